Source: an optimization exercise on an open RTL-to-GDS flow (aim: small area, a short achievable clock period and few clock cycles). Production flows keep margins and buffers that such runs may drop. Only simulation tests tie the RTL to the original design; equivalence was not proved. Order is by start time. A run may have started before the one above it ended, and the first run may already hold edits. Some runs may be left out. An edit can pass the tests and still lose a function that they never use. Power and IR drop assume default switching activity.

--- flow/config.mk ---
export PLATFORM = sky130hd
export DESIGN_NAME = intq_mm
export DESIGN_NICKNAME = intq_mm
export VERILOG_FILES = /design/flow/design.v
export SDC_FILE = /design/flow/constraint.sdc
export NUM_CORES = 4
export LEC_CHECK = 0
export CAP_MARGIN = 20
export CORE_MARGIN = 2
export CORE_UTILIZATION = 40
export PLACE_DENSITY = 0.6
export SLEW_MARGIN = 20
--- flow/constraint.sdc ---
create_clock -name core_clock -period 16.0 [get_ports {clk}]
set_input_delay 3.2000 -clock core_clock [delete_from_list [all_inputs] [get_ports {clk}]]
set_output_delay 3.2000 -clock core_clock [all_outputs]
set_load 0.01 [all_outputs]
--- flow/design.v ---
module intq_mm (
    input  wire        clk,
    input  wire        rst,           
    input  wire        start,
    input  wire [2:0]  mode,          
    input  wire [15:0] rows,
    input  wire [15:0] cols,
    input  wire [31:0] src0,          
    input  wire [31:0] src1,          
    input  wire [31:0] bias_base,     
    input  wire [31:0] out_base,      
    input  wire [31:0] thr_base,      
    input  wire [15:0] thr_stride,
    input  wire [7:0]  z_a,
    input  wire [7:0]  z_out,
    input  wire [31:0] fold_m,
    input  wire [7:0]  fold_n,
    output wire        busy,
    output reg         done,
    output reg  [31:0] result,
    output wire        mem_req,
    output wire        mem_we,
    output wire [31:0] mem_addr,
    output wire [31:0] mem_wdata,
    output wire [3:0]  mem_wstrb,
    input  wire        mem_gnt,
    input  wire        mem_rvalid,
    input  wire [31:0] mem_rdata
);
    localparam [3:0] S_IDLE   = 4'd0,
                     S_ZA0    = 4'd1,    
                     S_ZA1    = 4'd2,    
                     S_ZMUL   = 4'd3,    
                     S_BIAS   = 4'd4,    
                     S_A0     = 4'd5,    
                     S_A1     = 4'd6,    
                     S_W0     = 4'd7,    
                     S_W1     = 4'd8,    
                     S_MAC    = 4'd9,    
                     S_AFF    = 4'd10,   
                     S_THR    = 4'd11,   
                     S_WR0    = 4'd12,   
                     S_WR1    = 4'd13,   
                     S_PACK   = 4'd14;   
    reg [3:0] state;
    reg        pol, wb4, k2;
    reg [15:0] n_cols;
    reg [16:0] n_rows;
    reg [31:0] b_base, o_base, o1_base;
    reg [16:0] t_step;         
    reg [7:0]  za, zo, fn;
    reg [31:0] fm;
    reg [16:0] rowbytes;       
    reg [16:0] r;              
    reg [15:0] c;              
    reg        i;              
    reg [3:0]  t;              
    reg [1:0]  q;              
    reg [31:0] w_row0;         
    reg [31:0] thr_pair;       
    reg [31:0] thr_row;        
    reg        sent;           
    reg [31:0] sum0, sum1, zoff0, zoff1;
    reg signed [31:0] acc00, acc01, acc10, acc11;   
    reg signed [15:0] a0, a1;
    reg [7:0]  w0, w1;
    reg [3:0]  lv00, lv01, lv10, lv11;
    reg        f00, f01, f10, f11;                  
    reg [7:0]  pbuf0, pbuf1;                        
    wire        pair2    = (r + 17'd1) < n_rows;    
    wire [3:0]  kmax     = k2 ? 4'd3 : 4'd15;
    wire [3:0]  nthr     = k2 ? 4'd3 : 4'd15;       
    wire [31:0] act_addr0 = b_base + {15'd0, c, 1'b0};
    wire [31:0] act_addr1 = b_base + {15'd0, n_cols, 1'b0} + {15'd0, c, 1'b0};
    wire [31:0] w_off     = wb4 ? {17'd0, c[15:1]} : {16'd0, c};
    wire [31:0] w_addr0   = w_row0 + w_off;
    wire [31:0] w_addr1   = w_row0 + {15'd0, rowbytes} + w_off;
    wire [31:0] bias_addr = b_base_bias + {13'd0, r + {16'd0, i}, 2'b00};
    wire [31:0] thr_addr  = thr_row + {27'd0, t, 1'b0};
    reg  [31:0] b_base_bias;
    wire [16:0] out_idx   = k2 ? {2'b00, r[16:2]} : {1'b0, r[16:1]};
    wire [31:0] wr_addr0  = o_base  + {15'd0, out_idx};
    wire [31:0] wr_addr1  = o1_base + {15'd0, out_idx};
    reg [31:0] rd_addr;
    always @(*) begin
        case (state)
            S_ZA0, S_A0: rd_addr = act_addr0;
            S_ZA1, S_A1: rd_addr = act_addr1;
            S_W0:        rd_addr = w_addr0;
            S_W1:        rd_addr = w_addr1;
            S_BIAS:      rd_addr = bias_addr;
            default:     rd_addr = thr_addr;
        endcase
    end
    wire is_read  = (state == S_ZA0) || (state == S_ZA1) || (state == S_BIAS) ||
                    (state == S_A0)  || (state == S_A1)  || (state == S_W0)   ||
                    (state == S_W1)  || (state == S_THR);
    wire is_write = (state == S_WR0) || (state == S_WR1);
    wire [31:0] wr_addr = (state == S_WR0) ? wr_addr0 : wr_addr1;
    wire [7:0]  wr_byte = (state == S_WR0) ? pbuf0 : pbuf1;
    assign mem_req   = (is_read && !sent) || is_write;
    assign mem_we    = is_write;
    assign mem_addr  = is_write ? {wr_addr[31:2], 2'b00} : {rd_addr[31:2], 2'b00};
    assign mem_wdata = {4{wr_byte}};
    assign mem_wstrb = is_write ? (4'b0001 << wr_addr[1:0]) : 4'b0000;
    wire        rd_done = is_read && sent && mem_rvalid;
    wire [15:0] rd_half = rd_addr[1] ? mem_rdata[31:16] : mem_rdata[15:0];
    reg  [7:0]  rd_byte;
    always @(*) begin
        case (rd_addr[1:0])
            2'd0: rd_byte = mem_rdata[7:0];
            2'd1: rd_byte = mem_rdata[15:8];
            2'd2: rd_byte = mem_rdata[23:16];
            default: rd_byte = mem_rdata[31:24];
        endcase
    end
    wire [7:0]  rd_weight = wb4 ? (c[0] ? {4'd0, rd_byte[7:4]} : {4'd0, rd_byte[3:0]}) : rd_byte;
    reg signed [31:0] aff_s;
    always @(*) begin
        case (q)
            2'd0: aff_s = acc00;
            2'd1: aff_s = acc01;
            2'd2: aff_s = acc10;
            default: aff_s = acc11;
        endcase
    end
    wire signed [7:0]  nz     = fn;
    wire        [7:0]  n1     = nz[7] ? (8'd0 - fn) : 8'd0;    
    wire        [7:0]  n2     = nz[7] ? 8'd0 : fn;             
    wire        [31:0] aff_t  = (n1 >= 8'd32) ? 32'd0 : (aff_s << n1[4:0]);
    wire signed [63:0] aff_pr = $signed(aff_t) * $signed(fm);
    wire signed [31:0] aff_p  = aff_pr[63:32];
    wire signed [31:0] aff_u  = (n2 >= 8'd32) ? $signed({32{aff_p[31]}}) : (aff_p >>> n2[4:0]);
    wire        [3:0]  aff_v  = aff_u[31] ? 4'd0 :
                                (aff_u > $signed({28'd0, kmax})) ? kmax : aff_u[3:0];
    wire        [3:0]  aff_q0 = aff_v + zo[3:0];
    wire        [3:0]  aff_q  = k2 ? {2'b00, aff_q0[1:0]} : aff_q0;
    wire signed [15:0] thr_val = rd_half;
    wire signed [15:0] s_i0    = i ? acc10[15:0] : acc00[15:0];
    wire signed [15:0] s_i1    = i ? acc11[15:0] : acc01[15:0];
    wire               lt0     = s_i0 < thr_val;
    wire               lt1     = s_i1 < thr_val;
    wire signed [8:0]  w0s = {1'b0, w0};
    wire signed [8:0]  w1s = {1'b0, w1};
    wire signed [24:0] p00 = w0s * a0;
    wire signed [24:0] p01 = w0s * a1;
    wire signed [24:0] p10 = w1s * a0;
    wire signed [24:0] p11 = w1s * a1;
    wire [7:0] pk4_0 = {pair2 ? lv10 : 4'd0, lv00};
    wire [7:0] pk4_1 = {pair2 ? lv11 : 4'd0, lv01};
    wire [3:0] cr0   = {pair2 ? lv10[1:0] : 2'd0, lv00[1:0]};
    wire [3:0] cr1   = {pair2 ? lv11[1:0] : 2'd0, lv01[1:0]};
    wire       last_pair = (r + 17'd2) >= n_rows;
    assign busy = (state != S_IDLE);
    task start_requant;
        begin
            c       <= 16'd0;
            q       <= 2'd0;
            t       <= 4'd0;
            i       <= 1'b0;
            thr_row <= thr_pair;
            {f00, f01, f10, f11} <= 4'b0000;
            {lv00, lv01, lv10, lv11} <= {4{kmax}};
            state   <= pol ? S_THR : S_AFF;
        end
    endtask
    task pack_levels;
        begin
            if (k2) begin
                if (r[1]) begin
                    pbuf0 <= {cr0, pbuf0[3:0]};
                    pbuf1 <= {cr1, pbuf1[3:0]};
                end else begin
                    pbuf0 <= {4'd0, cr0};
                    pbuf1 <= {4'd0, cr1};
                end
                if (r[1] || last_pair) state <= S_WR0;
                else                   next_pair;
            end else begin
                pbuf0 <= pk4_0;
                pbuf1 <= pk4_1;
                state <= S_WR0;
            end
        end
    endtask
    task next_pair;
        begin
            if (last_pair) begin
                state  <= S_IDLE;
                done   <= 1'b1;
                result <= o1_base + (o1_base - o_base);
            end else begin
                r        <= r + 17'd2;
                w_row0   <= w_row0 + {14'd0, rowbytes, 1'b0};
                thr_pair <= thr_pair + {14'd0, t_step, 1'b0};
                i      <= 1'b0;
                state  <= S_BIAS;
            end
        end
    endtask
    always @(posedge clk) begin
        if (rst) begin
            state <= S_IDLE;
            done  <= 1'b0;
            sent  <= 1'b0;
        end else begin
            done <= 1'b0;
            if (is_read && !sent && mem_gnt) sent <= 1'b1;
            if (rd_done) sent <= 1'b0;
            case (state)
                S_IDLE: begin
                    if (start) begin
                        pol         <= mode[0];
                        wb4         <= mode[1];
                        k2          <= mode[2];
                        n_rows      <= {1'b0, rows};
                        n_cols      <= cols;
                        w_row0      <= src0;
                        b_base      <= src1;
                        b_base_bias <= bias_base;
                        o_base      <= out_base;
                        o1_base     <= out_base + (mode[2] ? ({16'd0, rows} + 32'd3) >> 2
                                                           : ({16'd0, rows} + 32'd1) >> 1);
                        thr_pair    <= thr_base;
                        t_step      <= (thr_stride != 16'd0) ? {thr_stride, 1'b0}
                                                             : (mode[2] ? 17'd6 : 17'd30);
                        za          <= z_a;
                        zo          <= z_out;
                        fm          <= fold_m;
                        fn          <= fold_n;
                        rowbytes    <= mode[1] ? ({1'b0, cols} + 17'd1) >> 1 : {1'b0, cols};
                        r           <= 17'd0;
                        c           <= 16'd0;
                        i           <= 1'b0;
                        sum0        <= 32'd0;
                        sum1        <= 32'd0;
                        if (rows == 16'd0) begin
                            done   <= 1'b1;
                            result <= out_base;
                        end else if (cols == 16'd0) begin
                            state <= S_ZMUL;
                        end else begin
                            state <= S_ZA0;
                        end
                    end
                end
                S_ZA0: if (rd_done) begin
                    sum0  <= sum0 + {{16{rd_half[15]}}, rd_half};
                    state <= S_ZA1;
                end
                S_ZA1: if (rd_done) begin
                    sum1 <= sum1 + {{16{rd_half[15]}}, rd_half};
                    if (c == n_cols - 16'd1) begin
                        c     <= 16'd0;
                        state <= S_ZMUL;
                    end else begin
                        c     <= c + 16'd1;
                        state <= S_ZA0;
                    end
                end
                S_ZMUL: begin
                    zoff0 <= sum0 * {24'd0, za};
                    zoff1 <= sum1 * {24'd0, za};
                    state <= S_BIAS;
                end
                S_BIAS: if (rd_done) begin
                    if (!i) begin
                        acc00 <= mem_rdata - zoff0;
                        acc01 <= mem_rdata - zoff1;
                    end else begin
                        acc10 <= mem_rdata - zoff0;
                        acc11 <= mem_rdata - zoff1;
                    end
                    if (!i && pair2) begin
                        i <= 1'b1;
                    end else begin
                        i <= 1'b0;
                        c <= 16'd0;
                        if (n_cols == 16'd0) begin
                            start_requant;
                        end else begin
                            state <= S_A0;
                        end
                    end
                end
                S_A0: if (rd_done) begin
                    a0    <= rd_half;
                    state <= S_A1;
                end
                S_A1: if (rd_done) begin
                    a1    <= rd_half;
                    state <= S_W0;
                end
                S_W0: if (rd_done) begin
                    w0    <= rd_weight;
                    w1    <= 8'd0;
                    state <= pair2 ? S_W1 : S_MAC;
                end
                S_W1: if (rd_done) begin
                    w1    <= rd_weight;
                    state <= S_MAC;
                end
                S_MAC: begin
                    acc00 <= acc00 + {{7{p00[24]}}, p00};
                    acc01 <= acc01 + {{7{p01[24]}}, p01};
                    acc10 <= acc10 + {{7{p10[24]}}, p10};
                    acc11 <= acc11 + {{7{p11[24]}}, p11};
                    if (c == n_cols - 16'd1) begin
                        start_requant;
                    end else begin
                        c     <= c + 16'd1;
                        state <= S_A0;
                    end
                end
                S_AFF: begin
                    case (q)
                        2'd0: lv00 <= aff_q;
                        2'd1: lv01 <= aff_q;
                        2'd2: lv10 <= aff_q;
                        default: lv11 <= aff_q;
                    endcase
                    if (q == 2'd3 || (q == 2'd1 && !pair2)) state <= S_PACK;
                    else q <= q + 2'd1;
                end
                S_THR: if (rd_done) begin
                    if (!i) begin
                        if (!f00 && lt0) begin lv00 <= {t}; f00 <= 1'b1; end
                        if (!f01 && lt1) begin lv01 <= {t}; f01 <= 1'b1; end
                    end else begin
                        if (!f10 && lt0) begin lv10 <= {t}; f10 <= 1'b1; end
                        if (!f11 && lt1) begin lv11 <= {t}; f11 <= 1'b1; end
                    end
                    if (t == nthr - 4'd1) begin
                        t <= 4'd0;
                        if (!i && pair2) begin
                            i       <= 1'b1;
                            thr_row <= thr_row + {15'd0, t_step};
                        end else begin
                            i     <= 1'b0;
                            state <= S_PACK;
                        end
                    end else begin
                        t <= t + 4'd1;
                    end
                end
                S_PACK: pack_levels;
                S_WR0: if (mem_gnt) state <= S_WR1;
                S_WR1: if (mem_gnt) next_pair;
                default: state <= S_IDLE;
            endcase
        end
    end
endmodule
--- flow/run.sh ---
#!/bin/bash
# synth_recipe.tcl (not shown) runs the flow's synth.tcl, then flattens the netlist and writes it again
# the make line also repeats each setting of config.mk as NAME=value (left out here)
make -C /OpenROAD-flow-scripts/flow DESIGN_CONFIG=/design/flow/config.mk WORK_HOME=/design/flow/orfs CLKGATE_MAP_FILE= SYNTH_SCRIPT=/design/flow/synth_recipe.tcl finish
==> key figures, run 1 <==
Placed design
  – Dpl ws: 0.168 ns
  – Placer Congestion: 0.962
  – Port buffer count: 401
  – DP Wirelength: 325000 µm
  – DP Cell Count: 18200

Route
  – Starting DRT DRC Count: 7359
  – Routed WL: 400000 µm
  – Drt drc: 0
  – Routed vias: 99700
  – Detail Route Antenna Nets: 0
  – TritonRoute pass-1 iters: 7
  – WL/cell: 21.8 µm
  – Via density: 5.42

Worst setup path
  – CP Launch Type: flop
  – CP Capture Type: flop
  – Critical R2R Launch: q[0]
  – CP arrival: 15.90 ns
  – WS Path Type: reg2reg
  – Reg2reg end: lv11[3]
  – Crit path largest cell delay: 0.59 ns
  – R2R setup slack: 0.87 ns
  – CP Max Fanout: 30
  – R2R depth: 56
  – WP data required: 16.77 ns
  – Slowest-stage cell, CP: fa_1

Status
  – Status: no timing/DRC/antenna violations

Timing
  – Max-slew violation count: 0
  – Crit share post-route: 94.6%
  – Worst slew margin: 14.0%
  – TNS Setup: 0 ns
  – Final Hold Vio Count: 0
  – Final setup skew: 0.106 ns
  – PnR worst setup slack: 0.871 ns
  – # setup viols final: 0
  – RSZ-0062 raised after global routing: false
  – Final worst path period need: 15.13 ns
  – Worst-Margin Slew: 1.25 ns
  – Peak Freq: 66.1 MHz

Clocking
  – Clock latency (worst-skew pair): 0.93 ns
  – CTS root buf: clkbuf_16
  – Clock sinks: 760
  – Bufs on Longest Clock Path: 4
  – Clock transition at the registers of the reported paths: 0.06 ns
  – CTS tree: built
  – Number of CTS-inserted buffers: 105
  – Hold-fix buffers, CTS: 0
  – CTS HTree Levels: 3

Floorplanning
  – CORE AREA: 318000 µm²
  – Std-Cell Rows: 207
  – Initial core utilization: 40.1%
  – Die W: 568 µm
  – I/O pins: 408
  – Die height: 568 µm
  – Die area: 323000 µm²

GRT
  – Grt ovf: 0
  – Vias in the first global route: 101000
  – Met3 Use GR: 3.95%
  – Gr usage total: 24.7%
  – GR met2 Demand/Resource: 40.1%
  – Initial antenna violation count: 41
  – Largest net degree at the start of global routing: 156
  – Grt peak-use layer: met2
  – Met1 track demand over resource: 32.8%
  – First-pass GRT wire length: 617000 µm

Cells and area
  – Share of layout cells above drive strength 1: 4.47%
  – Final net count: 17200
  – Commonest cells after routing, fill and taps aside: inv_1, fa_1, nand2_1, ha_1, and2_1
  – Layout area overhead: 9.70%
  – Post-route non-filler standard cell count: 18400
  – Commonest non-fill, non-tap cell in the layout: inv_1

Synth
  – Yosys cell types: 101
  – Instance count of the mapped netlist: 14000
  – Post-synthesis mux area share: 1.45%
  – Flops & latches, synth: 760
  – Avg Inst Size Synth: 9.10 µm²
  – Number of synthesized flops with an enable pin: 754
  – Yosys warning total: 1
  – Simple logic cell fraction of the synthesized area: 16.7%
  – Synthesized-area fraction occupied by adder cells: 38.8%
  – Seq/Total Area, Yosys: 17.9%
  – Prevailing post-synth register cell: edfxtp_1
  – Compound-Gate Fraction of Synth Area: 11.6%
  – Synthesized area: 127000 µm²
  – XOR/XNOR share of the synthesized area: 5.30%
  – FFs w/ async S/R, synth: 0%
  – Largest family of logic cells by synthesized area: adder cells

Worst hold path
  – Hold Path Class: reg2reg
  – Worst hold start: sent
  – Worst Hold Depth: 2
  – Worst-case hold path end point: sent

Flow run
  – MaxCap Viol Count: 0
-- Yosys cell counts, types with 203 or more instances --
cell	n	share of area [%]
inv_1	2123	6.3
fa_1	1854	29
nand2_1	1694	5.0
ha_1	987	9.7
and2_1	936	4.6
edfxtp_1	754	18
nor2_1	654	1.9
a21oi_1	593	2.3
o21ai_0	587	2.3
clkbuf_1	564	1.7
xnor2_1	490	3.4
xor2_1	274	1.9
nor3_1	219	0.86
and3_1	213	1.0
nand3_1	203	0.80
-- final cells by class --
type / instances / area, µm²
fillers: 31000 / 178000
inverters: 2125 / 7980
flip-flops and latches: 760 / 22800
clock inverters: 70 / 790
clock buffers: 119 / 2680
repair buffers: 610 / 5600
well taps: 4180 / 5230
diodes: 25 / 62.6
multi-input cells: 10500 / 94700
-- worst max-delay path, delay by kind of cell, from the launching register on --
family / cells / cell delay [ns]
simple gates: 9 / 1.90
compound gates: 23 / 5.31
buf+inv: 8 / 1.16
xor+xnor: 1 / 0.21
flops: 1 / 0.44
fa+ha+maj: 12 / 5.30
mux: 3 / 0.60
-- sequential cells by signal (all words and copies together), names as in the netlist, 32 cells and up --
signal       cells
sum0            32
zoff0           32
sum1            32
thr_row         32
acc01           32
o1_base         32
acc10           32
b_base_bias     32
o_base          32
zoff1           32
fm              32
thr_pair        32
b_base          32
acc11           32
acc00           32
w_row0          32
result          32
-- cell families (layout without fill, tap and decap cells) --
group | count (synthesis) | after routing
compound gates | 2305 | 2306
xor+xnor | 767 | 767
fa+ha+maj | 2841 | 2841
buf+inv | 2748 | 2924
flops | 760 | 760
mux | 170 | 170
other cells | 1 | 27
simple gates | 4406 | 4406
-- per-layer routing --
layer,routed length [µm],up-vias
met2,184000,3124
met4,19400,22
met3,27400,632
met1,170000,49700
li1,-,46200
met5,138,-
-- worst max-delay path by stage --
stage | start | end | depth (start not counted)
2_1_floorplan | rst | b_base[0] | 3
3_3_place_gp | q[0] | lv10[3] | 57
3_5_place_dp | q[0] | lv10[3] | 57
4_1_cts | q[0] | lv11[3] | 57
5_1_grt | q[0] | lv11[3] | 58
6_report | q[0] | lv11[3] | 56
-- what timing repair did --
item                       in CTS  in global routing
resized for setup               0                 22
setup buffers                   0                  2
setup endpoints to repair       0                 16
-- stage by stage --
stage | hold WS [ns] | area, µm² | utilization [%]
after global routing | 0.572 | 140000 | 44.0
after CTS | 0.550 | 140000 | 44.0
after floorplan | 0.491 | 127000 | -
after global placement | 0.526 | 136000 | 42.9
after detailed placement | 0.537 | 136000 | 42.9
final | 0.553 | 140000 | 44.0
Testbench counts, summed over its fixed seeds: cycles 413,958.
Power of run 1 is not shown: default switching activity piles up to over one toggle a cycle in this logic, so the estimate is an artifact.
==> run 2: changes to the inputs <==
==> flow/design.v (replaced) <==
module intq_mm (
    input  wire        clk,
    input  wire        rst,           
    input  wire        start,
    input  wire [2:0]  mode,          
    input  wire [15:0] rows,
    input  wire [15:0] cols,
    input  wire [31:0] src0,          
    input  wire [31:0] src1,          
    input  wire [31:0] bias_base,     
    input  wire [31:0] out_base,      
    input  wire [31:0] thr_base,      
    input  wire [15:0] thr_stride,
    input  wire [7:0]  z_a,
    input  wire [7:0]  z_out,
    input  wire [31:0] fold_m,
    input  wire [7:0]  fold_n,
    output wire        busy,
    output reg         done,
    output wire [31:0] result,
    output wire        mem_req,
    output wire        mem_we,
    output wire [31:0] mem_addr,
    output wire [31:0] mem_wdata,
    output wire [3:0]  mem_wstrb,
    input  wire        mem_gnt,
    input  wire        mem_rvalid,
    input  wire [31:0] mem_rdata
);
    localparam [1:0] S_IDLE = 2'd0, S_SET1 = 2'd1, S_SET2 = 2'd2, S_RUN = 2'd3;
    reg [1:0]  state;
    reg        pol, wb4, k2;
    reg [15:0] n_cols, n_rows;
    reg [7:0]  za;
    reg [3:0]  zo;
    reg [31:0] fm;
    reg [4:0]  n1s, n2s;           
    reg        n1big, n2big;       
    reg [15:0] tstep;              
    reg        h0a, h0b;           
    reg [15:0] klast;              
    reg [1:0]  wdelta;             
    reg [31:2] wa;                 
    reg [31:2] aa0, aa1;           
    reg [31:2] sb0, sb1;           
    reg [31:2] bia;                
    reg [31:1] ta;                 
    reg [31:2] tw;                 
    reg [31:0] oa0, oa1;           
    assign result = oa1;           
    localparam [2:0] I_BIAS = 3'd0, I_ACT0 = 3'd1, I_ACT1 = 3'd2, I_THR = 3'd3, I_DONE = 3'd4;
    localparam [2:0] OP_BIAS = 3'd0, OP_WGT = 3'd1, OP_ACT0 = 3'd2, OP_ACT1 = 3'd3, OP_THR = 3'd4;
    reg [2:0]  iph;
    reg [15:0] ir;                 
    reg [15:0] k;                  
    reg [2:0]  tk;                 
    reg [5:0]  wq;                 
    reg        rq_claim;           
    reg        rq_v, rq_we;
    reg [31:2] rq_a;
    reg [3:0]  rq_strb;
    reg [7:0]  rq_byte;
    assign mem_req   = rq_v;
    assign mem_we    = rq_we;
    assign mem_addr  = {rq_a, 2'b00};
    assign mem_wdata = {4{rq_byte}};
    assign mem_wstrb = rq_strb;
    localparam TW = 10;
    reg [TW-1:0] tq [0:3];
    reg [1:0]  tq_wp, tq_rp;
    reg [2:0]  tq_n;
    reg [1:0]  wph;
    reg [7:0]  wb0, wb1;
    wire       win8   = !wb4;
    wire [5:0] wq1    = wq + 6'd1;
    wire       need_w = win8 ? (wq1 >= 6'd8) : (wq1 >= 6'd16);
    wire [16:0] c2    = {k, 1'b0};
    wire [15:0] nthr  = k2 ? 16'd3 : 16'd15;
    wire [2:0]  nwl   = k2 ? 3'd1 : 3'd7;     
    wire        k_last = (k == klast);
    wire        tk_last = (tk == nwl);
    wire        row_last = (ir == n_rows - 16'd1);
    wire        av0_lo = !(k == 16'd0 && h0a) && ((c2 - {16'd0, h0a}) < {1'b0, n_cols});
    wire        av0_hi = ((c2 + 17'd1 - {16'd0, h0a}) < {1'b0, n_cols});
    wire        av1_lo = !(k == 16'd0 && h0b) && ((c2 - {16'd0, h0b}) < {1'b0, n_cols});
    wire        av1_hi = ((c2 + 17'd1 - {16'd0, h0b}) < {1'b0, n_cols});
    wire [3:0]  pos0 = wq[3:0] - {3'd0, h0a};
    wire [3:0]  pos1 = wq[3:0] - {3'd0, h0b};
    wire        ht   = ta[1];
    wire [3:0]  tidx = {tk, 1'b0} - {3'd0, ht};
    wire        tvlo = !(tk == 3'd0 && ht) && ({12'd0, tidx} < nthr);
    wire [3:0]  tidh = {tk, 1'b1} - {3'd0, ht};
    wire        tvhi = ({12'd0, tidh} < nthr);
    reg         nx_v, nx_we, nx_read;
    reg [31:0]  nx_addr_f;         
    reg [31:0]  nx_ptr;            
    reg [31:0]  nx_inc;            
    reg [3:0]   nx_sel;            
    reg [TW-1:0] nx_tag;
    localparam [3:0] P_NONE = 4'd0, P_WA = 4'd1, P_AA0 = 4'd2, P_AA1 = 4'd3, P_BIA = 4'd4,
                     P_TW = 4'd5, P_TA = 4'd6, P_OA0 = 4'd7, P_OA1 = 4'd8,
                     P_SET1 = 4'd9, P_SET2 = 4'd10;
    reg         row_end_ok;
    always @(*) begin
        nx_v    = 1'b0;
        nx_we   = 1'b0;
        nx_read = 1'b0;
        nx_ptr  = {wa, 2'b00};
        nx_inc  = 32'd4;
        nx_sel  = P_NONE;
        nx_tag  = {TW{1'b0}};
        row_end_ok = !rq_claim || pol;
        if (state == S_SET1) begin
            nx_ptr = oa0;
            nx_inc = k2 ? ({16'd0, n_rows} + 32'd3) >> 2 : ({16'd0, n_rows} + 32'd1) >> 1;
            nx_sel = P_SET1;
        end else if (state == S_SET2) begin
            nx_ptr = {sb0, h0a, 1'b0};
            nx_inc = {15'd0, n_cols, 1'b0};
            nx_sel = P_SET2;
        end else if (state == S_RUN) begin
            if (wph == 2'd1) begin
                nx_v = 1'b1; nx_we = 1'b1; nx_ptr = oa0; nx_inc = 32'd1; nx_sel = P_OA0;
            end else if (wph == 2'd2) begin
                nx_v = 1'b1; nx_we = 1'b1; nx_ptr = oa1; nx_inc = 32'd1; nx_sel = P_OA1;
            end else if (tq_n <= 3'd3) begin
                case (iph)
                    I_BIAS: if (n_cols != 16'd0 || row_end_ok) begin
                        nx_v = 1'b1; nx_read = 1'b1; nx_ptr = {bia, 2'b00}; nx_sel = P_BIA;
                        nx_tag = {OP_BIAS, 4'd0, 2'b00, n_cols == 16'd0};
                    end
                    I_ACT0: begin
                        nx_v = 1'b1; nx_read = 1'b1;
                        if (need_w) begin
                            nx_ptr = {wa, 2'b00}; nx_sel = P_WA;
                            nx_tag = {OP_WGT, 7'd0};
                        end else begin
                            nx_ptr = {aa0, 2'b00}; nx_sel = P_AA0;
                            nx_tag = {OP_ACT0, pos0, av0_lo, av0_hi, 1'b0};
                        end
                    end
                    I_ACT1: if (!k_last || row_end_ok) begin
                        nx_v = 1'b1; nx_read = 1'b1; nx_ptr = {aa1, 2'b00}; nx_sel = P_AA1;
                        nx_tag = {OP_ACT1, pos1, av1_lo, av1_hi, k_last};
                    end
                    I_THR: begin
                        nx_v = 1'b1; nx_read = 1'b1;
                        nx_v = !(tk_last && row_last) || (pr == ir && wph == 2'd0);
                        if (tk_last) begin
                            nx_ptr = {ta, 1'b0}; nx_inc = {15'd0, tstep, 1'b0}; nx_sel = P_TA;
                        end else begin
                            nx_ptr = {tw, 2'b00}; nx_sel = P_TW;
                        end
                        nx_tag = {OP_THR, tidx, tvlo, tvhi, tk_last};
                    end
                    default: ;
                endcase
            end
        end
    end
    always @(*) nx_addr_f = (nx_sel == P_TA) ? {tw, 2'b00} : nx_ptr;
    wire [31:0] nx_sum = nx_ptr + nx_inc;
    wire        rq_free = !rq_v || mem_gnt;
    wire        take = rq_free && nx_v;            
    reg         rv0;
    reg [31:0]  d0;
    wire [TW-1:0] t0 = tq[tq_rp];
    wire [2:0]  t0_op   = t0[9:7];
    wire [3:0]  t0_p    = t0[6:3];
    wire        t0_vlo  = t0[2];
    wire        t0_vhi  = t0[1];
    wire        t0_last = t0[0];
    reg [63:0]  win;               
    wire [3:0]  pA_hi = t0_p + 4'd1;
    reg  [7:0]  wsel_lo, wsel_hi;
    always @(*) begin
        if (wb4) begin
            wsel_lo = {4'd0, win[{t0_p, 2'b00} +: 4]};
            wsel_hi = {4'd0, win[{pA_hi, 2'b00} +: 4]};
        end else begin
            wsel_lo = win[{t0_p[2:0], 3'b000} +: 8];
            wsel_hi = win[{pA_hi[2:0], 3'b000} +: 8];
        end
    end
    wire [8:0]  wz_lo = t0_vlo ? ({1'b0, wsel_lo} - {1'b0, za}) : 9'd0;
    wire [8:0]  wz_hi = t0_vhi ? ({1'b0, wsel_hi} - {1'b0, za}) : 9'd0;
    reg         v1;
    reg [2:0]   op1;
    reg [3:0]   p1;
    reg         vlo1, vhi1, last1;
    reg [31:0]  d1;
    reg [8:0]   wl1, wh1;
    wire signed [24:0] pr_lo = $signed(wl1) * $signed(d1[15:0]);
    wire signed [24:0] pr_hi = $signed(wh1) * $signed(d1[31:16]);
    wire signed [25:0] pr_sum = pr_lo + pr_hi;
    reg         v2;
    reg [2:0]   op2;
    reg [3:0]   p2;
    reg         vlo2, vhi2, last2;
    reg [31:0]  val2;
    reg [31:0]  acc0, acc1;
    reg         f0, f1;            
    reg [3:0]   lv0, lv1;
    reg         xfer;              
    wire [3:0]  kmax = k2 ? 4'd3 : 4'd15;
    wire [3:0]  p2_hi = p2 + 4'd1;
    wire        lt0_lo = $signed(acc0[15:0]) < $signed(val2[15:0]);
    wire        lt0_hi = $signed(acc0[15:0]) < $signed(val2[31:16]);
    wire        lt1_lo = $signed(acc1[15:0]) < $signed(val2[15:0]);
    wire        lt1_hi = $signed(acc1[15:0]) < $signed(val2[31:16]);
    reg  [3:0]  tl0, tl1;
    reg         tf0, tf1;
    always @(*) begin
        tl0 = lv0; tf0 = f0;
        if (!tf0 && vlo2 && lt0_lo) begin tl0 = p2; tf0 = 1'b1; end
        if (!tf0 && vhi2 && lt0_hi) begin tl0 = p2_hi; tf0 = 1'b1; end
        tl1 = lv1; tf1 = f1;
        if (!tf1 && vlo2 && lt1_lo) begin tl1 = p2; tf1 = 1'b1; end
        if (!tf1 && vhi2 && lt1_hi) begin tl1 = p2_hi; tf1 = 1'b1; end
    end
    wire        thr_ev = v2 && op2 == OP_THR && last2;
    localparam [2:0] R_IDLE = 3'd0, R_SHL = 3'd1, R_MUL = 3'd2, R_SHR = 3'd3, R_FIN = 3'd4, R_OUT = 3'd5;
    reg [2:0]   rph;
    reg         rsec;              
    reg [31:0]  rt;                
    reg [31:0]  rbuf;              
    reg signed [32:0] rs;          
    reg [4:0]   rcnt;
    reg [3:0]   rl0, rl1;          
    wire [4:0]  rdig = {(rcnt[2:0] == 3'd7) ? rt[3] : 1'b0, rt[3:0]};
    wire signed [36:0] rprod = $signed(fm) * $signed(rdig);
    wire signed [36:0] rnext = ($signed({{4{rs[32]}}, rs}) + rprod) >>> 4;
    wire [3:0]  rv = rs[32] ? 4'd0 :
                     (rs > $signed({29'd0, kmax})) ? kmax : rs[3:0];
    wire [3:0]  rlev0 = rv + zo;
    wire [3:0]  rlev  = k2 ? {2'b00, rlev0[1:0]} : rlev0;
    reg [15:0]  pr;                
    reg [7:0]   pb0, pb1;
    wire [1:0]  slot = k2 ? pr[1:0] : {1'b0, pr[0]};
    wire        pk_full = (k2 ? (slot == 2'd3) : (slot == 2'd1)) || (pr == n_rows - 16'd1);
    wire        rq_ev_ok = (rph == R_OUT) && !(pk_full && wph != 2'd0);
    wire        pk_ev = thr_ev || rq_ev_ok;
    wire [3:0]  pl0 = pol ? tl0 : rl0;
    wire [3:0]  pl1 = pol ? tl1 : rl1;
    wire [2:0]  sh  = k2 ? {slot, 1'b0} : {slot[0], 2'b00};
    wire [7:0]  nb0 = (slot == 2'd0 ? 8'd0 : pb0) | ({4'd0, pl0} << sh);
    wire [7:0]  nb1 = (slot == 2'd0 ? 8'd0 : pb1) | ({4'd0, pl1} << sh);
    assign busy = (state != S_IDLE);
    wire all_done = (iph == I_DONE) && (pr == n_rows) && (wph == 2'd0) && !rq_v;
    always @(posedge clk) begin
        if (rst) begin
            state <= S_IDLE;
            done  <= 1'b0;
            rq_v  <= 1'b0;
            rq_we <= 1'b0;
            tq_wp <= 2'd0;
            tq_rp <= 2'd0;
            tq_n  <= 3'd0;
            rv0   <= 1'b0;
            v1    <= 1'b0;
            v2    <= 1'b0;
            xfer  <= 1'b0;
            rph   <= R_IDLE;
            wph   <= 2'd0;
            iph   <= I_DONE;
            rq_claim <= 1'b0;
        end else begin
            done <= 1'b0;
            case (state)
                S_IDLE: if (start) begin
                    pol    <= mode[0];
                    wb4    <= mode[1];
                    k2     <= mode[2];
                    n_rows <= rows;
                    n_cols <= cols;
                    za     <= z_a;
                    zo     <= z_out[3:0];
                    fm     <= fold_m;
                    n1s    <= fold_n[7] ? 5'd0 - fold_n[4:0] : 5'd0;
                    n1big  <= fold_n[7] && (fold_n <= 8'hE0);
                    n2s    <= fold_n[7] ? 5'd0 : fold_n[4:0];
                    n2big  <= !fold_n[7] && (fold_n >= 8'd32);
                    tstep  <= (thr_stride != 16'd0) ? thr_stride : (mode[2] ? 16'd3 : 16'd15);
                    wa     <= src0[31:2];
                    wq     <= mode[1] ? {3'b010, src0[1:0], 1'b0} : {4'b0010, src0[1:0]};
                    sb0    <= src1[31:2];
                    aa0    <= src1[31:2];
                    h0a    <= src1[1];
                    bia    <= bias_base[31:2];
                    ta     <= thr_base[31:1];
                    tw     <= thr_base[31:2];
                    oa0    <= out_base;
                    oa1    <= out_base;
                    ir     <= 16'd0;
                    k      <= 16'd0;
                    tk     <= 3'd0;
                    pr     <= 16'd0;
                    iph    <= I_BIAS;
                    if (rows == 16'd0) begin
                        done <= 1'b1;
                    end else begin
                        state <= S_SET1;
                    end
                end
                S_SET1: begin
                    oa1   <= nx_sum;
                    state <= S_SET2;
                end
                S_SET2: begin
                    sb1   <= nx_sum[31:2];
                    aa1   <= nx_sum[31:2];
                    h0b   <= nx_sum[1];
                    klast <= (({1'b0, n_cols} + {16'd0, h0a} + 17'd1) >> 1) - 17'd1;
                    wdelta <= (n_cols[0] ? (wb4 ? 2'd0 : 2'd3) : (h0a ? 2'd2 : 2'd0));
                    state <= S_RUN;
                end
                S_RUN: if (all_done) begin
                    state <= S_IDLE;
                    done  <= 1'b1;
                end
                default: state <= S_IDLE;
            endcase
            if (rq_free) rq_v <= 1'b0;
            if (take) begin
                rq_v    <= 1'b1;
                rq_we   <= nx_we;
                rq_a    <= nx_addr_f[31:2];
                rq_strb <= nx_we ? (4'b0001 << nx_addr_f[1:0]) : 4'b0000;
                rq_byte <= (nx_sel == P_OA0) ? wb0 : wb1;
                case (nx_sel)
                    P_WA:  wa  <= nx_sum[31:2];
                    P_AA0: aa0 <= nx_sum[31:2];
                    P_AA1: aa1 <= nx_sum[31:2];
                    P_BIA: bia <= nx_sum[31:2];
                    P_TW:  tw  <= nx_sum[31:2];
                    P_TA:  begin ta <= nx_sum[31:1]; tw <= nx_sum[31:2]; end
                    P_OA0: oa0 <= nx_sum;
                    P_OA1: oa1 <= nx_sum;
                    default: ;
                endcase
                if (nx_we) begin
                    wph <= (wph == 2'd1) ? 2'd2 : 2'd0;
                end else begin
                    case (iph)
                        I_BIAS: begin
                            if (n_cols != 16'd0) iph <= I_ACT0;
                            else begin
                                if (!pol) rq_claim <= 1'b1;
                                if (pol) iph <= I_THR;
                                else begin
                                    ir  <= ir + 16'd1;
                                    iph <= row_last ? I_DONE : I_BIAS;
                                end
                            end
                        end
                        I_ACT0: begin
                            if (need_w) wq <= wq - (win8 ? 6'd4 : 6'd8);
                            else        iph <= I_ACT1;
                        end
                        I_ACT1: begin
                            if (k_last) begin
                                k   <= 16'd0;
                                aa0 <= sb0;
                                aa1 <= sb1;
                                wq  <= wq + 6'd2 + {{4{wdelta[1]}}, wdelta};
                                if (!pol) rq_claim <= 1'b1;
                                if (pol) iph <= I_THR;
                                else begin
                                    ir  <= ir + 16'd1;
                                    iph <= row_last ? I_DONE : I_BIAS;
                                end
                            end else begin
                                k   <= k + 16'd1;
                                wq  <= wq + 6'd2;
                                iph <= I_ACT0;
                            end
                        end
                        I_THR: begin
                            if (tk_last) begin
                                tk  <= 3'd0;
                                ir  <= ir + 16'd1;
                                iph <= row_last ? I_DONE : I_BIAS;
                            end else begin
                                tk  <= tk + 3'd1;
                            end
                        end
                        default: ;
                    endcase
                end
            end
            if (take && nx_read) begin
                tq[tq_wp] <= nx_tag;
                tq_wp <= tq_wp + 2'd1;
            end
            if (rv0) tq_rp <= tq_rp + 2'd1;
            tq_n <= tq_n + ((take && nx_read) ? 3'd1 : 3'd0) - (rv0 ? 3'd1 : 3'd0);
            rv0 <= mem_rvalid && state == S_RUN;
            d0  <= mem_rdata;
            v1 <= rv0;
            if (rv0) begin
                op1   <= t0_op;
                p1    <= t0_p;
                vlo1  <= t0_vlo;
                vhi1  <= t0_vhi;
                last1 <= t0_last;
                d1    <= d0;
                wl1   <= wz_lo;
                wh1   <= wz_hi;
                if (t0_op == OP_WGT) win <= {d0, win[63:32]};
            end
            v2 <= v1 && op1 != OP_WGT;
            if (v1) begin
                op2   <= op1;
                p2    <= p1;
                vlo2  <= vlo1;
                vhi2  <= vhi1;
                last2 <= last1;
                val2  <= (op1 == OP_ACT0 || op1 == OP_ACT1) ? {{6{pr_sum[25]}}, pr_sum} : d1;
            end
            xfer <= v2 && last2 && (op2 == OP_BIAS || op2 == OP_ACT1) && !pol;
            if (v2) begin
                case (op2)
                    OP_BIAS: begin
                        acc0 <= val2;
                        acc1 <= val2;
                        f0   <= 1'b0;
                        f1   <= 1'b0;
                        lv0  <= kmax;
                        lv1  <= kmax;
                    end
                    OP_ACT0: acc0 <= acc0 + val2;
                    OP_ACT1: acc1 <= acc1 + val2;
                    OP_THR: begin
                        lv0 <= tl0; f0 <= tf0;
                        lv1 <= tl1; f1 <= tf1;
                    end
                    default: ;
                endcase
            end
            case (rph)
                R_IDLE: if (xfer) begin
                    rt   <= acc0;
                    rbuf <= acc1;
                    rsec <= 1'b0;
                    rs   <= 33'd0;
                    rcnt <= n1s;
                    rph  <= R_SHL;
                end
                R_SHL: begin
                    if (n1big) begin
                        rph  <= R_FIN;
                    end else if (rcnt[4:2] != 3'd0) begin
                        rcnt <= rcnt - 5'd4;
                        rt   <= {rt[27:0], 4'd0};
                    end else if (rcnt[1:0] != 2'd0) begin
                        rcnt <= rcnt - 5'd1;
                        rt   <= {rt[30:0], 1'b0};
                    end else begin
                        rph  <= R_MUL;
                    end
                end
                R_MUL: begin
                    rs   <= n2big && rcnt[2:0] == 3'd7 ? 33'd0 : rnext[32:0];
                    rt   <= {4'd0, rt[31:4]};
                    rcnt <= rcnt + 5'd1;
                    if (rcnt[2:0] == 3'd7) begin
                        rcnt <= n2s;
                        rph  <= n2big ? R_FIN : R_SHR;
                    end
                end
                R_SHR: begin
                    if (rcnt[4:2] != 3'd0) begin
                        rcnt <= rcnt - 5'd4;
                        rs   <= rs >>> 4;
                    end else if (rcnt[1:0] != 2'd0) begin
                        rcnt <= rcnt - 5'd1;
                        rs   <= rs >>> 1;
                    end else begin
                        rph  <= R_FIN;
                    end
                end
                R_FIN: begin
                    rs   <= 33'd0;
                    rcnt <= n1s;
                    if (!rsec) begin
                        rl0  <= rlev;
                        rt   <= rbuf;
                        rsec <= 1'b1;
                        rph  <= R_SHL;
                    end else begin
                        rl1  <= rlev;
                        rph  <= R_OUT;
                    end
                end
                R_OUT: if (rq_ev_ok) begin
                    rph      <= R_IDLE;
                    rq_claim <= 1'b0;
                end
                default: rph <= R_IDLE;
            endcase
            if (pk_ev) begin
                pr <= pr + 16'd1;
                if (pk_full) begin
                    wb0 <= nb0;
                    wb1 <= nb1;
                    wph <= 2'd1;
                end else begin
                    pb0 <= nb0;
                    pb1 <= nb1;
                end
            end
        end
    end
endmodule
==> run 2 against run 1 <==
Effect of this change:
- clock skew shrank 0.075 ns
- via count shrank 39%
- wire length shrank 38%
- register-to-register slack gained 6.7 ns
- non-clock buffer count shrank 99
- sequential share of layout area grew 18 points
- still clean on timing, DRC and antenna
- clock-buffer cell count grew 27
- worst hold slack lost 0.10 ns
- cell count shrank 44%
- flip-flop and latch count grew 253
- synthesized cell count shrank 46%
- die area shrank 40%
==> key figures, run 2 <==
Placed design
  – Placed instance area: 82700 µm² (-39%)
  – Port buffer count: 397 (-1.0%)
  – Dpl ws: 8.00 ns (+7.83 ns)
  – Placer Congestion: 0.949 (-1.3%)
  – DP Wirelength: 179000 µm (-45%)

GRT
  – Grt ovf: 0 (unchanged)
  – First-pass GRT wire length: 374000 µm (-39%)
  – Vias in the first global route: 59900 (-40%)
  – Gr usage total: 25.2% (+0.49 points)
  – Initial antenna violation count: 8 (-80%)
  – Largest net degree at the start of global routing: 131 (-16%)

Clocking
  – Hold-fix buffers, CTS: 0 (unchanged)
  – CTS HTree Levels: 3 (unchanged)
  – Clock transition at the registers of the reported paths: 0.07 ns (about the same)
  – Clock sinks: 1013 (+33%)
  – # Post-CTS Setup Buffers: 0 (unchanged)
  – Clock latency (worst-skew pair): 0.78 ns (-0.15 ns)
  – Bufs on Longest Clock Path: 3 (-1)
  – Cts repair resizes: 0 (unchanged)
  – CTS tree: built
  – CTS root buf: clkbuf_16
  – Number of CTS-inserted buffers: 117 (+11%)

Route
  – Routed vias: 60600 (-39%)
  – Detail Route Antenna Nets: 0 (unchanged)
  – Via density: 5.85 (+7.9%)
  – Drt drc: 0 (unchanged)
  – TritonRoute pass-1 iters: 6 (-1)
  – WL/cell: 24.0 µm (+10%)
  – Starting DRT DRC Count: 6987 (-5.1%)
  – Routed WL: 249000 µm (-38%)

Synth
  – Avg Inst Size Synth: 10.1 µm² (+11%)
  – Synthesized area: 76300 µm² (-40%)
  – Simple logic cell fraction of the synthesized area: 14.6% (-2.1 points)
  – Share of the synthesized area in the top cell type: 38.8% (+9.7 points)
  – Seq/Total Area, Yosys: 39.5% (+22 points)
  – Yosys warning total: 1 (unchanged)
  – FFs w/ async S/R, synth: 0% (unchanged)
  – Most common cell in the synthesized netlist: nand2_1
  – Number of synthesized flops with an enable pin: 986 (+31%)
  – Synth top area cells: edfxtp_1, fa_1, ha_1, nand2_1, inv_1
  – Prevailing post-synth register cell: edfxtp_1
  – XOR/XNOR share of the synthesized area: 3.99% (-1.3 points)
  – Synthesized-area fraction occupied by adder cells: 18.2% (-21 points)
  – Instance count of the mapped netlist: 7569 (-46%)
  – Yosys cell types: 105 (+4.0%)
  – Top cells by count, synth: nand2_1, edfxtp_1, inv_1
  – Compound-Gate Fraction of Synth Area: 13.8% (+2.1 points)
  – Largest family of logic cells by synthesized area: adder cells
  – Post-synthesis mux area share: 4.57% (+3.1 points)
  – Flops & latches, synth: 1013 (+33%)
  – Synth area leader: edfxtp_1

Worst setup path
  – CP Capture Type: flop
  – WS Path Type: reg2reg
  – CP arrival: 8.95 ns (-6.95 ns)
  – R2R setup slack: 7.59 ns (+6.72 ns)
  – Reg2reg end: aa1[24]
  – CP Max Fanout: 18 (-40%)
  – R2R depth: 25 (-55%)
  – Crit path largest cell delay: 0.94 ns (+0.35 ns)
  – Critical R2R Launch: k[4]
  – Slowest-stage cell, CP: xnor2_1
  – WP data required: 16.54 ns (-0.23 ns)
  – CP Launch Type: flop

Timing
  – Worst Hold Slack: 0.449 ns (-0.104 ns)
  – Peak Freq: 119 MHz (+80%)
  – TNS Setup: 0 ns (unchanged)
  – Max-slew violation count: 0 (unchanged)
  – RSZ-0062 raised after global routing: false
  – Final setup skew: 0.0308 ns (-0.0749 ns)
  – Final Hold Vio Count: 0 (unchanged)
  – PnR worst setup slack: 7.59 ns (+6.72 ns)
  – Final worst path period need: 8.41 ns (-6.72 ns)
  – Crit share post-route: 52.5% (-42 points)
  – # setup viols final: 0 (unchanged)
  – Worst-Margin Slew: 1.21 ns (-0.0407 ns)
  – Worst slew margin: 18.8% (+4.8 points)

Floorplanning
  – Die area: 194000 µm² (-40%)
  – Die W: 441 µm (-22%)
  – Initial core utilization: 40.2% (+0.049 points)
  – Std-Cell Rows: 160 (-23%)
  – CORE AREA: 190000 µm² (-40%)
  – Die height: 441 µm (-22%)
  – I/O pins: 408 (unchanged)

Cells and area
  – Fillers: 17600 (-43%)
  – Layout area overhead: 13.7%
  – Max reg flops: 64
  – Share of layout cells above drive strength 1: 6.92% (+2.5 points)
  – Commonest cells after routing, fill and taps aside: nand2_1, edfxtp_1, inv_1, nor2_1, ha_1
  – Final instance area: 86800 µm² (-38%)
  – Regs by FF count: win: 64 flops, tq: 40 flops, rs: 33 flops
  – Most flops, register: win
  – Final net count: 8902 (-48%)
  – Commonest non-fill, non-tap cell in the layout: nand2_1

Worst hold path
  – Hold Path Class: reg2reg
  – Worst Hold Depth: 0 (-2)
  – Worst-case hold path end point: op2[0]
  – Worst hold start: op1[0]

Power
  – VDD IR max: 0.000125 V
  – Leakage: 33.8 nW
  – Power Density: 134 nW/µm²

Status
  – Status: no timing/DRC/antenna violations

Flow run
  – MaxCap Viol Count: 0 (unchanged)
## run 2: changes by cell type after synthesis, moves of 130 or more
cell and change:
clkbuf_1 -205, ha_1 -556, nor2_1 -157, inv_1 -1534, a21oi_1 -214, o21ai_0 -189
xnor2_1 -283, nand2_1 -655, edfxtp_1 +232, and3_1 -130, xor2_1 -138, and2_1 -750
nor3_1 -131, fa_1 -1430
## run 2: logic make-up after synthesis
logic type | count (synthesis)
simple gates | 2413
mux | 259
other cells | 1
flops | 1013
fa+ha+maj | 855
buf+inv | 1048
compound gates | 1635
xor+xnor | 345
## run 2: area by class of cell
| cell class | instances | area (µm²) | share of cell area, % |
|---|---|---|---|
| Antenna cell | 9 | 22.5 | 0.0260 |
| Clock buffer | 146 | 3160 | 3.64 |
| Clock inverter | 75 | 796 | 0.917 |
| Inverter | 591 | 2230 | 2.57 |
| Multi-Input combinational cell | 5509 | 42400 | 48.8 |
| Sequential cell | 1013 | 30200 | 34.8 |
| Tap cell | 2511 | 3140 | 3.62 |
| Timing Repair Buffer | 511 | 4900 | 5.65 |
## run 2: worst max-delay path by stage
stage                     depth (start not counted)      end  from
after floorplan                                   3   win[0]   rst
after global placement                           25  aa1[24]  k[4]
after detailed placement                         25  aa1[24]  k[4]
after CTS                                        25  aa1[24]  k[4]
after global routing                             25  aa1[24]  k[4]
final                                            25  aa1[24]  k[4]
## run 2: layer usage
| metal | global-route usage (%) | wire length (µm) |
|---|---|---|
| met5 | 0 | 0 |
| met3 | 4.49 | 21400 |
| met1 | 34.7 | 104000 |
| met4 | 11.0 | 11500 |
| met2 | 38.9 | 112000 |
## run 2: where the power goes
| group | total (mW) | internal [mW] | switching [mW] |
|---|---|---|---|
| Clock | 2.81 | 1.63 | 1.19 |
| Sequential | 3.77 | 3.42 | 0.349 |
| Combinational | 5.01 | 1.94 | 3.07 |
## run 2: critical path, delay by kind of cell (launching register included)
| family | cells | cell delay, ns |
|---|---|---|
| compound gates | 11 | 3.42 |
| simple gates | 8 | 1.70 |
| xor+xnor | 2 | 1.18 |
| buf+inv | 3 | 0.82 |
| flops | 1 | 0.60 |
| fa+ha+maj | 1 | 0.36 |
## run 2: metrics by stage
step / power [mW] / utilization, % / instances
after floorplan: 7.16 / - / 7570
after detailed placement: 8.70 / 43.5 / 10100
final: 11.6 / 45.7 / 10400
after global routing: 12.3 / 45.7 / 10400
after CTS: 11.5 / 45.6 / 10400
after global placement: 8.59 / 43.5 / 10100
Testbench counts for the RTL of run 2, summed over its fixed seeds: cycles 113,003.
==> run 3: changes to the inputs <==
--- a/flow/design.v
+++ b/flow/design.v
@@ -29,3 +29,3 @@
 );
-    localparam [1:0] S_IDLE = 2'd0, S_SET1 = 2'd1, S_SET2 = 2'd2, S_RUN = 2'd3;
+    localparam [1:0] S_IDLE = 2'd0, S_SET = 2'd1, S_RUN = 2'd2;
     reg [1:0]  state;
@@ -38,12 +38,10 @@
     reg        n1big, n2big;       
-    reg [15:0] tstep;              
+    reg [17:0] tinc;               
     reg        h0a, h0b;           
-    reg [15:0] klast;              
     reg [1:0]  wdelta;             
     reg [31:2] wa;                 
-    reg [31:2] aa0, aa1;           
-    reg [31:2] sb0, sb1;           
+    reg [31:2] sb0;                
     reg [31:2] bia;                
-    reg [31:1] ta;                 
     reg [31:2] tw;                 
+    reg        ht;                 
     reg [31:0] oa0, oa1;           
@@ -52,2 +50,5 @@
     localparam [2:0] OP_BIAS = 3'd0, OP_WGT = 3'd1, OP_ACT0 = 3'd2, OP_ACT1 = 3'd3, OP_THR = 3'd4;
+    localparam [2:0] P_WA = 3'd0, P_ACT = 3'd1, P_BIA = 3'd2, P_TW = 3'd3, P_TL = 3'd4,
+                     P_OA0 = 3'd5, P_OA1 = 3'd6, P_SET = 3'd7;
+    localparam TGW = 10;
     reg [2:0]  iph;
@@ -58,2 +59,9 @@
     reg        rq_claim;           
+    reg [1:0]  wph;
+    reg [7:0]  wb0, wb1;
+    reg         pl_v, pl_we;
+    reg [2:0]   pl_sel;
+    reg [15:0]  pl_off;
+    reg [TGW-1:0] pl_tag;
+    reg [7:0]   pl_byte;
     reg        rq_v, rq_we;
@@ -67,88 +75,76 @@
     assign mem_wstrb = rq_strb;
-    localparam TW = 10;
-    reg [TW-1:0] tq [0:3];
+    reg [TGW-1:0] tq [0:3];
     reg [1:0]  tq_wp, tq_rp;
     reg [2:0]  tq_n;
-    reg [1:0]  wph;
-    reg [7:0]  wb0, wb1;
-    wire       win8   = !wb4;
-    wire [5:0] wq1    = wq + 6'd1;
-    wire       need_w = win8 ? (wq1 >= 6'd8) : (wq1 >= 6'd16);
-    wire [16:0] c2    = {k, 1'b0};
-    wire [15:0] nthr  = k2 ? 16'd3 : 16'd15;
-    wire [2:0]  nwl   = k2 ? 3'd1 : 3'd7;     
-    wire        k_last = (k == klast);
+    reg [15:0] pr;                 
+    wire       win8    = !wb4;
+    wire [5:0] wq1     = wq + 6'd1;
+    wire       need_w  = win8 ? (wq1 >= 6'd8) : (wq1 >= 6'd16);
+    wire [15:0] k1     = k + 16'd1;
+    wire [16:0] c2     = {k, 1'b0};
+    wire [16:0] c2p    = {k1, 1'b0};
+    wire        c_lt   = c2 < {1'b0, n_cols};
+    wire        c_eq   = c2 == {1'b0, n_cols};
+    wire        cp_lt  = c2p < {1'b0, n_cols};
+    wire        cp_eq  = c2p == {1'b0, n_cols};
+    wire        k0     = (k == 16'd0);
+    wire        k_last = h0a ? !(cp_lt || cp_eq) : !cp_lt;
+    wire [2:0]  nwl    = k2 ? 3'd1 : 3'd7;     
     wire        tk_last = (tk == nwl);
-    wire        row_last = (ir == n_rows - 16'd1);
-    wire        av0_lo = !(k == 16'd0 && h0a) && ((c2 - {16'd0, h0a}) < {1'b0, n_cols});
-    wire        av0_hi = ((c2 + 17'd1 - {16'd0, h0a}) < {1'b0, n_cols});
-    wire        av1_lo = !(k == 16'd0 && h0b) && ((c2 - {16'd0, h0b}) < {1'b0, n_cols});
-    wire        av1_hi = ((c2 + 17'd1 - {16'd0, h0b}) < {1'b0, n_cols});
+    wire [15:0] ir1    = ir + 16'd1;
+    wire        row_last = (ir1 == n_rows);
+    wire [15:0] dofs   = ({1'b0, n_cols} + {16'd0, h0a}) >> 1;    
+    wire        alo0 = !(k0 && h0a) && (c_lt || (h0a && c_eq));
+    wire        ahi0 = h0a ? c_lt : (cp_lt || cp_eq);
+    wire        alo1 = !(k0 && h0b) && (c_lt || (h0b && c_eq));
+    wire        ahi1 = h0b ? c_lt : (cp_lt || cp_eq);
     wire [3:0]  pos0 = wq[3:0] - {3'd0, h0a};
     wire [3:0]  pos1 = wq[3:0] - {3'd0, h0b};
-    wire        ht   = ta[1];
     wire [3:0]  tidx = {tk, 1'b0} - {3'd0, ht};
-    wire        tvlo = !(tk == 3'd0 && ht) && ({12'd0, tidx} < nthr);
     wire [3:0]  tidh = {tk, 1'b1} - {3'd0, ht};
-    wire        tvhi = ({12'd0, tidh} < nthr);
-    reg         nx_v, nx_we, nx_read;
-    reg [31:0]  nx_addr_f;         
-    reg [31:0]  nx_ptr;            
-    reg [31:0]  nx_inc;            
-    reg [3:0]   nx_sel;            
-    reg [TW-1:0] nx_tag;
-    localparam [3:0] P_NONE = 4'd0, P_WA = 4'd1, P_AA0 = 4'd2, P_AA1 = 4'd3, P_BIA = 4'd4,
-                     P_TW = 4'd5, P_TA = 4'd6, P_OA0 = 4'd7, P_OA1 = 4'd8,
-                     P_SET1 = 4'd9, P_SET2 = 4'd10;
-    reg         row_end_ok;
+    wire        tvlo = !(tk == 3'd0 && ht) && (k2 ? tidx < 4'd3 : tidx < 4'd15);
+    wire        tvhi = k2 ? tidh < 4'd3 : tidh < 4'd15;
+    wire        row_end_ok = !rq_claim || pol;
+    wire        rq_free = !rq_v || mem_gnt;
+    wire        pl_take = pl_v && rq_free && (pl_we || tq_n != 3'd4);
+    wire        pl_room = !pl_v || pl_take;
+    reg         nx_v, nx_we;
+    reg [2:0]   nx_sel;
+    reg [15:0]  nx_off;
+    reg [TGW-1:0] nx_tag;
     always @(*) begin
-        nx_v    = 1'b0;
-        nx_we   = 1'b0;
-        nx_read = 1'b0;
-        nx_ptr  = {wa, 2'b00};
-        nx_inc  = 32'd4;
-        nx_sel  = P_NONE;
-        nx_tag  = {TW{1'b0}};
-        row_end_ok = !rq_claim || pol;
-        if (state == S_SET1) begin
-            nx_ptr = oa0;
-            nx_inc = k2 ? ({16'd0, n_rows} + 32'd3) >> 2 : ({16'd0, n_rows} + 32'd1) >> 1;
-            nx_sel = P_SET1;
-        end else if (state == S_SET2) begin
-            nx_ptr = {sb0, h0a, 1'b0};
-            nx_inc = {15'd0, n_cols, 1'b0};
-            nx_sel = P_SET2;
-        end else if (state == S_RUN) begin
-            if (wph == 2'd1) begin
-                nx_v = 1'b1; nx_we = 1'b1; nx_ptr = oa0; nx_inc = 32'd1; nx_sel = P_OA0;
-            end else if (wph == 2'd2) begin
-                nx_v = 1'b1; nx_we = 1'b1; nx_ptr = oa1; nx_inc = 32'd1; nx_sel = P_OA1;
-            end else if (tq_n <= 3'd3) begin
+        nx_v   = 1'b0;
+        nx_we  = 1'b0;
+        nx_sel = P_WA;
+        nx_off = k;
+        nx_tag = {OP_WGT, 7'd0};
+        if (state == S_RUN) begin
+            if (wph != 2'd0) begin
+                nx_v = 1'b1; nx_we = 1'b1; nx_sel = (wph == 2'd1) ? P_OA0 : P_OA1;
+            end else begin
                 case (iph)
-                    I_BIAS: if (n_cols != 16'd0 || row_end_ok) begin
-                        nx_v = 1'b1; nx_read = 1'b1; nx_ptr = {bia, 2'b00}; nx_sel = P_BIA;
-                        nx_tag = {OP_BIAS, 4'd0, 2'b00, n_cols == 16'd0};
+                    I_BIAS: begin
+                        nx_v   = (n_cols != 16'd0) || row_end_ok;
+                        nx_sel = P_BIA;
+                        nx_tag = {OP_BIAS, 6'd0, n_cols == 16'd0};
                     end
                     I_ACT0: begin
-                        nx_v = 1'b1; nx_read = 1'b1;
+                        nx_v = 1'b1;
                         if (need_w) begin
-                            nx_ptr = {wa, 2'b00}; nx_sel = P_WA;
+                            nx_sel = P_WA;
                             nx_tag = {OP_WGT, 7'd0};
                         end else begin
-                            nx_ptr = {aa0, 2'b00}; nx_sel = P_AA0;
-                            nx_tag = {OP_ACT0, pos0, av0_lo, av0_hi, 1'b0};
+                            nx_sel = P_ACT;
+                            nx_tag = {OP_ACT0, pos0, alo0, ahi0, 1'b0};
                         end
                     end
-                    I_ACT1: if (!k_last || row_end_ok) begin
-                        nx_v = 1'b1; nx_read = 1'b1; nx_ptr = {aa1, 2'b00}; nx_sel = P_AA1;
-                        nx_tag = {OP_ACT1, pos1, av1_lo, av1_hi, k_last};
+                    I_ACT1: begin
+                        nx_v   = !k_last || row_end_ok;
+                        nx_sel = P_ACT;
+                        nx_off = k + dofs;
+                        nx_tag = {OP_ACT1, pos1, alo1, ahi1, k_last};
                     end
                     I_THR: begin
-                        nx_v = 1'b1; nx_read = 1'b1;
-                        nx_v = !(tk_last && row_last) || (pr == ir && wph == 2'd0);
-                        if (tk_last) begin
-                            nx_ptr = {ta, 1'b0}; nx_inc = {15'd0, tstep, 1'b0}; nx_sel = P_TA;
-                        end else begin
-                            nx_ptr = {tw, 2'b00}; nx_sel = P_TW;
-                        end
+                        nx_v   = !(tk_last && row_last) || (pr == ir && wph == 2'd0);
+                        nx_sel = tk_last ? P_TL : P_TW;
                         nx_tag = {OP_THR, tidx, tvlo, tvhi, tk_last};
@@ -160,9 +156,20 @@
     end
-    always @(*) nx_addr_f = (nx_sel == P_TA) ? {tw, 2'b00} : nx_ptr;
-    wire [31:0] nx_sum = nx_ptr + nx_inc;
-    wire        rq_free = !rq_v || mem_gnt;
-    wire        take = rq_free && nx_v;            
-    reg         rv0;
-    reg [31:0]  d0;
-    wire [TW-1:0] t0 = tq[tq_rp];
+    wire        plan = pl_room && nx_v;
+    reg  [31:0] ad_a, ad_b;
+    always @(*) begin
+        case (pl_sel)
+            P_WA:    begin ad_a = {wa, 2'b00};     ad_b = 32'd4; end
+            P_ACT:   begin ad_a = {sb0, 2'b00};    ad_b = {14'd0, pl_off, 2'b00}; end
+            P_BIA:   begin ad_a = {bia, 2'b00};    ad_b = 32'd4; end
+            P_TW:    begin ad_a = {tw, 2'b00};     ad_b = 32'd4; end
+            P_TL:    begin ad_a = {tw, ht, 1'b0};  ad_b = {{14{tinc[17]}}, tinc}; end
+            P_OA0:   begin ad_a = oa0;             ad_b = 32'd1; end
+            P_OA1:   begin ad_a = oa1;             ad_b = 32'd1; end
+            default: begin ad_a = oa0;             ad_b = k2 ? ({16'd0, n_rows} + 32'd3) >> 2
+                                                             : ({16'd0, n_rows} + 32'd1) >> 1; end
+        endcase
+    end
+    wire [31:0] ad_sum  = ad_a + ad_b;
+    wire [31:0] ad_addr = (pl_sel == P_ACT) ? ad_sum : ad_a;
+    wire [TGW-1:0] t0 = tq[tq_rp];
     wire [2:0]  t0_op   = t0[9:7];
@@ -172,4 +179,8 @@
     wire        t0_last = t0[0];
-    reg [63:0]  win;               
+    reg [47:0]  win;
     wire [3:0]  pA_hi = t0_p + 4'd1;
+    wire [3:0]  nlo = t0_p - 4'd4;
+    wire [3:0]  nhi = pA_hi - 4'd4;
+    wire [2:0]  blo = t0_p[2:0] - 3'd2;
+    wire [2:0]  bhi = pA_hi[2:0] - 3'd2;
     reg  [7:0]  wsel_lo, wsel_hi;
@@ -177,7 +188,7 @@
         if (wb4) begin
-            wsel_lo = {4'd0, win[{t0_p, 2'b00} +: 4]};
-            wsel_hi = {4'd0, win[{pA_hi, 2'b00} +: 4]};
+            wsel_lo = {4'd0, win[{nlo, 2'b00} +: 4]};
+            wsel_hi = {4'd0, win[{nhi, 2'b00} +: 4]};
         end else begin
-            wsel_lo = win[{t0_p[2:0], 3'b000} +: 8];
-            wsel_hi = win[{pA_hi[2:0], 3'b000} +: 8];
+            wsel_lo = win[{blo, 3'b000} +: 8];
+            wsel_hi = win[{bhi, 3'b000} +: 8];
         end
@@ -194,3 +205,3 @@
     wire signed [24:0] pr_hi = $signed(wh1) * $signed(d1[31:16]);
-    wire signed [25:0] pr_sum = pr_lo + pr_hi;
+    wire        act1 = (op1 == OP_ACT0 || op1 == OP_ACT1);
     reg         v2;
@@ -199,3 +210,4 @@
     reg         vlo2, vhi2, last2;
-    reg [31:0]  val2;
+    reg [24:0]  x2, y2;
+    wire [31:0] d2 = {y2[15:0], x2[15:0]};
     reg [31:0]  acc0, acc1;
@@ -204,8 +216,10 @@
     reg         xfer;              
+    wire [31:0] acc_s = (op2 == OP_ACT1) ? acc1 : acc0;
+    wire [31:0] acc_n = acc_s + {{7{x2[24]}}, x2} + {{7{y2[24]}}, y2};
     wire [3:0]  kmax = k2 ? 4'd3 : 4'd15;
     wire [3:0]  p2_hi = p2 + 4'd1;
-    wire        lt0_lo = $signed(acc0[15:0]) < $signed(val2[15:0]);
-    wire        lt0_hi = $signed(acc0[15:0]) < $signed(val2[31:16]);
-    wire        lt1_lo = $signed(acc1[15:0]) < $signed(val2[15:0]);
-    wire        lt1_hi = $signed(acc1[15:0]) < $signed(val2[31:16]);
+    wire        lt0_lo = $signed(acc0[15:0]) < $signed(d2[15:0]);
+    wire        lt0_hi = $signed(acc0[15:0]) < $signed(d2[31:16]);
+    wire        lt1_lo = $signed(acc1[15:0]) < $signed(d2[15:0]);
+    wire        lt1_hi = $signed(acc1[15:0]) < $signed(d2[31:16]);
     reg  [3:0]  tl0, tl1;
@@ -236,6 +250,6 @@
     wire [3:0]  rlev  = k2 ? {2'b00, rlev0[1:0]} : rlev0;
-    reg [15:0]  pr;                
     reg [7:0]   pb0, pb1;
+    wire [15:0] pr1 = pr + 16'd1;
     wire [1:0]  slot = k2 ? pr[1:0] : {1'b0, pr[0]};
-    wire        pk_full = (k2 ? (slot == 2'd3) : (slot == 2'd1)) || (pr == n_rows - 16'd1);
+    wire        pk_full = (k2 ? (slot == 2'd3) : (slot == 2'd1)) || (pr1 == n_rows);
     wire        rq_ev_ok = (rph == R_OUT) && !(pk_full && wph != 2'd0);
@@ -248,3 +262,3 @@
     assign busy = (state != S_IDLE);
-    wire all_done = (iph == I_DONE) && (pr == n_rows) && (wph == 2'd0) && !rq_v;
+    wire all_done = (iph == I_DONE) && (pr == n_rows) && (wph == 2'd0) && !pl_v && !rq_v;
     always @(posedge clk) begin
@@ -254,3 +268,3 @@
             rq_v  <= 1'b0;
-            rq_we <= 1'b0;
+            pl_v  <= 1'b0;
             tq_wp <= 2'd0;
@@ -258,3 +272,2 @@
             tq_n  <= 3'd0;
-            rv0   <= 1'b0;
             v1    <= 1'b0;
@@ -282,3 +295,7 @@
                     n2big  <= !fold_n[7] && (fold_n >= 8'd32);
-                    tstep  <= (thr_stride != 16'd0) ? thr_stride : (mode[2] ? 16'd3 : 16'd15);
+                    tinc   <= {1'b0, (thr_stride != 16'd0) ? thr_stride : (mode[2] ? 16'd3 : 16'd15), 1'b0}
+                              - (mode[2] ? 18'd4 : 18'd28);
+                    h0a    <= src1[1];
+                    h0b    <= src1[1] ^ cols[0];
+                    wdelta <= (cols[0] ? (mode[1] ? 2'd0 : 2'd3) : (src1[1] ? 2'd2 : 2'd0));
                     wa     <= src0[31:2];
@@ -286,7 +303,5 @@
                     sb0    <= src1[31:2];
-                    aa0    <= src1[31:2];
-                    h0a    <= src1[1];
                     bia    <= bias_base[31:2];
-                    ta     <= thr_base[31:1];
                     tw     <= thr_base[31:2];
+                    ht     <= thr_base[1];
                     oa0    <= out_base;
@@ -298,2 +313,3 @@
                     iph    <= I_BIAS;
+                    pl_sel <= P_SET;
                     if (rows == 16'd0) begin
@@ -301,15 +317,7 @@
                     end else begin
-                        state <= S_SET1;
+                        state <= S_SET;
                     end
                 end
-                S_SET1: begin
-                    oa1   <= nx_sum;
-                    state <= S_SET2;
-                end
-                S_SET2: begin
-                    sb1   <= nx_sum[31:2];
-                    aa1   <= nx_sum[31:2];
-                    h0b   <= nx_sum[1];
-                    klast <= (({1'b0, n_cols} + {16'd0, h0a} + 17'd1) >> 1) - 17'd1;
-                    wdelta <= (n_cols[0] ? (wb4 ? 2'd0 : 2'd3) : (h0a ? 2'd2 : 2'd0));
+                S_SET: begin
+                    oa1   <= ad_sum;
                     state <= S_RUN;
@@ -323,19 +331,32 @@
             if (rq_free) rq_v <= 1'b0;
-            if (take) begin
+            if (pl_take) begin
                 rq_v    <= 1'b1;
-                rq_we   <= nx_we;
-                rq_a    <= nx_addr_f[31:2];
-                rq_strb <= nx_we ? (4'b0001 << nx_addr_f[1:0]) : 4'b0000;
-                rq_byte <= (nx_sel == P_OA0) ? wb0 : wb1;
-                case (nx_sel)
-                    P_WA:  wa  <= nx_sum[31:2];
-                    P_AA0: aa0 <= nx_sum[31:2];
-                    P_AA1: aa1 <= nx_sum[31:2];
-                    P_BIA: bia <= nx_sum[31:2];
-                    P_TW:  tw  <= nx_sum[31:2];
-                    P_TA:  begin ta <= nx_sum[31:1]; tw <= nx_sum[31:2]; end
-                    P_OA0: oa0 <= nx_sum;
-                    P_OA1: oa1 <= nx_sum;
+                rq_we   <= pl_we;
+                rq_a    <= ad_addr[31:2];
+                rq_strb <= pl_we ? (4'b0001 << ad_a[1:0]) : 4'b0000;
+                rq_byte <= pl_byte;
+                case (pl_sel)
+                    P_WA:  wa  <= ad_sum[31:2];
+                    P_BIA: bia <= ad_sum[31:2];
+                    P_TW:  tw  <= ad_sum[31:2];
+                    P_TL:  begin tw <= ad_sum[31:2]; ht <= ad_sum[1]; end
+                    P_OA0: oa0 <= ad_sum;
+                    P_OA1: oa1 <= ad_sum;
                     default: ;
                 endcase
+                if (!pl_we) begin
+                    tq[tq_wp] <= pl_tag;
+                    tq_wp <= tq_wp + 2'd1;
+                end
+            end
+            if (pl_take) pl_v <= 1'b0;
+            tq_n <= tq_n + ((pl_take && !pl_we) ? 3'd1 : 3'd0) - (mem_rvalid && state == S_RUN ? 3'd1 : 3'd0);
+            if (mem_rvalid && state == S_RUN) tq_rp <= tq_rp + 2'd1;
+            if (plan) begin
+                pl_v    <= 1'b1;
+                pl_we   <= nx_we;
+                pl_sel  <= nx_sel;
+                pl_off  <= nx_off;
+                pl_tag  <= nx_tag;
+                pl_byte <= (wph == 2'd1) ? wb0 : wb1;
                 if (nx_we) begin
@@ -346,9 +367,7 @@
                             if (n_cols != 16'd0) iph <= I_ACT0;
+                            else if (pol) iph <= I_THR;
                             else begin
-                                if (!pol) rq_claim <= 1'b1;
-                                if (pol) iph <= I_THR;
-                                else begin
-                                    ir  <= ir + 16'd1;
-                                    iph <= row_last ? I_DONE : I_BIAS;
-                                end
+                                rq_claim <= 1'b1;
+                                ir  <= ir1;
+                                iph <= row_last ? I_DONE : I_BIAS;
                             end
@@ -362,9 +381,7 @@
                                 k   <= 16'd0;
-                                aa0 <= sb0;
-                                aa1 <= sb1;
                                 wq  <= wq + 6'd2 + {{4{wdelta[1]}}, wdelta};
-                                if (!pol) rq_claim <= 1'b1;
                                 if (pol) iph <= I_THR;
                                 else begin
-                                    ir  <= ir + 16'd1;
+                                    rq_claim <= 1'b1;
+                                    ir  <= ir1;
                                     iph <= row_last ? I_DONE : I_BIAS;
@@ -372,3 +389,3 @@
                             end else begin
-                                k   <= k + 16'd1;
+                                k   <= k1;
                                 wq  <= wq + 6'd2;
@@ -380,3 +397,3 @@
                                 tk  <= 3'd0;
-                                ir  <= ir + 16'd1;
+                                ir  <= ir1;
                                 iph <= row_last ? I_DONE : I_BIAS;
@@ -390,12 +407,4 @@
             end
-            if (take && nx_read) begin
-                tq[tq_wp] <= nx_tag;
-                tq_wp <= tq_wp + 2'd1;
-            end
-            if (rv0) tq_rp <= tq_rp + 2'd1;
-            tq_n <= tq_n + ((take && nx_read) ? 3'd1 : 3'd0) - (rv0 ? 3'd1 : 3'd0);
-            rv0 <= mem_rvalid && state == S_RUN;
-            d0  <= mem_rdata;
-            v1 <= rv0;
-            if (rv0) begin
+            v1 <= mem_rvalid && state == S_RUN && t0_op != OP_WGT;
+            if (mem_rvalid) begin
                 op1   <= t0_op;
@@ -405,8 +414,8 @@
                 last1 <= t0_last;
-                d1    <= d0;
+                d1    <= mem_rdata;
                 wl1   <= wz_lo;
                 wh1   <= wz_hi;
-                if (t0_op == OP_WGT) win <= {d0, win[63:32]};
+                if (t0_op == OP_WGT) win <= {mem_rdata, win[47:32]};
             end
-            v2 <= v1 && op1 != OP_WGT;
+            v2 <= v1;
             if (v1) begin
@@ -417,3 +426,4 @@
                 last2 <= last1;
-                val2  <= (op1 == OP_ACT0 || op1 == OP_ACT1) ? {{6{pr_sum[25]}}, pr_sum} : d1;
+                x2    <= act1 ? pr_lo : {9'd0, d1[15:0]};
+                y2    <= act1 ? pr_hi : {9'd0, d1[31:16]};
             end
@@ -423,4 +433,4 @@
                     OP_BIAS: begin
-                        acc0 <= val2;
-                        acc1 <= val2;
+                        acc0 <= d2;
+                        acc1 <= d2;
                         f0   <= 1'b0;
@@ -430,4 +440,4 @@
                     end
-                    OP_ACT0: acc0 <= acc0 + val2;
-                    OP_ACT1: acc1 <= acc1 + val2;
+                    OP_ACT0: acc0 <= acc_n;
+                    OP_ACT1: acc1 <= acc_n;
                     OP_THR: begin
@@ -501,3 +511,3 @@
             if (pk_ev) begin
-                pr <= pr + 16'd1;
+                pr <= pr1;
                 if (pk_full) begin
==> run 3 against run 2 <==
Effect of this change:
- sequential power decreased by 23%
- clock power down 8.9%
- power down 15%
- clock skew increased by 0.018 ns
- register-to-register slack improved by 0.98 ns
- core utilization is 0.24 points higher
- largest power group unchanged
- maximum frequency grew 13%
- worst hold slack got worse by 0.042 ns
- synthesized area is 9.8% lower
==> key figures, run 3 <==
Timing
  – Max-slew violation count: 0 (unchanged)
  – Final worst path period need: 7.43 ns (-0.981 ns)
  – TNS Setup: 0 ns (unchanged)
  – Crit share post-route: 46.4% (-6.1 points)
  – Final Hold Vio Count: 0 (unchanged)
  – Final setup skew: 0.0493 ns (+0.0184 ns)
  – Worst Hold Slack: 0.407 ns (-0.0417 ns)
  – Peak Freq: 135 MHz (+13%)
  – RSZ-0062 raised after global routing: false
  – Worst slew margin: 24.4% (+5.6 points)
  – Worst-Margin Slew: 1.13 ns (-0.0867 ns)
  – # setup viols final: 0 (unchanged)

Cells and area
  – Post-route non-filler standard cell count: 9396 (-9.3%)
  – Layout area overhead: 14.3%
  – Regs by FF count: win: 48 flops, tq: 40 flops, rs: 33 flops
  – Most flops, register: win
  – Final net count: 8104 (-9.0%)
  – Commonest non-fill, non-tap cell in the layout: nand2_1
  – Fillers: 16100 (-8.4%)
  – Commonest cells after routing, fill and taps aside: nand2_1, edfxtp_1, inv_1, fa_1, ha_1
  – Area of the multi-input gates: 38900 µm² (-8.1%)
  – Share of layout cells above drive strength 1: 6.98% (+0.060 points)
  – Max reg flops: 48 (-25%)
  – Reg area: 26300 µm² (-13%)
  – Utilization after layout: 45.9% (+0.24 points)

Floorplanning
  – Die area: 175000 µm² (-9.7%)
  – Die W: 419 µm (-5.0%)
  – CORE AREA: 171000 µm² (-9.8%)
  – I/O pins: 408 (unchanged)
  – Std-Cell Rows: 152 (-5.0%)
  – Initial core utilization: 40.2% (about the same)
  – Die height: 419 µm (-5.0%)

Clocking
  – Clock sinks: 886 (-13%)
  – # Post-CTS Setup Buffers: 0 (unchanged)
  – Cts repair resizes: 0 (unchanged)
  – CTS tree: built
  – Number of CTS-inserted buffers: 104 (-11%)
  – Clock latency (worst-skew pair): 0.75 ns (-0.03 ns)
  – CTS root buf: clkbuf_16
  – Bufs on Longest Clock Path: 3 (unchanged)
  – Hold-fix buffers, CTS: 0 (unchanged)
  – Clock transition at the registers of the reported paths: 0.06 ns (about the same)
  – CTS HTree Levels: 3 (unchanged)

Worst setup path
  – CP Launch Type: flop
  – CP most frequent cell: fa_1
  – R2R depth: 20 (-20%)
  – Reg2reg end: rs[27]
  – WS Path Type: reg2reg
  – CP Max Fanout: 33 (+15)
  – WP data required: 16.46 ns (-0.08 ns)
  – Slowest-stage cell, CP: o31ai_1
  – CP Capture Type: flop
  – Critical R2R Launch: rcnt[0]
  – CP Capture Point: rs[27]
  – R2R setup slack: 8.57 ns (+0.98 ns)
  – CP arrival: 7.89 ns (-1.06 ns)
  – Crit. Startpoint: rcnt[0]
  – Crit path largest cell delay: 0.55 ns (-0.39 ns)
  – Crit path cell chain: ha_1, ha_1, nand2_1, buf_4, or2_2, fa_1, fa_1, fa_1, fa_1, fa_1, nor2b_1, o2111ai_1, a21boi_0, o21ai_1, o31ai_1, o221ai_1, o21ai_1, a31o_2, xnor2_1, o22ai_1

Synth
  – Yosys cell types: 102 (-2.9%)
  – Yosys warning total: 1 (unchanged)
  – Flops & latches, synth: 886 (-13%)
  – FFs w/ async S/R, synth: 0% (unchanged)
  – Share of the synthesized area in the top cell type: 37.5% (-1.3 points)
  – Number of synthesized flops with an enable pin: 860 (-13%)
  – Prevailing post-synth register cell: edfxtp_1
  – Synthesized-area fraction occupied by adder cells: 19.3% (+1.1 points)
  – Largest family of logic cells by synthesized area: adder cells
  – Synth top area cells: edfxtp_1, fa_1, ha_1, nand2_1, inv_1
  – Instance count of the mapped netlist: 6778 (-10%)
  – Avg Inst Size Synth: 10.2 µm² (+0.71%)
  – Compound-Gate Fraction of Synth Area: 12.3% (-1.4 points)
  – Seq/Total Area, Yosys: 38.3% (-1.2 points)
  – XOR/XNOR share of the synthesized area: 4.35% (+0.35 points)
  – Simple logic cell fraction of the synthesized area: 14.4% (-0.18 points)
  – Post-synthesis mux area share: 5.85% (+1.3 points)
  – Synth area leader: edfxtp_1
  – Top cells by count, synth: nand2_1, edfxtp_1, inv_1
  – Most common cell in the synthesized netlist: nand2_1
  – Synthesized area: 68800 µm² (-9.8%)

Power
  – Power Density: 126 nW/µm² (-6.0%)
  – Leakage: 31.5 nW (-6.7%)
  – VDD IR max: 0.000130 V (+4.0%)

Worst hold path
  – Worst hold start: p1[3]
  – Worst Hold Depth: 0 (unchanged)
  – Hold Path Class: reg2reg

GRT
  – Vias in the first global route: 51500 (-14%)
  – Grt ovf: 0 (unchanged)
  – Largest net degree at the start of global routing: 95 (-27%)
  – First-pass GRT wire length: 308000 µm (-18%)
  – Gr usage total: 22.5% (-2.7 points)
  – Initial antenna violation count: 15 (+7)

Placed design
  – DP Cell Count: 9187 (-9.3%)
  – DP Wirelength: 149000 µm (-17%)
  – Placer Congestion: 0.914 (-3.7%)
  – Port buffer count: 397 (unchanged)

Route
  – Via density: 5.52 (-5.6%)
  – Routed vias: 51900 (-14%)
  – Routed WL: 200000 µm (-20%)
  – Drt drc: 0 (unchanged)
  – TritonRoute pass-1 iters: 7 (+1)
  – WL/cell: 21.3 µm (-11%)
  – Detail Route Antenna Nets: 0 (unchanged)
  – Starting DRT DRC Count: 4400 (-37%)

Flow run
  – MaxCap Viol Count: 0 (unchanged)

Status
  – Status: no timing/DRC/antenna violations
==> run 3: cell type report <==
class / count / share of cell area [%]
Clock buffer: 124 / 3.48
Timing Repair Buffer: 471 / 5.82
Inverter: 596 / 2.85
Sequential cell: 886 / 33.5
Clock inverter: 72 / 1.18
Tap cell: 2310 / 3.67
Multi-Input combinational cell: 4927 / 49.5
Antenna cell: 10 / 0.0318
==> run 3: layer usage <==
metal,part of all wire [%],GRT usage [%]
met1,44,31.4
met4,3.8,8.66
met3,5.9,2.79
met2,46,35.8
met5,0.0065,0
==> run 3: how the worst min path moves through the flow <==
stage / end
2_1_floorplan: last2
3_3_place_gp: vhi2
3_5_place_dp: p2[2]
4_1_cts: p2[3]
5_1_grt: p2[3]
6_report: p2[3]
==> run 3: kinds of logic after synthesis <==
group | after synthesis
flip-flops | 886
AO/OA/AOI/OAI | 1348
adder cells (fa/ha/maj) | 814
multiplexers | 309
buffers and inverters | 966
other | 1
XOR/XNOR | 340
AND/OR/NAND/NOR | 2114
==> run 3: worst max-delay path: cells and delay by family, from the launching register on <==
family,cells,cell delay [ns]
buffers and inverters,1,0.28
AOI/OAI and AO/OA,8,2.44
DFF,1,0.44
adders and majority gates,7,3.26
and+or+nand+nor,3,0.62
xor gates and xnor gates,1,0.12
==> run 3: metrics by stage <==
step | power, mW | setup slack (ns) | instance area (µm²)
after floorplan | 6.24 | 4.86 | 68800
after global placement | 7.28 | 7.72 | 74900
after detailed placement | 7.35 | 7.66 | 74900
after CTS | 9.95 | 8.42 | 78600
after global routing | 10.6 | 8.26 | 78700
final | 9.88 | 8.57 | 78700
==> run 3: power breakdown <==
part | internal, mW | total, mW | switching [mW]
clock | 1.51 | 2.56 | 1.05
combinational | 1.92 | 4.39 | 2.47
sequential | 2.75 | 2.92 | 0.178
Testbench counts for the RTL of run 3, summed over its fixed seeds: cycles 113,003.
==> run 4: changes to the inputs <==
==> flow/design.v (replaced) <==
module intq_mm (
    input  wire        clk,
    input  wire        rst,           
    input  wire        start,
    input  wire [2:0]  mode,          
    input  wire [15:0] rows,
    input  wire [15:0] cols,
    input  wire [31:0] src0,          
    input  wire [31:0] src1,          
    input  wire [31:0] bias_base,     
    input  wire [31:0] out_base,      
    input  wire [31:0] thr_base,      
    input  wire [15:0] thr_stride,
    input  wire [7:0]  z_a,
    input  wire [7:0]  z_out,
    input  wire [31:0] fold_m,
    input  wire [7:0]  fold_n,
    output wire        busy,
    output reg         done,
    output wire [31:0] result,
    output wire        mem_req,
    output wire        mem_we,
    output wire [31:0] mem_addr,
    output wire [31:0] mem_wdata,
    output wire [3:0]  mem_wstrb,
    input  wire        mem_gnt,
    input  wire        mem_rvalid,
    input  wire [31:0] mem_rdata
);
    localparam [1:0] S_IDLE = 2'd0, S_SET = 2'd1, S_RUN = 2'd2;
    reg [1:0]  state;
    reg        pol, wb4, k2;
    reg [15:0] n_cols, n_rows;
    reg [7:0]  za;
    reg [3:0]  zo;
    reg [31:0] fm;
    reg [4:0]  n1s, n2s;           
    reg        rzero;              
    reg [17:0] tinc;               
    reg        h0a, h0b;           
    reg [1:0]  wdelta;             
    reg [1:0]  x0;                 
    wire [16:0] rb = wb4 ? ({1'b0, n_cols} + 17'd1) >> 1 : {1'b0, n_cols};    
    reg [31:2] wa0, wa1;           
    reg [31:0] rs1;                
    reg [31:2] sb0;                
    reg [31:2] bia;                
    reg [31:2] tw;                 
    reg        ht;                 
    reg [31:0] oa0, oa1;           
    assign result = oa1;           
    localparam [2:0] I_BIAS0 = 3'd0, I_BIAS1 = 3'd1, I_ACT0 = 3'd2, I_ACT1 = 3'd3, I_THR = 3'd4,
                     I_DONE = 3'd5;
    localparam [2:0] OP_BIAS = 3'd0, OP_WGT = 3'd1, OP_ACT0 = 3'd2, OP_ACT1 = 3'd3, OP_THR = 3'd4;
    localparam [2:0] P_WA0 = 3'd0, P_WA1 = 3'd1, P_ACT = 3'd2, P_BIA = 3'd3, P_TW = 3'd4,
                     P_TL = 3'd5, P_OA0 = 3'd6, P_OA1 = 3'd7;
    localparam TGW = 14;
    reg [2:0]  iph;
    reg [15:0] ir;                 
    reg [15:0] k;                  
    reg [2:0]  tk;                 
    reg        tl;                 
    reg [5:0]  wq0, wq1;           
    reg [1:0]  x1;                 
    reg        pht;                
    reg        swp;                
    reg        rq_claim;           
    reg [1:0]  wph;
    reg [7:0]  wb0, wb1;
    reg         pl_v, pl_we, pl_swp;
    reg [2:0]   pl_sel;
    reg [15:0]  pl_off;
    reg [TGW-1:0] pl_tag;
    reg [7:0]   pl_byte;
    reg        rq_v, rq_we;
    reg [31:2] rq_a;
    reg [3:0]  rq_strb;
    reg [7:0]  rq_byte;
    assign mem_req   = rq_v;
    assign mem_we    = rq_we;
    assign mem_addr  = {rq_a, 2'b00};
    assign mem_wdata = {4{rq_byte}};
    assign mem_wstrb = rq_strb;
    reg [TGW-1:0] tq [0:3];
    reg [1:0]  tq_wp, tq_rp;
    reg [2:0]  tq_n;
    reg [15:0] pr;                 
    wire       win8    = !wb4;
    wire [5:0] wq0p    = wq0 + 6'd1;
    wire [5:0] wq1p    = wq1 + 6'd1;
    wire       need_w0 = win8 ? (wq0p >= 6'd8) : (wq0p >= 6'd16);
    wire       need_w1 = win8 ? (wq1p >= 6'd8) : (wq1p >= 6'd16);
    wire [5:0] wstep   = win8 ? 6'd4 : 6'd8;
    wire [5:0] wq_init = win8 ? {4'b0010, x1} : {3'b010, x1, 1'b0};
    wire [1:0] x1n     = x1 + {rb[0], 1'b0};
    wire [15:0] k1     = k + 16'd1;
    wire [16:0] c2     = {k, 1'b0};
    wire [16:0] c2p    = {k1, 1'b0};
    wire        c_lt   = c2 < {1'b0, n_cols};
    wire        c_eq   = c2 == {1'b0, n_cols};
    wire        cp_lt  = c2p < {1'b0, n_cols};
    wire        cp_eq  = c2p == {1'b0, n_cols};
    wire        k0     = (k == 16'd0);
    wire        k_last = h0a ? !(cp_lt || cp_eq) : !cp_lt;
    wire [2:0]  nwl    = k2 ? 3'd1 : 3'd7;     
    wire        tk_last = (tk == nwl);
    wire [15:0] ir1    = ir + 16'd1;
    wire [15:0] ir2    = ir + 16'd2;
    wire        two    = (ir1 != n_rows);      
    wire        pair_last = !two || (ir2 == n_rows);
    wire [15:0] dofs   = ({1'b0, n_cols} + {16'd0, h0a}) >> 1;    
    wire        alo0 = !(k0 && h0a) && (c_lt || (h0a && c_eq));
    wire        ahi0 = h0a ? c_lt : (cp_lt || cp_eq);
    wire        alo1 = !(k0 && h0b) && (c_lt || (h0b && c_eq));
    wire        ahi1 = h0b ? c_lt : (cp_lt || cp_eq);
    wire [3:0]  pos00 = wq0[3:0] - {3'd0, h0a};
    wire [3:0]  pos01 = wq1[3:0] - {3'd0, h0a};
    wire [3:0]  pos10 = wq0[3:0] - {3'd0, h0b};
    wire [3:0]  pos11 = wq1[3:0] - {3'd0, h0b};
    wire [3:0]  tidx = {tk, 1'b0} - {3'd0, pht};
    wire [3:0]  tidh = {tk, 1'b1} - {3'd0, pht};
    wire        tvlo = !(tk == 3'd0 && pht) && (k2 ? tidx < 4'd3 : tidx < 4'd15);
    wire        tvhi = k2 ? tidh < 4'd3 : tidh < 4'd15;
    wire        thr_lane_last = (tl || !two);
    wire [15:0] thr_row = tl ? ir1 : ir;
    wire        row_end_ok = !rq_claim || pol;
    wire        rq_free = !rq_v || mem_gnt;
    wire        pl_take = pl_v && rq_free && (pl_we || tq_n != 3'd4);
    wire        pl_room = !pl_v || pl_take;
    reg         nx_v, nx_we;
    reg [2:0]   nx_sel;
    reg [15:0]  nx_off;
    reg [TGW-1:0] nx_tag;
    always @(*) begin
        nx_v   = 1'b0;
        nx_we  = 1'b0;
        nx_sel = P_WA0;
        nx_off = k;
        nx_tag = {OP_WGT, 11'd0};
        if (state == S_RUN) begin
            if (wph != 2'd0) begin
                nx_v = 1'b1; nx_we = 1'b1; nx_sel = (wph == 2'd1) ? P_OA0 : P_OA1;
            end else begin
                case (iph)
                    I_BIAS0: begin
                        nx_v   = (n_cols != 16'd0) || two || row_end_ok;
                        nx_sel = P_BIA;
                        nx_tag = {OP_BIAS, 1'b0, swp, 7'd0, two, n_cols == 16'd0 && !two};
                    end
                    I_BIAS1: begin
                        nx_v   = (n_cols != 16'd0) || row_end_ok;
                        nx_sel = P_BIA;
                        nx_tag = {OP_BIAS, 1'b1, 1'b0, 7'd0, 1'b1, n_cols == 16'd0};
                    end
                    I_ACT0: begin
                        nx_v = 1'b1;
                        if (need_w0) begin
                            nx_sel = P_WA0;
                            nx_tag = {OP_WGT, 1'b0, 10'd0};
                        end else if (need_w1 && two) begin
                            nx_sel = P_WA1;
                            nx_tag = {OP_WGT, 1'b1, 10'd0};
                        end else begin
                            nx_sel = P_ACT;
                            nx_tag = {OP_ACT0, pos00, pos01, alo0, ahi0, 1'b0};
                        end
                    end
                    I_ACT1: begin
                        nx_v   = !k_last || row_end_ok;
                        nx_sel = P_ACT;
                        nx_off = k + dofs;
                        nx_tag = {OP_ACT1, pos10, pos11, alo1, ahi1, k_last};
                    end
                    I_THR: begin
                        nx_v   = !(tk_last && thr_lane_last && pair_last) ||
                                 (pr == thr_row && wph == 2'd0);
                        nx_sel = tk_last ? P_TL : P_TW;
                        nx_tag = {OP_THR, tl, tk == 3'd0, 2'd0, tidx, tvlo, tvhi, tk_last};
                    end
                    default: ;
                endcase
            end
        end
    end
    wire        plan = pl_room && nx_v;
    reg  [31:0] ad_a, ad_b;
    always @(*) begin
        case (pl_sel)
            P_WA0:   begin ad_a = {wa0, 2'b00};    ad_b = 32'd4; end
            P_WA1:   begin ad_a = {wa1, 2'b00};    ad_b = 32'd4; end
            P_ACT:   begin ad_a = {sb0, 2'b00};    ad_b = {14'd0, pl_off, 2'b00}; end
            P_BIA:   begin ad_a = {bia, 2'b00};    ad_b = 32'd4; end
            P_TW:    begin ad_a = {tw, 2'b00};     ad_b = 32'd4; end
            P_TL:    begin ad_a = {tw, ht, 1'b0};  ad_b = {{14{tinc[17]}}, tinc}; end
            P_OA0:   begin ad_a = oa0;             ad_b = 32'd1; end
            default: begin ad_a = oa1;             ad_b = 32'd1; end
        endcase
        if (state == S_SET) begin
            ad_a = oa0;
            ad_b = k2 ? ({16'd0, n_rows} + 32'd3) >> 2 : ({16'd0, n_rows} + 32'd1) >> 1;
        end
    end
    wire [31:0] ad_sum  = ad_a + ad_b;
    wire [31:0] ad_addr = (pl_sel == P_ACT) ? ad_sum : ad_a;
    wire [31:0] rs1_sum = (state == S_SET) ? ({wa0, x0} + {15'd0, rb})
                                           : (rs1 + {14'd0, rb, 1'b0});
    wire [TGW-1:0] t0 = tq[tq_rp];
    wire [2:0]  t0_op  = t0[13:11];
    wire        t0_ln  = t0[10];
    wire        t0_swp = t0[9];
    wire        rv     = mem_rvalid && state == S_RUN;
    reg [47:0]  win0, win1;
    function [7:0] wsel;
        input [47:0] w;
        input [3:0]  p;
        input        nib;
        reg   [3:0]  n;
        reg   [2:0]  b;
        begin
            n = p - 4'd4;
            b = p[2:0] - 3'd2;
            wsel = nib ? {4'd0, w[{n, 2'b00} +: 4]} : w[{b, 3'b000} +: 8];
        end
    endfunction
    wire [3:0]  q0 = t0[10:7];
    wire [3:0]  q1 = t0[6:3];
    wire [7:0]  w0lo = wsel(win0, q0, wb4);
    wire [7:0]  w0hi = wsel(win0, q0 + 4'd1, wb4);
    wire [7:0]  w1lo = wsel(win1, q1, wb4);
    wire [7:0]  w1hi = wsel(win1, q1 + 4'd1, wb4);
    wire [8:0]  z0lo = t0[2] ? ({1'b0, w0lo} - {1'b0, za}) : 9'd0;
    wire [8:0]  z0hi = t0[1] ? ({1'b0, w0hi} - {1'b0, za}) : 9'd0;
    wire [8:0]  z1lo = t0[2] ? ({1'b0, w1lo} - {1'b0, za}) : 9'd0;
    wire [8:0]  z1hi = t0[1] ? ({1'b0, w1hi} - {1'b0, za}) : 9'd0;
    reg         v1;
    reg [TGW-1:0] t1;
    reg [31:0]  d1;
    reg [8:0]   wa_lo, wa_hi, wb_lo, wb_hi;
    wire [2:0]  op1  = t1[13:11];
    wire        act1 = (op1 == OP_ACT0 || op1 == OP_ACT1);
    wire signed [25:0] s_a = $signed(wa_lo) * $signed(d1[15:0]) + $signed(wa_hi) * $signed(d1[31:16]);
    wire signed [25:0] s_b = $signed(wb_lo) * $signed(d1[15:0]) + $signed(wb_hi) * $signed(d1[31:16]);
    reg         v2;
    reg [TGW-1:0] t2;
    reg [25:0]  sa2, sb2;
    wire [2:0]  op2   = t2[13:11];
    wire        ln2   = t2[10];
    wire        last2 = t2[0];
    wire [31:0] d2    = {sb2[15:0], sa2[15:0]};
    reg [31:0]  a00, a01, a10, a11;    
    reg         f0, f1;                
    reg [3:0]   lv0, lv1;
    reg         xfer;                  
    wire        j2 = (op2 == OP_ACT1);
    wire [31:0] a0n = (j2 ? a01 : a00) + {{6{sa2[25]}}, sa2};
    wire [31:0] a1n = (j2 ? a11 : a10) + {{6{sb2[25]}}, sb2};
    wire [3:0]  kmax = k2 ? 4'd3 : 4'd15;
    wire [3:0]  p2   = t2[6:3];
    wire [3:0]  p2h  = p2 + 4'd1;
    wire        vlo2 = t2[2];
    wire        vhi2 = t2[1];
    wire        frst = t2[9];
    wire [15:0] s0 = ln2 ? a10[15:0] : a00[15:0];
    wire [15:0] s1 = ln2 ? a11[15:0] : a01[15:0];
    wire        lt0_lo = $signed(s0) < $signed(d2[15:0]);
    wire        lt0_hi = $signed(s0) < $signed(d2[31:16]);
    wire        lt1_lo = $signed(s1) < $signed(d2[15:0]);
    wire        lt1_hi = $signed(s1) < $signed(d2[31:16]);
    reg  [3:0]  tl0, tl1;
    reg         tf0, tf1;
    always @(*) begin
        tl0 = frst ? kmax : lv0; tf0 = !frst && f0;
        if (!tf0 && vlo2 && lt0_lo) begin tl0 = p2; tf0 = 1'b1; end
        if (!tf0 && vhi2 && lt0_hi) begin tl0 = p2h; tf0 = 1'b1; end
        tl1 = frst ? kmax : lv1; tf1 = !frst && f1;
        if (!tf1 && vlo2 && lt1_lo) begin tl1 = p2; tf1 = 1'b1; end
        if (!tf1 && vhi2 && lt1_hi) begin tl1 = p2h; tf1 = 1'b1; end
    end
    wire        thr_ev = v2 && op2 == OP_THR && last2;
    localparam [2:0] R_IDLE = 3'd0, R_SHL = 3'd1, R_MUL = 3'd2, R_SHR = 3'd3, R_FIN = 3'd4, R_OUT = 3'd5;
    reg [2:0]   rph;
    reg [1:0]   rnum;              
    reg         rtwo;              
    reg [31:0]  rt;                
    reg [31:0]  rq1, rq2, rq3;     
    reg signed [32:0] rs;          
    reg [4:0]   rcnt;
    reg [3:0]   rl0, rl1;          
    wire [4:0]  rdig = {(rcnt[2:0] == 3'd7) ? rt[3] : 1'b0, rt[3:0]};
    wire signed [36:0] rprod = $signed(fm) * $signed(rdig);
    reg  signed [36:0] rp;         
    wire signed [36:0] rnext = ($signed({{4{rs[32]}}, rs}) + rp) >>> 4;
    wire [3:0]  rv4 = rs[32] ? 4'd0 :
                      (rs > $signed({29'd0, kmax})) ? kmax : rs[3:0];
    wire [3:0]  rlev0 = rv4 + zo;
    wire [2:0]  r_first = rzero ? R_FIN : (n1s != 5'd0) ? R_SHL : R_MUL;
    wire [4:0]  rcnt_dn = rcnt - (rcnt[4:2] != 3'd0 ? 5'd4 : 5'd1);
    wire [3:0]  rlev  = k2 ? {2'b00, rlev0[1:0]} : rlev0;
    reg [7:0]   pb0, pb1;
    wire [15:0] pr1 = pr + 16'd1;
    wire [1:0]  slot = k2 ? pr[1:0] : {1'b0, pr[0]};
    wire        pk_full = (k2 ? (slot == 2'd3) : (slot == 2'd1)) || (pr1 == n_rows);
    wire        rq_ev_ok = (rph == R_OUT) && !(pk_full && wph != 2'd0);
    wire        pk_ev = thr_ev || rq_ev_ok;
    wire [3:0]  pl0 = pol ? tl0 : rl0;
    wire [3:0]  pl1 = pol ? tl1 : rl1;
    wire [2:0]  sh  = k2 ? {slot, 1'b0} : {slot[0], 2'b00};
    wire [7:0]  nb0 = (slot == 2'd0 ? 8'd0 : pb0) | ({4'd0, pl0} << sh);
    wire [7:0]  nb1 = (slot == 2'd0 ? 8'd0 : pb1) | ({4'd0, pl1} << sh);
    assign busy = (state != S_IDLE);
    wire all_done = (iph == I_DONE) && (pr == n_rows) && (wph == 2'd0) && !pl_v && !rq_v;
    always @(posedge clk) begin
        done <= 1'b0;
        case (state)
            S_IDLE: begin
                pol    <= mode[0];
                wb4    <= mode[1];
                k2     <= mode[2];
                n_rows <= rows;
                n_cols <= cols;
                za     <= z_a;
                zo     <= z_out[3:0];
                fm     <= fold_m;
                n1s    <= fold_n[7] ? 5'd0 - fold_n[4:0] : 5'd0;
                n2s    <= fold_n[7] ? 5'd0 : fold_n[4:0];
                rzero  <= (fold_n[7] && (fold_n <= 8'hE0)) || (!fold_n[7] && (fold_n >= 8'd32)) ||
                          (fold_m == 32'd0);
                tinc   <= {1'b0, (thr_stride != 16'd0) ? thr_stride : (mode[2] ? 16'd3 : 16'd15), 1'b0}
                          - (mode[2] ? 18'd4 : 18'd28);
                h0a    <= src1[1];
                h0b    <= src1[1] ^ cols[0];
                wdelta <= (cols[0] ? (mode[1] ? 2'd0 : 2'd3) : (src1[1] ? 2'd2 : 2'd0));
                wa0    <= src0[31:2];
                x0     <= src0[1:0];
                wq0    <= mode[1] ? {3'b010, src0[1:0], 1'b0} : {4'b0010, src0[1:0]};
                sb0    <= src1[31:2];
                bia    <= bias_base[31:2];
                tw     <= thr_base[31:2];
                ht     <= thr_base[1];
                pht    <= thr_base[1];
                oa0    <= out_base;
                oa1    <= out_base;
                ir     <= 16'd0;
                k      <= 16'd0;
                tk     <= 3'd0;
                tl     <= 1'b0;
                swp    <= 1'b0;
                pr     <= 16'd0;
                iph    <= I_BIAS0;
                if (start && rows == 16'd0) begin
                    done <= 1'b1;
                end else if (start) begin
                    state <= S_SET;
                end
            end
            S_SET: begin
                oa1   <= ad_sum;
                rs1   <= rs1_sum;
                wa1   <= rs1_sum[31:2];
                x1    <= rs1_sum[1:0];
                wq1   <= win8 ? {4'b0010, rs1_sum[1:0]} : {3'b010, rs1_sum[1:0], 1'b0};
                state <= S_RUN;
            end
            S_RUN: if (all_done) begin
                state <= S_IDLE;
                done  <= 1'b1;
            end
            default: state <= S_IDLE;
        endcase
        if (rq_free) rq_v <= 1'b0;
        if (pl_take) begin
            rq_v    <= 1'b1;
            rq_we   <= pl_we;
            rq_a    <= ad_addr[31:2];
            rq_strb <= pl_we ? (4'b0001 << ad_a[1:0]) : 4'b0000;
            rq_byte <= pl_byte;
            case (pl_sel)
                P_WA0: wa0 <= ad_sum[31:2];
                P_WA1: wa1 <= ad_sum[31:2];
                P_BIA: bia <= ad_sum[31:2];
                P_TW:  tw  <= ad_sum[31:2];
                P_TL:  begin tw <= ad_sum[31:2]; ht <= ad_sum[1]; end
                P_OA0: oa0 <= ad_sum;
                P_OA1: oa1 <= ad_sum;
                default: ;
            endcase
            if (pl_swp) begin
                wa0 <= wa1;
                rs1 <= rs1_sum;
                wa1 <= rs1_sum[31:2];
            end
            if (!pl_we) begin
                tq[tq_wp] <= pl_tag;
                tq_wp <= tq_wp + 2'd1;
            end
        end
        if (pl_take) pl_v <= 1'b0;
        tq_n <= tq_n + ((pl_take && !pl_we) ? 3'd1 : 3'd0) - (rv ? 3'd1 : 3'd0);
        if (rv) tq_rp <= tq_rp + 2'd1;
        if (plan) begin
            pl_v    <= 1'b1;
            pl_we   <= nx_we;
            pl_sel  <= nx_sel;
            pl_off  <= nx_off;
            pl_tag  <= nx_tag;
            pl_byte <= (wph == 2'd1) ? wb0 : wb1;
            pl_swp  <= !nx_we && iph == I_BIAS0 && swp;
            if (nx_we) begin
                wph <= (wph == 2'd1) ? 2'd2 : 2'd0;
            end else begin
                case (iph)
                    I_BIAS0: begin
                        swp <= 1'b0;
                        if (two) iph <= I_BIAS1;
                        else if (n_cols != 16'd0) iph <= I_ACT0;
                        else if (pol) iph <= I_THR;
                        else begin
                            rq_claim <= 1'b1;
                            iph <= I_DONE;
                        end
                    end
                    I_BIAS1: begin
                        if (n_cols != 16'd0) iph <= I_ACT0;
                        else if (pol) iph <= I_THR;
                        else begin
                            rq_claim <= 1'b1;
                            ir  <= ir2;
                            swp <= 1'b1;
                            x1  <= x1n;
                            wq0 <= wq1;
                            wq1 <= win8 ? {4'b0010, x1n} : {3'b010, x1n, 1'b0};
                            iph <= pair_last ? I_DONE : I_BIAS0;
                        end
                    end
                    I_ACT0: begin
                        if (need_w0)           wq0 <= wq0 - wstep;
                        else if (need_w1 && two) wq1 <= wq1 - wstep;
                        else                   iph <= I_ACT1;
                    end
                    I_ACT1: begin
                        if (k_last) begin
                            k   <= 16'd0;
                            if (pol) begin
                                iph <= I_THR;
                                wq0 <= wq0 + 6'd2 + {{4{wdelta[1]}}, wdelta};
                                wq1 <= wq1 + 6'd2 + {{4{wdelta[1]}}, wdelta};
                            end else begin
                                rq_claim <= 1'b1;
                                ir  <= ir2;
                                swp <= 1'b1;
                                x1  <= x1n;
                                wq0 <= wq1 + 6'd2 + {{4{wdelta[1]}}, wdelta};
                                wq1 <= win8 ? {4'b0010, x1n} : {3'b010, x1n, 1'b0};
                                iph <= pair_last ? I_DONE : I_BIAS0;
                            end
                        end else begin
                            k   <= k1;
                            wq0 <= wq0 + 6'd2;
                            wq1 <= wq1 + 6'd2;
                            iph <= I_ACT0;
                        end
                    end
                    I_THR: begin
                        if (tk_last) begin
                            tk  <= 3'd0;
                            pht <= pht ^ tinc[1];
                            if (!thr_lane_last) tl <= 1'b1;
                            else begin
                                tl  <= 1'b0;
                                ir  <= ir2;
                                swp <= 1'b1;
                                x1  <= x1n;
                                wq0 <= wq1;
                                wq1 <= win8 ? {4'b0010, x1n} : {3'b010, x1n, 1'b0};
                                iph <= pair_last ? I_DONE : I_BIAS0;
                            end
                        end else begin
                            tk <= tk + 3'd1;
                        end
                    end
                    default: ;
                endcase
            end
        end
        v1 <= rv && t0_op != OP_WGT;
        t1 <= t0;
        d1 <= mem_rdata;
        wa_lo <= z0lo;
        wa_hi <= z0hi;
        wb_lo <= z1lo;
        wb_hi <= z1hi;
        if (rv && t0_op == OP_WGT) begin
            if (t0_ln) win1 <= {mem_rdata, win1[47:32]};
            else       win0 <= {mem_rdata, win0[47:32]};
        end
        if (rv && t0_op == OP_BIAS && t0_swp) win0 <= win1;
        v2  <= v1;
        t2  <= t1;
        sa2 <= act1 ? s_a : {10'd0, d1[15:0]};
        sb2 <= act1 ? s_b : {10'd0, d1[31:16]};
        xfer <= v2 && last2 && (op2 == OP_BIAS || op2 == OP_ACT1) && !pol;
        if (v2) begin
            case (op2)
                OP_BIAS: begin
                    if (ln2) begin a10 <= d2; a11 <= d2; end
                    else     begin a00 <= d2; a01 <= d2; end
                end
                OP_ACT0: begin a00 <= a0n; a10 <= a1n; end
                OP_ACT1: begin a01 <= a0n; a11 <= a1n; end
                OP_THR: begin
                    lv0 <= tl0; f0 <= tf0;
                    lv1 <= tl1; f1 <= tf1;
                end
                default: ;
            endcase
        end
        case (rph)
            R_IDLE: if (xfer) begin
                rt   <= a00;
                rq1  <= a01;
                rq2  <= a10;
                rq3  <= a11;
                rtwo <= (pr1 != n_rows);
                rnum <= 2'd0;
                rs   <= 33'd0;
                rcnt <= n1s;
                rph  <= r_first;
            end
            R_SHL: begin
                rcnt <= rcnt_dn;
                rt   <= rcnt[4:2] != 3'd0 ? {rt[27:0], 4'd0} : {rt[30:0], 1'b0};
                if (rcnt_dn == 5'd0) rph <= R_MUL;
            end
            R_MUL: begin
                rp   <= rprod;
                if (rcnt != 5'd0) rs <= rnext[32:0];
                rt   <= {4'd0, rt[31:4]};
                rcnt <= rcnt + 5'd1;
                if (rcnt[3]) begin
                    rcnt <= n2s;
                    rph  <= (n2s != 5'd0) ? R_SHR : R_FIN;
                end
            end
            R_SHR: begin
                rcnt <= rcnt_dn;
                rs   <= rcnt[4:2] != 3'd0 ? rs >>> 4 : rs >>> 1;
                if (rcnt_dn == 5'd0) rph <= R_FIN;
            end
            R_FIN: begin
                rs   <= 33'd0;
                rcnt <= n1s;
                if (!rnum[0]) rl0 <= rlev;
                else          rl1 <= rlev;
                rt   <= rq1;
                rq1  <= rq2;
                rq2  <= rq3;
                rnum <= rnum + 2'd1;
                rph  <= rnum[0] ? R_OUT : r_first;
            end
            R_OUT: if (rq_ev_ok) begin
                if (rnum == 2'd2 && rtwo) begin
                    rph <= r_first;
                end else begin
                    rph      <= R_IDLE;
                    rq_claim <= 1'b0;
                end
            end
            default: rph <= R_IDLE;
        endcase
        if (pk_ev) begin
            pr <= pr1;
            if (pk_full) begin
                wb0 <= nb0;
                wb1 <= nb1;
                wph <= 2'd1;
            end else begin
                pb0 <= nb0;
                pb1 <= nb1;
            end
        end
        if (rst) begin
            state <= S_IDLE;
            done  <= 1'b0;
            rq_v  <= 1'b0;
            pl_v  <= 1'b0;
            tq_wp <= 2'd0;
            tq_rp <= 2'd0;
            tq_n  <= 3'd0;
            v1    <= 1'b0;
            v2    <= 1'b0;
            xfer  <= 1'b0;
            rph   <= R_IDLE;
            wph   <= 2'd0;
            iph   <= I_DONE;
            rq_claim <= 1'b0;
        end
    end
endmodule
==> run 4 against run 3 <==
Effect of this change:
- non-clock buffer count rose by 76
- largest power group unchanged
- critical path type unchanged
- clock-buffer cell count rose by 51
- setup slack got worse by 0.57 ns
- still clean on timing, DRC and antenna
- synthesized area rose by 42%
- worst hold slack got worse by 0.083 ns
- register-to-register slack got worse by 0.57 ns
- highest routed layer unchanged
- sequential power rose by 45%
- maximum frequency fell by 7.1%
- power rose by 140%
- sequential share of layout area fell by 4.1 points
==> key figures, run 4 <==
Status
  – Status: no timing/DRC/antenna violations

Route
  – TritonRoute pass-1 iters: 9 (+2)
  – Via density: 5.76 (+4.4%)
  – WL/cell: 23.9 µm (+12%)
  – Drt drc: 0 (unchanged)
  – Starting DRT DRC Count: 8089 (+84%)
  – Routed vias: 80500 (+55%)
  – Detail Route Antenna Nets: 0 (unchanged)
  – Routed WL: 334000 µm (+67%)

Timing
  – Crit share post-route: 50.0% (+3.5 points)
  – Final worst path period need: 7.99 ns (+0.565 ns)
  – Worst Hold Slack: 0.325 ns (-0.0826 ns)
  – Max-slew violation count: 0 (unchanged)
  – RSZ-0062 raised after global routing: false
  – PnR worst setup slack: 8.01 ns (-0.565 ns)
  – TNS Setup: 0 ns (unchanged)
  – Peak Freq: 125 MHz (-7.1%)
  – Final Hold Vio Count: 0 (unchanged)
  – # setup viols final: 0 (unchanged)
  – Worst-Margin Slew: 1.21 ns (+0.0794 ns)
  – Worst slew margin: 19.3% (-5.1 points)
  – Final setup skew: 0.0537 ns (+0.00448 ns)

Floorplanning
  – CORE AREA: 243000 µm² (+42%)
  – Std-Cell Rows: 181 (+19%)
  – Die area: 249000 µm² (+42%)
  – Initial core utilization: 40.2% (+0.061 points)
  – Die W: 499 µm (+19%)
  – Die height: 499 µm (+19%)
  – I/O pins: 408 (unchanged)

Placed design
  – DP Wirelength: 251000 µm (+69%)
  – Placer Congestion: 0.976 (+6.8%)
  – Port buffer count: 397 (unchanged)
  – DP Cell Count: 13700 (+49%)
  – Dpl ws: 7.97 ns (+0.316 ns)

Synth
  – Prevailing post-synth register cell: edfxtp_1
  – Most common cell in the synthesized netlist: nand2_1
  – Synth area leader: edfxtp_1
  – Flops & latches, synth: 1219 (+38%)
  – Seq/Total Area, Yosys: 33.0% (-5.3 points)
  – FFs w/ async S/R, synth: 0% (unchanged)
  – Share of the synthesized area in the top cell type: 24.1% (-13 points)
  – Number of synthesized flops with an enable pin: 787 (-8.5%)
  – Yosys cell types: 111 (+8.8%)
  – Yosys warning total: 1 (unchanged)
  – Synthesized area: 98000 µm² (+42%)
  – Avg Inst Size Synth: 9.31 µm² (-8.4%)
  – Synth top area cells: edfxtp_1, fa_1, dfxtp_1, ha_1, nand2_1
  – Instance count of the mapped netlist: 10500 (+55%)
  – Top cells by count, synth: nand2_1, inv_1, edfxtp_1

Clocking
  – Clock transition at the registers of the reported paths: 0.07 ns (about the same)
  – Number of CTS-inserted buffers: 145 (+39%)
  – CTS HTree Levels: 4 (+1)
  – CTS root buf: clkbuf_16
  – CTS tree: built
  – Clock latency (worst-skew pair): 0.84 ns (+0.09 ns)
  – Clock sinks: 1219 (+38%)
  – Cts repair resizes: 0 (unchanged)
  – # Post-CTS Setup Buffers: 0 (unchanged)
  – Hold-fix buffers, CTS: 0 (unchanged)
  – Bufs on Longest Clock Path: 3 (unchanged)

Worst setup path
  – CP Max Fanout: 19 (-42%)
  – Reg2reg end: sa2[25]
  – CP arrival: 8.69 ns (+0.80 ns)
  – R2R depth: 20 (unchanged)
  – CP Launch Type: flop
  – WS Path Type: reg2reg
  – Critical R2R Launch: d1[4]
  – Crit. Startpoint: d1[4]
  – WP data required: 16.69 ns (+0.23 ns)
  – CP Capture Type: flop
  – R2R setup slack: 8.01 ns (-0.57 ns)
  – CP Capture Point: sa2[25]

GRT
  – Gr usage total: 26.3% (+3.7 points)
  – Initial antenna violation count: 34 (+19)
  – Vias in the first global route: 78700 (+53%)
  – First-pass GRT wire length: 500000 µm (+62%)
  – Grt ovf: 0 (unchanged)
  – Largest net degree at the start of global routing: 144 (+52%)

Cells and area
  – Max reg flops: 56 (+17%)
  – Commonest cells after routing, fill and taps aside: nand2_1, inv_1, edfxtp_1, fa_1, ha_1
  – Layout area overhead: 12.2%
  – Share of layout cells above drive strength 1: 6.88% (-0.097 points)
  – Regs by FF count: tq: 56 flops, win0: 48 flops, win1: 48 flops
  – Post-route non-filler standard cell count: 14000 (+49%)
  – Most flops, register: tq
  – Final net count: 12300 (+51%)
  – Commonest non-fill, non-tap cell in the layout: nand2_1
  – Fillers: 23100 (+43%)

Flow run
  – MaxCap Viol Count: 0 (unchanged)

Worst hold path
  – Hold Path Class: reg2reg

Power
  – VDD IR max: 0.000849 V (+550%)
  – Leakage: 46.5 nW (+48%)
  – Power Density: 212 nW/µm² (+69%)
-- run 4: logic make-up (layout without fill, tap and decap cells) --
| kind of cell | after synthesis | count (layout) | synth area share (%) |
|---|---|---|---|
| and+or+nand+nor | 3513 | 3513 | 16.2 |
| AOI/OAI and AO/OA | 2157 | 2157 | 13.9 |
| buffers and inverters | 1469 | 1707 | 5.85 |
| adders and majority gates | 1316 | 1316 | 22.1 |
| DFF | 1219 | 1219 | 33.0 |
| xor gates and xnor gates | 515 | 515 | 4.62 |
| muxes | 335 | 335 | 4.44 |
| other | 1 | 16 | 0.00383 |
-- run 4: layout make-up --
cell class | instances | area, µm² | area share, %
Clock buffer | 175 | 3860 | 3.52
Tap cell | 3202 | 4010 | 3.64
Clock inverter | 94 | 1070 | 0.970
Antenna cell | 14 | 35.0 | 0.0319
Timing Repair Buffer | 547 | 5110 | 4.65
Multi-Input combinational cell | 7838 | 60200 | 54.8
Sequential cell | 1219 | 32300 | 29.4
Inverter | 891 | 3350 | 3.05
-- run 4: how the worst min path moves through the flow --
stage / slack, ns / end / startpoint / depth (start not counted)
after floorplan: 0.31 / t2[0] / t1[0] / 0
after CTS: 0.32 / t2[9] / t1[9] / 0
after detailed placement: 0.31 / t2[6] / t1[6] / 0
final: 0.32 / t2[9] / t1[9] / 0
after global placement: 0.31 / t2[10] / t1[10] / 0
after global routing: 0.33 / t2[6] / t1[6] / 0
-- run 4: worst max-delay path: stages (launching register included) --
cell and delay (ns):
dfxtp_1 1.00, nand2_1 0.17, fa_1 0.53, fa_1 0.56
inv_1 0.06, fa_1 0.49, fa_1 0.57, fa_1 0.44
fa_1 0.51, fa_1 0.42, ha_1 0.34, nand2_1 0.09
o21ai_1 0.08, o41a_1 0.38, a41o_1 0.28, o41ai_1 0.69
o2111ai_1 0.30, a211o_1 0.39, a221oi_1 0.32, xnor2_1 0.16
nor2_1 0.06
-- run 4: where the power goes --
group          switching, mW  internal, mW  leakage (nW)  total (mW)
clock network           1.51          1.93          2.38        3.44
logic                   9.15          6.48          33.2        15.6
registers              0.497          3.74          10.9        4.23
-- run 4: routing by layer --
metal	GRT usage, %	up-vias	share of wire, %
met5	0	-	0.025
met4	8.57	14	3.4
met3	5.02	503	9.0
met2	38.9	3501	43
met1	38.3	39900	45
li1	-	36600	-
-- run 4: stage by stage --
stage | power (mW) | area (µm²) | utilization [%]
final | 23.3 | 110000 | 45.2
after detailed placement | 19.6 | 105000 | 43.1
after CTS | 23.2 | 110000 | 45.1
after global routing | 25.4 | 110000 | 45.1
after global placement | 19.2 | 105000 | 43.1
after floorplan | 15.0 | 98000 | -
Testbench counts for the RTL of run 4, summed over its fixed seeds: cycles 75,596.
==> run 5: changes to the inputs <==
==> flow/design.v (replaced) <==
module intq_mm (
    input  wire        clk,
    input  wire        rst,           
    input  wire        start,
    input  wire [2:0]  mode,          
    input  wire [15:0] rows,
    input  wire [15:0] cols,
    input  wire [31:0] src0,          
    input  wire [31:0] src1,          
    input  wire [31:0] bias_base,     
    input  wire [31:0] out_base,      
    input  wire [31:0] thr_base,      
    input  wire [15:0] thr_stride,
    input  wire [7:0]  z_a,
    input  wire [7:0]  z_out,
    input  wire [31:0] fold_m,
    input  wire [7:0]  fold_n,
    output wire        busy,
    output reg         done,
    output wire [31:0] result,
    output wire        mem_req,
    output wire        mem_we,
    output wire [31:0] mem_addr,
    output wire [31:0] mem_wdata,
    output wire [3:0]  mem_wstrb,
    input  wire        mem_gnt,
    input  wire        mem_rvalid,
    input  wire [31:0] mem_rdata
);
    localparam [1:0] S_IDLE = 2'd0, S_SET = 2'd1, S_RUN = 2'd2;
    reg [1:0]  state;
    reg        pol, wb4, k2;
    reg [15:0] n_cols, n_rows;
    reg [7:0]  za;
    reg [3:0]  zo;
    reg [31:0] fm;
    reg [4:0]  n1s, n2s;           
    reg        rzero;              
    reg [17:0] tinc;               
    reg        h0a, h0b;           
    reg [1:0]  wdelta;             
    reg [31:2] wa;                 
    reg [31:2] sb0;                
    reg [31:2] bia;                
    reg [31:2] tw;                 
    reg        ht;                 
    reg [31:0] oa0, oa1;           
    assign result = oa1;           
    localparam [2:0] I_BIAS = 3'd0, I_ACT0 = 3'd1, I_ACT1 = 3'd2, I_THR = 3'd3, I_DONE = 3'd4;
    localparam [2:0] OP_BIAS = 3'd0, OP_WGT = 3'd1, OP_ACT0 = 3'd2, OP_ACT1 = 3'd3, OP_THR = 3'd4;
    localparam [2:0] P_WA = 3'd0, P_ACT = 3'd1, P_BIA = 3'd2, P_TW = 3'd3, P_TL = 3'd4,
                     P_OA0 = 3'd5, P_OA1 = 3'd6, P_SET = 3'd7;
    localparam TGW = 10;
    reg [2:0]  iph;
    reg [15:0] ir;                 
    reg [15:0] k;                  
    reg [2:0]  tk;                 
    reg [5:0]  wq;                 
    reg        rq_claim;           
    reg [1:0]  wph;
    reg [7:0]  wb0, wb1;
    reg         pl_v, pl_we;
    reg [2:0]   pl_sel;
    reg [15:0]  pl_off;
    reg [TGW-1:0] pl_tag;
    reg [7:0]   pl_byte;
    reg        rq_v, rq_we;
    reg [31:2] rq_a;
    reg [3:0]  rq_strb;
    reg [7:0]  rq_byte;
    assign mem_req   = rq_v;
    assign mem_we    = rq_we;
    assign mem_addr  = {rq_a, 2'b00};
    assign mem_wdata = {4{rq_byte}};
    assign mem_wstrb = rq_strb;
    reg [TGW-1:0] tq [0:3];
    reg [1:0]  tq_wp, tq_rp;
    reg [2:0]  tq_n;
    reg [15:0] pr;                 
    wire       win8    = !wb4;
    wire [5:0] wq1     = wq + 6'd1;
    wire       need_w  = win8 ? (wq1 >= 6'd8) : (wq1 >= 6'd16);
    wire [15:0] k1     = k + 16'd1;
    wire [16:0] c2     = {k, 1'b0};
    wire [16:0] c2p    = {k1, 1'b0};
    wire        c_lt   = c2 < {1'b0, n_cols};
    wire        c_eq   = c2 == {1'b0, n_cols};
    wire        cp_lt  = c2p < {1'b0, n_cols};
    wire        cp_eq  = c2p == {1'b0, n_cols};
    wire        k0     = (k == 16'd0);
    wire        k_last = h0a ? !(cp_lt || cp_eq) : !cp_lt;
    wire [2:0]  nwl    = k2 ? 3'd1 : 3'd7;     
    wire        tk_last = (tk == nwl);
    wire [15:0] ir1    = ir + 16'd1;
    wire        row_last = (ir1 == n_rows);
    wire [15:0] dofs   = ({1'b0, n_cols} + {16'd0, h0a}) >> 1;    
    wire        alo0 = !(k0 && h0a) && (c_lt || (h0a && c_eq));
    wire        ahi0 = h0a ? c_lt : (cp_lt || cp_eq);
    wire        alo1 = !(k0 && h0b) && (c_lt || (h0b && c_eq));
    wire        ahi1 = h0b ? c_lt : (cp_lt || cp_eq);
    wire [3:0]  pos0 = wq[3:0] - {3'd0, h0a};
    wire [3:0]  pos1 = wq[3:0] - {3'd0, h0b};
    wire [3:0]  tidx = {tk, 1'b0} - {3'd0, ht};
    wire [3:0]  tidh = {tk, 1'b1} - {3'd0, ht};
    wire        tvlo = !(tk == 3'd0 && ht) && (k2 ? tidx < 4'd3 : tidx < 4'd15);
    wire        tvhi = k2 ? tidh < 4'd3 : tidh < 4'd15;
    wire        row_end_ok = !rq_claim || pol;
    wire        rq_free = !rq_v || mem_gnt;
    wire        pl_take = pl_v && rq_free && (pl_we || tq_n != 3'd4);
    wire        pl_room = !pl_v || pl_take;
    reg         nx_v, nx_we;
    reg [2:0]   nx_sel;
    reg [15:0]  nx_off;
    reg [TGW-1:0] nx_tag;
    always @(*) begin
        nx_v   = 1'b0;
        nx_we  = 1'b0;
        nx_sel = P_WA;
        nx_off = k;
        nx_tag = {OP_WGT, 7'd0};
        if (state == S_RUN) begin
            if (wph != 2'd0) begin
                nx_v = 1'b1; nx_we = 1'b1; nx_sel = (wph == 2'd1) ? P_OA0 : P_OA1;
            end else begin
                case (iph)
                    I_BIAS: begin
                        nx_v   = (n_cols != 16'd0) || row_end_ok;
                        nx_sel = P_BIA;
                        nx_tag = {OP_BIAS, 6'd0, n_cols == 16'd0};
                    end
                    I_ACT0: begin
                        nx_v = 1'b1;
                        if (need_w) begin
                            nx_sel = P_WA;
                            nx_tag = {OP_WGT, 7'd0};
                        end else begin
                            nx_sel = P_ACT;
                            nx_tag = {OP_ACT0, pos0, alo0, ahi0, 1'b0};
                        end
                    end
                    I_ACT1: begin
                        nx_v   = !k_last || row_end_ok;
                        nx_sel = P_ACT;
                        nx_off = k + dofs;
                        nx_tag = {OP_ACT1, pos1, alo1, ahi1, k_last};
                    end
                    I_THR: begin
                        nx_v   = !(tk_last && row_last) || (pr == ir && wph == 2'd0);
                        nx_sel = tk_last ? P_TL : P_TW;
                        nx_tag = {OP_THR, tidx, tvlo, tvhi, tk_last};
                    end
                    default: ;
                endcase
            end
        end
    end
    wire        plan = pl_room && nx_v;
    reg  [31:0] ad_a, ad_b;
    always @(*) begin
        case (pl_sel)
            P_WA:    begin ad_a = {wa, 2'b00};     ad_b = 32'd4; end
            P_ACT:   begin ad_a = {sb0, 2'b00};    ad_b = {14'd0, pl_off, 2'b00}; end
            P_BIA:   begin ad_a = {bia, 2'b00};    ad_b = 32'd4; end
            P_TW:    begin ad_a = {tw, 2'b00};     ad_b = 32'd4; end
            P_TL:    begin ad_a = {tw, ht, 1'b0};  ad_b = {{14{tinc[17]}}, tinc}; end
            P_OA0:   begin ad_a = oa0;             ad_b = 32'd1; end
            P_OA1:   begin ad_a = oa1;             ad_b = 32'd1; end
            default: begin ad_a = oa0;             ad_b = k2 ? ({16'd0, n_rows} + 32'd3) >> 2
                                                             : ({16'd0, n_rows} + 32'd1) >> 1; end
        endcase
    end
    wire [31:0] ad_sum  = ad_a + ad_b;
    wire [31:0] ad_addr = (pl_sel == P_ACT) ? ad_sum : ad_a;
    wire [TGW-1:0] t0 = tq[tq_rp];
    wire [2:0]  t0_op   = t0[9:7];
    wire [3:0]  t0_p    = t0[6:3];
    wire        t0_vlo  = t0[2];
    wire        t0_vhi  = t0[1];
    wire        t0_last = t0[0];
    reg [47:0]  win;
    wire [3:0]  pA_hi = t0_p + 4'd1;
    wire [3:0]  nlo = t0_p - 4'd4;
    wire [3:0]  nhi = pA_hi - 4'd4;
    wire [2:0]  blo = t0_p[2:0] - 3'd2;
    wire [2:0]  bhi = pA_hi[2:0] - 3'd2;
    reg  [7:0]  wsel_lo, wsel_hi;
    always @(*) begin
        if (wb4) begin
            wsel_lo = {4'd0, win[{nlo, 2'b00} +: 4]};
            wsel_hi = {4'd0, win[{nhi, 2'b00} +: 4]};
        end else begin
            wsel_lo = win[{blo, 3'b000} +: 8];
            wsel_hi = win[{bhi, 3'b000} +: 8];
        end
    end
    wire [8:0]  wz_lo = t0_vlo ? ({1'b0, wsel_lo} - {1'b0, za}) : 9'd0;
    wire [8:0]  wz_hi = t0_vhi ? ({1'b0, wsel_hi} - {1'b0, za}) : 9'd0;
    reg         v1;
    reg [2:0]   op1;
    reg [3:0]   p1;
    reg         vlo1, vhi1, last1;
    reg [31:0]  d1;
    reg [8:0]   wl1, wh1;
    wire signed [24:0] pr_lo = $signed(wl1) * $signed(d1[15:0]);
    wire signed [24:0] pr_hi = $signed(wh1) * $signed(d1[31:16]);
    wire        act1 = (op1 == OP_ACT0 || op1 == OP_ACT1);
    reg         v2;
    reg [2:0]   op2;
    reg [3:0]   p2;
    reg         vlo2, vhi2, last2;
    reg [24:0]  x2, y2;
    wire [31:0] d2 = {y2[15:0], x2[15:0]};
    reg [31:0]  acc0, acc1;
    reg         f0, f1;            
    reg [3:0]   lv0, lv1;
    reg         xfer;              
    wire [31:0] acc_s = (op2 == OP_ACT1) ? acc1 : acc0;
    wire [31:0] acc_n = acc_s + {{7{x2[24]}}, x2} + {{7{y2[24]}}, y2};
    wire [3:0]  kmax = k2 ? 4'd3 : 4'd15;
    wire [3:0]  p2_hi = p2 + 4'd1;
    wire        lt0_lo = $signed(acc0[15:0]) < $signed(d2[15:0]);
    wire        lt0_hi = $signed(acc0[15:0]) < $signed(d2[31:16]);
    wire        lt1_lo = $signed(acc1[15:0]) < $signed(d2[15:0]);
    wire        lt1_hi = $signed(acc1[15:0]) < $signed(d2[31:16]);
    reg  [3:0]  tl0, tl1;
    reg         tf0, tf1;
    always @(*) begin
        tl0 = lv0; tf0 = f0;
        if (!tf0 && vlo2 && lt0_lo) begin tl0 = p2; tf0 = 1'b1; end
        if (!tf0 && vhi2 && lt0_hi) begin tl0 = p2_hi; tf0 = 1'b1; end
        tl1 = lv1; tf1 = f1;
        if (!tf1 && vlo2 && lt1_lo) begin tl1 = p2; tf1 = 1'b1; end
        if (!tf1 && vhi2 && lt1_hi) begin tl1 = p2_hi; tf1 = 1'b1; end
    end
    wire        thr_ev = v2 && op2 == OP_THR && last2;
    localparam [2:0] R_IDLE = 3'd0, R_SHL = 3'd1, R_MUL = 3'd2, R_SHR = 3'd3, R_FIN = 3'd4, R_OUT = 3'd5;
    reg [2:0]   rph;
    reg         rsec;              
    reg [31:0]  rt;                
    reg [31:0]  rbuf;              
    reg signed [32:0] rs;          
    reg [4:0]   rcnt;
    reg [3:0]   rl0, rl1;          
    wire [4:0]  rdig = {(rcnt[2:0] == 3'd7) ? rt[3] : 1'b0, rt[3:0]};
    wire signed [36:0] rprod = $signed(fm) * $signed(rdig);
    reg  signed [36:0] rp;         
    wire signed [36:0] rnext = ($signed({{4{rs[32]}}, rs}) + rp) >>> 4;
    wire [3:0]  rv = rs[32] ? 4'd0 :
                     (rs > $signed({29'd0, kmax})) ? kmax : rs[3:0];
    wire [3:0]  rlev0 = rv + zo;
    wire [2:0]  r_first = rzero ? R_FIN : (n1s != 5'd0) ? R_SHL : R_MUL;
    wire [4:0]  rcnt_dn = rcnt - (rcnt[4:2] != 3'd0 ? 5'd4 : 5'd1);
    wire [3:0]  rlev  = k2 ? {2'b00, rlev0[1:0]} : rlev0;
    reg [7:0]   pb0, pb1;
    wire [15:0] pr1 = pr + 16'd1;
    wire [1:0]  slot = k2 ? pr[1:0] : {1'b0, pr[0]};
    wire        pk_full = (k2 ? (slot == 2'd3) : (slot == 2'd1)) || (pr1 == n_rows);
    wire        rq_ev_ok = (rph == R_OUT) && !(pk_full && wph != 2'd0);
    wire        pk_ev = thr_ev || rq_ev_ok;
    wire [3:0]  pl0 = pol ? tl0 : rl0;
    wire [3:0]  pl1 = pol ? tl1 : rl1;
    wire [2:0]  sh  = k2 ? {slot, 1'b0} : {slot[0], 2'b00};
    wire [7:0]  nb0 = (slot == 2'd0 ? 8'd0 : pb0) | ({4'd0, pl0} << sh);
    wire [7:0]  nb1 = (slot == 2'd0 ? 8'd0 : pb1) | ({4'd0, pl1} << sh);
    assign busy = (state != S_IDLE);
    wire all_done = (iph == I_DONE) && (pr == n_rows) && (wph == 2'd0) && !pl_v && !rq_v;
    always @(posedge clk) begin
        done <= 1'b0;
        case (state)
            S_IDLE: begin
                pol    <= mode[0];
                wb4    <= mode[1];
                k2     <= mode[2];
                n_rows <= rows;
                n_cols <= cols;
                za     <= z_a;
                zo     <= z_out[3:0];
                fm     <= fold_m;
                n1s    <= fold_n[7] ? 5'd0 - fold_n[4:0] : 5'd0;
                n2s    <= fold_n[7] ? 5'd0 : fold_n[4:0];
                rzero  <= (fold_n[7] && (fold_n <= 8'hE0)) || (!fold_n[7] && (fold_n >= 8'd32)) ||
                          (fold_m == 32'd0);
                tinc   <= {1'b0, (thr_stride != 16'd0) ? thr_stride : (mode[2] ? 16'd3 : 16'd15), 1'b0}
                          - (mode[2] ? 18'd4 : 18'd28);
                h0a    <= src1[1];
                h0b    <= src1[1] ^ cols[0];
                wdelta <= (cols[0] ? (mode[1] ? 2'd0 : 2'd3) : (src1[1] ? 2'd2 : 2'd0));
                wa     <= src0[31:2];
                wq     <= mode[1] ? {3'b010, src0[1:0], 1'b0} : {4'b0010, src0[1:0]};
                sb0    <= src1[31:2];
                bia    <= bias_base[31:2];
                tw     <= thr_base[31:2];
                ht     <= thr_base[1];
                oa0    <= out_base;
                oa1    <= out_base;
                ir     <= 16'd0;
                k      <= 16'd0;
                tk     <= 3'd0;
                pr     <= 16'd0;
                iph    <= I_BIAS;
                pl_sel <= P_SET;
                if (start && rows == 16'd0) begin
                    done <= 1'b1;
                end else if (start) begin
                    state <= S_SET;
                end
            end
            S_SET: begin
                oa1   <= ad_sum;
                state <= S_RUN;
            end
            S_RUN: if (all_done) begin
                state <= S_IDLE;
                done  <= 1'b1;
            end
            default: state <= S_IDLE;
        endcase
        if (rq_free) rq_v <= 1'b0;
        if (pl_take) begin
            rq_v    <= 1'b1;
            rq_we   <= pl_we;
            rq_a    <= ad_addr[31:2];
            rq_strb <= pl_we ? (4'b0001 << ad_a[1:0]) : 4'b0000;
            rq_byte <= pl_byte;
            case (pl_sel)
                P_WA:  wa  <= ad_sum[31:2];
                P_BIA: bia <= ad_sum[31:2];
                P_TW:  tw  <= ad_sum[31:2];
                P_TL:  begin tw <= ad_sum[31:2]; ht <= ad_sum[1]; end
                P_OA0: oa0 <= ad_sum;
                P_OA1: oa1 <= ad_sum;
                default: ;
            endcase
            if (!pl_we) begin
                tq[tq_wp] <= pl_tag;
                tq_wp <= tq_wp + 2'd1;
            end
        end
        if (pl_take) pl_v <= 1'b0;
        tq_n <= tq_n + ((pl_take && !pl_we) ? 3'd1 : 3'd0) - (mem_rvalid && state == S_RUN ? 3'd1 : 3'd0);
        if (mem_rvalid && state == S_RUN) tq_rp <= tq_rp + 2'd1;
        if (plan) begin
            pl_v    <= 1'b1;
            pl_we   <= nx_we;
            pl_sel  <= nx_sel;
            pl_off  <= nx_off;
            pl_tag  <= nx_tag;
            pl_byte <= (wph == 2'd1) ? wb0 : wb1;
            if (nx_we) begin
                wph <= (wph == 2'd1) ? 2'd2 : 2'd0;
            end else begin
                case (iph)
                    I_BIAS: begin
                        if (n_cols != 16'd0) iph <= I_ACT0;
                        else if (pol) iph <= I_THR;
                        else begin
                            rq_claim <= 1'b1;
                            ir  <= ir1;
                            iph <= row_last ? I_DONE : I_BIAS;
                        end
                    end
                    I_ACT0: begin
                        if (need_w) wq <= wq - (win8 ? 6'd4 : 6'd8);
                        else        iph <= I_ACT1;
                    end
                    I_ACT1: begin
                        if (k_last) begin
                            k   <= 16'd0;
                            wq  <= wq + 6'd2 + {{4{wdelta[1]}}, wdelta};
                            if (pol) iph <= I_THR;
                            else begin
                                rq_claim <= 1'b1;
                                ir  <= ir1;
                                iph <= row_last ? I_DONE : I_BIAS;
                            end
                        end else begin
                            k   <= k1;
                            wq  <= wq + 6'd2;
                            iph <= I_ACT0;
                        end
                    end
                    I_THR: begin
                        if (tk_last) begin
                            tk  <= 3'd0;
                            ir  <= ir1;
                            iph <= row_last ? I_DONE : I_BIAS;
                        end else begin
                            tk  <= tk + 3'd1;
                        end
                    end
                    default: ;
                endcase
            end
        end
        v1 <= mem_rvalid && state == S_RUN && t0_op != OP_WGT;
        if (mem_rvalid) begin
            op1   <= t0_op;
            p1    <= t0_p;
            vlo1  <= t0_vlo;
            vhi1  <= t0_vhi;
            last1 <= t0_last;
            d1    <= mem_rdata;
            wl1   <= wz_lo;
            wh1   <= wz_hi;
            if (t0_op == OP_WGT) win <= {mem_rdata, win[47:32]};
        end
        v2 <= v1;
        if (v1) begin
            op2   <= op1;
            p2    <= p1;
            vlo2  <= vlo1;
            vhi2  <= vhi1;
            last2 <= last1;
            x2    <= act1 ? pr_lo : {9'd0, d1[15:0]};
            y2    <= act1 ? pr_hi : {9'd0, d1[31:16]};
        end
        xfer <= v2 && last2 && (op2 == OP_BIAS || op2 == OP_ACT1) && !pol;
        if (v2) begin
            case (op2)
                OP_BIAS: begin
                    acc0 <= d2;
                    acc1 <= d2;
                    f0   <= 1'b0;
                    f1   <= 1'b0;
                    lv0  <= kmax;
                    lv1  <= kmax;
                end
                OP_ACT0: acc0 <= acc_n;
                OP_ACT1: acc1 <= acc_n;
                OP_THR: begin
                    lv0 <= tl0; f0 <= tf0;
                    lv1 <= tl1; f1 <= tf1;
                end
                default: ;
            endcase
        end
        case (rph)
            R_IDLE: if (xfer) begin
                rt   <= acc0;
                rbuf <= acc1;
                rsec <= 1'b0;
                rs   <= 33'd0;
                rcnt <= n1s;
                rph  <= r_first;
            end
            R_SHL: begin
                rcnt <= rcnt_dn;
                rt   <= rcnt[4:2] != 3'd0 ? {rt[27:0], 4'd0} : {rt[30:0], 1'b0};
                if (rcnt_dn == 5'd0) rph <= R_MUL;
            end
            R_MUL: begin
                rp   <= rprod;
                if (rcnt != 5'd0) rs <= rnext[32:0];
                rt   <= {4'd0, rt[31:4]};
                rcnt <= rcnt + 5'd1;
                if (rcnt[3]) begin
                    rcnt <= n2s;
                    rph  <= (n2s != 5'd0) ? R_SHR : R_FIN;
                end
            end
            R_SHR: begin
                rcnt <= rcnt_dn;
                rs   <= rcnt[4:2] != 3'd0 ? rs >>> 4 : rs >>> 1;
                if (rcnt_dn == 5'd0) rph <= R_FIN;
            end
            R_FIN: begin
                rs   <= 33'd0;
                rcnt <= n1s;
                if (!rsec) begin
                    rl0  <= rlev;
                    rt   <= rbuf;
                    rsec <= 1'b1;
                    rph  <= r_first;
                end else begin
                    rl1  <= rlev;
                    rph  <= R_OUT;
                end
            end
            R_OUT: if (rq_ev_ok) begin
                rph      <= R_IDLE;
                rq_claim <= 1'b0;
            end
            default: rph <= R_IDLE;
        endcase
        if (pk_ev) begin
            pr <= pr1;
            if (pk_full) begin
                wb0 <= nb0;
                wb1 <= nb1;
                wph <= 2'd1;
            end else begin
                pb0 <= nb0;
                pb1 <= nb1;
            end
        end
        if (rst) begin
            state <= S_IDLE;
            done  <= 1'b0;
            rq_v  <= 1'b0;
            pl_v  <= 1'b0;
            tq_wp <= 2'd0;
            tq_rp <= 2'd0;
            tq_n  <= 3'd0;
            v1    <= 1'b0;
            v2    <= 1'b0;
            xfer  <= 1'b0;
            rph   <= R_IDLE;
            wph   <= 2'd0;
            iph   <= I_DONE;
            rq_claim <= 1'b0;
        end
    end
endmodule
==> run 5 against run 4 <==
Effect of this change:
- first-iteration DRC count fell by 42%
- global-route usage down 3.8 points
- core utilization increased by 0.59 points
- register-to-register slack improved by 0.76 ns
- via count is 34% lower
- clock-buffer cell count fell by 34
- clock skew is 0.036 ns higher
- combinational power is 67% lower
- non-clock buffer count fell by 81
- synthesized cell count is 34% lower
- wire length decreased by 40%
- largest power group unchanged
==> key figures, run 5 <==
Worst setup path
  – CP Max Fanout: 53 (+34)
  – CP arrival: 7.92 ns (-0.77 ns)
  – CP Capture Type: flop
  – WS Path Type: reg2reg
  – Critical R2R Launch: pl_sel[2]
  – CP Launch Type: flop
  – Crit path cell chain: buf_4, clkinv_1, nor2_1, a221o_1, a21boi_0, ha_1, o21ai_0, nor2_1, o41ai_2, a311oi_2, a311o_1, a31oi_1, o311ai_0, a21oi_1, xnor2_1, nor2_1, a31oi_1
  – WP data required: 16.69 ns (about the same)
  – CP most frequent cell: nor2_1
  – Slowest-stage cell, CP: nor2_1
  – Crit path largest cell delay: 1.20 ns (+0.20 ns)
  – Crit. Startpoint: pl_sel[2]

Clocking
  – Bufs on Longest Clock Path: 3 (unchanged)
  – # Post-CTS Setup Buffers: 0 (unchanged)
  – CTS root buf: clkbuf_16
  – Number of CTS-inserted buffers: 107 (-26%)
  – Hold-fix buffers, CTS: 0 (unchanged)
  – CTS tree: built
  – CTS HTree Levels: 3 (-1)
  – Clock latency (worst-skew pair): 0.78 ns (-0.06 ns)
  – Clock transition at the registers of the reported paths: 0.06 ns (about the same)
  – Clock sinks: 922 (-24%)
  – Cts repair resizes: 0 (unchanged)

Synth
  – Synth top area cells: edfxtp_1, fa_1, ha_1, dfxtp_1, nand2_1
  – Prevailing post-synth register cell: edfxtp_1
  – Instance count of the mapped netlist: 6944 (-34%)
  – Synth area leader: edfxtp_1
  – Avg Inst Size Synth: 9.92 µm² (+6.5%)
  – Number of synthesized flops with an enable pin: 702 (-11%)
  – FFs w/ async S/R, synth: 0% (unchanged)
  – Yosys cell types: 109 (-1.8%)
  – Top cells by count, synth: nand2_1, edfxtp_1, inv_1
  – Yosys warning total: 1 (unchanged)
  – Share of the synthesized area in the top cell type: 30.6% (+6.5 points)
  – Flops & latches, synth: 922 (-24%)
  – Synthesized area: 68900 µm² (-30%)
  – Seq/Total Area, Yosys: 37.0% (+4.1 points)
  – Most common cell in the synthesized netlist: nand2_1

Route
  – Via density: 5.52 (-4.2%)
  – Drt drc: 0 (unchanged)
  – TritonRoute pass-1 iters: 6 (-3)
  – Routed vias: 52800 (-34%)
  – Starting DRT DRC Count: 4686 (-42%)
  – WL/cell: 21.0 µm (-12%)
  – Routed WL: 201000 µm (-40%)
  – Detail Route Antenna Nets: 0 (unchanged)

Power
  – VDD IR max: 0.000122 V (-86%)
  – Leakage: 32.0 nW (-31%)
  – Power Density: 136 nW/µm² (-36%)

Cells and area
  – Regs by FF count: win: 48 flops, tq: 40 flops, rp: 37 flops
  – Commonest cells after routing, fill and taps aside: nand2_1, edfxtp_1, inv_1, nor2_1, ha_1
  – Layout area overhead: 13.8%
  – Share of layout cells above drive strength 1: 7.27% (+0.39 points)
  – Most flops, register: win
  – Commonest non-fill, non-tap cell in the layout: nand2_1
  – Final instance area: 78400 µm² (-29%)
  – Final net count: 8264 (-33%)
  – Utilization after layout: 45.7% (+0.59 points)
  – Max reg flops: 48 (-14%)

GRT
  – Vias in the first global route: 52400 (-33%)
  – Gr usage total: 22.5% (-3.8 points)
  – Initial antenna violation count: 31 (-8.8%)
  – First-pass GRT wire length: 307000 µm (-39%)
  – Grt ovf: 0 (unchanged)
  – Largest net degree at the start of global routing: 125 (-13%)

Worst hold path
  – Worst hold start: pl_byte[1]
  – Hold Path Class: reg2reg

Timing
  – Max-slew violation count: 0 (unchanged)
  – Final setup skew: 0.0897 ns (+0.0359 ns)
  – Final worst path period need: 7.23 ns (-0.759 ns)
  – Worst-Margin Slew: 1.26 ns (+0.0572 ns)
  – Worst slew margin: 15.4% (-3.9 points)
  – Final Hold Vio Count: 0 (unchanged)
  – # setup viols final: 0 (unchanged)
  – Crit share post-route: 45.2% (-4.7 points)
  – TNS Setup: 0 ns (unchanged)
  – Peak Freq: 138 MHz (+11%)
  – RSZ-0062 raised after global routing: false

Status
  – Status: no timing/DRC/antenna violations

Floorplanning
  – Std-Cell Rows: 152 (-16%)
  – Die height: 419 µm (-16%)
  – CORE AREA: 171000 µm² (-30%)
  – Die area: 175000 µm² (-29%)
  – Initial core utilization: 40.2% (-0.052 points)
  – Die W: 419 µm (-16%)
  – I/O pins: 408 (unchanged)

Placed design
  – Placer Congestion: 0.909 (-6.9%)
  – Placed instance area: 74700 µm² (-29%)
  – DP Wirelength: 150000 µm (-40%)
  – Port buffer count: 397 (unchanged)

Flow run
  – MaxCap Viol Count: 0 (unchanged)
-- run 5: final timing paths --
path | endpoint | slack (ns) | cells after the start
worst max-delay path | tw[31] | 8.77 | 17
worst min-delay path | rq_byte[1] | 0.42 | 0
worst max register to register | tw[31] | 8.77 | 17
worst min register to register | rq_byte[1] | 0.42 | 0
-- run 5: critical path, delay by kind of cell, from the launching register on --
family	cells	cell delay, ns
AND/OR/NAND/NOR	3	1.52
XOR/XNOR	1	0.53
AO/OA/AOI/OAI	10	3.14
flip-flops	1	0.32
buffers and inverters	2	1.36
adder cells (fa/ha/maj)	1	0.30
-- run 5: where the power goes --
| group | internal [mW] | switching (mW) | total [mW] |
|---|---|---|---|
| Combinational | 2.21 | 2.87 | 5.08 |
| Clock | 1.42 | 1.07 | 2.49 |
| Sequential | 2.89 | 0.230 | 3.12 |
-- run 5: layer usage --
| layer | track usage [%] | part of all wire [%] |
|---|---|---|
| met1 | 30.0 | 43 |
| met4 | 10.8 | 5.0 |
| met3 | 2.94 | 5.7 |
| met2 | 36.0 | 46 |
| met5 | 0 | 0.013 |
-- run 5: per-stage QoR --
step | setup slack (ns) | hold WS, ns | power [mW] | instances
4_1_cts | 9.14 | 0.421 | 10.8 | 9544
3_5_place_dp | 9.09 | 0.405 | 8.23 | 9343
6_report | 8.77 | 0.419 | 10.7 | 9567
3_3_place_gp | 9.16 | 0.408 | 8.16 | 9341
2_1_floorplan | 10.16 | 0.400 | 6.94 | 6945
5_1_grt | 8.65 | 0.443 | 11.6 | 9566
-- run 5: cell families after synthesis --
group | Yosys count | share of synthesized area (%)
simple gates | 2125 | 14.5
compound gates | 1459 | 13.5
buf+inv | 944 | 5.42
flops | 922 | 37.0
fa+ha+maj | 817 | 19.0
xor+xnor | 360 | 4.63
mux | 316 | 5.99
other cells | 1 | 0.00545
-- run 5: area by class of cell --
type	count	area, µm²
timing repair buffer	466	4530
tap	2310	2890
multi-input combinational	5079	39700
clock inverter	60	609
fill	16000	93000
sequential	922	25500
antenna	22	55.1
inverter	567	2140
clock buffer	141	2950
Testbench counts for the RTL of run 5, summed over its fixed seeds: cycles 111,720.
==> run 6: changes to the inputs <==
==> flow/design.v (replaced) <==
module intq_mm (
    input  wire        clk,
    input  wire        rst,           
    input  wire        start,
    input  wire [2:0]  mode,          
    input  wire [15:0] rows,
    input  wire [15:0] cols,
    input  wire [31:0] src0,          
    input  wire [31:0] src1,          
    input  wire [31:0] bias_base,     
    input  wire [31:0] out_base,      
    input  wire [31:0] thr_base,      
    input  wire [15:0] thr_stride,
    input  wire [7:0]  z_a,
    input  wire [7:0]  z_out,
    input  wire [31:0] fold_m,
    input  wire [7:0]  fold_n,
    output wire        busy,
    output reg         done,
    output wire [31:0] result,
    output wire        mem_req,
    output wire        mem_we,
    output wire [31:0] mem_addr,
    output wire [31:0] mem_wdata,
    output wire [3:0]  mem_wstrb,
    input  wire        mem_gnt,
    input  wire        mem_rvalid,
    input  wire [31:0] mem_rdata
);
    localparam [1:0] S_IDLE = 2'd0, S_SET = 2'd1, S_RUN = 2'd2;
    reg [1:0]  state;
    reg        pol, wb4, k2;
    reg [15:0] n_cols, n_rows;
    reg [7:0]  za;
    reg [3:0]  zo;
    reg [31:0] fm;
    reg [4:0]  n1s, n2s;           
    reg        rzero;              
    reg [17:0] tinc;               
    reg        h0a, h0b;           
    reg [1:0]  wdelta;             
    reg [1:0]  x0;                 
    wire [2:0]  cols1 = cols[2:0] + 3'd1;
    wire [1:0]  x1rb  = mode[1] ? cols1[2:1] : cols[1:0];        
    wire [16:0] rb = wb4 ? ({1'b0, n_cols} + 17'd1) >> 1 : {1'b0, n_cols};    
    reg [31:2] wa0, wa1;           
    reg [31:0] rs1;                
    reg [31:2] sb0;                
    reg [31:2] bia;                
    reg [31:2] tw;                 
    reg        ht;                 
    reg [31:0] oa0, oa1;           
    reg [15:0] pinc;               
    reg        rfirst;             
    assign result = oa1;           
    localparam [2:0] I_BIAS0 = 3'd0, I_BIAS1 = 3'd1, I_ACT0 = 3'd2, I_ACT1 = 3'd3, I_THR = 3'd4,
                     I_DONE = 3'd5;
    localparam [2:0] OP_BIAS = 3'd0, OP_WGT = 3'd1, OP_ACT0 = 3'd2, OP_ACT1 = 3'd3, OP_THR = 3'd4;
    localparam [2:0] P_WA0 = 3'd0, P_WA1 = 3'd1, P_ACT = 3'd2, P_BIA = 3'd3, P_TW = 3'd4,
                     P_TL = 3'd5, P_OA0 = 3'd6, P_OA1 = 3'd7;
    localparam TGW = 14;
    reg [2:0]  iph;
    reg [15:0] ir;                 
    reg [15:0] k;                  
    reg [15:0] kr;                 
    reg        kz;                 
    reg [15:0] klast;              
    reg [15:0] dofs;               
    reg [15:0] rr;                 
    reg [2:0]  tk;                 
    reg        tl;                 
    reg [5:0]  wq0, wq1;           
    reg [1:0]  x1;                 
    reg        pht;                
    reg        swp;                
    reg        rq_claim;           
    reg [1:0]  wph;
    reg [7:0]  wb0, wb1;
    reg         pl_v, pl_we, pl_swp;
    reg [2:0]   pl_sel;
    reg [15:0]  pl_off;
    reg [TGW-1:0] pl_tag;
    reg [7:0]   pl_byte;
    reg        rq_v, rq_we;
    reg        sk_v, sk_we;        
    reg [31:2] sk_a;
    reg [3:0]  sk_strb;
    reg [7:0]  sk_byte;
    reg [31:2] rq_a;
    reg [3:0]  rq_strb;
    reg [7:0]  rq_byte;
    assign mem_req   = rq_v;
    assign mem_we    = rq_we;
    assign mem_addr  = {rq_a, 2'b00};
    assign mem_wdata = {4{rq_byte}};
    assign mem_wstrb = rq_strb;
    reg [TGW-1:0] tq [0:3];
    reg [1:0]  tq_wp, tq_rp;
    reg [2:0]  tq_n;
    reg [15:0] pr;                 
    wire       win8    = !wb4;
    wire [5:0] wq0p    = wq0 + 6'd1;
    wire [5:0] wq1p    = wq1 + 6'd1;
    wire       need_w0 = win8 ? (wq0p >= 6'd8) : (wq0p >= 6'd16);
    wire       need_w1 = win8 ? (wq1p >= 6'd8) : (wq1p >= 6'd16);
    wire [5:0] wstep   = win8 ? 6'd4 : 6'd8;
    wire [5:0] wq_init = win8 ? {4'b0010, x1} : {3'b010, x1, 1'b0};
    wire [1:0] x1n     = x1 + {rb[0], 1'b0};
    wire [15:0] k1     = k + 16'd1;
    wire        k_last = (kr == 16'd0);
    wire [2:0]  nwl    = k2 ? 3'd1 : 3'd7;     
    wire        tk_last = (tk == nwl);
    wire [15:0] ir2    = {ir[15:1] + 15'd1, 1'b0};
    wire        two    = (rr != 16'd1);        
    wire        pair_last = (rr[15:2] == 14'd0) && (rr[1:0] != 2'd3);
    wire        alo0 = !(kz && h0a);
    wire        ahi0 = !(k_last && (n_cols[0] ^ h0a));
    wire        alo1 = !(kz && h0b);
    wire        ahi1 = !(k_last && (n_cols[0] ^ h0b));
    wire [3:0]  pos00 = wq0[3:0] - {3'd0, h0a};
    wire [3:0]  pos01 = wq1[3:0] - {3'd0, h0a};
    wire [3:0]  pos10 = wq0[3:0] - {3'd0, h0b};
    wire [3:0]  pos11 = wq1[3:0] - {3'd0, h0b};
    wire [3:0]  tidx = {tk, 1'b0} - {3'd0, pht};
    wire [3:0]  tidh = {tk, 1'b1} - {3'd0, pht};
    wire        tvlo = !(tk == 3'd0 && pht) && (k2 ? tidx < 4'd3 : tidx < 4'd15);
    wire        tvhi = k2 ? tidh < 4'd3 : tidh < 4'd15;
    wire        thr_lane_last = (tl || !two);
    wire [15:0] thr_row = {ir[15:1], tl};
    wire        row_end_ok = !rq_claim || pol;
    wire        rq_free = !rq_v || mem_gnt;
    wire        pl_take = pl_v && !sk_v && (pl_we || tq_n != 3'd4);
    wire        pl_room = !pl_v || pl_take;
    reg         nx_v, nx_we;
    reg [2:0]   nx_sel;
    reg [15:0]  nx_off;
    reg [TGW-1:0] nx_tag;
    always @(*) begin
        nx_v   = 1'b0;
        nx_we  = 1'b0;
        nx_sel = P_WA0;
        nx_off = k;
        nx_tag = {OP_WGT, 11'd0};
        if (state == S_RUN) begin
            if (wph != 2'd0) begin
                nx_v = 1'b1; nx_we = 1'b1; nx_sel = (wph == 2'd1) ? P_OA0 : P_OA1;
            end else begin
                case (iph)
                    I_BIAS0: begin
                        nx_v   = (n_cols != 16'd0) || two || row_end_ok;
                        nx_sel = P_BIA;
                        nx_tag = {OP_BIAS, 1'b0, swp, 7'd0, two, n_cols == 16'd0 && !two};
                    end
                    I_BIAS1: begin
                        nx_v   = (n_cols != 16'd0) || row_end_ok;
                        nx_sel = P_BIA;
                        nx_tag = {OP_BIAS, 1'b1, 1'b0, 7'd0, 1'b1, n_cols == 16'd0};
                    end
                    I_ACT0: begin
                        nx_v = 1'b1;
                        if (need_w0) begin
                            nx_sel = P_WA0;
                            nx_tag = {OP_WGT, 1'b0, 10'd0};
                        end else if (need_w1 && two) begin
                            nx_sel = P_WA1;
                            nx_tag = {OP_WGT, 1'b1, 10'd0};
                        end else begin
                            nx_sel = P_ACT;
                            nx_tag = {OP_ACT0, pos00, pos01, alo0, ahi0, 1'b0};
                        end
                    end
                    I_ACT1: begin
                        nx_v   = !k_last || row_end_ok;
                        nx_sel = P_ACT;
                        nx_off = k + dofs;
                        nx_tag = {OP_ACT1, pos10, pos11, alo1, ahi1, k_last};
                    end
                    I_THR: begin
                        nx_v   = !(tk_last && thr_lane_last && pair_last) ||
                                 (pr == thr_row && wph == 2'd0);
                        nx_sel = tk_last ? P_TL : P_TW;
                        nx_tag = {OP_THR, tl, tk == 3'd0, 2'd0, tidx, tvlo, tvhi, tk_last};
                    end
                    default: ;
                endcase
            end
        end
    end
    wire        plan = pl_room && nx_v;
    reg  [31:0] ad_a, ad_b;
    always @(*) begin
        case (pl_sel)
            P_WA0:   begin ad_a = {wa0, 2'b00};    ad_b = 32'd4; end
            P_WA1:   begin ad_a = {wa1, 2'b00};    ad_b = 32'd4; end
            P_ACT:   begin ad_a = {sb0, 2'b00};    ad_b = {14'd0, pl_off, 2'b00}; end
            P_BIA:   begin ad_a = {bia, 2'b00};    ad_b = 32'd4; end
            P_TW:    begin ad_a = {tw, 2'b00};     ad_b = 32'd4; end
            P_TL:    begin ad_a = {tw, ht, 1'b0};  ad_b = {{14{tinc[17]}}, tinc}; end
            P_OA0:   begin ad_a = oa0;             ad_b = 32'd1; end
            default: begin ad_a = oa1;             ad_b = {16'd0, pinc}; end
        endcase
    end
    wire [31:0] ad_sum  = ad_a + ad_b;
    wire [31:0] ad_addr = (pl_sel == P_ACT) ? ad_sum : ad_a;
    wire [31:0] rs1_sum = rs1 + (rfirst ? {15'd0, rb} : {14'd0, rb, 1'b0});
    wire [TGW-1:0] t0 = tq[tq_rp];
    wire [2:0]  t0_op  = t0[13:11];
    wire        t0_ln  = t0[10];
    wire        t0_swp = t0[9];
    wire        rv     = mem_rvalid && state == S_RUN;
    reg [47:0]  win0, win1;
    function [7:0] wsel;
        input [47:0] w;
        input [3:0]  p;
        input        nib;
        reg   [3:0]  n;
        reg   [2:0]  b;
        begin
            n = p - 4'd4;
            b = p[2:0] - 3'd2;
            wsel = nib ? {4'd0, w[{n, 2'b00} +: 4]} : w[{b, 3'b000} +: 8];
        end
    endfunction
    wire [3:0]  q0 = t0[10:7];
    wire [3:0]  q1 = t0[6:3];
    wire [7:0]  w0lo = wsel(win0, q0, wb4);
    wire [7:0]  w0hi = wsel(win0, q0 + 4'd1, wb4);
    wire [7:0]  w1lo = wsel(win1, q1, wb4);
    wire [7:0]  w1hi = wsel(win1, q1 + 4'd1, wb4);
    wire [8:0]  z0lo = t0[2] ? ({1'b0, w0lo} - {1'b0, za}) : 9'd0;
    wire [8:0]  z0hi = t0[1] ? ({1'b0, w0hi} - {1'b0, za}) : 9'd0;
    wire [8:0]  z1lo = t0[2] ? ({1'b0, w1lo} - {1'b0, za}) : 9'd0;
    wire [8:0]  z1hi = t0[1] ? ({1'b0, w1hi} - {1'b0, za}) : 9'd0;
    reg         v1;
    reg [TGW-1:0] t1;
    reg [31:0]  d1;
    reg [8:0]   wa_lo, wa_hi, wb_lo, wb_hi;
    wire [2:0]  op1  = t1[13:11];
    wire        act1 = (op1 == OP_ACT0 || op1 == OP_ACT1);
    wire signed [24:0] pal = $signed(wa_lo) * $signed(d1[15:0]);
    wire signed [24:0] pah = $signed(wa_hi) * $signed(d1[31:16]);
    wire signed [24:0] pbl = $signed(wb_lo) * $signed(d1[15:0]);
    wire signed [24:0] pbh = $signed(wb_hi) * $signed(d1[31:16]);
    reg         v2;
    reg [TGW-1:0] t2;
    reg [24:0]  pal2, pah2, pbl2, pbh2;
    wire [2:0]  op2   = t2[13:11];
    wire        ln2   = t2[10];
    wire        last2 = t2[0];
    wire [31:0] d2    = {pah2[15:0], pal2[15:0]};
    reg [31:0]  a00, a01, a10, a11;    
    reg         f0, f1;                
    reg [3:0]   lv0, lv1;
    reg         xfer;                  
    wire        j2 = (op2 == OP_ACT1);
    wire [31:0] a0n = (j2 ? a01 : a00) + {{7{pal2[24]}}, pal2} + {{7{pah2[24]}}, pah2};
    wire [31:0] a1n = (j2 ? a11 : a10) + {{7{pbl2[24]}}, pbl2} + {{7{pbh2[24]}}, pbh2};
    wire [3:0]  kmax = k2 ? 4'd3 : 4'd15;
    wire [3:0]  p2   = t2[6:3];
    wire [3:0]  p2h  = p2 + 4'd1;
    wire        vlo2 = t2[2];
    wire        vhi2 = t2[1];
    wire        frst = t2[9];
    wire [15:0] s0 = ln2 ? a10[15:0] : a00[15:0];
    wire [15:0] s1 = ln2 ? a11[15:0] : a01[15:0];
    wire        lt0_lo = $signed(s0) < $signed(d2[15:0]);
    wire        lt0_hi = $signed(s0) < $signed(d2[31:16]);
    wire        lt1_lo = $signed(s1) < $signed(d2[15:0]);
    wire        lt1_hi = $signed(s1) < $signed(d2[31:16]);
    reg  [3:0]  tl0, tl1;
    reg         tf0, tf1;
    always @(*) begin
        tl0 = frst ? kmax : lv0; tf0 = !frst && f0;
        if (!tf0 && vlo2 && lt0_lo) begin tl0 = p2; tf0 = 1'b1; end
        if (!tf0 && vhi2 && lt0_hi) begin tl0 = p2h; tf0 = 1'b1; end
        tl1 = frst ? kmax : lv1; tf1 = !frst && f1;
        if (!tf1 && vlo2 && lt1_lo) begin tl1 = p2; tf1 = 1'b1; end
        if (!tf1 && vhi2 && lt1_hi) begin tl1 = p2h; tf1 = 1'b1; end
    end
    wire        thr_ev = v2 && op2 == OP_THR && last2;
    localparam [2:0] R_IDLE = 3'd0, R_SHL = 3'd1, R_MUL = 3'd2, R_SHR = 3'd3, R_FIN = 3'd4, R_OUT = 3'd5;
    reg [2:0]   rph;
    reg [1:0]   rnum;              
    reg         rtwo;              
    reg [31:0]  rt;                
    reg [31:0]  rq1, rq2, rq3;     
    reg signed [32:0] rs;          
    reg [4:0]   rcnt;
    reg [3:0]   rl0, rl1;          
    wire [4:0]  rdig = {(rcnt[2:0] == 3'd7) ? rt[3] : 1'b0, rt[3:0]};
    wire signed [36:0] rprod = $signed(fm) * $signed(rdig);
    reg  signed [36:0] rp;         
    wire signed [36:0] rnext = ($signed({{4{rs[32]}}, rs}) + rp) >>> 4;
    wire [3:0]  rv4 = rs[32] ? 4'd0 :
                      (rs > $signed({29'd0, kmax})) ? kmax : rs[3:0];
    wire [3:0]  rlev0 = rv4 + zo;
    wire [2:0]  r_first = rzero ? R_FIN : (n1s != 5'd0) ? R_SHL : R_MUL;
    wire [4:0]  rcnt_dn = rcnt - (rcnt[4:2] != 3'd0 ? 5'd4 : 5'd1);
    wire [3:0]  rlev  = k2 ? {2'b00, rlev0[1:0]} : rlev0;
    reg [7:0]   pb0, pb1;
    wire [15:0] pr1 = pr + 16'd1;
    wire [1:0]  slot = k2 ? pr[1:0] : {1'b0, pr[0]};
    wire        pk_full = (k2 ? (slot == 2'd3) : (slot == 2'd1)) || (pr1 == n_rows);
    wire        rq_ev_ok = (rph == R_OUT) && !(pk_full && wph != 2'd0);
    wire        pk_ev = thr_ev || rq_ev_ok;
    wire [3:0]  pl0 = pol ? tl0 : rl0;
    wire [3:0]  pl1 = pol ? tl1 : rl1;
    wire [2:0]  sh  = k2 ? {slot, 1'b0} : {slot[0], 2'b00};
    wire [7:0]  nb0 = (slot == 2'd0 ? 8'd0 : pb0) | ({4'd0, pl0} << sh);
    wire [7:0]  nb1 = (slot == 2'd0 ? 8'd0 : pb1) | ({4'd0, pl1} << sh);
    reg         busy_r;
    assign busy = busy_r;
    wire all_done = (iph == I_DONE) && (pr == n_rows) && (wph == 2'd0) && !pl_v && !sk_v && !rq_v;
    always @(posedge clk) begin
        done <= 1'b0;
        case (state)
            S_IDLE: begin
                pol    <= mode[0];
                wb4    <= mode[1];
                k2     <= mode[2];
                n_rows <= rows;
                n_cols <= cols;
                za     <= z_a;
                zo     <= z_out[3:0];
                fm     <= fold_m;
                n1s    <= fold_n[7] ? 5'd0 - fold_n[4:0] : 5'd0;
                n2s    <= fold_n[7] ? 5'd0 : fold_n[4:0];
                rzero  <= (fold_n[7] && (fold_n <= 8'hE0)) || (!fold_n[7] && (fold_n >= 8'd32)) ||
                          (fold_m == 32'd0);
                tinc   <= {1'b0, (thr_stride != 16'd0) ? thr_stride : (mode[2] ? 16'd3 : 16'd15), 1'b0};
                pinc   <= mode[2] ? ({1'b0, rows} + 17'd3) >> 2 : ({1'b0, rows} + 17'd1) >> 1;
                pl_sel <= P_OA1;
                rs1    <= src0;
                rfirst <= 1'b1;
                x1     <= src0[1:0] + x1rb;
                wq1    <= mode[1] ? {3'b010, src0[1:0] + x1rb, 1'b0} : {4'b0010, src0[1:0] + x1rb};
                h0a    <= src1[1];
                h0b    <= src1[1] ^ cols[0];
                wdelta <= (cols[0] ? (mode[1] ? 2'd0 : 2'd3) : (src1[1] ? 2'd2 : 2'd0));
                wa0    <= src0[31:2];
                x0     <= src0[1:0];
                wq0    <= mode[1] ? {3'b010, src0[1:0], 1'b0} : {4'b0010, src0[1:0]};
                sb0    <= src1[31:2];
                bia    <= bias_base[31:2];
                tw     <= thr_base[31:2];
                ht     <= thr_base[1];
                pht    <= thr_base[1];
                oa0    <= out_base;
                oa1    <= out_base;
                ir     <= 16'd0;
                k      <= 16'd0;
                kz     <= 1'b1;
                rr     <= rows;
                tk     <= 3'd0;
                tl     <= 1'b0;
                swp    <= 1'b1;
                pr     <= 16'd0;
                iph    <= I_BIAS0;
                if (start && rows == 16'd0) begin
                    done <= 1'b1;
                end else if (start) begin
                    state  <= S_SET;
                    busy_r <= 1'b1;
                end
            end
            S_SET: begin
                klast <= ({1'b0, n_cols} + {16'd0, h0a} - 17'd1) >> 1;
                kr    <= ({1'b0, n_cols} + {16'd0, h0a} - 17'd1) >> 1;
                dofs  <= ({1'b0, n_cols} + {16'd0, h0a}) >> 1;
                oa1   <= ad_sum;
                pinc  <= 16'd1;
                tinc  <= tinc - (k2 ? 18'd4 : 18'd28);
                state <= S_RUN;
            end
            S_RUN: if (all_done) begin
                state  <= S_IDLE;
                busy_r <= 1'b0;
                done   <= 1'b1;
            end
            default: state <= S_IDLE;
        endcase
        if (pl_take) begin
            sk_we   <= pl_we;
            sk_a    <= ad_addr[31:2];
            sk_strb <= pl_we ? (4'b0001 << ad_a[1:0]) : 4'b0000;
            sk_byte <= pl_byte;
        end
        if (rq_free) begin
            rq_v    <= sk_v || pl_take;
            rq_we   <= sk_v ? sk_we   : pl_we;
            rq_a    <= sk_v ? sk_a    : ad_addr[31:2];
            rq_strb <= sk_v ? sk_strb : (pl_we ? (4'b0001 << ad_a[1:0]) : 4'b0000);
            rq_byte <= sk_v ? sk_byte : pl_byte;
            sk_v    <= 1'b0;
        end else if (pl_take) begin
            sk_v    <= 1'b1;
        end
        if (pl_take) begin
            case (pl_sel)
                P_WA0: wa0 <= ad_sum[31:2];
                P_WA1: wa1 <= ad_sum[31:2];
                P_BIA: bia <= ad_sum[31:2];
                P_TW:  tw  <= ad_sum[31:2];
                P_TL:  begin tw <= ad_sum[31:2]; ht <= ad_sum[1]; end
                P_OA0: oa0 <= ad_sum;
                P_OA1: oa1 <= ad_sum;
                default: ;
            endcase
            if (pl_swp) begin
                if (!rfirst) wa0 <= wa1;
                rfirst <= 1'b0;
                rs1 <= rs1_sum;
                wa1 <= rs1_sum[31:2];
            end
            if (!pl_we) begin
                tq[tq_wp] <= pl_tag;
                tq_wp <= tq_wp + 2'd1;
            end
        end
        if (pl_take) pl_v <= 1'b0;
        tq_n <= tq_n + ((pl_take && !pl_we) ? 3'd1 : 3'd0) - (rv ? 3'd1 : 3'd0);
        if (rv) tq_rp <= tq_rp + 2'd1;
        if (plan) begin
            pl_v    <= 1'b1;
            pl_we   <= nx_we;
            pl_sel  <= nx_sel;
            pl_off  <= nx_off;
            pl_tag  <= nx_tag;
            pl_byte <= (wph == 2'd1) ? wb0 : wb1;
            pl_swp  <= !nx_we && iph == I_BIAS0 && swp;
            if (nx_we) begin
                wph <= (wph == 2'd1) ? 2'd2 : 2'd0;
            end else begin
                case (iph)
                    I_BIAS0: begin
                        swp <= 1'b0;
                        if (two) iph <= I_BIAS1;
                        else if (n_cols != 16'd0) iph <= I_ACT0;
                        else if (pol) iph <= I_THR;
                        else begin
                            rq_claim <= 1'b1;
                            iph <= I_DONE;
                        end
                    end
                    I_BIAS1: begin
                        if (n_cols != 16'd0) iph <= I_ACT0;
                        else if (pol) iph <= I_THR;
                        else begin
                            rq_claim <= 1'b1;
                            ir  <= ir2;
                            rr  <= rr - 16'd2;
                            swp <= 1'b1;
                            x1  <= x1n;
                            wq0 <= wq1;
                            wq1 <= win8 ? {4'b0010, x1n} : {3'b010, x1n, 1'b0};
                            iph <= pair_last ? I_DONE : I_BIAS0;
                        end
                    end
                    I_ACT0: begin
                        if (need_w0)           wq0 <= wq0 - wstep;
                        else if (need_w1 && two) wq1 <= wq1 - wstep;
                        else                   iph <= I_ACT1;
                    end
                    I_ACT1: begin
                        if (k_last) begin
                            k   <= 16'd0;
                            kz  <= 1'b1;
                            kr  <= klast;
                            if (pol) begin
                                iph <= I_THR;
                                wq0 <= wq0 + 6'd2 + {{4{wdelta[1]}}, wdelta};
                                wq1 <= wq1 + 6'd2 + {{4{wdelta[1]}}, wdelta};
                            end else begin
                                rq_claim <= 1'b1;
                                ir  <= ir2;
                                rr  <= rr - 16'd2;
                                swp <= 1'b1;
                                x1  <= x1n;
                                wq0 <= wq1 + 6'd2 + {{4{wdelta[1]}}, wdelta};
                                wq1 <= win8 ? {4'b0010, x1n} : {3'b010, x1n, 1'b0};
                                iph <= pair_last ? I_DONE : I_BIAS0;
                            end
                        end else begin
                            k   <= k1;
                            kz  <= 1'b0;
                            kr  <= kr - 16'd1;
                            wq0 <= wq0 + 6'd2;
                            wq1 <= wq1 + 6'd2;
                            iph <= I_ACT0;
                        end
                    end
                    I_THR: begin
                        if (tk_last) begin
                            tk  <= 3'd0;
                            pht <= pht ^ tinc[1];
                            if (!thr_lane_last) tl <= 1'b1;
                            else begin
                                tl  <= 1'b0;
                                ir  <= ir2;
                                rr  <= rr - 16'd2;
                                swp <= 1'b1;
                                x1  <= x1n;
                                wq0 <= wq1;
                                wq1 <= win8 ? {4'b0010, x1n} : {3'b010, x1n, 1'b0};
                                iph <= pair_last ? I_DONE : I_BIAS0;
                            end
                        end else begin
                            tk <= tk + 3'd1;
                        end
                    end
                    default: ;
                endcase
            end
        end
        v1 <= rv && t0_op != OP_WGT;
        t1 <= t0;
        d1 <= mem_rdata;
        wa_lo <= z0lo;
        wa_hi <= z0hi;
        wb_lo <= z1lo;
        wb_hi <= z1hi;
        if (rv && t0_op == OP_WGT) begin
            if (t0_ln) win1 <= {mem_rdata, win1[47:32]};
            else       win0 <= {mem_rdata, win0[47:32]};
        end
        if (rv && t0_op == OP_BIAS && t0_swp) win0 <= win1;
        v2  <= v1;
        t2  <= t1;
        pal2 <= act1 ? pal : {9'd0, d1[15:0]};
        pah2 <= act1 ? pah : {9'd0, d1[31:16]};
        pbl2 <= pbl;
        pbh2 <= pbh;
        xfer <= v2 && last2 && (op2 == OP_BIAS || op2 == OP_ACT1) && !pol;
        if (v2) begin
            case (op2)
                OP_BIAS: begin
                    if (ln2) begin a10 <= d2; a11 <= d2; end
                    else     begin a00 <= d2; a01 <= d2; end
                end
                OP_ACT0: begin a00 <= a0n; a10 <= a1n; end
                OP_ACT1: begin a01 <= a0n; a11 <= a1n; end
                OP_THR: begin
                    lv0 <= tl0; f0 <= tf0;
                    lv1 <= tl1; f1 <= tf1;
                end
                default: ;
            endcase
        end
        case (rph)
            R_IDLE: if (xfer) begin
                rt   <= a00;
                rq1  <= a01;
                rq2  <= a10;
                rq3  <= a11;
                rtwo <= (pr1 != n_rows);
                rnum <= 2'd0;
                rs   <= 33'd0;
                rcnt <= n1s;
                rph  <= r_first;
            end
            R_SHL: begin
                rcnt <= rcnt_dn;
                rt   <= rcnt[4:2] != 3'd0 ? {rt[27:0], 4'd0} : {rt[30:0], 1'b0};
                if (rcnt_dn == 5'd0) rph <= R_MUL;
            end
            R_MUL: begin
                rp   <= rprod;
                if (rcnt != 5'd0) rs <= rnext[32:0];
                rt   <= {4'd0, rt[31:4]};
                rcnt <= rcnt + 5'd1;
                if (rcnt[3]) begin
                    rcnt <= n2s;
                    rph  <= (n2s != 5'd0) ? R_SHR : R_FIN;
                end
            end
            R_SHR: begin
                rcnt <= rcnt_dn;
                rs   <= rcnt[4:2] != 3'd0 ? rs >>> 4 : rs >>> 1;
                if (rcnt_dn == 5'd0) rph <= R_FIN;
            end
            R_FIN: begin
                rs   <= 33'd0;
                rcnt <= n1s;
                if (!rnum[0]) rl0 <= rlev;
                else          rl1 <= rlev;
                rt   <= rq1;
                rq1  <= rq2;
                rq2  <= rq3;
                rnum <= rnum + 2'd1;
                rph  <= rnum[0] ? R_OUT : r_first;
            end
            R_OUT: if (rq_ev_ok) begin
                if (rnum == 2'd2 && rtwo) begin
                    rph <= r_first;
                end else begin
                    rph      <= R_IDLE;
                    rq_claim <= 1'b0;
                end
            end
            default: rph <= R_IDLE;
        endcase
        if (pk_ev) begin
            pr <= pr1;
            if (pk_full) begin
                wb0 <= nb0;
                wb1 <= nb1;
                wph <= 2'd1;
            end else begin
                pb0 <= nb0;
                pb1 <= nb1;
            end
        end
        if (rst) begin
            state <= S_IDLE;
            busy_r <= 1'b0;
            done  <= 1'b0;
            rq_v  <= 1'b0;
            sk_v  <= 1'b0;
            pl_v  <= 1'b0;
            tq_wp <= 2'd0;
            tq_rp <= 2'd0;
            tq_n  <= 3'd0;
            v1    <= 1'b0;
            v2    <= 1'b0;
            xfer  <= 1'b0;
            rph   <= R_IDLE;
            wph   <= 2'd0;
            iph   <= I_DONE;
            rq_claim <= 1'b0;
        end
    end
endmodule
==> run 6 against run 5 <==
Effect of this change:
- still clean
- combinational power grew to 2.8 times the previous value
- worst hold slack worse by 0.095 ns
- clock power rose by 54%
- synthesized area rose by 49%
- sequential power grew 72%
- wire length grew 64%
- non-clock buffer count up 70
- core utilization fell by 0.49 points
- clock-buffer cell count grew 74
- largest power group unchanged
- highest routed layer unchanged
==> key figures, run 6 <==
Worst setup path
  – CP Launch Type: flop
  – CP arrival: 7.49 ns (-0.43 ns)
  – CP Max Fanout: 44 (-17%)
  – CP Capture Type: flop
  – WP data required: 16.60 ns (-0.09 ns)
  – WS Path Type: reg2reg

Timing
  – RSZ-0062 raised after global routing: false
  – Worst-Margin Slew: 1.20 ns (-0.0685 ns)
  – Worst slew margin: 19.5% (+4.0 points)
  – Final Hold Vio Count: 0 (unchanged)
  – Crit share post-route: 43.1% (-2.1 points)
  – # setup viols final: 0 (unchanged)
  – Final worst path period need: 6.89 ns (-0.339 ns)
  – Peak Freq: 145 MHz (+4.9%)
  – Max-slew violation count: 0 (unchanged)
  – TNS Setup: 0 ns (unchanged)
  – Final setup skew: 0.104 ns (+0.0144 ns)

Synth
  – Prevailing post-synth register cell: edfxtp_1
  – Synth top area cells: edfxtp_1, fa_1, dfxtp_1, ha_1, nand2_1
  – Most common cell in the synthesized netlist: nand2_1
  – Flops & latches, synth: 1392 (+51%)
  – Share of the synthesized area in the top cell type: 26.5% (-4.1 points)
  – FFs w/ async S/R, synth: 0% (unchanged)
  – Synth area leader: edfxtp_1
  – Avg Inst Size Synth: 9.76 µm² (-1.6%)
  – Seq/Total Area, Yosys: 36.0% (-1.0 points)
  – Number of synthesized flops with an enable pin: 906 (+29%)
  – Instance count of the mapped netlist: 10500 (+51%)
  – Yosys warning total: 1 (unchanged)
  – Synthesized area: 103000 µm² (+49%)
  – Top cells by count, synth: nand2_1, edfxtp_1, inv_1
  – Yosys cell types: 105 (-3.7%)

GRT
  – Vias in the first global route: 79000 (+51%)
  – Largest net degree at the start of global routing: 110 (-12%)
  – Gr usage total: 24.7% (+2.2 points)
  – First-pass GRT wire length: 493000 µm (+61%)
  – Grt ovf: 0 (unchanged)
  – Initial antenna violation count: 41 (+32%)

Cells and area
  – Regs by FF count: tq: 56 flops, win0: 48 flops, win1: 48 flops
  – Commonest non-fill, non-tap cell in the layout: nand2_1
  – Fillers: 23900 (+49%)
  – Most flops, register: tq
  – Layout area overhead: 12.3%
  – Reg area: 36900 µm² (+45%)
  – Share of layout cells above drive strength 1: 7.02% (-0.25 points)
  – Area of the multi-input gates: 60500 µm² (+52%)
  – Utilization after layout: 45.2% (-0.49 points)
  – Commonest cells after routing, fill and taps aside: nand2_1, edfxtp_1, inv_1, fa_1, nor2_1
  – Post-route non-filler standard cell count: 14200 (+48%)
  – Final net count: 12200 (+48%)
  – Max reg flops: 56 (+17%)

Clocking
  – CTS root buf: clkbuf_16
  – Clock latency (worst-skew pair): 0.89 ns (+0.11 ns)
  – Bufs on Longest Clock Path: 4 (+1)
  – Number of CTS-inserted buffers: 166 (+55%)
  – Cts repair resizes: 0 (unchanged)
  – Hold-fix buffers, CTS: 0 (unchanged)
  – Clock sinks: 1392 (+51%)
  – CTS HTree Levels: 4 (+1)
  – # Post-CTS Setup Buffers: 0 (unchanged)
  – CTS tree: built
  – Clock transition at the registers of the reported paths: 0.06 ns (about the same)

Placed design
  – Placer Congestion: 0.936 (+3.0%)
  – DP Wirelength: 245000 µm (+64%)
  – DP Cell Count: 13900 (+48%)
  – Port buffer count: 397 (unchanged)

Floorplanning
  – CORE AREA: 255000 µm² (+49%)
  – Initial core utilization: 40.3% (+0.11 points)
  – Die W: 510 µm (+22%)
  – I/O pins: 408 (unchanged)
  – Die area: 261000 µm² (+48%)
  – Die height: 510 µm (+22%)
  – Std-Cell Rows: 185 (+22%)

Route
  – Routed WL: 329000 µm (+64%)
  – Routed vias: 80800 (+53%)
  – Starting DRT DRC Count: 8685 (+85%)
  – Via density: 5.70 (+3.3%)
  – WL/cell: 23.2 µm (+11%)
  – Top layer in use: met5
  – Detail Route Antenna Nets: 0 (unchanged)
  – Drt drc: 0 (unchanged)
  – Routed wl met2: 142000 µm (+52%)
  – Met3 routed WL: 28300 µm (+150%)
  – Met1 Routed Length: 149000 µm (+73%)
  – TritonRoute pass-1 iters: 6 (unchanged)

Power
  – Power Density: 205 nW/µm² (+51%)
  – Final Power: 23.7 mW (+120%)
  – Leakage: 47.1 nW (+47%)
  – VDD IR max: 0.000217 V (+78%)

Status
  – Status: no timing/DRC/antenna violations

Worst hold path
  – Hold Path Class: reg2reg

Flow run
  – MaxCap Viol Count: 0 (unchanged)
-- run 6: changes by cell type in the layout (fill, tap and decap cells not counted), moves of 101 or more --
| cell | change |
|---|---|
| a21oi_1 | +185 |
| and2_1 | +268 |
| dfxtp_1 | +265 |
| edfxtp_1 | +204 |
| fa_1 | +275 |
| ha_1 | +163 |
| inv_1 | +259 |
| mux2i_1 | +101 |
| nand2_1 | +504 |
| nor2_1 | +172 |
| o21ai_0 | +256 |
-- run 6: per-stage QoR --
step | hold WS [ns] | instance area, µm² | setup WS [ns]
4_1_cts | 0.326 | 115000 | 9.31
5_1_grt | 0.329 | 115000 | 8.96
6_report | 0.324 | 115000 | 9.11
3_5_place_dp | 0.312 | 110000 | 9.35
3_3_place_gp | 0.315 | 110000 | 9.48
2_1_floorplan | 0.310 | 103000 | 8.64
-- run 6: worst paths after layout --
path / from / to / slack (ns) / depth (start not counted)
hold reg to reg: t1[5] / t2[5] / 0.32 / 0
hold / removal: t1[5] / t2[5] / 0.32 / 0
setup reg to reg: pl_sel[0] / rq_a[29] / 9.11 / 16
setup / recovery: pl_sel[0] / rq_a[29] / 9.11 / 16
-- run 6: cell families (layout without fill, tap and decap cells) --
| kind of cell | count (synthesis) | count (layout) | synth area share [%] |
|---|---|---|---|
| simple gates | 3342 | 3342 | 15.5 |
| compound gates | 2202 | 2202 | 13.5 |
| flops | 1392 | 1392 | 36.0 |
| buf+inv | 1376 | 1658 | 5.18 |
| fa+ha+maj | 1255 | 1255 | 20.1 |
| mux | 487 | 487 | 5.89 |
| xor+xnor | 454 | 454 | 3.88 |
| other cells | 1 | 23 | 0.00366 |
-- run 6: layout make-up --
| type | count | area share (%) |
|---|---|---|
| flip-flops and latches | 1392 | 32.1 |
| well taps | 3366 | 3.66 |
| inverters | 826 | 2.70 |
| repair buffers | 536 | 4.35 |
| clock buffers | 215 | 3.94 |
| multi-input cells | 7742 | 52.5 |
| diodes | 21 | 0.0456 |
| clock inverters | 81 | 0.707 |
-- run 6: power breakdown --
part           total (mW)  switching, mW  leakage, nW  internal (mW)
registers            5.38          0.726         12.5           4.65
clock network        3.83           1.60         2.62           2.23
logic                14.4           8.54         32.0           5.90
total                23.7           10.9         47.1           12.8
-- run 6: worst max-delay path, cell delays in order (launching register included) --
cell and delay [ns]:
edfxtp_1 0.33, buf_4 0.32, buf_4 0.64, nand2_1 0.52, nor2_1 0.77, nand2_1 0.32
a21oi_1 0.40, ha_1 0.36, nand3_1 0.12, nor2_1 0.06, a211oi_2 0.46, a211o_1 0.30
nand3_1 0.14, and2_1 0.23, a311oi_2 0.96, o21ai_0 0.26, mux2_2 0.32
-- run 6: routing by layer --
metal | GRT usage, % | vias to the layer above
met5 | 0 | -
met4 | 7.41 | 22
met3 | 4.57 | 488
met2 | 36.9 | 3169
met1 | 36.1 | 40100
li1 | - | 37100
Testbench counts for the RTL of run 6, summed over its fixed seeds: cycles 75,596.
==> run 7: changes to the inputs <==
--- a/flow/design.v
+++ b/flow/design.v
@@ -68,2 +68,3 @@
     reg [15:0] dofs;               
+    reg [15:0] kd;                 
     reg [15:0] rr;                 
@@ -80,3 +81,3 @@
     reg [2:0]   pl_sel;
-    reg [15:0]  pl_off;
+    reg [31:2]  pl_aa;             
     reg [TGW-1:0] pl_tag;
@@ -135,3 +136,3 @@
     reg [2:0]   nx_sel;
-    reg [15:0]  nx_off;
+    wire [31:2] nx_aa = sb0 + {14'd0, (iph == I_ACT1) ? kd : k};
     reg [TGW-1:0] nx_tag;
@@ -141,3 +142,2 @@
         nx_sel = P_WA0;
-        nx_off = k;
         nx_tag = {OP_WGT, 11'd0};
@@ -174,3 +174,2 @@
                         nx_sel = P_ACT;
-                        nx_off = k + dofs;
                         nx_tag = {OP_ACT1, pos10, pos11, alo1, ahi1, k_last};
@@ -194,3 +193,3 @@
             P_WA1:   begin ad_a = {wa1, 2'b00};    ad_b = 32'd4; end
-            P_ACT:   begin ad_a = {sb0, 2'b00};    ad_b = {14'd0, pl_off, 2'b00}; end
+            P_ACT:   begin ad_a = {pl_aa, 2'b00};  ad_b = 32'd0; end
             P_BIA:   begin ad_a = {bia, 2'b00};    ad_b = 32'd4; end
@@ -203,3 +202,3 @@
     wire [31:0] ad_sum  = ad_a + ad_b;
-    wire [31:0] ad_addr = (pl_sel == P_ACT) ? ad_sum : ad_a;
+    wire [31:0] ad_addr = ad_a;
     wire [31:0] rs1_sum = rs1 + (rfirst ? {15'd0, rb} : {14'd0, rb, 1'b0});
@@ -239,9 +238,69 @@
     wire        act1 = (op1 == OP_ACT0 || op1 == OP_ACT1);
-    wire signed [24:0] pal = $signed(wa_lo) * $signed(d1[15:0]);
-    wire signed [24:0] pah = $signed(wa_hi) * $signed(d1[31:16]);
-    wire signed [24:0] pbl = $signed(wb_lo) * $signed(d1[15:0]);
-    wire signed [24:0] pbh = $signed(wb_hi) * $signed(d1[31:16]);
+    function [63:0] mac2cs;
+        input [8:0]  x0, x1;
+        input [15:0] a0, a1;
+        reg   [31:0] v0, v1, v2, v3, v4, v5, v6, v7, v8, v9, v10, v11, v12, v13, v14, v15, v16, v17, v18;
+        reg   [31:0] s0, c0, s1, c1, s2, c2, s3, c3, s4, c4, s5, c5, s6, c6, s7, c7, s8, c8, s9, c9, s10, c10, s11, c11, s12, c12, s13, c13, s14, c14, s15, c15, s16, c16;
+        begin
+            v0 = {16'd0, ({16{x0[0]}} & a0) ^ 16'h8000} << 0;
+            v1 = {16'd0, ({16{x0[1]}} & a0) ^ 16'h8000} << 1;
+            v2 = {16'd0, ({16{x0[2]}} & a0) ^ 16'h8000} << 2;
+            v3 = {16'd0, ({16{x0[3]}} & a0) ^ 16'h8000} << 3;
+            v4 = {16'd0, ({16{x0[4]}} & a0) ^ 16'h8000} << 4;
+            v5 = {16'd0, ({16{x0[5]}} & a0) ^ 16'h8000} << 5;
+            v6 = {16'd0, ({16{x0[6]}} & a0) ^ 16'h8000} << 6;
+            v7 = {16'd0, ({16{x0[7]}} & a0) ^ 16'h8000} << 7;
+            v8 = {16'd0, ({16{x0[8]}} & a0) ^ 16'h7fff} << 8;
+            v9 = {16'd0, ({16{x1[0]}} & a1) ^ 16'h8000} << 0;
+            v10 = {16'd0, ({16{x1[1]}} & a1) ^ 16'h8000} << 1;
+            v11 = {16'd0, ({16{x1[2]}} & a1) ^ 16'h8000} << 2;
+            v12 = {16'd0, ({16{x1[3]}} & a1) ^ 16'h8000} << 3;
+            v13 = {16'd0, ({16{x1[4]}} & a1) ^ 16'h8000} << 4;
+            v14 = {16'd0, ({16{x1[5]}} & a1) ^ 16'h8000} << 5;
+            v15 = {16'd0, ({16{x1[6]}} & a1) ^ 16'h8000} << 6;
+            v16 = {16'd0, ({16{x1[7]}} & a1) ^ 16'h8000} << 7;
+            v17 = {16'd0, ({16{x1[8]}} & a1) ^ 16'h7fff} << 8;
+            v18 = 32'hfe01_0200;    
+            s0 = v0 ^ v1 ^ v2;
+            c0 = ((v0 & v1) | (v0 & v2) | (v1 & v2)) << 1;
+            s1 = v3 ^ v4 ^ v5;
+            c1 = ((v3 & v4) | (v3 & v5) | (v4 & v5)) << 1;
+            s2 = v6 ^ v7 ^ v8;
+            c2 = ((v6 & v7) | (v6 & v8) | (v7 & v8)) << 1;
+            s3 = v9 ^ v10 ^ v11;
+            c3 = ((v9 & v10) | (v9 & v11) | (v10 & v11)) << 1;
+            s4 = v12 ^ v13 ^ v14;
+            c4 = ((v12 & v13) | (v12 & v14) | (v13 & v14)) << 1;
+            s5 = v15 ^ v16 ^ v17;
+            c5 = ((v15 & v16) | (v15 & v17) | (v16 & v17)) << 1;
+            s6 = s0 ^ c0 ^ s1;
+            c6 = ((s0 & c0) | (s0 & s1) | (c0 & s1)) << 1;
+            s7 = c1 ^ s2 ^ c2;
+            c7 = ((c1 & s2) | (c1 & c2) | (s2 & c2)) << 1;
+            s8 = s3 ^ c3 ^ s4;
+            c8 = ((s3 & c3) | (s3 & s4) | (c3 & s4)) << 1;
+            s9 = c4 ^ s5 ^ c5;
+            c9 = ((c4 & s5) | (c4 & c5) | (s5 & c5)) << 1;
+            s10 = s6 ^ c6 ^ s7;
+            c10 = ((s6 & c6) | (s6 & s7) | (c6 & s7)) << 1;
+            s11 = c7 ^ s8 ^ c8;
+            c11 = ((c7 & s8) | (c7 & c8) | (s8 & c8)) << 1;
+            s12 = s9 ^ c9 ^ v18;
+            c12 = ((s9 & c9) | (s9 & v18) | (c9 & v18)) << 1;
+            s13 = s10 ^ c10 ^ s11;
+            c13 = ((s10 & c10) | (s10 & s11) | (c10 & s11)) << 1;
+            s14 = c11 ^ s12 ^ c12;
+            c14 = ((c11 & s12) | (c11 & c12) | (s12 & c12)) << 1;
+            s15 = s13 ^ c13 ^ s14;
+            c15 = ((s13 & c13) | (s13 & s14) | (c13 & s14)) << 1;
+            s16 = s15 ^ c15 ^ c14;
+            c16 = ((s15 & c15) | (s15 & c14) | (c15 & c14)) << 1;
+            mac2cs = {s16, c16};
+        end
+    endfunction
+    wire [63:0] csa = mac2cs(wa_lo, wa_hi, d1[15:0], d1[31:16]);
+    wire [63:0] csb = mac2cs(wb_lo, wb_hi, d1[15:0], d1[31:16]);
     reg         v2;
     reg [TGW-1:0] t2;
-    reg [24:0]  pal2, pah2, pbl2, pbh2;
+    reg [31:0]  sa_s, sa_c, sb_s, sb_c;    
     wire [2:0]  op2   = t2[13:11];
@@ -249,3 +308,3 @@
     wire        last2 = t2[0];
-    wire [31:0] d2    = {pah2[15:0], pal2[15:0]};
+    wire [31:0] d2    = {sb_s[15:0], sa_s[15:0]};
     reg [31:0]  a00, a01, a10, a11;    
@@ -255,4 +314,4 @@
     wire        j2 = (op2 == OP_ACT1);
-    wire [31:0] a0n = (j2 ? a01 : a00) + {{7{pal2[24]}}, pal2} + {{7{pah2[24]}}, pah2};
-    wire [31:0] a1n = (j2 ? a11 : a10) + {{7{pbl2[24]}}, pbl2} + {{7{pbh2[24]}}, pbh2};
+    wire [31:0] a0n = (j2 ? a01 : a00) + sa_s + sa_c;
+    wire [31:0] a1n = (j2 ? a11 : a10) + sb_s + sb_c;
     wire [3:0]  kmax = k2 ? 4'd3 : 4'd15;
@@ -369,2 +428,3 @@
                 dofs  <= ({1'b0, n_cols} + {16'd0, h0a}) >> 1;
+                kd    <= ({1'b0, n_cols} + {16'd0, h0a}) >> 1;
                 oa1   <= ad_sum;
@@ -426,3 +486,3 @@
             pl_sel  <= nx_sel;
-            pl_off  <= nx_off;
+            pl_aa   <= nx_aa;
             pl_tag  <= nx_tag;
@@ -466,2 +526,3 @@
                             k   <= 16'd0;
+                            kd  <= dofs;
                             kz  <= 1'b1;
@@ -484,2 +545,3 @@
                             k   <= k1;
+                            kd  <= kd + 16'd1;
                             kz  <= 1'b0;
@@ -528,6 +590,6 @@
         t2  <= t1;
-        pal2 <= act1 ? pal : {9'd0, d1[15:0]};
-        pah2 <= act1 ? pah : {9'd0, d1[31:16]};
-        pbl2 <= pbl;
-        pbh2 <= pbh;
+        sa_s <= act1 ? csa[63:32] : {16'd0, d1[15:0]};
+        sa_c <= act1 ? csa[31:0]  : 32'd0;
+        sb_s <= act1 ? csb[63:32] : {16'd0, d1[31:16]};
+        sb_c <= act1 ? csb[31:0]  : 32'd0;
         xfer <= v2 && last2 && (op2 == OP_BIAS || op2 == OP_ACT1) && !pol;
==> run 7 against run 6 <==
Effect of this change:
- still clean
- via count fell by 3.8%
- synthesized cell count fell by 2.4%
- setup slack improved by 0.65 ns
- maximum frequency rose by 10%
- register-to-register slack improved by 0.65 ns
- synthesized area fell by 2.2%
- cell count fell by 2.0%
- critical path type unchanged
- largest cell class unchanged
==> key figures, run 7 <==
Floorplanning
  – Initial core utilization: 40.3% (about the same)
  – I/O pins: 408 (unchanged)
  – Die W: 505 µm (-1.1%)
  – Std-Cell Rows: 183 (-1.1%)
  – CORE AREA: 249000 µm² (-2.2%)
  – Die height: 505 µm (-1.1%)
  – Die area: 255000 µm² (-2.1%)

Timing
  – Max-slew violation count: 0 (unchanged)
  – Worst slew margin: 17.2% (-2.2 points)
  – PnR worst setup slack: 9.76 ns (+0.655 ns)
  – Final setup skew: 0.0590 ns (-0.0450 ns)
  – Peak Freq: 160 MHz (+10%)
  – Worst-Margin Slew: 1.24 ns (+0.0421 ns)
  – Worst Hold Slack: 0.299 ns (-0.0252 ns)
  – Final worst path period need: 6.24 ns (-0.655 ns)
  – TNS Setup: 0 ns (unchanged)
  – # setup viols final: 0 (unchanged)
  – Final Hold Vio Count: 0 (unchanged)
  – Crit share post-route: 39.0% (-4.1 points)
  – RSZ-0062 raised after global routing: false

Clocking
  – Bufs on Longest Clock Path: 3 (-1)
  – Clock sinks: 1423 (+2.2%)
  – Clock transition at the registers of the reported paths: 0.06 ns (about the same)
  – # Post-CTS Setup Buffers: 0 (unchanged)
  – Cts repair resizes: 0 (unchanged)
  – CTS HTree Levels: 4 (unchanged)
  – Number of CTS-inserted buffers: 166 (unchanged)
  – Hold-fix buffers, CTS: 0 (unchanged)
  – Clock latency (worst-skew pair): 0.86 ns (-0.03 ns)
  – CTS root buf: clkbuf_16
  – CTS tree: built

Cells and area
  – Most flops, register: tq
  – Share of layout cells above drive strength 1: 7.20% (+0.17 points)
  – Regs by FF count: tq: 56 flops, win0: 48 flops, win1: 48 flops
  – Max reg flops: 56 (unchanged)
  – Commonest cells after routing, fill and taps aside: nand2_1, edfxtp_1, inv_1, fa_1, and2_1
  – Final net count: 11900 (-2.6%)
  – Post-route non-filler standard cell count: 13900 (-2.0%)
  – Layout area overhead: 12.8%
  – Fillers: 23400 (-1.9%)
  – Commonest non-fill, non-tap cell in the layout: nand2_1

Route
  – Routed WL: 313000 µm (-4.9%)
  – TritonRoute pass-1 iters: 6 (unchanged)
  – Drt drc: 0 (unchanged)
  – Starting DRT DRC Count: 7836 (-9.8%)
  – Via density: 5.60 (-1.8%)
  – Routed vias: 77700 (-3.8%)
  – Detail Route Antenna Nets: 0 (unchanged)
  – WL/cell: 22.5 µm (-3.0%)

Power
  – Comb pwr share: 55.2% (-5.9 points)
  – Seq pwr share: 25.6% (+2.9 points)
  – Sw Share: 44.1% (-1.8 points)
  – Power Density: 183 nW/µm² (-11%)
  – VDD IR max: 0.000246 V (+13%)
  – Internal power: 11.6 mW (-9.4%)
  – NetSw: 9.15 mW (-16%)
  – Leakage: 46.3 nW (-1.7%)
  – Clock power share: 19.2% (+3.0 points)
  – Final Power: 20.7 mW (-12%)

Synth
  – Synth area leader: edfxtp_1
  – Most common cell in the synthesized netlist: nand2_1
  – Synth top area cells: edfxtp_1, fa_1, dfxtp_1, ha_1, nand2_1
  – Synthesized area: 100000 µm² (-2.2%)
  – Prevailing post-synth register cell: edfxtp_1
  – FFs w/ async S/R, synth: 0% (unchanged)
  – Share of the synthesized area in the top cell type: 27.5% (+1.0 points)
  – Flops & latches, synth: 1423 (+2.2%)
  – Instance count of the mapped netlist: 10300 (-2.4%)
  – Avg Inst Size Synth: 9.78 µm² (+0.20%)
  – Top cells by count, synth: nand2_1, edfxtp_1, inv_1
  – Number of synthesized flops with an enable pin: 920 (+1.5%)
  – Yosys warning total: 1 (unchanged)
  – Seq/Total Area, Yosys: 37.6% (+1.6 points)
  – Yosys cell types: 98 (-6.7%)

Placed design
  – Port buffer count: 397 (unchanged)
  – DP Cell Count: 13600 (-2.1%)
  – Placer Congestion: 0.931 (-0.51%)
  – DP Wirelength: 234000 µm (-4.8%)
  – Dpl ws: 9.69 ns (+0.347 ns)

GRT
  – Gr usage total: 23.9% (-0.73 points)
  – Grt ovf: 0 (unchanged)
  – Initial antenna violation count: 24 (-41%)
  – Vias in the first global route: 76100 (-3.7%)
  – First-pass GRT wire length: 473000 µm (-4.1%)
  – Largest net degree at the start of global routing: 93 (-15%)

Worst setup path
  – WS Path Type: reg2reg
  – CP Launch Type: flop
  – Crit. Startpoint: t2[12]
  – CP arrival: 6.80 ns (-0.69 ns)
  – WP data required: 16.56 ns (-0.04 ns)
  – CP Capture Type: flop
  – CP Max Fanout: 69 (+57%)
  – Critical R2R Launch: t2[12]

Worst hold path
  – Worst hold start: t1[6]
  – Hold Path Class: reg2reg

Flow run
  – MaxCap Viol Count: 0 (unchanged)

Status
  – Status: no timing/DRC/antenna violations
[run 7: cell count changes after synthesis, sizes merged, moves of 33 or more]
| cell | previous run | this run |
|---|---|---|
| inv | 822 | 895 |
| o21a | 83 | 36 |
| a21oi | 523 | 485 |
| a211oi | 150 | 94 |
| nand2 | 1350 | 1540 |
| nor2b | 94 | 55 |
| nor2 | 634 | 521 |
| ha | 603 | 551 |
| and2 | 521 | 625 |
| o21ai | 629 | 596 |
[run 7: layout make-up]
| cell class | count | area [µm²] | share of cell area [%] |
|---|---|---|---|
| multi-input combinational | 7397 | 57300 | 50.6 |
| antenna | 14 | 35.0 | 0.0309 |
| inverter | 897 | 3380 | 2.98 |
| sequential | 1423 | 37700 | 33.3 |
| clock inverter | 94 | 1100 | 0.968 |
| clock buffer | 217 | 4640 | 4.10 |
| tap | 3330 | 4170 | 3.68 |
| timing repair buffer | 519 | 4890 | 4.32 |
[run 7: layer usage]
metal  GRT usage, %  vias to the layer above  share of wire [%]  wire length, µm
li1               -                    35600                  -                -
met5              0                        -              0.012               38
met1           35.0                    38700                 45           142000
met4           6.39                        6                2.4             7520
met2           36.5                     3039                 44           139000
met3           3.89                      441                7.8            24400
[run 7: worst max-delay path, cell delays in order (launching register included)]
cell,delay [ns]
dfxtp_1,0.39
nand3b_1,0.71
buf_4,0.62
buf_4,0.67
nand2_1,0.11
nand2_1,0.12
fa_1,0.44
ha_1,0.36
and3_1,0.22
a221oi_1,0.29
o21ai_0,0.30
a211o_1,0.42
a311oi_1,0.54
o41ai_1,0.19
a21oi_1,0.21
xnor2_1,0.16
a21oi_1,0.09
[run 7: final timing paths]
path | cells past startpoint | to | slack (ns)
setup reg to reg | 16 | a01[31] | 9.76
setup / recovery | 16 | a01[31] | 9.76
hold reg to reg | 0 | t2[6] | 0.30
hold / removal | 0 | t2[6] | 0.30
[run 7: stage by stage]
stage | util (%) | area, µm²
after floorplan | - | 100000
after global placement | 43.1 | 107000
after detailed placement | 43.1 | 107000
after CTS | 45.4 | 113000
after global routing | 45.4 | 113000
final | 45.4 | 113000
[run 7: cells by family (layout without fill, tap and decap cells)]
family          after synthesis  count (layout)  synth area share, %
xor+xnor                    433             433                 3.78
compound gates             1939            1939                 12.1
flops                      1423            1423                 37.6
buf+inv                    1443            1727                 5.55
other cells                   1              16              0.00374
fa+ha+maj                  1193            1193                 19.7
mux                         456             456                 5.57
simple gates               3374            3374                 15.8
[run 7: power by group through the flow]
stage	Sequential (mW)	Clock, mW	Combinational, mW
3_5_place_dp	5.36	0	11.4
3_3_place_gp	5.34	0	11.2
5_1_grt	5.35	4.20	13.1
6_report	5.31	3.98	11.5
2_1_floorplan	4.99	0	7.91
4_1_cts	5.29	4.05	11.5
Testbench counts for the RTL of run 7, summed over its fixed seeds: cycles 75,596.
==> run 8: changes to the inputs <==
--- a/flow/design.v
+++ b/flow/design.v
@@ -29,3 +29,3 @@
 );
-    localparam [1:0] S_IDLE = 2'd0, S_SET = 2'd1, S_RUN = 2'd2;
+    localparam [1:0] S_IDLE = 2'd0, S_SET = 2'd1, S_RUN = 2'd2, S_SET0 = 2'd3;
     reg [1:0]  state;
@@ -42,4 +42,2 @@
     reg [1:0]  x0;                 
-    wire [2:0]  cols1 = cols[2:0] + 3'd1;
-    wire [1:0]  x1rb  = mode[1] ? cols1[2:1] : cols[1:0];        
     wire [16:0] rb = wb4 ? ({1'b0, n_cols} + 17'd1) >> 1 : {1'b0, n_cols};    
@@ -54,2 +52,3 @@
     reg        rfirst;             
+    reg [17:0] rsinc;              
     assign result = oa1;           
@@ -81,2 +80,5 @@
     reg [2:0]   pl_sel;
+    reg [7:0]   pl_oh;             
+    reg         pl_inc4;           
+    reg         pl_tw, pl_tl;      
     reg [31:2]  pl_aa;             
@@ -120,6 +122,7 @@
     wire        ahi1 = !(k_last && (n_cols[0] ^ h0b));
-    wire [3:0]  pos00 = wq0[3:0] - {3'd0, h0a};
-    wire [3:0]  pos01 = wq1[3:0] - {3'd0, h0a};
-    wire [3:0]  pos10 = wq0[3:0] - {3'd0, h0b};
-    wire [3:0]  pos11 = wq1[3:0] - {3'd0, h0b};
+    wire [3:0]  woff  = win8 ? 4'd2 : 4'd4;
+    wire [3:0]  pos00 = wq0[3:0] - {3'd0, h0a} - woff;
+    wire [3:0]  pos01 = wq1[3:0] - {3'd0, h0a} - woff;
+    wire [3:0]  pos10 = wq0[3:0] - {3'd0, h0b} - woff;
+    wire [3:0]  pos11 = wq1[3:0] - {3'd0, h0b} - woff;
     wire [3:0]  tidx = {tk, 1'b0} - {3'd0, pht};
@@ -134,2 +137,4 @@
     wire        pl_room = !pl_v || pl_take;
+    wire [2:0]  tq_n_up = tq_n + ((pl_take && !pl_we) ? 3'd1 : 3'd0);
+    wire [2:0]  tq_n_dn = tq_n_up - 3'd1;
     reg         nx_v, nx_we;
@@ -190,12 +195,9 @@
     always @(*) begin
-        case (pl_sel)
-            P_WA0:   begin ad_a = {wa0, 2'b00};    ad_b = 32'd4; end
-            P_WA1:   begin ad_a = {wa1, 2'b00};    ad_b = 32'd4; end
-            P_ACT:   begin ad_a = {pl_aa, 2'b00};  ad_b = 32'd0; end
-            P_BIA:   begin ad_a = {bia, 2'b00};    ad_b = 32'd4; end
-            P_TW:    begin ad_a = {tw, 2'b00};     ad_b = 32'd4; end
-            P_TL:    begin ad_a = {tw, ht, 1'b0};  ad_b = {{14{tinc[17]}}, tinc}; end
-            P_OA0:   begin ad_a = oa0;             ad_b = 32'd1; end
-            default: begin ad_a = oa1;             ad_b = {16'd0, pinc}; end
-        endcase
+        ad_a = ({32{pl_oh[P_WA0]}} & {wa0, 2'b00}) | ({32{pl_oh[P_WA1]}} & {wa1, 2'b00}) |
+               ({32{pl_oh[P_ACT]}} & {pl_aa, 2'b00}) | ({32{pl_oh[P_BIA]}} & {bia, 2'b00}) |
+               ({32{pl_tw}}        & {tw, pl_tl & ht, 1'b0}) |
+               ({32{pl_oh[P_OA0]}} & oa0)          | ({32{pl_oh[P_OA1]}} & oa1);
+        ad_b = {29'd0, pl_inc4, 2'd0} |
+               ({32{pl_oh[P_TL]}}  & {{14{tinc[17]}}, tinc}) |
+               ({32{pl_oh[P_OA0]}} & 32'd1) | ({32{pl_oh[P_OA1]}} & {16'd0, pinc});
     end
@@ -203,4 +205,4 @@
     wire [31:0] ad_addr = ad_a;
-    wire [31:0] rs1_sum = rs1 + (rfirst ? {15'd0, rb} : {14'd0, rb, 1'b0});
-    wire [TGW-1:0] t0 = tq[tq_rp];
+    wire [31:0] rs1_sum = rs1 + {14'd0, rsinc};
+    reg  [TGW-1:0] t0;             
     wire [2:0]  t0_op  = t0[13:11];
@@ -208,3 +210,4 @@
     wire        t0_swp = t0[9];
-    wire        rv     = mem_rvalid && state == S_RUN;
+    reg         rv;
+    reg [31:0]  d0;
     reg [47:0]  win0, win1;
@@ -214,8 +217,4 @@
         input        nib;
-        reg   [3:0]  n;
-        reg   [2:0]  b;
         begin
-            n = p - 4'd4;
-            b = p[2:0] - 3'd2;
-            wsel = nib ? {4'd0, w[{n, 2'b00} +: 4]} : w[{b, 3'b000} +: 8];
+            wsel = nib ? {4'd0, w[{p, 2'b00} +: 4]} : w[{p[2:0], 3'b000} +: 8];
         end
@@ -309,3 +308,4 @@
     wire [31:0] d2    = {sb_s[15:0], sa_s[15:0]};
-    reg [31:0]  a00, a01, a10, a11;    
+    reg [31:0]  a00, a01, a10, a11;
+    reg [1:0]   cy00, cy01, cy10, cy11;
     reg         f0, f1;                
@@ -313,5 +313,12 @@
     reg         xfer;                  
-    wire        j2 = (op2 == OP_ACT1);
-    wire [31:0] a0n = (j2 ? a01 : a00) + sa_s + sa_c;
-    wire [31:0] a1n = (j2 ? a11 : a10) + sb_s + sb_c;
+    wire [31:0] a0s = a00;
+    wire [31:0] a1s = a10;
+    wire [1:0]  c0s = cy00;
+    wire [1:0]  c1s = cy10;
+    wire [17:0] a0l = {2'd0, a0s[15:0]} + {2'd0, sa_s[15:0]} + {2'd0, sa_c[15:0]};
+    wire [17:0] a1l = {2'd0, a1s[15:0]} + {2'd0, sb_s[15:0]} + {2'd0, sb_c[15:0]};
+    wire [15:0] a0h = a0s[31:16] + sa_s[31:16] + sa_c[31:16] + {14'd0, c0s};
+    wire [15:0] a1h = a1s[31:16] + sb_s[31:16] + sb_c[31:16] + {14'd0, c1s};
+    wire [31:0] a0n = {a0h, a0l[15:0]};
+    wire [31:0] a1n = {a1h, a1l[15:0]};
     wire [3:0]  kmax = k2 ? 4'd3 : 4'd15;
@@ -349,5 +356,28 @@
     wire [4:0]  rdig = {(rcnt[2:0] == 3'd7) ? rt[3] : 1'b0, rt[3:0]};
-    wire signed [36:0] rprod = $signed(fm) * $signed(rdig);
-    reg  signed [36:0] rp;         
-    wire signed [36:0] rnext = ($signed({{4{rs[32]}}, rs}) + rp) >>> 4;
+    function [73:0] mul32x5cs;
+        input [31:0] m;
+        input [4:0]  d;
+        reg   [36:0] u0, u1, u2, u3, u4, u5, ya0, yb0, ya1, yb1, ya2, yb2, ya3, yb3;
+        begin
+            u0 = {5'd0, ({32{d[0]}} & m) ^ 32'h80000000} << 0;
+            u1 = {5'd0, ({32{d[1]}} & m) ^ 32'h80000000} << 1;
+            u2 = {5'd0, ({32{d[2]}} & m) ^ 32'h80000000} << 2;
+            u3 = {5'd0, ({32{d[3]}} & m) ^ 32'h80000000} << 3;
+            u4 = {5'd0, ({32{d[4]}} & m) ^ 32'h7fffffff} << 4;
+            u5 = 37'h1080000010;    
+            ya0 = u0 ^ u1 ^ u2;
+            yb0 = ((u0 & u1) | (u0 & u2) | (u1 & u2)) << 1;
+            ya1 = u3 ^ u4 ^ u5;
+            yb1 = ((u3 & u4) | (u3 & u5) | (u4 & u5)) << 1;
+            ya2 = ya0 ^ yb0 ^ ya1;
+            yb2 = ((ya0 & yb0) | (ya0 & ya1) | (yb0 & ya1)) << 1;
+            ya3 = ya2 ^ yb2 ^ yb1;
+            yb3 = ((ya2 & yb2) | (ya2 & yb1) | (yb2 & yb1)) << 1;
+            mul32x5cs = {ya3, yb3};
+        end
+    endfunction
+    wire [73:0] rprod = mul32x5cs(fm, rdig);
+    reg  [36:0] rp_s, rp_c;        
+    wire [36:0] rsum  = {{4{rs[32]}}, rs} + rp_s + rp_c;
+    wire signed [36:0] rnext = $signed(rsum) >>> 4;
     wire [3:0]  rv4 = rs[32] ? 4'd0 :
@@ -389,8 +419,9 @@
                 tinc   <= {1'b0, (thr_stride != 16'd0) ? thr_stride : (mode[2] ? 16'd3 : 16'd15), 1'b0};
-                pinc   <= mode[2] ? ({1'b0, rows} + 17'd3) >> 2 : ({1'b0, rows} + 17'd1) >> 1;
                 pl_sel <= P_OA1;
+                pl_oh  <= 8'd1 << P_OA1;
+                pl_inc4 <= 1'b0;
+                pl_tw  <= 1'b0;
+                pl_tl  <= 1'b0;
                 rs1    <= src0;
                 rfirst <= 1'b1;
-                x1     <= src0[1:0] + x1rb;
-                wq1    <= mode[1] ? {3'b010, src0[1:0] + x1rb, 1'b0} : {4'b0010, src0[1:0] + x1rb};
                 h0a    <= src1[1];
@@ -420,3 +451,3 @@
                 end else if (start) begin
-                    state  <= S_SET;
+                    state  <= S_SET0;
                     busy_r <= 1'b1;
@@ -424,3 +455,3 @@
             end
-            S_SET: begin
+            S_SET0: begin
                 klast <= ({1'b0, n_cols} + {16'd0, h0a} - 17'd1) >> 1;
@@ -429,5 +460,12 @@
                 kd    <= ({1'b0, n_cols} + {16'd0, h0a}) >> 1;
+                pinc  <= k2 ? ({1'b0, n_rows} + 17'd3) >> 2 : ({1'b0, n_rows} + 17'd1) >> 1;
+                rsinc <= {1'b0, rb};
+                x1    <= x0 + rb[1:0];
+                wq1   <= wb4 ? {3'b010, x0 + rb[1:0], 1'b0} : {4'b0010, x0 + rb[1:0]};
+                tinc  <= tinc - (k2 ? 18'd4 : 18'd28);
+                state <= S_SET;
+            end
+            S_SET: begin
                 oa1   <= ad_sum;
                 pinc  <= 16'd1;
-                tinc  <= tinc - (k2 ? 18'd4 : 18'd28);
                 state <= S_RUN;
@@ -471,2 +509,3 @@
                 rfirst <= 1'b0;
+                rsinc  <= {1'b0, rb, 1'b0};
                 rs1 <= rs1_sum;
@@ -480,4 +519,4 @@
         if (pl_take) pl_v <= 1'b0;
-        tq_n <= tq_n + ((pl_take && !pl_we) ? 3'd1 : 3'd0) - (rv ? 3'd1 : 3'd0);
-        if (rv) tq_rp <= tq_rp + 2'd1;
+        tq_n <= (mem_rvalid && state == S_RUN) ? tq_n_dn : tq_n_up;
+        if (mem_rvalid && state == S_RUN) tq_rp <= tq_rp + 2'd1;
         if (plan) begin
@@ -486,2 +525,6 @@
             pl_sel  <= nx_sel;
+            pl_oh   <= 8'd1 << nx_sel;
+            pl_inc4 <= nx_sel == P_WA0 || nx_sel == P_WA1 || nx_sel == P_BIA || nx_sel == P_TW;
+            pl_tw   <= nx_sel == P_TW || nx_sel == P_TL;
+            pl_tl   <= nx_sel == P_TL;
             pl_aa   <= nx_aa;
@@ -578,3 +621,6 @@
         t1 <= t0;
-        d1 <= mem_rdata;
+        rv <= mem_rvalid && state == S_RUN;
+        d0 <= mem_rdata;
+        if (mem_rvalid) t0 <= tq[tq_rp];
+        d1 <= d0;
         wa_lo <= z0lo;
@@ -584,4 +630,4 @@
         if (rv && t0_op == OP_WGT) begin
-            if (t0_ln) win1 <= {mem_rdata, win1[47:32]};
-            else       win0 <= {mem_rdata, win0[47:32]};
+            if (t0_ln) win1 <= {d0, win1[47:32]};
+            else       win0 <= {d0, win0[47:32]};
         end
@@ -598,7 +644,9 @@
                 OP_BIAS: begin
-                    if (ln2) begin a10 <= d2; a11 <= d2; end
-                    else     begin a00 <= d2; a01 <= d2; end
+                    if (ln2) begin a10 <= d2; a11 <= d2; cy10 <= 2'd0; cy11 <= 2'd0; end
+                    else     begin a00 <= d2; a01 <= d2; cy00 <= 2'd0; cy01 <= 2'd0; end
+                end
+                OP_ACT0, OP_ACT1: begin
+                    a00 <= a01; cy00 <= cy01; a01 <= a0n; cy01 <= a0l[17:16];
+                    a10 <= a11; cy10 <= cy11; a11 <= a1n; cy11 <= a1l[17:16];
                 end
-                OP_ACT0: begin a00 <= a0n; a10 <= a1n; end
-                OP_ACT1: begin a01 <= a0n; a11 <= a1n; end
                 OP_THR: begin
@@ -612,6 +660,6 @@
             R_IDLE: if (xfer) begin
-                rt   <= a00;
-                rq1  <= a01;
-                rq2  <= a10;
-                rq3  <= a11;
+                rt   <= {a00[31:16] + {14'd0, cy00}, a00[15:0]};
+                rq1  <= {a01[31:16] + {14'd0, cy01}, a01[15:0]};
+                rq2  <= {a10[31:16] + {14'd0, cy10}, a10[15:0]};
+                rq3  <= {a11[31:16] + {14'd0, cy11}, a11[15:0]};
                 rtwo <= (pr1 != n_rows);
@@ -628,3 +676,4 @@
             R_MUL: begin
-                rp   <= rprod;
+                rp_s <= rprod[73:37];
+                rp_c <= rprod[36:0];
                 if (rcnt != 5'd0) rs <= rnext[32:0];
@@ -683,2 +732,3 @@
             tq_rp <= 2'd0;
+            rv    <= 1'b0;
             tq_n  <= 3'd0;
==> run 8 against run 7 <==
Effect of this change:
- still clean on timing, DRC and antenna
- design area grew 2.0%
- wire length shrank 0.67%
- critical path depth shrank 2
- critical path type unchanged
- largest cell class unchanged
==> key figures, run 8 <==
Timing
  – PnR worst setup slack: 10.69 ns (+0.932 ns)
  – Worst slew margin: 17.1% (-0.16 points)
  – Worst-Margin Slew: 1.24 ns (+0.00184 ns)
  – Final Hold Vio Count: 0 (unchanged)
  – Peak Freq: 188 MHz (+18%)
  – Final setup skew: 0.0431 ns (-0.0159 ns)
  – Final worst path period need: 5.31 ns (-0.932 ns)
  – # setup viols final: 0 (unchanged)
  – Crit share post-route: 33.2% (-5.8 points)
  – Max-slew violation count: 0 (unchanged)
  – TNS Setup: 0 ns (unchanged)
  – RSZ-0062 raised after global routing: false

GRT
  – Initial antenna violation count: 24 (unchanged)
  – Vias in the first global route: 75400 (-0.98%)
  – Largest net degree at the start of global routing: 162 (+74%)
  – Grt ovf: 0 (unchanged)
  – First-pass GRT wire length: 470000 µm (-0.77%)
  – Gr usage total: 23.5% (-0.38 points)

Worst hold path
  – Worst hold start: t1[6]
  – Hold Path Class: reg2reg
  – Worst-case hold path end point: t2[6]
  – Worst Hold Depth: 0 (unchanged)

Route
  – Routed vias: 76000 (-2.3%)
  – Drt drc: 0 (unchanged)
  – Starting DRT DRC Count: 7787 (-0.63%)
  – Via density: 5.65 (+0.87%)
  – TritonRoute pass-1 iters: 9 (+3)
  – Met1 Routed Length: 146000 µm (+2.5%)
  – Detail Route Antenna Nets: 0 (unchanged)
  – Met3 routed WL: 24900 µm (+1.9%)
  – Routed WL: 311000 µm (-0.67%)
  – WL/cell: 23.1 µm (+2.5%)
  – Top layer in use: met5
  – Routed wl met2: 131000 µm (-5.7%)

Synth
  – Avg Inst Size Synth: 10.5 µm² (+7.2%)
  – Most common cell in the synthesized netlist: nand2_1
  – FFs w/ async S/R, synth: 0% (unchanged)
  – Top cells by count, synth: nand2_1, edfxtp_1, inv_1
  – Prevailing post-synth register cell: edfxtp_1
  – Instance count of the mapped netlist: 9759 (-4.9%)
  – Synth area leader: edfxtp_1
  – Yosys cell types: 108 (+10%)
  – Share of the synthesized area in the top cell type: 28.9% (+1.4 points)
  – Seq/Total Area, Yosys: 39.7% (+2.2 points)
  – Yosys warning total: 1 (unchanged)
  – Synth top area cells: edfxtp_1, fa_1, dfxtp_1, ha_1, nand2_1
  – Number of synthesized flops with an enable pin: 986 (+7.2%)
  – Flops & latches, synth: 1538 (+8.1%)
  – Synthesized area: 102000 µm² (+1.9%)

Clocking
  – CTS HTree Levels: 4 (unchanged)
  – Hold-fix buffers, CTS: 0 (unchanged)
  – Number of CTS-inserted buffers: 173 (+4.2%)
  – CTS tree: built
  – Clock transition at the registers of the reported paths: 0.06 ns (about the same)
  – # Post-CTS Setup Buffers: 0 (unchanged)
  – Bufs on Longest Clock Path: 3 (unchanged)
  – Cts repair resizes: 0 (unchanged)
  – CTS root buf: clkbuf_16
  – Clock latency (worst-skew pair): 0.83 ns (-0.03 ns)
  – Clock sinks: 1538 (+8.1%)

Cells and area
  – Layout area overhead: 12.9%
  – Regs by FF count: tq: 56 flops, win0: 48 flops, win1: 48 flops
  – Max reg flops: 56 (unchanged)
  – Commonest cells after routing, fill and taps aside: nand2_1, edfxtp_1, inv_1, fa_1, and2_1
  – Share of layout cells above drive strength 1: 7.41% (+0.21 points)
  – Most flops, register: tq
  – Commonest non-fill, non-tap cell in the layout: nand2_1
  – Fillers: 23600 (+0.74%)
  – Final net count: 11500 (-3.7%)

Placed design
  – DP Wirelength: 232000 µm (-0.70%)
  – Dpl ws: 10.62 ns (+0.925 ns)
  – Placer Congestion: 0.949 (+1.9%)
  – Port buffer count: 397 (unchanged)

Floorplanning
  – CORE AREA: 254000 µm² (+2.0%)
  – Die W: 510 µm (+0.94%)
  – I/O pins: 408 (unchanged)
  – Die height: 510 µm (+0.94%)
  – Initial core utilization: 40.2% (-0.046 points)
  – Std-Cell Rows: 185 (+1.1%)
  – Die area: 260000 µm² (+1.9%)

Worst setup path
  – R2R setup slack: 10.69 ns (+0.93 ns)
  – Reg2reg end: wa1[26]
  – WS Path Type: reg2reg
  – Critical R2R Launch: pl_tw
  – CP Capture Type: flop
  – Crit. Startpoint: pl_tw
  – CP arrival: 5.85 ns (-0.95 ns)
  – CP Launch Type: flop
  – CP Max Fanout: 31 (-55%)
  – WP data required: 16.54 ns (-0.02 ns)
  – R2R depth: 14 (-2)

Status
  – Status: no timing/DRC/antenna violations

Flow run
  – MaxCap Viol Count: 0 (unchanged)
==> run 8: changes by cell type after synthesis, moves of 60 or more <==
cell	previous run	this run
a22oi_1	58	120
a21oi_1	484	413
nand3_1	129	189
nor2_1	518	451
o21ai_0	573	416
edfxtp_1	920	986
nand2_1	1540	1184
inv_1	892	757
==> run 8: how the worst max path moves through the flow <==
stage / to / cells after the start
after floorplan: rs[0] / 4
after global placement: busy_r / 9
after detailed placement: state[1] / 8
after CTS: mem_req / 1
after global routing: wa1[26] / 14
final: wa1[26] / 14
==> run 8: layer usage <==
layer  global-route usage (%)  vias to the layer above
met5                        0                        -
met4                     7.44                        8
met3                     4.38                      437
met2                     34.1                     2976
met1                     35.3                    38000
li1                         -                    34500
==> run 8: kinds of logic after synthesis <==
logic type                 Yosys count  share of synthesized area, %
AOI/OAI and AO/OA                 1775                          11.3
xor gates and xnor gates           436                          3.73
adders and majority gates         1241                          20.2
buffers and inverters             1277                          4.85
DFF                               1538                          39.7
muxes                              451                          5.73
other                                1                       0.00367
and+or+nand+nor                   3040                          14.5
==> run 8: critical path: stages, from the launching register on <==
cell and delay [ns]:
edfxtp_1 0.37, buf_4 0.33, nand3_1 0.37, and2_0 0.37, inv_1 0.24, fa_1 0.48, a21o_1 0.21, a221oi_1 0.70
a2111o_1 0.29, nand3_1 0.12, a31oi_1 0.35, o21bai_1 0.12, a21oi_1 0.18, xor2_1 0.73, mux2i_1 0.14
==> run 8: metrics by stage <==
stage / std cells / hold slack (ns) / area [µm²] / utilization (%)
finish: 13500 / 0.322 / 115000 / 45.4
global placement: 13100 / 0.313 / 109000 / 43.0
global route: 13400 / 0.331 / 115000 / 45.4
floorplan: 9760 / 0.310 / 102000 / -
CTS: 13400 / 0.325 / 115000 / 45.4
detailed placement: 13100 / 0.312 / 109000 / 43.0
==> run 8: cell type report <==
cell class	count	area, µm²	share of cell area (%)
diodes	19	47.5	0.0412
clock buffers	230	4930	4.27
inverters	761	2860	2.47
repair buffers	500	4790	4.15
flip-flops and latches	1538	40700	35.2
well taps	3366	4210	3.65
multi-input cells	6945	56900	49.2
clock inverters	97	1130	0.983
Testbench counts for the RTL of run 8, summed over its fixed seeds: cycles 76,051.
Power of run 8 is not shown: the default activity estimate is doubtful for this run.
==> run 9: changes to the inputs <==
--- a/flow/design.v
+++ b/flow/design.v
@@ -52,3 +52,2 @@
     reg        rfirst;             
-    reg [17:0] rsinc;              
     assign result = oa1;           
@@ -81,4 +80,2 @@
     reg [7:0]   pl_oh;             
-    reg         pl_inc4;           
-    reg         pl_tw, pl_tl;      
     reg [31:2]  pl_aa;             
@@ -137,4 +134,2 @@
     wire        pl_room = !pl_v || pl_take;
-    wire [2:0]  tq_n_up = tq_n + ((pl_take && !pl_we) ? 3'd1 : 3'd0);
-    wire [2:0]  tq_n_dn = tq_n_up - 3'd1;
     reg         nx_v, nx_we;
@@ -197,5 +192,5 @@
                ({32{pl_oh[P_ACT]}} & {pl_aa, 2'b00}) | ({32{pl_oh[P_BIA]}} & {bia, 2'b00}) |
-               ({32{pl_tw}}        & {tw, pl_tl & ht, 1'b0}) |
+               ({32{pl_oh[P_TW]}}  & {tw, 2'b00})  | ({32{pl_oh[P_TL]}}  & {tw, ht, 1'b0}) |
                ({32{pl_oh[P_OA0]}} & oa0)          | ({32{pl_oh[P_OA1]}} & oa1);
-        ad_b = {29'd0, pl_inc4, 2'd0} |
+        ad_b = ({32{pl_oh[P_WA0] | pl_oh[P_WA1] | pl_oh[P_BIA] | pl_oh[P_TW]}} & 32'd4) |
                ({32{pl_oh[P_TL]}}  & {{14{tinc[17]}}, tinc}) |
@@ -205,3 +200,3 @@
     wire [31:0] ad_addr = ad_a;
-    wire [31:0] rs1_sum = rs1 + {14'd0, rsinc};
+    wire [31:0] rs1_sum = rs1 + (rfirst ? {15'd0, rb} : {14'd0, rb, 1'b0});
     reg  [TGW-1:0] t0;             
@@ -421,5 +416,2 @@
                 pl_oh  <= 8'd1 << P_OA1;
-                pl_inc4 <= 1'b0;
-                pl_tw  <= 1'b0;
-                pl_tl  <= 1'b0;
                 rs1    <= src0;
@@ -461,3 +453,2 @@
                 pinc  <= k2 ? ({1'b0, n_rows} + 17'd3) >> 2 : ({1'b0, n_rows} + 17'd1) >> 1;
-                rsinc <= {1'b0, rb};
                 x1    <= x0 + rb[1:0];
@@ -509,3 +500,2 @@
                 rfirst <= 1'b0;
-                rsinc  <= {1'b0, rb, 1'b0};
                 rs1 <= rs1_sum;
@@ -519,3 +509,3 @@
         if (pl_take) pl_v <= 1'b0;
-        tq_n <= (mem_rvalid && state == S_RUN) ? tq_n_dn : tq_n_up;
+        tq_n <= tq_n + ((pl_take && !pl_we) ? 3'd1 : 3'd0) - ((mem_rvalid && state == S_RUN) ? 3'd1 : 3'd0);
         if (mem_rvalid && state == S_RUN) tq_rp <= tq_rp + 2'd1;
@@ -526,5 +516,2 @@
             pl_oh   <= 8'd1 << nx_sel;
-            pl_inc4 <= nx_sel == P_WA0 || nx_sel == P_WA1 || nx_sel == P_BIA || nx_sel == P_TW;
-            pl_tw   <= nx_sel == P_TW || nx_sel == P_TL;
-            pl_tl   <= nx_sel == P_TL;
             pl_aa   <= nx_aa;
==> run 9 against run 8 <==
Effect of this change:
- clock skew is 0.028 ns higher
- clock-buffer cell count up 10
- register-to-register slack lost 0.23 ns
- largest cell class unchanged
- cell count is 0.63% lower
- critical path type unchanged
- still clean
- global-route usage increased by 0.24 points
- first-iteration DRC count down 2.3%
- flip-flop and latch count fell by 20
- critical path depth stayed put
- core utilization hardly changed
- worst hold slack better by 0.0026 ns
- maximum frequency is 4.2% lower
- synthesized area decreased by 1.1%
==> key figures, run 9 <==
Floorplanning
  – I/O pins: 408 (unchanged)
  – Die area: 257000 µm² (-1.1%)
  – Die W: 507 µm (-0.57%)
  – Std-Cell Rows: 184 (-0.54%)
  – CORE AREA: 251000 µm² (-1.1%)
  – Initial core utilization: 40.2% (about the same)
  – Die height: 507 µm (-0.57%)

Clocking
  – Clock sinks: 1518 (-1.3%)
  – CTS HTree Levels: 4 (unchanged)
  – CTS tree: built
  – CTS root buf: clkbuf_16
  – Clock latency (worst-skew pair): 0.85 ns (+0.02 ns)
  – # Post-CTS Setup Buffers: 0 (unchanged)
  – Hold-fix buffers, CTS: 0 (unchanged)
  – Cts repair resizes: 0 (unchanged)
  – Clock transition at the registers of the reported paths: 0.06 ns (about the same)
  – Number of CTS-inserted buffers: 177 (+2.3%)
  – Bufs on Longest Clock Path: 3 (unchanged)

Synth
  – Yosys warning total: 1 (unchanged)
  – Top cells by count, synth: nand2_1, edfxtp_1, inv_1
  – Synthesized area: 101000 µm² (-1.1%)
  – Yosys cell types: 102 (-5.6%)
  – Most common cell in the synthesized netlist: nand2_1
  – Instance count of the mapped netlist: 9687 (-0.74%)
  – Prevailing post-synth register cell: edfxtp_1
  – Avg Inst Size Synth: 10.4 µm² (-0.41%)
  – Flops & latches, synth: 1518 (-1.3%)
  – Number of synthesized flops with an enable pin: 984 (-0.20%)
  – Synth top area cells: edfxtp_1, fa_1, dfxtp_1, ha_1, nand2_1
  – Seq/Total Area, Yosys: 39.8% (+0.044 points)
  – Synth area leader: edfxtp_1
  – Share of the synthesized area in the top cell type: 29.2% (+0.28 points)
  – FFs w/ async S/R, synth: 0% (unchanged)

Cells and area
  – Share of layout cells above drive strength 1: 7.43% (+0.025 points)
  – Most flops, register: tq
  – Regs by FF count: tq: 56 flops, win0: 48 flops, win1: 48 flops
  – Final net count: 11400 (-0.66%)
  – Layout area overhead: 13.1%
  – Max reg flops: 56 (unchanged)
  – Commonest cells after routing, fill and taps aside: nand2_1, edfxtp_1, inv_1, fa_1, and2_1
  – Commonest non-fill, non-tap cell in the layout: nand2_1

Timing
  – # setup viols final: 0 (unchanged)
  – Final worst path period need: 5.54 ns (+0.233 ns)
  – Worst Hold Slack: 0.325 ns (+0.00260 ns)
  – Final Hold Vio Count: 0 (unchanged)
  – RSZ-0062 raised after global routing: false
  – Worst slew margin: 16.3% (-0.82 points)
  – PnR worst setup slack: 10.46 ns (-0.233 ns)
  – Peak Freq: 181 MHz (-4.2%)
  – Worst-Margin Slew: 1.25 ns (+0.00804 ns)
  – Max-slew violation count: 0 (unchanged)
  – Crit share post-route: 34.6% (+1.5 points)
  – Final setup skew: 0.0711 ns (+0.0280 ns)
  – TNS Setup: 0 ns (unchanged)

Route
  – WL/cell: 23.2 µm (+0.35%)
  – TritonRoute pass-1 iters: 10 (+1)
  – Met1 Routed Length: 141000 µm (-3.0%)
  – Top layer in use: met5
  – Starting DRT DRC Count: 7607 (-2.3%)
  – Drt drc: 0 (unchanged)
  – Met3 routed WL: 25000 µm (+0.68%)
  – Detail Route Antenna Nets: 0 (unchanged)
  – Routed vias: 74600 (-1.8%)
  – Via density: 5.58 (-1.2%)
  – Routed WL: 310000 µm (-0.29%)
  – Routed wl met2: 135000 µm (+2.7%)

Placed design
  – Dpl ws: 10.37 ns (-0.251 ns)
  – Placer Congestion: 0.947 (-0.26%)
  – DP Wirelength: 233000 µm (+0.25%)
  – Port buffer count: 397 (unchanged)

Worst setup path
  – Slowest-stage cell, CP: or2_2
  – CP Capture Type: flop
  – CP arrival: 6.09 ns (+0.24 ns)
  – Crit path largest cell delay: 0.67 ns (-0.06 ns)
  – WS Path Type: reg2reg
  – CP Launch Type: flop
  – CP Max Fanout: 30 (-3.2%)
  – Crit path cell chain: buf_4, or2_2, a222oi_1, nand3_1, ha_1, and2_1, a311o_1, a21o_1, a211oi_1, a31oi_1, a2111oi_1, nor2_1, xnor2_2, o21ai_0
  – WP data required: 16.55 ns (about the same)

GRT
  – Grt ovf: 0 (unchanged)
  – Vias in the first global route: 74400 (-1.3%)
  – Gr usage total: 23.8% (+0.24 points)
  – Initial antenna violation count: 41 (+71%)
  – First-pass GRT wire length: 469000 µm (-0.17%)
  – Largest net degree at the start of global routing: 129 (-20%)

Status
  – Status: no timing/DRC/antenna violations

Flow run
  – MaxCap Viol Count: 0 (unchanged)

Worst hold path
  – Hold Path Class: reg2reg
[run 9: cell types whose count changed in the layout (fill, tap and decap cells not counted), moves of 19 or more]
cell,previous run,this run
a221o_1,22,3
a21oi_1,411,391
nor2_1,439,518
inv_1,754,730
nand3_1,189,146
o21ai_1,12,50
mux2_2,138,159
o22ai_1,98,143
a211oi_1,119,93
[run 9: worst paths after layout]
path | endpoint | depth (start not counted) | slack (ns) | from
setup / recovery | wa1[29] | 14 | 10.46 | pl_oh[5]
hold / removal | t2[0] | 0 | 0.32 | t1[0]
setup reg to reg | wa1[29] | 14 | 10.46 | pl_oh[5]
hold reg to reg | t2[0] | 0 | 0.32 | t1[0]
[run 9: per-layer routing]
metal | up-vias | GRT usage (%)
met2 | 2791 | 35.4
li1 | 34000 | -
met1 | 37300 | 34.6
met3 | 469 | 4.87
met5 | - | 0
met4 | 12 | 7.37
[run 9: critical path, delay by kind of cell (launching register included)]
family	cells	cell delay (ns)
flip-flops	1	0.36
buffers and inverters	1	0.22
XOR/XNOR	1	0.64
AO/OA/AOI/OAI	7	2.12
AND/OR/NAND/NOR	4	1.41
adder cells (fa/ha/maj)	1	0.51
[run 9: area by class of cell]
type / instances / area (µm²)
fill: 23300 / 137000
multi-input combinational: 6913 / 56200
sequential: 1518 / 40200
clock buffer: 240 / 4930
timing repair buffer: 497 / 4740
tap: 3348 / 4190
inverter: 737 / 2770
clock inverter: 92 / 1210
antenna: 26 / 65.1
[run 9: stage by stage]
stage | std cells | area (µm²) | utilization [%]
floorplan | 9688 | 101000 | -
global placement | 13000 | 108000 | 43.0
detailed placement | 13000 | 108000 | 43.0
CTS | 13300 | 114000 | 45.4
global route | 13400 | 114000 | 45.5
finish | 13400 | 114000 | 45.5
[run 9: cells by family after synthesis]
group,Yosys count,synth area share (%)
AND/OR/NAND/NOR,3064,14.6
AO/OA/AOI/OAI,1720,10.8
XOR/XNOR,433,3.75
adder cells (fa/ha/maj),1240,20.4
buffers and inverters,1257,4.82
multiplexers,454,5.85
other,1,0.00371
flip-flops,1518,39.8
Testbench counts for the RTL of run 9, summed over its fixed seeds: cycles 76,051.
Power of run 9 is not shown: the default activity estimate is doubtful for this run.
==> run 10: changes to the inputs <==
--- a/flow/design.v
+++ b/flow/design.v
@@ -52,2 +52,3 @@
     reg        rfirst;             
+    reg [17:0] rsinc;              
     assign result = oa1;           
@@ -80,2 +81,4 @@
     reg [7:0]   pl_oh;             
+    reg         pl_inc4;           
+    reg         pl_tw, pl_tl;      
     reg [31:2]  pl_aa;             
@@ -134,2 +137,4 @@
     wire        pl_room = !pl_v || pl_take;
+    wire [2:0]  tq_n_up = tq_n + ((pl_take && !pl_we) ? 3'd1 : 3'd0);
+    wire [2:0]  tq_n_dn = tq_n_up - 3'd1;
     reg         nx_v, nx_we;
@@ -192,5 +197,5 @@
                ({32{pl_oh[P_ACT]}} & {pl_aa, 2'b00}) | ({32{pl_oh[P_BIA]}} & {bia, 2'b00}) |
-               ({32{pl_oh[P_TW]}}  & {tw, 2'b00})  | ({32{pl_oh[P_TL]}}  & {tw, ht, 1'b0}) |
+               ({32{pl_tw}}        & {tw, pl_tl & ht, 1'b0}) |
                ({32{pl_oh[P_OA0]}} & oa0)          | ({32{pl_oh[P_OA1]}} & oa1);
-        ad_b = ({32{pl_oh[P_WA0] | pl_oh[P_WA1] | pl_oh[P_BIA] | pl_oh[P_TW]}} & 32'd4) |
+        ad_b = {29'd0, pl_inc4, 2'd0} |
                ({32{pl_oh[P_TL]}}  & {{14{tinc[17]}}, tinc}) |
@@ -200,3 +205,3 @@
     wire [31:0] ad_addr = ad_a;
-    wire [31:0] rs1_sum = rs1 + (rfirst ? {15'd0, rb} : {14'd0, rb, 1'b0});
+    wire [31:0] rs1_sum = rs1 + {14'd0, rsinc};
     reg  [TGW-1:0] t0;             
@@ -377,4 +382,5 @@
     wire signed [36:0] rnext = $signed(rsum) >>> 4;
-    wire [3:0]  rv4 = rs[32] ? 4'd0 :
-                      (rs > $signed({29'd0, kmax})) ? kmax : rs[3:0];
+    wire signed [32:0] rsh = rs >>> n2s;     
+    wire        rbig = k2 ? (rsh[31:2] != 30'd0) : (rsh[31:4] != 28'd0);
+    wire [3:0]  rv4 = rsh[32] ? 4'd0 : rbig ? kmax : rsh[3:0];
     wire [3:0]  rlev0 = rv4 + zo;
@@ -416,2 +422,5 @@
                 pl_oh  <= 8'd1 << P_OA1;
+                pl_inc4 <= 1'b0;
+                pl_tw  <= 1'b0;
+                pl_tl  <= 1'b0;
                 rs1    <= src0;
@@ -453,2 +462,3 @@
                 pinc  <= k2 ? ({1'b0, n_rows} + 17'd3) >> 2 : ({1'b0, n_rows} + 17'd1) >> 1;
+                rsinc <= {1'b0, rb};
                 x1    <= x0 + rb[1:0];
@@ -500,2 +510,3 @@
                 rfirst <= 1'b0;
+                rsinc  <= {1'b0, rb, 1'b0};
                 rs1 <= rs1_sum;
@@ -509,3 +520,3 @@
         if (pl_take) pl_v <= 1'b0;
-        tq_n <= tq_n + ((pl_take && !pl_we) ? 3'd1 : 3'd0) - ((mem_rvalid && state == S_RUN) ? 3'd1 : 3'd0);
+        tq_n <= (mem_rvalid && state == S_RUN) ? tq_n_dn : tq_n_up;
         if (mem_rvalid && state == S_RUN) tq_rp <= tq_rp + 2'd1;
@@ -516,2 +527,5 @@
             pl_oh   <= 8'd1 << nx_sel;
+            pl_inc4 <= nx_sel == P_WA0 || nx_sel == P_WA1 || nx_sel == P_BIA || nx_sel == P_TW;
+            pl_tw   <= nx_sel == P_TW || nx_sel == P_TL;
+            pl_tl   <= nx_sel == P_TL;
             pl_aa   <= nx_aa;
@@ -670,3 +684,3 @@
                     rcnt <= n2s;
-                    rph  <= (n2s != 5'd0) ? R_SHR : R_FIN;
+                    rph  <= R_FIN;
                 end
==> run 10 against run 9 <==
Effect of this change:
- sequential share of layout area down 0.11 points
- first-iteration DRC count down 3.8%
- clock-buffer cell count up 2
- critical endpoint is now wa1[31]
==> key figures, run 10 <==
GRT
  – Met3 Use GR: 4.43% (-0.44 points)
  – Largest net degree at the start of global routing: 83 (-36%)
  – First-pass GRT wire length: 471000 µm (+0.46%)
  – Vias in the first global route: 76000 (+2.2%)
  – GR met2 Demand/Resource: 34.9% (-0.58 points)
  – Gr usage total: 23.3% (-0.51 points)
  – Grt ovf: 0 (unchanged)
  – Grt peak-use layer: met2
  – Met1 track demand over resource: 33.9% (-0.68 points)
  – Initial antenna violation count: 51 (+24%)

Timing
  – Worst slew margin: 20.7% (+4.5 points)
  – Worst-Margin Slew: 1.19 ns (-0.0621 ns)
  – # setup viols final: 0 (unchanged)
  – Final worst path period need: 5.62 ns (+0.0776 ns)
  – Crit share post-route: 35.1% (+0.49 points)
  – Final Hold Vio Count: 0 (unchanged)
  – Max-slew violation count: 0 (unchanged)
  – TNS Setup: 0 ns (unchanged)
  – Final setup skew: 0.0595 ns (-0.0116 ns)
  – Peak Freq: 178 MHz (-1.4%)
  – RSZ-0062 raised after global routing: false

Worst setup path
  – CP Max Fanout: 30 (unchanged)
  – CP Launch Type: flop
  – WP data required: 16.59 ns (+0.04 ns)
  – WS Path Type: reg2reg
  – CP arrival: 6.21 ns (+0.12 ns)
  – CP Capture Type: flop

Synth
  – Yosys warning total: 1 (unchanged)
  – Synth area leader: edfxtp_1
  – Share of the synthesized area in the top cell type: 28.8% (-0.43 points)
  – Synth top area cells: edfxtp_1, fa_1, dfxtp_1, ha_1, nand2_1
  – Post-synthesis mux area share: 6.50% (+0.65 points)
  – FFs w/ async S/R, synth: 0% (unchanged)
  – Avg Inst Size Synth: 10.4 µm² (-0.23%)
  – Yosys cell types: 95 (-6.9%)
  – Prevailing post-synth register cell: edfxtp_1
  – Largest family of logic cells by synthesized area: adder cells
  – Compound-Gate Fraction of Synth Area: 10.8% (about the same)
  – Synthesized-area fraction occupied by adder cells: 20.0% (-0.40 points)
  – Simple logic cell fraction of the synthesized area: 14.7% (+0.11 points)
  – Number of synthesized flops with an enable pin: 986 (+0.20%)
  – Synthesized area: 103000 µm² (+1.7%)
  – Seq/Total Area, Yosys: 39.5% (-0.25 points)
  – Flops & latches, synth: 1538 (+1.3%)
  – XOR/XNOR share of the synthesized area: 3.60% (-0.15 points)
  – Instance count of the mapped netlist: 9873 (+1.9%)
  – Top cells by count, synth: nand2_1, edfxtp_1, inv_1
  – Most common cell in the synthesized netlist: nand2_1

Route
  – Detail Route Antenna Nets: 0 (unchanged)
  – Drt drc: 0 (unchanged)
  – TritonRoute pass-1 iters: 11 (+1)
  – Routed WL: 310000 µm (-0.11%)
  – Routed vias: 76100 (+2.0%)
  – Via density: 5.60 (+0.29%)
  – WL/cell: 22.8 µm (-1.8%)
  – Starting DRT DRC Count: 7319 (-3.8%)

Clocking
  – Clock transition at the registers of the reported paths: 0.06 ns (about the same)
  – Clock latency (worst-skew pair): 0.86 ns (about the same)
  – Hold-fix buffers, CTS: 0 (unchanged)
  – CTS HTree Levels: 4 (unchanged)
  – Cts repair resizes: 0 (unchanged)
  – CTS tree: built
  – Bufs on Longest Clock Path: 3 (unchanged)
  – Number of CTS-inserted buffers: 179 (+1.1%)
  – Clock sinks: 1538 (+1.3%)
  – CTS root buf: clkbuf_16
  – # Post-CTS Setup Buffers: 0 (unchanged)

Placed design
  – DP Wirelength: 230000 µm (-1.2%)
  – Placer Congestion: 0.937 (-1.1%)
  – Port buffer count: 397 (unchanged)

Worst hold path
  – Hold Path Class: reg2reg

Flow run
  – MaxCap Viol Count: 0 (unchanged)

Floorplanning
  – Std-Cell Rows: 186 (+1.1%)
  – CORE AREA: 256000 µm² (+1.9%)
  – Die area: 261000 µm² (+1.7%)
  – Die W: 511 µm (+0.83%)
  – Die height: 511 µm (+0.83%)
  – I/O pins: 408 (unchanged)
  – Initial core utilization: 40.1% (-0.091 points)

Cells and area
  – Final net count: 11600 (+1.7%)
  – Most flops, register: tq
  – Commonest non-fill, non-tap cell in the layout: nand2_1
  – Max reg flops: 56 (unchanged)
  – Layout area overhead: 12.7%
  – Share of layout cells above drive strength 1: 7.38% (-0.052 points)
  – Regs by FF count: tq: 56 flops, win0: 48 flops, win1: 48 flops
  – Commonest cells after routing, fill and taps aside: nand2_1, edfxtp_1, inv_1, fa_1, and2_1

Status
  – Status: no timing/DRC/antenna violations
==> run 10: area by class of cell <==
class	instances	area, µm²
antenna	30	75.1
inverter	761	2860
clock buffer	242	4970
clock inverter	90	953
multi-input combinational	7046	57300
fill	23600	140000
sequential	1538	40700
timing repair buffer	513	4840
tap	3384	4230
==> run 10: kinds of logic (layout without fill, tap and decap cells) <==
group | Yosys count | count (layout)
buffers and inverters | 1290 | 1606
AO/OA/AOI/OAI | 1739 | 1739
adder cells (fa/ha/maj) | 1236 | 1236
other | 1 | 32
XOR/XNOR | 423 | 423
multiplexers | 494 | 494
AND/OR/NAND/NOR | 3152 | 3152
flip-flops | 1538 | 1538
==> run 10: final timing paths <==
| kind | slack (ns) | depth (start not counted) | start | to |
|---|---|---|---|---|
| max | 10.38 | 14 | pl_oh[1] | wa1[31] |
| min | 0.31 | 0 | t1[9] | t2[9] |
| max reg2reg | 10.38 | 14 | pl_oh[1] | wa1[31] |
| min reg2reg | 0.31 | 0 | t1[9] | t2[9] |
==> run 10: worst max-delay path, stage by stage, from the launching register on <==
cell and delay, ns:
edfxtp_1 0.39, buf_4 0.32, a222oi_1 0.77, nand3_1 0.52
ha_1 0.52, o21ai_0 0.14, nor4_1 0.21, a21oi_1 0.15
a21boi_0 0.32, o22ai_1 0.22, o31ai_1 0.32, o21ai_0 0.28
o311ai_0 0.48, xor2_1 0.56, o21ai_0 0.14
==> run 10: per-layer routing <==
layer | up-vias | part of all wire [%]
met2 | 2824 | 44
li1 | 34800 | -
met1 | 38000 | 46
met4 | 12 | 2.7
met5 | - | 0.025
met3 | 484 | 7.8
==> run 10: through the flow <==
step	instance area, µm²	utilization, %	setup slack (ns)	cells	hold WS [ns]
finish	116000	45.2	10.38	13600	0.315
global placement	110000	42.9	10.71	13200	0.313
global route	116000	45.2	10.09	13600	0.331
detailed placement	110000	42.9	10.64	13200	0.312
floorplan	103000	-	9.48	9874	0.310
CTS	116000	45.2	10.55	13600	0.325
Testbench counts for the RTL of run 10, summed over its fixed seeds: cycles 73,245.
Power of run 10 is not shown: the default activity estimate is doubtful for this run.
==> run 11: changes to the inputs <==
--- a/flow/design.v
+++ b/flow/design.v
@@ -61,2 +61,3 @@
     reg [2:0]  iph;
+    reg        is_a1;              
     reg [15:0] ir;                 
@@ -141,3 +142,3 @@
     reg [2:0]   nx_sel;
-    wire [31:2] nx_aa = sb0 + {14'd0, (iph == I_ACT1) ? kd : k};
+    wire [31:2] nx_aa = sb0 + {14'd0, is_a1 ? kd : k};
     reg [TGW-1:0] nx_tag;
@@ -199,8 +200,12 @@
                ({32{pl_oh[P_OA0]}} & oa0)          | ({32{pl_oh[P_OA1]}} & oa1);
-        ad_b = {29'd0, pl_inc4, 2'd0} |
-               ({32{pl_oh[P_TL]}}  & {{14{tinc[17]}}, tinc}) |
-               ({32{pl_oh[P_OA0]}} & 32'd1) | ({32{pl_oh[P_OA1]}} & {16'd0, pinc});
     end
-    wire [31:0] ad_sum  = ad_a + ad_b;
     wire [31:0] ad_addr = ad_a;
+    wire [31:2] wp_sel = ({30{pl_oh[P_WA0]}} & wa0) | ({30{pl_oh[P_WA1]}} & wa1) |
+                         ({30{pl_oh[P_BIA]}} & bia) | ({30{pl_oh[P_TW]}}  & tw);
+    wire [31:2] wp_inc = wp_sel + 30'd1;
+    wire [31:0] ob_a   = ({32{pl_oh[P_TL]}}  & {tw, ht, 1'b0}) | ({32{pl_oh[P_OA0]}} & oa0) |
+                         ({32{pl_oh[P_OA1]}} & oa1);
+    wire [31:0] ob_b   = ({32{pl_oh[P_TL]}}  & {{14{tinc[17]}}, tinc}) |
+                         ({32{pl_oh[P_OA0]}} & 32'd1) | ({32{pl_oh[P_OA1]}} & {16'd0, pinc});
+    wire [31:0] ad_sum = ob_a + ob_b;
     wire [31:0] rs1_sum = rs1 + {14'd0, rsinc};
@@ -449,2 +454,3 @@
                 iph    <= I_BIAS0;
+                is_a1  <= 1'b0;
                 if (start && rows == 16'd0) begin
@@ -498,6 +504,6 @@
             case (pl_sel)
-                P_WA0: wa0 <= ad_sum[31:2];
-                P_WA1: wa1 <= ad_sum[31:2];
-                P_BIA: bia <= ad_sum[31:2];
-                P_TW:  tw  <= ad_sum[31:2];
+                P_WA0: wa0 <= wp_inc;
+                P_WA1: wa1 <= wp_inc;
+                P_BIA: bia <= wp_inc;
+                P_TW:  tw  <= wp_inc;
                 P_TL:  begin tw <= ad_sum[31:2]; ht <= ad_sum[1]; end
@@ -565,5 +571,9 @@
                         else if (need_w1 && two) wq1 <= wq1 - wstep;
-                        else                   iph <= I_ACT1;
+                        else begin
+                            iph   <= I_ACT1;
+                            is_a1 <= 1'b1;
+                        end
                     end
                     I_ACT1: begin
+                        is_a1 <= 1'b0;
                         if (k_last) begin
@@ -741,2 +751,3 @@
             iph   <= I_DONE;
+            is_a1 <= 1'b0;
             rq_claim <= 1'b0;
==> run 11 against run 10 <==
Effect of this change:
- still clean on timing, DRC and antenna
- clock-buffer cell count is 19 higher
- sequential share of layout area is 0.52 points lower
- flip-flop and latch count is 1 higher
==> key figures, run 11 <==
Status
  – Status: no timing/DRC/antenna violations

Timing
  – Final Hold Vio Count: 0 (unchanged)
  – Worst-Margin Slew: 1.32 ns (+0.130 ns)
  – RSZ-0062 raised after global routing: false
  – TNS Setup: 0 ns (unchanged)
  – Final setup skew: 0.0904 ns (+0.0309 ns)
  – Final worst path period need: 5.43 ns (-0.184 ns)
  – # setup viols final: 0 (unchanged)
  – Peak Freq: 184 MHz (+3.4%)
  – Max-slew violation count: 0 (unchanged)
  – Crit share post-route: 34.0% (-1.2 points)
  – Worst slew margin: 12.3% (-8.4 points)

Synth
  – Avg Inst Size Synth: 10.3 µm² (-0.89%)
  – Synth top area cells: edfxtp_1, fa_1, dfxtp_1, ha_1, nand2_1
  – Most common cell in the synthesized netlist: nand2_1
  – Number of synthesized flops with an enable pin: 986 (unchanged)
  – Instance count of the mapped netlist: 10100 (+2.6%)
  – Seq/Total Area, Yosys: 38.9% (-0.63 points)
  – Share of the synthesized area in the top cell type: 28.3% (-0.48 points)
  – Synthesized area: 105000 µm² (+1.7%)
  – Yosys cell types: 110 (+16%)
  – Prevailing post-synth register cell: edfxtp_1
  – Yosys warning total: 1 (unchanged)
  – Flops & latches, synth: 1539 (+0.065%)
  – FFs w/ async S/R, synth: 0% (unchanged)
  – Top cells by count, synth: nand2_1, edfxtp_1, inv_1
  – Synth area leader: edfxtp_1

GRT
  – Initial antenna violation count: 43 (-16%)
  – Met1 track demand over resource: 35.3% (+1.4 points)
  – GR met2 Demand/Resource: 35.3% (+0.46 points)
  – Grt ovf: 0 (unchanged)
  – First-pass GRT wire length: 488000 µm (+3.6%)
  – Largest net degree at the start of global routing: 118 (+42%)
  – Grt peak-use layer: met1
  – Gr usage total: 23.9% (+0.57 points)
  – Vias in the first global route: 78400 (+3.1%)
  – Met3 Use GR: 3.96% (-0.47 points)

Clocking
  – Number of CTS-inserted buffers: 185 (+3.4%)
  – Hold-fix buffers, CTS: 0 (unchanged)
  – Bufs on Longest Clock Path: 4 (+1)
  – Cts repair resizes: 0 (unchanged)
  – Clock transition at the registers of the reported paths: 0.06 ns (about the same)
  – CTS tree: built
  – Clock latency (worst-skew pair): 0.90 ns (+0.04 ns)
  – Clock sinks: 1539 (+0.065%)
  – CTS root buf: clkbuf_16
  – CTS HTree Levels: 4 (unchanged)
  – # Post-CTS Setup Buffers: 0 (unchanged)

Placed design
  – DP Wirelength: 241000 µm (+4.7%)
  – Placer Congestion: 0.947 (+1.1%)
  – Port buffer count: 397 (unchanged)

Cells and area
  – Final net count: 11800 (+2.2%)
  – Commonest cells after routing, fill and taps aside: nand2_1, edfxtp_1, inv_1, fa_1, and2_1
  – Regs by FF count: tq: 56 flops, win0: 48 flops, win1: 48 flops
  – Fillers: 24000 (+1.4%)
  – Layout area overhead: 12.6%
  – Commonest non-fill, non-tap cell in the layout: nand2_1
  – Most flops, register: tq
  – Max reg flops: 56 (unchanged)
  – Share of layout cells above drive strength 1: 7.66% (+0.28 points)

Worst setup path
  – CP Capture Type: flop
  – CP Max Fanout: 48 (+60%)
  – Slowest-stage cell, CP: xor2_1
  – Crit path largest cell delay: 0.67 ns (-0.10 ns)
  – CP Launch Type: flop
  – Crit path cell chain: buf_4, a22oi_1, inv_1, ha_1, fa_1, a211oi_1, nor2_1, o311a_1, a2111o_1, a31oi_2, o21ai_1, a221oi_1, xor2_1, o22ai_1
  – CP arrival: 6.13 ns (-0.08 ns)
  – WS Path Type: reg2reg
  – WP data required: 16.69 ns (+0.10 ns)

Floorplanning
  – Die W: 515 µm (+0.83%)
  – I/O pins: 408 (unchanged)
  – Std-Cell Rows: 187 (+0.54%)
  – Initial core utilization: 40.3% (+0.13 points)
  – Die height: 515 µm (+0.83%)
  – CORE AREA: 260000 µm² (+1.4%)
  – Die area: 265000 µm² (+1.7%)

Route
  – TritonRoute pass-1 iters: 10 (-1)
  – Starting DRT DRC Count: 7780 (+6.3%)
  – Routed vias: 79200 (+4.1%)
  – Drt drc: 0 (unchanged)
  – Detail Route Antenna Nets: 0 (unchanged)
  – Routed WL: 323000 µm (+4.2%)
  – Via density: 5.72 (+2.1%)
  – WL/cell: 23.3 µm (+2.3%)

Worst hold path
  – Hold Path Class: reg2reg

Flow run
  – MaxCap Viol Count: 0 (unchanged)
[run 11: cell types whose count changed in the layout (fill, tap and decap cells not counted), moves of 22 or more]
cell,previous run,this run
and2_1,599,577
o22ai_1,62,93
nand2_1,1252,1297
a21oi_1,393,451
nor3_1,148,117
mux2_2,154,180
o21ai_0,466,496
[run 11: final timing paths]
kind / start / end / slack, ns / cells past startpoint
worst min register to register: t1[4] / t2[4] / 0.31 / 0
worst max-delay path: pl_oh[7] / oa1[26] / 10.57 / 14
worst max register to register: pl_oh[7] / oa1[26] / 10.57 / 14
worst min-delay path: t1[4] / t2[4] / 0.31 / 0
[run 11: layout make-up]
class                      count  area, µm²  share of cell area [%]
clock inverter                72        721                   0.612
clock buffer                 261       5310                    4.51
sequential                  1539      40700                    34.6
tap                         3402       4260                    3.62
inverter                     760       2850                    2.42
multi-input combinational   7287      59000                    50.1
timing repair buffer         514       4860                    4.13
antenna                       24       60.1                  0.0510
[run 11: worst max-delay path, delay by kind of cell (launching register included)]
kind,cells,cell delay [ns]
compound gates,8,2.70
xor+xnor,1,0.67
fa+ha+maj,2,0.79
buf+inv,2,0.51
flops,1,0.41
simple gates,1,0.14
[run 11: layer usage]
metal / up-vias / routed length [µm] / part of all wire, %
li1: 35900 / - / -
met1: 39600 / 148000 / 46
met2: 3227 / 139000 / 43
met3: 481 / 26200 / 8.1
met4: 4 / 9570 / 3.0
met5: - / 22 / 0.0068
[run 11: cell families after synthesis]
group                    share of synthesized area [%]
AO/OA/AOI/OAI                                     12.0
adder cells (fa/ha/maj)                           19.7
AND/OR/NAND/NOR                                   14.6
XOR/XNOR                                          3.55
other                                          0.00359
flip-flops                                        38.9
multiplexers                                      6.45
buffers and inverters                             4.85
[run 11: per-stage QoR]
stage               utilization (%)  cells  hold WS (ns)  setup WS, ns  cell area [µm²]
finish                         45.3  13900         0.311         10.57           118000
global route                   45.3  13900         0.325         10.46           118000
floorplan                         -  10100         0.310          9.37           105000
CTS                            45.3  13800         0.307         10.68           118000
global placement               43.0  13500         0.314         10.84           112000
detailed placement             43.0  13500         0.315         10.82           112000
Testbench counts for the RTL of run 11, summed over its fixed seeds: cycles 73,245.
Power of run 11 is not shown: the default activity estimate is doubtful for this run.
==> run 12: changes to the inputs <==
--- a/flow/design.v
+++ b/flow/design.v
@@ -242,7 +242,7 @@
     wire        act1 = (op1 == OP_ACT0 || op1 == OP_ACT1);
-    function [63:0] mac2cs;
+    function [51:0] mac2cs;
         input [8:0]  x0, x1;
         input [15:0] a0, a1;
-        reg   [31:0] v0, v1, v2, v3, v4, v5, v6, v7, v8, v9, v10, v11, v12, v13, v14, v15, v16, v17, v18;
-        reg   [31:0] s0, c0, s1, c1, s2, c2, s3, c3, s4, c4, s5, c5, s6, c6, s7, c7, s8, c8, s9, c9, s10, c10, s11, c11, s12, c12, s13, c13, s14, c14, s15, c15, s16, c16;
+        reg   [31:0] v0, v1, v2, v3, v4, v5, v6, v7, v8, v9, v10, v11, v12, v13, v14, v15, v16, v17;
+        reg   [31:0] s0, c0, s1, c1, s2, c2, s3, c3, s4, c4, s5, c5, s6, c6, s7, c7, s8, c8, s9, c9, s10, c10, s11, c11, s12, c12, s13, c13, s14, c14, s15, c15;
         begin
@@ -266,3 +266,2 @@
             v17 = {16'd0, ({16{x1[8]}} & a1) ^ 16'h7fff} << 8;
-            v18 = 32'hfe01_0200;    
             s0 = v0 ^ v1 ^ v2;
@@ -291,20 +290,19 @@
             c11 = ((c7 & s8) | (c7 & c8) | (s8 & c8)) << 1;
-            s12 = s9 ^ c9 ^ v18;
-            c12 = ((s9 & c9) | (s9 & v18) | (c9 & v18)) << 1;
-            s13 = s10 ^ c10 ^ s11;
-            c13 = ((s10 & c10) | (s10 & s11) | (c10 & s11)) << 1;
-            s14 = c11 ^ s12 ^ c12;
-            c14 = ((c11 & s12) | (c11 & c12) | (s12 & c12)) << 1;
-            s15 = s13 ^ c13 ^ s14;
-            c15 = ((s13 & c13) | (s13 & s14) | (c13 & s14)) << 1;
-            s16 = s15 ^ c15 ^ c14;
-            c16 = ((s15 & c15) | (s15 & c14) | (c15 & c14)) << 1;
-            mac2cs = {s16, c16};
+            s12 = s10 ^ c10 ^ s11;
+            c12 = ((s10 & c10) | (s10 & s11) | (c10 & s11)) << 1;
+            s13 = c11 ^ s9 ^ c9;
+            c13 = ((c11 & s9) | (c11 & c9) | (s9 & c9)) << 1;
+            s14 = s12 ^ c12 ^ s13;
+            c14 = ((s12 & c12) | (s12 & s13) | (c12 & s13)) << 1;
+            s15 = s14 ^ c14 ^ c13;
+            c15 = ((s14 & c14) | (s14 & c13) | (c14 & c13)) << 1;
+            mac2cs = {s15[25:0], c15[25:0]};
         end
     endfunction
-    wire [63:0] csa = mac2cs(wa_lo, wa_hi, d1[15:0], d1[31:16]);
-    wire [63:0] csb = mac2cs(wb_lo, wb_hi, d1[15:0], d1[31:16]);
+    wire [51:0] csa = mac2cs(wa_lo, wa_hi, d1[15:0], d1[31:16]);
+    wire [51:0] csb = mac2cs(wb_lo, wb_hi, d1[15:0], d1[31:16]);
     reg         v2;
     reg [TGW-1:0] t2;
-    reg [31:0]  sa_s, sa_c, sb_s, sb_c;    
+    reg [25:0]  sa_s, sa_c, sb_s, sb_c;    
+    localparam [31:0] MAC_K = 32'hfe01_0200;    
     wire [2:0]  op2   = t2[13:11];
@@ -322,6 +320,6 @@
     wire [1:0]  c1s = cy10;
-    wire [17:0] a0l = {2'd0, a0s[15:0]} + {2'd0, sa_s[15:0]} + {2'd0, sa_c[15:0]};
-    wire [17:0] a1l = {2'd0, a1s[15:0]} + {2'd0, sb_s[15:0]} + {2'd0, sb_c[15:0]};
-    wire [15:0] a0h = a0s[31:16] + sa_s[31:16] + sa_c[31:16] + {14'd0, c0s};
-    wire [15:0] a1h = a1s[31:16] + sb_s[31:16] + sb_c[31:16] + {14'd0, c1s};
+    wire [17:0] a0l = {2'd0, a0s[15:0]} + {2'd0, sa_s[15:0]} + {2'd0, sa_c[15:0]} + {2'd0, MAC_K[15:0]};
+    wire [17:0] a1l = {2'd0, a1s[15:0]} + {2'd0, sb_s[15:0]} + {2'd0, sb_c[15:0]} + {2'd0, MAC_K[15:0]};
+    wire [15:0] a0h = a0s[31:16] + {6'd0, sa_s[25:16]} + {6'd0, sa_c[25:16]} + MAC_K[31:16] + {14'd0, c0s};
+    wire [15:0] a1h = a1s[31:16] + {6'd0, sb_s[25:16]} + {6'd0, sb_c[25:16]} + MAC_K[31:16] + {14'd0, c1s};
     wire [31:0] a0n = {a0h, a0l[15:0]};
@@ -647,6 +645,6 @@
         t2  <= t1;
-        sa_s <= act1 ? csa[63:32] : {16'd0, d1[15:0]};
-        sa_c <= act1 ? csa[31:0]  : 32'd0;
-        sb_s <= act1 ? csb[63:32] : {16'd0, d1[31:16]};
-        sb_c <= act1 ? csb[31:0]  : 32'd0;
+        sa_s <= act1 ? csa[51:26] : {10'd0, d1[15:0]};
+        sa_c <= act1 ? csa[25:0]  : 26'd0;
+        sb_s <= act1 ? csb[51:26] : {10'd0, d1[31:16]};
+        sb_c <= act1 ? csb[25:0]  : 26'd0;
         xfer <= v2 && last2 && (op2 == OP_BIAS || op2 == OP_ACT1) && !pol;
@@ -697,7 +695,2 @@
             end
-            R_SHR: begin
-                rcnt <= rcnt_dn;
-                rs   <= rcnt[4:2] != 3'd0 ? rs >>> 4 : rs >>> 1;
-                if (rcnt_dn == 5'd0) rph <= R_FIN;
-            end
             R_FIN: begin
==> run 12 against run 11 <==
Effect of this change:
- core utilization shrank 0.096 points
- design area shrank 0.57%
- first-iteration DRC count grew 5.2%
- critical path type unchanged
- critical endpoint is now rl1[3]
==> key figures, run 12 <==
Worst setup path
  – WS Path Type: reg2reg
  – Critical R2R Launch: n2s[0]
  – R2R depth: 17 (+3)
  – CP arrival: 5.81 ns (-0.32 ns)
  – WP data required: 16.58 ns (-0.11 ns)
  – CP Capture Type: flop
  – Crit. Startpoint: n2s[0]
  – CP Launch Type: flop
  – CP Max Fanout: 59 (+23%)

GRT
  – First-pass GRT wire length: 479000 µm (-1.8%)
  – Grt ovf: 0 (unchanged)
  – Gr usage total: 23.5% (-0.36 points)
  – Initial antenna violation count: 35 (-19%)
  – Vias in the first global route: 77300 (-1.4%)
  – Largest net degree at the start of global routing: 97 (-18%)

Route
  – Routed vias: 78300 (-1.2%)
  – Routed WL: 317000 µm (-1.9%)
  – WL/cell: 23.0 µm (-1.1%)
  – Met3 routed WL: 26500 µm (+1.5%)
  – Routed wl met2: 133000 µm (-4.4%)
  – Via density: 5.69 (-0.36%)
  – Detail Route Antenna Nets: 0 (unchanged)
  – Starting DRT DRC Count: 8183 (+5.2%)
  – TritonRoute pass-1 iters: 10 (unchanged)
  – Top layer in use: met5
  – Drt drc: 0 (unchanged)
  – Met1 Routed Length: 148000 µm (about the same)

Floorplanning
  – Initial core utilization: 40.1% (-0.16 points)
  – CORE AREA: 259000 µm² (-0.36%)
  – Std-Cell Rows: 187 (unchanged)
  – Die height: 513 µm (-0.37%)
  – Die area: 264000 µm² (-0.74%)
  – Die W: 513 µm (-0.37%)
  – I/O pins: 408 (unchanged)

Timing
  – Final worst path period need: 5.24 ns (-0.197 ns)
  – TNS Setup: 0 ns (unchanged)
  – # setup viols final: 0 (unchanged)
  – Final Hold Vio Count: 0 (unchanged)
  – Peak Freq: 191 MHz (+3.8%)
  – Final setup skew: 0.0884 ns (-0.00195 ns)
  – Max-slew violation count: 0 (unchanged)
  – RSZ-0062 raised after global routing: false
  – Worst slew margin: 10.7% (-1.6 points)
  – Crit share post-route: 32.7% (-1.2 points)
  – Worst-Margin Slew: 1.34 ns (+0.0236 ns)

Clocking
  – Bufs on Longest Clock Path: 4 (unchanged)
  – Number of CTS-inserted buffers: 186 (+0.54%)
  – Clock latency (worst-skew pair): 0.89 ns (about the same)
  – Cts repair resizes: 0 (unchanged)
  – CTS root buf: clkbuf_16
  – # Post-CTS Setup Buffers: 0 (unchanged)
  – CTS HTree Levels: 4 (unchanged)
  – CTS tree: built
  – Clock sinks: 1536 (-0.19%)
  – Hold-fix buffers, CTS: 0 (unchanged)
  – Clock transition at the registers of the reported paths: 0.06 ns (about the same)

Cells and area
  – Commonest non-fill, non-tap cell in the layout: nand2_1
  – Max reg flops: 56 (unchanged)
  – Share of layout cells above drive strength 1: 8.01% (+0.36 points)
  – Final net count: 11700 (-0.90%)
  – Commonest cells after routing, fill and taps aside: nand2_1, edfxtp_1, inv_1, fa_1, ha_1
  – Regs by FF count: tq: 56 flops, win0: 48 flops, win1: 48 flops
  – Most flops, register: tq
  – Layout area overhead: 12.8%
  – Fillers: 24000 (-0.11%)

Synth
  – Share of the synthesized area in the top cell type: 28.5% (+0.21 points)
  – Synthesized area: 104000 µm² (-0.74%)
  – Most common cell in the synthesized netlist: nand2_1
  – FFs w/ async S/R, synth: 0% (unchanged)
  – Number of synthesized flops with an enable pin: 986 (unchanged)
  – Flops & latches, synth: 1536 (-0.19%)
  – Yosys cell types: 104 (-5.5%)
  – Yosys warning total: 1 (unchanged)
  – Synth area leader: edfxtp_1
  – Instance count of the mapped netlist: 10000 (-1.0%)
  – Synth top area cells: edfxtp_1, fa_1, dfxtp_1, ha_1, nand2_1
  – Prevailing post-synth register cell: edfxtp_1
  – Top cells by count, synth: nand2_1, edfxtp_1, inv_1
  – Avg Inst Size Synth: 10.4 µm² (+0.30%)
  – Seq/Total Area, Yosys: 39.1% (+0.23 points)

Placed design
  – Port buffer count: 397 (unchanged)
  – Placer Congestion: 0.950 (+0.31%)
  – DP Wirelength: 236000 µm (-2.0%)

Status
  – Status: no timing/DRC/antenna violations

Worst hold path
  – Worst hold start: t1[9]
  – Worst Hold Depth: 0 (unchanged)
  – Hold Path Class: reg2reg

Flow run
  – MaxCap Viol Count: 0 (unchanged)
run 12: cell types whose count changed in the layout (fill, tap and decap cells not counted), sizes merged, moves of 15 or more:
| cell | previous run | this run |
|---|---|---|
| mux2 | 180 | 211 |
| clkbuf | 263 | 242 |
| nor3 | 122 | 153 |
| a222oi | 53 | 36 |
| o21ai | 513 | 467 |
| nor3b | 17 | 32 |
| nand2 | 1300 | 1336 |
| a311oi | 22 | 6 |
| or3 | 42 | 59 |
| and2 | 582 | 512 |
| a22oi | 112 | 127 |
| mux2i | 224 | 183 |
| a21oi | 453 | 414 |
run 12: worst max-delay path, cell delays in order (launching register included):
cell	delay (ns)
edfxtp_1	0.33
buf_4	0.57
mux2_2	0.43
or2_2	0.28
mux4_2	0.55
nor4_1	0.29
a31oi_1	0.09
o32ai_1	0.32
and3_2	0.29
a31o_2	0.20
inv_1	0.05
ha_1	0.26
a21o_1	0.18
a21oi_1	0.16
xor2_1	0.14
nor3b_1	0.18
and3_1	0.20
or3b_1	0.44
run 12: path summary, 6_finish.rpt:
kind	endpoint	slack, ns
setup / recovery	rl1[3]	10.76
hold / removal	t2[9]	0.32
setup reg to reg	rl1[3]	10.76
hold reg to reg	t2[9]	0.32
run 12: metrics by stage:
| step | instance area [µm²] | hold slack, ns | utilization (%) | std cells | setup slack [ns] |
|---|---|---|---|---|---|
| after floorplan | 104000 | 0.310 | - | 10000 | 10.63 |
| after global placement | 111000 | 0.312 | 42.8 | 13400 | 10.63 |
| after detailed placement | 111000 | 0.312 | 42.8 | 13400 | 10.64 |
| after CTS | 117000 | 0.318 | 45.2 | 13700 | 10.69 |
| after global routing | 117000 | 0.326 | 45.2 | 13700 | 10.48 |
| final | 117000 | 0.325 | 45.2 | 13700 | 10.76 |
run 12: metal layers:
metal | up-vias | GRT usage [%]
met2 | 3273 | 34.2
li1 | 35500 | -
met3 | 475 | 3.88
met5 | - | 0
met4 | 16 | 6.77
met1 | 39000 | 35.6
run 12: final cells by class:
| cell class | instances | area [µm²] | area share, % |
|---|---|---|---|
| Inverter | 748 | 2810 | 2.40 |
| Timing Repair Buffer | 522 | 4940 | 4.22 |
| Clock buffer | 241 | 5160 | 4.41 |
| Clock inverter | 90 | 970 | 0.828 |
| Antenna cell | 10 | 25.0 | 0.0214 |
| Sequential cell | 1536 | 40600 | 34.7 |
| Multi-Input combinational cell | 7194 | 58300 | 49.8 |
| Tap cell | 3402 | 4260 | 3.64 |
run 12: logic make-up (layout without fill, tap and decap cells):
group                      after synthesis  in the layout  share of synthesized area, %
AOI/OAI and AO/OA                     1818           1818                          11.3
DFF                                   1536           1536                          39.1
muxes                                  509            509                          6.55
adders and majority gates             1229           1229                          19.7
xor gates and xnor gates               432            432                          3.65
and+or+nand+nor                       3204           3204                          14.8
buffers and inverters                 1295           1601                          4.87
other                                    1             12                       0.00361
Testbench counts for the RTL of run 12, summed over its fixed seeds: cycles 73,245.
Power of run 12 is not shown: the default activity estimate is doubtful for this run.

[separate check: timing with driven ports]
No port has a modelled driver above. Below, the same layouts with a new extraction and two added sets of constraints.
Step 1, drivers: a clkbuf_16 drives clk and a buf_2 each remaining input, both assumed.
Step 2, shift: input delay + t, output delay - t, t = (earliest + latest rising clock arrival at the registers) / 2. This alone moves slack from input paths to output paths.
Slacks: ideal / step 1 / step 2; pairs: ideal / step 1.
run	t, ns	setup WS [ns]	worst setup path after step 2
run 1	1.010	0.871 / 0.871 / 0.871	register to register
run 2	0.859	7.592 / 7.592 / 7.592	register to register
run 3	0.816	8.573 / 8.573 / 8.036	input to register
run 4	0.912	8.007 / 8.007 / 8.007	register to register
run 5	0.810	8.767 / 8.767 / 8.767	register to register
run 6	0.932	9.106 / 9.106 / 9.106	register to register
run 7	0.924	9.761 / 9.761 / 9.761	register to register
run 8	0.899	10.693 / 10.688 / 10.600	input to register
run 9	0.901	10.460 / 10.460 / 10.460	register to register
run 10	0.930	10.382 / 10.382 / 10.382	register to register
run 11	0.944	10.567 / 10.567 / 10.567	register to register
run 12	0.937	10.764 / 10.676 / 10.567	input to register
After both steps every run listed still meets setup and hold. For run 3, which loses most, drivers alone change the setup slack by 0.000 ns; drivers and shift together by -0.537 ns.
